What follows belongs to an exercise in optimizing a design on an open flow for small area, a short achievable clock period and few clock cycles per item; a production flow would make more cautious choices. Where RTL was checked, it was by simulation tests only, not by an equivalence proof against the original. Order is by start time. A run may have started before the one above it ended, and the first run may already hold edits. The series may have gaps, and a smaller design here may also do less where the tests do not look. The RTL of run 8 was laid out without a check of its function.

**flow/config.mk**
```make
export PLATFORM = sky130hd
export DESIGN_NAME = spsws_cal
export DESIGN_NICKNAME = spsws_cal
export VERILOG_FILES = /design/flow/design.v
export SDC_FILE = /design/flow/constraint.sdc
export NUM_CORES = 4
export LEC_CHECK = 0
export CAP_MARGIN = 20
export CORE_MARGIN = 2
export CORE_UTILIZATION = 40
export SLEW_MARGIN = 20
```
**flow/constraint.sdc**
```tcl
create_clock -name core_clock -period 10.0 [get_ports {clk}]
set_input_delay 2.0000 -clock core_clock [delete_from_list [all_inputs] [get_ports {clk}]]
set_output_delay 2.0000 -clock core_clock [all_outputs]
set_load 0.01 [all_outputs]
```
**flow/design.v**
```verilog
module spsws_cal (
    input  wire        clk,
    input  wire        rst,           
    input  wire        start,         
    output wire        ready,
    input  wire [31:0] f0_eff,        
    input  wire [31:0] fh_eff,        
    input  wire [31:0] fl_eff,        
    input  wire [31:0] symbol_us,     
    input  wire [31:0] ramp_us,       
    input  wire [7:0]  pwr_min,       
    input  wire [7:0]  pwr_max,       
    output reg         done,          
    output reg  [2:0]  fail_check,    
    output reg  [31:0] shift_dur,
    output reg  [31:0] idle,
    output reg  [31:0] t1,
    output reg  [31:0] t2,
    output reg  [31:0] t3,
    output reg  [31:0] t4,
    output reg  [31:0] period,
    output reg  [31:0] edge_step,
    output reg  [31:0] bit_step
);
    localparam [31:0] DWELL_NUM   = 32'd500000;
    localparam [31:0] EDGE_MARGIN = 32'd1000;
    localparam [2:0] S_IDLE  = 3'd0,
                     S_DIV   = 3'd1,
                     S_CALC1 = 3'd2,
                     S_CALC2 = 3'd3,
                     S_CHECK = 3'd4;
    reg [2:0] state;
    reg [31:0] f0_r, fl_r, s_r, r_r;
    reg [8:0]  range_r;
    reg [31:0] dh, dl, es, bs;
    reg signed [35:0] ih, il, d_avg;
    reg signed [35:0] tt1, tt2, tt3, tt4;
    reg [1:0]  div_sel;       
    reg [31:0] dv_q;
    reg [31:0] dv_r;
    reg [31:0] dv_d;
    reg [5:0]  dv_cnt;
    wire [32:0] dv_trial = {dv_r, dv_q[31]};
    wire [33:0] dv_diff  = {1'b0, dv_trial} - {2'b00, dv_d};
    wire        dv_take  = ~dv_diff[33];
    wire [31:0] dv_r_nxt = dv_take ? dv_diff[31:0] : dv_trial[31:0];
    wire [31:0] dv_q_nxt = {dv_q[30:0], dv_take};
    wire        dh_pos    = fh_eff > f0_eff;
    wire        dl_pos    = f0_eff > fl_eff;
    wire [8:0]  range_in  = {pwr_max[7], pwr_max} - {pwr_min[7], pwr_min} + 9'd1;
    wire [31:0] edge_num  = (s_r > EDGE_MARGIN) ? (s_r - EDGE_MARGIN) : 32'd0;
    reg [31:0] nx_num, nx_den;
    always @(*) begin
        case (div_sel)
            2'd0:    begin nx_num = DWELL_NUM; nx_den = f0_r - fl_r;        end
            2'd1:    begin nx_num = edge_num;  nx_den = {23'd0, range_r};  end
            default: begin nx_num = r_r;       nx_den = {23'd0, range_r};  end
        endcase
    end
    wire signed [35:0] s_s    = {4'd0, s_r};
    wire signed [35:0] r_s    = {4'd0, r_r};
    wire signed [35:0] base   = s_s - (r_s <<< 1);
    wire signed [35:0] ih_sum = base - $signed({4'd0, dh});
    wire signed [35:0] il_sum = base - $signed({4'd0, dl});
    wire signed [35:0] i_sum  = ih + il;
    wire signed [35:0] i_avg  = i_sum >>> 1;
    wire chk2 = (tt1 > 36'sd0) && (tt1 < tt2) && (tt2 < tt3) &&
                (tt3 < tt4) && (tt4 < s_s);
    wire chk4 = (s_r > EDGE_MARGIN) && (es >= 32'd1);
    wire chk5 = (bs >= 32'd1);
    assign ready = (state == S_IDLE);
    always @(posedge clk) begin
        if (rst) begin
            state      <= S_IDLE;
            done       <= 1'b0;
            fail_check <= 3'd0;
            shift_dur  <= 32'd0;
            idle       <= 32'd0;
            t1         <= 32'd0;
            t2         <= 32'd0;
            t3         <= 32'd0;
            t4         <= 32'd0;
            period     <= 32'd0;
            edge_step  <= 32'd0;
            bit_step   <= 32'd0;
            div_sel    <= 2'd0;
            dv_cnt     <= 6'd0;
        end else begin
            done <= 1'b0;
            case (state)
                S_IDLE: begin
                    if (start) begin
                        f0_r    <= f0_eff;
                        fl_r    <= fl_eff;
                        s_r     <= symbol_us;
                        r_r     <= ramp_us;
                        range_r <= range_in;
                        if (!(dh_pos && dl_pos)) begin
                            fail_check <= 3'd1;
                            done       <= 1'b1;
                        end else begin
                            div_sel <= 2'd0;
                            dv_q    <= DWELL_NUM;
                            dv_r    <= 32'd0;
                            dv_d    <= fh_eff - f0_eff;
                            dv_cnt  <= 6'd32;
                            state   <= S_DIV;
                        end
                    end
                end
                S_DIV: begin
                    if (dv_cnt != 6'd0) begin
                        dv_q   <= dv_q_nxt;
                        dv_r   <= dv_r_nxt;
                        dv_cnt <= dv_cnt - 6'd1;
                    end else begin
                        case (div_sel)
                            2'd0: dh <= dv_q;
                            2'd1: dl <= dv_q;
                            2'd2: es <= dv_q;
                            2'd3: bs <= dv_q;
                        endcase
                        if (div_sel == 2'd3) begin
                            state <= S_CALC1;
                        end else begin
                            div_sel <= div_sel + 2'd1;
                            dv_q    <= nx_num;
                            dv_r    <= 32'd0;
                            dv_d    <= nx_den;
                            dv_cnt  <= 6'd32;
                        end
                    end
                end
                S_CALC1: begin
                    ih    <= ih_sum >>> 1;
                    il    <= il_sum >>> 1;
                    d_avg <= ($signed({4'd0, dh}) + $signed({4'd0, dl})) >>> 1;
                    state <= S_CALC2;
                end
                S_CALC2: begin
                    tt1   <= i_avg;
                    tt2   <= i_avg + r_s;
                    tt3   <= i_avg + r_s + d_avg;
                    tt4   <= i_avg + (r_s <<< 1) + d_avg;
                    state <= S_CHECK;
                end
                S_CHECK: begin
                    if (!chk2) begin
                        fail_check <= 3'd2;
                    end else if (!chk4) begin
                        fail_check <= 3'd4;
                    end else if (!chk5) begin
                        fail_check <= 3'd5;
                    end else begin
                        fail_check <= 3'd0;
                        shift_dur  <= d_avg[31:0];
                        idle       <= tt1[31:0];
                        t1         <= tt1[31:0];
                        t2         <= tt2[31:0];
                        t3         <= tt3[31:0];
                        t4         <= tt4[31:0];
                        period     <= s_r;
                        edge_step  <= es;
                        bit_step   <= bs;
                    end
                    done  <= 1'b1;
                    state <= S_IDLE;
                end
                default: state <= S_IDLE;
            endcase
        end
    end
endmodule
```
**flow/run.sh**
```bash
#!/bin/bash
# synth_recipe.tcl (not shown) runs the flow's synth.tcl, then flattens the netlist and writes it again
# the make line also repeats each setting of config.mk as NAME=value (left out here)
make -C /OpenROAD-flow-scripts/flow DESIGN_CONFIG=/design/flow/config.mk WORK_HOME=/design/flow/orfs CLKGATE_MAP_FILE= SYNTH_SCRIPT=/design/flow/synth_recipe.tcl finish
```
==> run notes, run 1 <==
Vias in the first global route = 42008
Multi-input logic area = 28800 um^2
EDFF count, synth = 602
GRT overflow = 0
Worst-path maximum fanout = 6
Mux cell area share after synthesis = 2.418%
Setup tns final = 0 ns
Xor/xnor share of the synthesized area = 5.368%
Slew HR = 23.23%
Root buf cell = clkbuf_16
TritonCTS Buffers = 102
Most common cell in the netlist = edfxtp_1
Post-synthesis sequential area ratio = 42.28%
Post-synth ARST share = 0%
Max-cap viol count = 0
Clock buffer depth = 3
Synth area leaders = edfxtp_1 (33%), ha_1 (12%), dfxtp_1 (9.8%)
Core ar. = 137700 um^2
CTS Hold Bufs = 0
Routability cong. = 0.9432
Setup bufs post-CTS = 0
Largest net degree at the start of global routing = 236
Site row count = 136
Boundary pin count = 472
Fraction of the mapped netlist area in simple logic gates = 12.52%
Fin crit period = 7.141 ns
Fillers = 12789
Placed insts = 7613
Mapped Area = 55590 um^2
Drt drc = 0
Crit. End Element = register
Fmax = 140.0 MHz
Final Util = 47.56%
Most frequent cells after synthesis = edfxtp_1 (602), inv_1 (597), ha_1 (542)
Die Span X = 376.8 um
Adder-cell area share of the yosys netlist = 13.75%
Fin nets = 6687
CTS Sinks = 873
CP Launch Type = register
Setup violations, final = 0
Tcrit/Tclk final = 71.41%
RSZ-0062 raised after global routing = false
DR vias = 43272
Tightest Hold Check Type = reg -> reg
Post-DP HPWL = 135.9 mm
Final WL = 172.8 mm
Synth top area share = 32.52%
CP max-delay cell = fa_1
Largest area contributor in the netlist = edfxtp_1
Critical path class = reg -> reg
Skew-Pair Late Insertion Delay = 0.74 ns
Post-DRT Antenna Nets = 0
WL/cell = 22.13 um
DRT iter0 DRCs = 3444
Synthesis-stage register bit count = 873
Area Overhead vs Synth = 17.77%
Synthesized area per cell = 10.02 um^2
Via density = 5.542
First-pass GRT wire length = 256.6 mm
Initial antenna violation count = 2
Post-synth top flop = edfxtp_1
Layout Cells excl Fill = 7808
I/O Buffers = 471
Slew Limit Fails = 0
Main combinational cell family by area after synthesis = compound AO/OA/AOI/OAI gates
GRT Resource Usage Total = 23.69%
Yosys cell types = 87
Post-Route Skew = 0.03353 ns
Starting density of the core = 40.38%
Clock transition at path regs = 0.06 ns
CP Data Arrival Time = 7.62 ns
Drt first pass iters = 6
Die height = 376.8 um
CP dominant cell by count = a21oi_1
Share of cells above drive strength 1 = 4.291%
Synth Warn # = 1
Critical path's largest stage delay = 0.41 ns
Post-Synthesis Cells = 5546
# H-tree levels = 3
Post-CTS Resized = 0
Status = finished clean
FF/Latch Area = 23500 um^2
CP required = 10.48 ns
Worst-Margin Slew = 1.134 ns
Compound-Gate Fraction of Synth Area = 17.60%
Final Hold Viols = 0
Die area = 142000 um^2
CTS tree = done
## cell usage in the layout, fill, tap and decap left out, drive strengths merged, types with 171 or more instances in the layout
cell | Yosys | routed
a21o | 240 | 240
a21oi | 495 | 495
clkdlybuf4s50 | 0 | 470
dfxtp | 271 | 271
edfxtp | 602 | 602
ha | 542 | 542
inv | 597 | 608
nand2b | 263 | 263
nor2 | 297 | 297
o21ai | 189 | 189
o31ai | 171 | 171
xnor2 | 235 | 235
## cell type report
type / instances / area share [%]
sequential: 873 / 35.90
clock inverter: 67 / 1.336
antenna: 2 / 0.007645
inverter: 597 / 3.423
timing repair buffer: 508 / 7.697
clock buffer: 126 / 4.209
multi-input combinational: 3841 / 44.00
tap: 1794 / 3.429
## flip-flops by register name, indices dropped and copies added (netlist names), 34 cells and up
register / cells
ih: 34
il: 34
tt1: 34
tt2: 35
tt3: 36
tt4: 36
## kinds of logic after synthesis
logic type               after synthesis
AO/OA/AOI/OAI                       1502
AND/OR/NAND/NOR                     1281
flip-flops                           873
buffers and inverters                832
adder cells (fa/ha/maj)              585
XOR/XNOR                             339
multiplexers                         134
## path summary, 6_finish.rpt
path / start / end / slack, ns / depth (start not counted)
worst max-delay path: ih[0] / tt3[34] / 2.86 / 29
worst max register to register: ih[0] / tt3[34] / 2.86 / 29
worst min-delay path: t2[31] / t2[31] / 0.47 / 2
worst min register to register: t2[31] / t2[31] / 0.47 / 2
## worst max-delay path, delay by kind of cell, from the launching register on
family / cells / cell delay, ns
adders and majority gates: 3 / 1.21
AOI/OAI and AO/OA: 15 / 3.39
xor gates and xnor gates: 2 / 0.32
DFF: 1 / 0.37
and+or+nand+nor: 9 / 1.58
## layer usage
layer | vias to the layer above | wire (um) | global-route usage (%)
met5 | - | 0 | 0
met4 | 0 | 7274 | 9.321
met2 | 1317 | 79850 | 38.78
met3 | 271 | 9897 | 3.095
met1 | 20732 | 75810 | 31.73
li1 | 20952 | - | -
## per-stage QoR
step                      setup WS [ns]  instance area, um^2  hold slack (ns)
final                             2.859                65470           0.4688
after floorplan                  0.2413                55600           0.4616
after detailed placement          2.717                61830           0.4606
after global placement            2.764                61830           0.4587
after global routing              2.229                65460           0.4848
after CTS                         2.902                65460           0.4684
Testbench counts, summed over its fixed seeds: cycles 324,780, items 2,400.
Power of run 1 is not shown: the default activity estimate is doubtful for this run.
==> inputs of run 2 (changes only) <==
==> flow/design.v (replaced) <==
module spsws_cal (
    input  wire        clk,
    input  wire        rst,           
    input  wire        start,         
    output wire        ready,
    input  wire [31:0] f0_eff,        
    input  wire [31:0] fh_eff,        
    input  wire [31:0] fl_eff,        
    input  wire [31:0] symbol_us,     
    input  wire [31:0] ramp_us,       
    input  wire [7:0]  pwr_min,       
    input  wire [7:0]  pwr_max,       
    output reg         done,          
    output reg  [2:0]  fail_check,    
    output wire [31:0] shift_dur,
    output wire [31:0] idle,
    output wire [31:0] t1,
    output wire [31:0] t2,
    output wire [31:0] t3,
    output wire [31:0] t4,
    output wire [31:0] period,
    output wire [31:0] edge_step,
    output wire [31:0] bit_step
);
    localparam [18:0] DWELL_NUM = 19'd500000;
    localparam [1:0] S_IDLE = 2'd0,
                     S_PREP = 2'd1,
                     S_DIV  = 2'd2,
                     S_POST = 2'd3;
    reg [1:0] state;
    wire st_idle = (state == S_IDLE);
    assign ready = st_idle;
    reg [18:0] o_sd;
    reg [31:0] o_t1, o_t2, o_t3, o_t4, o_per, o_es, o_bs;
    assign shift_dur = {13'd0, o_sd};
    assign idle      = o_t1;
    assign t1        = o_t1;
    assign t2        = o_t2;
    assign t3        = o_t3;
    assign t4        = o_t4;
    assign period    = o_per;
    assign edge_step = o_es;
    assign bit_step  = o_bs;
    wire [32:0] dh_full = {1'b0, fh_eff} - {1'b0, f0_eff};
    wire [32:0] dl_full = {1'b0, f0_eff} - {1'b0, fl_eff};
    reg [18:0] dh_r, dl_r;
    reg        dh_big, dl_big, dh_neg, dl_neg;
    reg [31:0] s_r, r_r;
    reg [8:0]  rng_r;
    always @(posedge clk) begin
        if (st_idle) begin
            dh_r   <= dh_full[18:0];
            dh_big <= |dh_full[31:19];
            dh_neg <= dh_full[32];
            dl_r   <= dl_full[18:0];
            dl_big <= |dl_full[31:19];
            dl_neg <= dl_full[32];
            s_r    <= symbol_us;
            r_r    <= ramp_us;
            rng_r  <= {pwr_max[7], pwr_max} - {pwr_min[7], pwr_min} + 9'd1;
        end
    end
    wire dh_ok = ~dh_neg & (dh_big | (|dh_r));
    wire dl_ok = ~dl_neg & (dl_big | (|dl_r));
    function [3:0] first_k(input [18:0] d);
        begin
            if      (d[18])    first_k = 4'd0;
            else if (d[17:16] != 0) first_k = 4'd1;
            else if (d[15:14] != 0) first_k = 4'd2;
            else if (d[13:12] != 0) first_k = 4'd3;
            else if (d[11:10] != 0) first_k = 4'd4;
            else if (d[9:8]   != 0) first_k = 4'd5;
            else if (d[7:6]   != 0) first_k = 4'd6;
            else if (d[5:4]   != 0) first_k = 4'd7;
            else if (d[3:2]   != 0) first_k = 4'd8;
            else                    first_k = 4'd9;
        end
    endfunction
    function [19:0] n_shr(input [3:0] k);    
        begin
            n_shr = {1'b0, DWELL_NUM} >> {k, 1'b0};
        end
    endfunction
    function [1:0] n_bits(input [3:0] k);     
        begin
            n_bits = {DWELL_NUM[{k, 1'b0} - 5'd1], DWELL_NUM[{k, 1'b0} - 5'd2]};
        end
    endfunction
    reg [18:0] qh, ql, remh, reml;
    reg [3:0]  kh, kl;
    wire [3:0]  kh0   = first_k(dh_r);
    wire [19:0] th0   = n_shr(kh0);
    wire [20:0] th0d  = {1'b0, th0} - {2'b0, dh_r};
    wire [3:0]  kl0   = first_k(dl_r);
    wire [19:0] tl0   = n_shr(kl0);
    wire [20:0] tl0d  = {1'b0, tl0} - {2'b0, dl_r};
    function [20:0] step2(input [18:0] rem, input [18:0] d, input [1:0] nb);
        reg [19:0] a;
        reg [20:0] s;
        reg [18:0] r1;
        reg        g1, g0;
        begin
            a  = {rem, nb[1]};
            s  = {1'b0, a} - {2'b0, d};
            g1 = ~s[20];
            r1 = g1 ? s[18:0] : a[18:0];
            a  = {r1, nb[0]};
            s  = {1'b0, a} - {2'b0, d};
            g0 = ~s[20];
            step2 = {g1, g0, g0 ? s[18:0] : a[18:0]};
        end
    endfunction
    wire [20:0] sh = step2(remh, dh_r, n_bits(kh));
    wire [20:0] sl = step2(reml, dl_r, n_bits(kl));
    reg [31:0] xe, xb;
    reg [7:0]  re, rb;
    reg [3:0]  ke, kb;        
    function [39:0] step4(input [7:0] rem, input [31:0] x, input [8:0] r);
        reg [8:0] a;
        reg [9:0] s;
        reg [7:0] rr;
        reg [31:0] xx;
        integer i;
        begin
            rr = rem;
            xx = x;
            for (i = 0; i < 4; i = i + 1) begin
                a  = {rr, xx[31]};
                s  = {1'b0, a} - {1'b0, r};
                xx = {xx[30:0], ~s[9]};
                rr = s[9] ? a[7:0] : s[7:0];
            end
            step4 = {rr, xx};
        end
    endfunction
    wire [39:0] se = step4(re, xe, rng_r);
    wire [39:0] sb = step4(rb, xb, rng_r);
    wire skip_e = (re == 8'd0) && (xe[31:16] == 16'd0) && (ke[3:2] != 2'd0);
    wire skip_b = (rb == 8'd0) && (xb[31:16] == 16'd0) && (kb[3:2] != 2'd0);
    wire chk4 = (s_r > 32'd1000) && ((s_r - 32'd1000) >= {23'd0, rng_r});
    wire chk5 = (r_r >= {23'd0, rng_r});
    reg  c4_r, c5_r;
    wire [19:0] sig  = {1'b0, qh} + {1'b0, ql};
    wire [1:0]  cc   = {1'b0, s_r[0] ^ qh[0]} + {1'b0, s_r[0] ^ ql[0]};
    wire signed [37:0] s2  = {5'd0, s_r, 1'b0};
    wire signed [37:0] r4  = {4'd0, r_r, 2'd0};
    wire signed [37:0] u   = {18'd0, sig} + {36'd0, cc};
    wire signed [37:0] v   = {18'd0, sig} - {36'd0, sig[0], 1'b0} - {36'd0, cc};
    wire signed [37:0] a1  = s2 - r4 - u;
    wire signed [37:0] a2  = s2 - u;
    wire signed [37:0] a3  = s2 + v;
    wire signed [37:0] a4  = s2 + r4 + v;
    wire signed [37:0] a4s = r4 - s2 + v;       
    wire chk2 = ~a1[37] && (|a1[36:2]) &&       
                (|r_r) &&                       
                (|sig[19:1]) &&                 
                a4s[37];                        
    wire pass = chk2 & c4_r & c5_r;
    wire last_h = (kh == 4'd0) || (kh == 4'd1);
    wire all_done = (kh <= 4'd1) && (kl <= 4'd1) &&
                    (skip_e ? (ke == 4'd4) : (ke <= 4'd1)) &&
                    (skip_b ? (kb == 4'd4) : (kb <= 4'd1));
    always @(posedge clk) begin
        if (rst) begin
            state      <= S_IDLE;
            done       <= 1'b0;
            fail_check <= 3'd0;
            o_sd       <= 19'd0;
            o_t1       <= 32'd0;
            o_t2       <= 32'd0;
            o_t3       <= 32'd0;
            o_t4       <= 32'd0;
            o_per      <= 32'd0;
            o_es       <= 32'd0;
            o_bs       <= 32'd0;
        end else begin
            done <= 1'b0;
            case (state)
                S_IDLE: begin
                    if (start) state <= S_PREP;
                end
                S_PREP: begin
                    if (!(dh_ok && dl_ok)) begin
                        fail_check <= 3'd1;
                        done       <= 1'b1;
                        state      <= S_IDLE;
                    end else begin
                        state <= S_DIV;
                    end
                end
                S_DIV: begin
                    if (all_done) state <= S_POST;
                end
                S_POST: begin
                    if (!chk2)       fail_check <= 3'd2;
                    else if (!c4_r)  fail_check <= 3'd4;
                    else if (!c5_r)  fail_check <= 3'd5;
                    else             fail_check <= 3'd0;
                    if (pass) begin
                        o_sd  <= sig[19:1];
                        o_t1  <= a1[33:2];
                        o_t2  <= a2[33:2];
                        o_t3  <= a3[33:2];
                        o_t4  <= a4[33:2];
                        o_per <= s_r;
                        o_es  <= xe;
                        o_bs  <= xb;
                    end
                    done  <= 1'b1;
                    state <= S_IDLE;
                end
                default: state <= S_IDLE;
            endcase
        end
    end
    always @(posedge clk) begin
        if (st_idle) begin
            xe <= symbol_us - 32'd1000;
            xb <= ramp_us;
            re <= 8'd0;
            rb <= 8'd0;
            ke <= 4'd8;
            kb <= 4'd8;
        end else if (state == S_PREP || state == S_DIV) begin
            if (ke != 4'd0) begin
                if (skip_e) begin
                    xe <= {xe[15:0], 16'd0};
                    ke <= ke - 4'd4;
                end else begin
                    {re, xe} <= se;
                    ke <= ke - 4'd1;
                end
            end
            if (kb != 4'd0) begin
                if (skip_b) begin
                    xb <= {xb[15:0], 16'd0};
                    kb <= kb - 4'd4;
                end else begin
                    {rb, xb} <= sb;
                    kb <= kb - 4'd1;
                end
            end
        end
        if (state == S_PREP) begin
            c4_r <= chk4;
            c5_r <= chk5;
            if (dh_big) begin
                qh <= 19'd0;
                kh <= 4'd0;
            end else begin
                qh   <= {18'd0, ~th0d[20]};
                remh <= th0d[20] ? th0[18:0] : th0d[18:0];
                kh   <= kh0;
            end
            if (dl_big) begin
                ql <= 19'd0;
                kl <= 4'd0;
            end else begin
                ql   <= {18'd0, ~tl0d[20]};
                reml <= tl0d[20] ? tl0[18:0] : tl0d[18:0];
                kl   <= kl0;
            end
        end else if (state == S_DIV) begin
            if (kh != 4'd0) begin
                qh   <= {qh[16:0], sh[20:19]};
                remh <= sh[18:0];
                kh   <= kh - 4'd1;
            end
            if (kl != 4'd0) begin
                ql   <= {ql[16:0], sl[20:19]};
                reml <= sl[18:0];
                kl   <= kl - 4'd1;
            end
        end
    end
endmodule
==> run 2 against run 1 <==
Effect of this change:
- flip-flop and latch count is 335 lower
- die area is 12% lower
- register-to-register slack worse by 1.9 ns
- setup slack worse by 1.9 ns
- routed wire length is 5.4% higher
- global-route usage is 4.5 points higher
- largest cell class unchanged
- synthesized cell count is 6.5% higher
- clock skew is 0.024 ns higher
- worst hold slack worse by 0.0073 ns
==> run notes, run 2 <==
Final WL = 182.1 mm (was 172.8 mm)
Post-DRT Antenna Nets = 0 (unchanged)
Skew-Pair Late Insertion Delay = 0.68 ns (was 0.74 ns)
Post-Route Skew = 0.05753 ns (was 0.03353 ns)
Clock transition at path regs = 0.06 ns (about the same)
Die Span X = 352.9 um (was 376.8 um)
EDFF count, synth = 265 (was 602)
Most frequent cells in the layout = a21oi_1 (566), ha_1 (536), inv_1 (493) (was edfxtp_1 (602), inv_1 (597), ha_1 (542))
TritonCTS Buffers = 66 (was 102)
Post-DP HPWL = 143.6 mm (was 135.9 mm)
Status = finished clean (unchanged)
Final Hold Viols = 0 (unchanged)
RSZ-0062 raised after global routing = false (unchanged)
CTS tree = done (unchanged)
Most frequent cells after synthesis = a21oi_1 (569), ha_1 (538), o21ai_0 (495) (was edfxtp_1 (602), inv_1 (597), ha_1 (542))
Post-synth ARST share = 0% (unchanged)
Slew Limit Fails = 0 (unchanged)
Worst-Margin Slew = 1.155 ns (was 1.134 ns)
GRT overflow = 0 (unchanged)
Drt first pass iters = 7 (was 6)
Die height = 352.9 um (was 376.8 um)
Drt drc = 0 (unchanged)
Fmax = 110.3 MHz (was 140.0 MHz)
CTS Hold Bufs = 0 (unchanged)
Placed insts = 7800 (was 7613)
Synth Warn # = 1 (unchanged)
CP required = 10.59 ns (was 10.48 ns)
Max-cap viol count = 0 (unchanged)
Initial antenna violation count = 9 (was 2)
Crit. End Element = register (unchanged)
Tcrit/Tclk final = 90.65% (was 71.41%)
Commonest non-fill, non-tap cell in the layout = a21oi_1 (was edfxtp_1)
Area Overhead vs Synth = 17.44% (was 17.77%)
Yosys cell types = 99 (was 87)
Synthesis-stage register bit count = 538 (was 873)
I/O Buffers = 458 (was 471)
Synth top area share = 16.34% (was 32.52%)
Setup violations, final = 0 (unchanged)
Largest area contributor in the netlist = edfxtp_1 (unchanged)
DRT iter0 DRCs = 4129 (was 3444)
WL/cell = 22.97 um (was 22.13 um)
Via density = 5.859 (was 5.542)
Mapped Area = 48690 um^2 (was 55590 um^2)
Share of cells above drive strength 1 = 5.556% (was 4.291%)
Routability cong. = 0.9586 (was 0.9432)
Most common cell in the netlist = a21oi_1 (was edfxtp_1)
Vias in the first global route = 43874 (was 42008)
Post-synthesis sequential area ratio = 27.57% (was 42.28%)
Core ar. = 121200 um^2 (was 137700 um^2)
Root buf cell = clkbuf_16 (unchanged)
Layout Cells excl Fill = 7929 (was 7808)
Worst-path maximum fanout = 10 (was 6)
Critical path class = reg -> reg (unchanged)
Starting density of the core = 40.16% (was 40.38%)
Largest net degree at the start of global routing = 200 (was 236)
Boundary pin count = 472 (unchanged)
Slew HR = 23.01% (was 23.23%)
First-pass GRT wire length = 271.7 mm (was 256.6 mm)
Die area = 124500 um^2 (was 142000 um^2)
Fin crit period = 9.065 ns (was 7.141 ns)
Clock buffer depth = 3 (unchanged)
Synthesized area per cell = 8.240 um^2 (was 10.02 um^2)
Site row count = 128 (was 136)
Post-Synthesis Cells = 5909 (was 5546)
CP Data Arrival Time = 9.65 ns (was 7.62 ns)
CP max-delay cell = or2_2 (was fa_1)
Fin nets = 7018 (was 6687)
Tightest Hold Check Type = reg -> reg (unchanged)
Critical path's largest stage delay = 0.39 ns (was 0.41 ns)
CP Launch Type = register (unchanged)
# H-tree levels = 3 (unchanged)
GRT Resource Usage Total = 28.15% (was 23.69%)
CTS Sinks = 538 (was 873)
DR vias = 46455 (was 43272)
Post-synth top flop = dfxtp_1 (was edfxtp_1)
Synth area leaders = edfxtp_1 (16%), ha_1 (14%), dfxtp_1 (11%) (was edfxtp_1 (33%), ha_1 (12%), dfxtp_1 (9.8%))
Final Util = 47.17% (was 47.56%)
CP dominant cell by count = o21ai_0 (was a21oi_1)
Fillers = 11930 (was 12789)
Final hold slack = 0.4615 ns (was 0.4688 ns)
[run 2: changes by cell type after synthesis, moves of 60 or more]
| cell | change |
|---|---|
| nand2b_1 | -200 |
| or4_1 | -140 |
| o21ai_0 | +312 |
| o31ai_1 | -132 |
| edfxtp_1 | -337 |
| nor2_1 | +60 |
| nand2_1 | +198 |
| a21oi_1 | +74 |
| nor3_1 | +89 |
| nand3_1 | +181 |
| mux2i_1 | -82 |
| a21o_1 | -92 |
| inv_1 | -103 |
[run 2: what timing repair did]
| action | 4_1_cts | 5_1_grt |
|---|---|---|
| pin swaps | 0 | 1 |
| gates resized for setup | 2 | 39 |
| setup buffers | 0 | 3 |
| setup endpoints to repair | 7 | 18 |
[run 2: worst max-delay path, delay by kind of cell (launching register included)]
family / cells / cell delay, ns
muxes: 1 / 0.27
AOI/OAI and AO/OA: 33 / 5.54
adders and majority gates: 4 / 1.02
buffers and inverters: 4 / 0.50
DFF: 1 / 0.38
and+or+nand+nor: 7 / 1.25
[run 2: path summary, 6_finish.rpt]
kind | start | to | slack [ns] | cells past startpoint
setup / recovery | rng_r[1] | re[1] | 0.94 | 49
hold / removal | o_t3[14] | o_t3[14] | 0.46 | 2
setup reg to reg | rng_r[1] | re[1] | 0.94 | 49
hold reg to reg | o_t3[14] | o_t3[14] | 0.46 | 2
[run 2: cell type report]
type	instances	area, um^2	share of cell area [%]
well taps	1625	2033	3.556
multi-input cells	4597	32330	56.54
clock inverters	35	326.6	0.5711
clock buffers	87	1852	3.238
repair buffers	548	5346	9.350
flip-flops and latches	538	13420	23.47
diodes	4	10.01	0.01750
inverters	495	1858	3.249
[run 2: kinds of logic (layout without fill, tap and decap cells)]
group                      Yosys count  count (layout)  share of synthesized area (%)
AOI/OAI and AO/OA                 1865            1865                          24.09
and+or+nand+nor                   1665            1665                          17.07
buffers and inverters              786            1165                          6.517
adders and majority gates          595             595                          16.13
DFF                                538             538                          27.57
xor gates and xnor gates           375             375                          6.802
muxes                               84              84                          1.814
other                                1              17                       0.007702
[run 2: metal layers]
layer | routed length (um) | vias to the layer above | GRT usage, %
met4 | 5382 | 4 | 7.906
li1 | - | 22142 | -
met5 | 29 | - | 0
met1 | 81940 | 22283 | 38.84
met2 | 80870 | 1758 | 45.14
met3 | 13930 | 268 | 4.827
[run 2: per-stage QoR]
step	TNS [ns]	instance area (um^2)	worst slack [ns]
floorplan	0	48740	0.5307
global placement	0	54880	0.1573
detailed placement	-0.01625	54910	-0.007923
CTS	0	57090	0.007606
global route	0	57180	0.08028
finish	0	57180	0.9350
Testbench counts for the RTL of run 2, summed over its fixed seeds: cycles 19,167, items 2,400.
Power of run 2 is not shown: the default activity estimate is doubtful for this run.
==> inputs of run 3 (changes only) <==
==> flow/design.v (replaced) <==
module spsws_cal (
    input  wire        clk,
    input  wire        rst,           
    input  wire        start,         
    output wire        ready,
    input  wire [31:0] f0_eff,        
    input  wire [31:0] fh_eff,        
    input  wire [31:0] fl_eff,        
    input  wire [31:0] symbol_us,     
    input  wire [31:0] ramp_us,       
    input  wire [7:0]  pwr_min,       
    input  wire [7:0]  pwr_max,       
    output reg         done,          
    output reg  [2:0]  fail_check,    
    output wire [31:0] shift_dur,
    output wire [31:0] idle,
    output wire [31:0] t1,
    output wire [31:0] t2,
    output wire [31:0] t3,
    output wire [31:0] t4,
    output wire [31:0] period,
    output wire [31:0] edge_step,
    output wire [31:0] bit_step
);
    localparam [18:0] DWELL_NUM = 19'd500000;
    localparam [1:0] S_IDLE = 2'd0,
                     S_DIV  = 2'd1,
                     S_POST = 2'd2;
    reg [1:0] state;
    wire st_idle = (state == S_IDLE);
    wire st_div  = (state == S_DIV);
    wire st_post = (state == S_POST);
    assign ready = st_idle;
    reg [18:0] o_sd;
    reg [31:0] o_t1, o_t2, o_t3, o_t4, o_per, o_es, o_bs;
    assign shift_dur = {13'd0, o_sd};
    assign idle      = o_t1;
    assign t1        = o_t1;
    assign t2        = o_t2;
    assign t3        = o_t3;
    assign t4        = o_t4;
    assign period    = o_per;
    assign edge_step = o_es;
    assign bit_step  = o_bs;
    function [2:0] dw_cycles(input [18:0] d);
        begin
            if      (d[18:15] != 4'd0) dw_cycles = 3'd1;
            else if (d[14:11] != 4'd0) dw_cycles = 3'd2;
            else if (d[10:7]  != 4'd0) dw_cycles = 3'd3;
            else if (d[6:3]   != 4'd0) dw_cycles = 3'd4;
            else                       dw_cycles = 3'd5;
        end
    endfunction
    function [18:0] dw_rem0(input [2:0] c);
        begin
            case (c)
                3'd1:    dw_rem0 = 19'd31250;
                3'd2:    dw_rem0 = 19'd1953;
                3'd3:    dw_rem0 = 19'd122;
                3'd4:    dw_rem0 = 19'd7;
                default: dw_rem0 = 19'd0;
            endcase
        end
    endfunction
    function [3:0] dw_nb(input [2:0] c);
        reg [23:0] n;
        begin
            n = {5'd0, DWELL_NUM};
            case (c)
                3'd1:    dw_nb = n[3:0];
                3'd2:    dw_nb = n[7:4];
                3'd3:    dw_nb = n[11:8];
                3'd4:    dw_nb = n[15:12];
                3'd5:    dw_nb = n[19:16];
                default: dw_nb = 4'd0;
            endcase
        end
    endfunction
    function [20:0] dw_digit(input [18:0] rem, input [1:0] nb,
                             input [18:0] d, input [20:0] d3);
        reg [20:0] x;
        reg [21:0] s1, s2, s3;
        begin
            x  = {rem, nb};
            s1 = {1'b0, x} - {3'd0, d};
            s2 = {1'b0, x} - {2'd0, d, 1'b0};
            s3 = {1'b0, x} - {1'b0, d3};
            if (!s3[21])      dw_digit = {2'd3, s3[18:0]};
            else if (!s2[21]) dw_digit = {2'd2, s2[18:0]};
            else if (!s1[21]) dw_digit = {2'd1, s1[18:0]};
            else              dw_digit = {2'd0, x[18:0]};
        end
    endfunction
    function [22:0] dw_cycle(input [18:0] rem, input [3:0] nb,
                             input [18:0] d, input [20:0] d3);
        reg [20:0] a, b;
        begin
            a = dw_digit(rem, nb[3:2], d, d3);
            b = dw_digit(a[18:0], nb[1:0], d, d3);
            dw_cycle = {a[20:19], b[20:19], b[18:0]};
        end
    endfunction
    function [9:0] rg_digit(input [7:0] rem, input [1:0] xb,
                            input [8:0] r, input [9:0] r3);
        reg [9:0]  x;
        reg [10:0] s1, s2, s3;
        begin
            x  = {rem, xb};
            s1 = {1'b0, x} - {2'd0, r};
            s2 = {1'b0, x} - {1'b0, r, 1'b0};
            s3 = {1'b0, x} - {1'b0, r3};
            if (!s3[10])      rg_digit = {2'd3, s3[7:0]};
            else if (!s2[10]) rg_digit = {2'd2, s2[7:0]};
            else if (!s1[10]) rg_digit = {2'd1, s1[7:0]};
            else              rg_digit = {2'd0, x[7:0]};
        end
    endfunction
    function [39:0] rg_cycle(input [7:0] rem, input [31:0] x,
                             input [8:0] r, input [9:0] r3);
        reg [9:0] a, b;
        begin
            a = rg_digit(rem, x[31:30], r, r3);
            b = rg_digit(a[7:0], x[29:28], r, r3);
            rg_cycle = {b[7:0], x[27:0], a[9:8], b[9:8]};
        end
    endfunction
    wire [32:0] dh_full = {1'b0, fh_eff} - {1'b0, f0_eff};
    wire [32:0] dl_full = {1'b0, f0_eff} - {1'b0, fl_eff};
    wire [20:0] dh3_in  = {fh_eff[19:0], 1'b0} + fh_eff[20:0]
                        - {f0_eff[19:0], 1'b0} - f0_eff[20:0];
    wire [20:0] dl3_in  = {f0_eff[19:0], 1'b0} + f0_eff[20:0]
                        - {fl_eff[19:0], 1'b0} - fl_eff[20:0];
    wire        dh_big_in = |dh_full[31:19];
    wire        dl_big_in = |dl_full[31:19];
    wire        ok1_in  = ~dh_full[32] & (|dh_full[31:0]) &
                          ~dl_full[32] & (|dl_full[31:0]);
    wire [2:0]  ch_in   = dh_big_in ? 3'd1 : dw_cycles(dh_full[18:0]);
    wire [2:0]  cl_in   = dl_big_in ? 3'd1 : dw_cycles(dl_full[18:0]);
    wire [8:0]  rng_in  = {pwr_max[7], pwr_max} - {pwr_min[7], pwr_min} + 9'd1;
    wire [9:0]  rng3_in = {pwr_max[7], pwr_max, 1'b0} + {pwr_max[7], pwr_max[7], pwr_max}
                        - {pwr_min[7], pwr_min, 1'b0} - {pwr_min[7], pwr_min[7], pwr_min}
                        + 10'd3;
    wire        s_small = (symbol_us[31:16] == 16'd0);
    wire        r_small = (ramp_us[31:16] == 16'd0);
    wire [31:0] en_in   = symbol_us - 32'd1000;
    reg  [18:0] dh_r, dl_r;
    reg  [20:0] dh3_r, dl3_r;
    reg         hbig_r, lbig_r, ok1_r;
    reg  [31:0] s_r;
    reg  [34:0] k1_r;           
    reg  [33:0] k4_r;           
    reg         rpos_r, c5_r;
    reg  [8:0]  rng_r;
    reg  [9:0]  rng3_r;
    always @(posedge clk) begin
        if (st_idle) begin
            dh_r   <= dh_full[18:0];
            dl_r   <= dl_full[18:0];
            dh3_r  <= dh3_in;
            dl3_r  <= dl3_in;
            hbig_r <= dh_big_in;
            lbig_r <= dl_big_in;
            ok1_r  <= ok1_in;
            s_r    <= symbol_us;
            k1_r   <= {2'd0, symbol_us, 1'b0} - {1'b0, ramp_us, 2'd0};
            k4_r   <= {1'b0, symbol_us, 1'b0} + {ramp_us, 2'd0};
            rpos_r <= |ramp_us;
            c5_r   <= (ramp_us >= {23'd0, rng_in});
            rng_r  <= rng_in;
            rng3_r <= rng3_in;
        end
    end
    reg [18:0] remh, reml;
    reg [18:0] qh, ql;
    reg [3:0]  nbh, nbl;
    reg [2:0]  ch, cl;           
    reg [31:0] xe, xb;           
    reg [7:0]  re, rb;
    reg [3:0]  ke, kb;           
    wire [22:0] sh = dw_cycle(remh, nbh, dh_r, dh3_r);
    wire [22:0] sl = dw_cycle(reml, nbl, dl_r, dl3_r);
    wire [39:0] se = rg_cycle(re, xe, rng_r, rng3_r);
    wire [39:0] sb = rg_cycle(rb, xb, rng_r, rng3_r);
    wire [31:0] es_fin = (ke != 4'd0) ? se[31:0] : xe;
    wire [31:0] bs_fin = (kb != 4'd0) ? sb[31:0] : xb;
    always @(posedge clk) begin
        if (st_idle) begin
            remh <= dw_rem0(ch_in);
            reml <= dw_rem0(cl_in);
            nbh  <= dw_nb(ch_in);
            nbl  <= dw_nb(cl_in);
            ch   <= ch_in;
            cl   <= cl_in;
            qh   <= 19'd0;
            ql   <= 19'd0;
            xe   <= s_small ? {en_in[15:0], 16'd0} : en_in;
            ke   <= s_small ? 4'd4 : 4'd8;
            xb   <= r_small ? {ramp_us[15:0], 16'd0} : ramp_us;
            kb   <= r_small ? 4'd4 : 4'd8;
            re   <= 8'd0;
            rb   <= 8'd0;
        end else if (st_div) begin
            if (ch != 3'd0) begin
                remh <= sh[18:0];
                qh   <= {qh[14:0], sh[22:19]};
                nbh  <= dw_nb(ch - 3'd1);
                ch   <= ch - 3'd1;
            end
            if (cl != 3'd0) begin
                reml <= sl[18:0];
                ql   <= {ql[14:0], sl[22:19]};
                nbl  <= dw_nb(cl - 3'd1);
                cl   <= cl - 3'd1;
            end
            if (ke != 4'd0) begin
                {re, xe} <= se;
                ke <= ke - 4'd1;
            end
            if (kb != 4'd0) begin
                {rb, xb} <= sb;
                kb <= kb - 4'd1;
            end
        end
    end
    wire [18:0] qh_e = hbig_r ? 19'd0 : qh;
    wire [18:0] ql_e = lbig_r ? 19'd0 : ql;
    wire [19:0] sig  = {1'b0, qh_e} + {1'b0, ql_e};
    wire        xo   = s_r[0] ^ qh_e[0];
    wire        yo   = s_r[0] ^ ql_e[0];
    wire        so   = qh_e[0] ^ ql_e[0];
    wire [21:0] u    = {2'd0, sig} + {21'd0, xo} + {21'd0, yo};
    wire signed [22:0] v = $signed({3'd0, sig}) - $signed({21'd0, so, 1'b0})
                         - $signed({22'd0, xo}) - $signed({22'd0, yo});
    wire signed [35:0] k1s = {k1_r[34], k1_r};
    wire [33:0] a1 = k1_r[33:0] - {12'd0, u};
    wire [33:0] a2 = {1'b0, s_r, 1'b0} - {12'd0, u};
    wire [33:0] a3 = {1'b0, s_r, 1'b0} + {{11{v[22]}}, v};
    wire [33:0] a4 = k4_r + {{11{v[22]}}, v};
    wire signed [35:0] c_t1 = k1s - 36'sd4 - $signed({17'd0, qh_e}) - $signed({17'd0, ql_e})
                            - $signed({35'd0, xo}) - $signed({35'd0, yo});
    wire signed [35:0] c_t4 = $signed({17'd0, qh_e}) + $signed({17'd0, ql_e})
                            - $signed({34'd0, so, 1'b0}) - $signed({35'd0, xo})
                            - $signed({35'd0, yo}) - k1s;
    wire c4   = (s_r >= {23'd0, rng_r} + 32'd1000);
    wire chk2 = ~c_t1[35] & c_t4[35] & rpos_r & (|sig[19:1]);
    wire pass = chk2 & c4 & c5_r;
    wire dw_last = (ch <= 3'd1) && (cl <= 3'd1);
    wire rg_last = (ke <= 4'd2) && (kb <= 4'd2);
    always @(posedge clk) begin
        if (rst) begin
            state      <= S_IDLE;
            done       <= 1'b0;
            fail_check <= 3'd0;
            o_sd       <= 19'd0;
            o_t1       <= 32'd0;
            o_t2       <= 32'd0;
            o_t3       <= 32'd0;
            o_t4       <= 32'd0;
            o_per      <= 32'd0;
            o_es       <= 32'd0;
            o_bs       <= 32'd0;
        end else begin
            done <= 1'b0;
            case (state)
                S_IDLE: begin
                    if (start) state <= S_DIV;
                end
                S_DIV: begin
                    if (!ok1_r) begin
                        fail_check <= 3'd1;
                        done       <= 1'b1;
                        state      <= S_IDLE;
                    end else if (dw_last && rg_last) begin
                        state <= S_POST;
                    end
                end
                S_POST: begin
                    if (!chk2)       fail_check <= 3'd2;
                    else if (!c4)    fail_check <= 3'd4;
                    else if (!c5_r)  fail_check <= 3'd5;
                    else             fail_check <= 3'd0;
                    if (pass) begin
                        o_sd  <= sig[19:1];
                        o_t1  <= a1[33:2];
                        o_t2  <= a2[33:2];
                        o_t3  <= a3[33:2];
                        o_t4  <= a4[33:2];
                        o_per <= s_r;
                        o_es  <= es_fin;
                        o_bs  <= bs_fin;
                    end
                    done  <= 1'b1;
                    state <= S_IDLE;
                end
                default: state <= S_IDLE;
            endcase
        end
    end
endmodule
==> run 3 against run 2 <==
Effect of this change:
- via count is 23% higher
- synthesized area rose by 29%
- die area is 29% higher
- utilization fell by 0.89 points
- worst hold slack worse by 0.016 ns
- critical path type unchanged
==> run notes, run 3 <==
Status = finished clean (unchanged)
Yosys cell types = 98 (was 99)
Fin crit period = 8.772 ns (was 9.065 ns)
Commonest non-fill, non-tap cell in the layout = ha_1 (was a21oi_1)
Most frequent cells after synthesis = ha_1 (868), nand2_1 (704), inv_1 (669) (was a21oi_1 (569), ha_1 (538), o21ai_0 (495))
Slew Limit Fails = 0 (unchanged)
Setup violations, final = 0 (unchanged)
Final WL = 216.3 mm (was 182.1 mm)
Starting density of the core = 40.30% (was 40.16%)
Post-Synthesis Cells = 7501 (was 5909)
Post-Route Skew = 0.03301 ns (was 0.05753 ns)
Drt drc = 0 (unchanged)
Critical path class = reg -> reg (unchanged)
Synthesis-stage register bit count = 624 (was 538)
Critical path's largest stage delay = 0.64 ns (was 0.39 ns)
GRT overflow = 0 (unchanged)
CP Data Arrival Time = 9.36 ns (was 9.65 ns)
Max-cap viol count = 0 (unchanged)
Die height = 400.9 um (was 352.9 um)
Fin nets = 9037 (was 7018)
Xor/xnor share of the synthesized area = 7.915% (was 6.802%)
Crit. End Element = register (unchanged)
Root buf cell = clkbuf_16 (unchanged)
DRT iter0 DRCs = 4676 (was 4129)
Placed insts = 9831 (was 7800)
Drt first pass iters = 6 (was 7)
Fmax = 114.0 MHz (was 110.3 MHz)
Most frequent cells in the layout = ha_1 (867), nand2_1 (703), inv_1 (669) (was a21oi_1 (566), ha_1 (536), inv_1 (493))
Largest area contributor in the netlist = ha_1 (was edfxtp_1)
Post-synth ARST share = 0% (unchanged)
Vias in the first global route = 53922 (was 43874)
Placed inst area = 69670 um^2 (was 54910 um^2)
Share of cells above drive strength 1 = 4.142% (was 5.556%)
Compound-Gate Fraction of Synth Area = 21.56% (was 24.09%)
CTS Sinks = 624 (was 538)
CP Launch Type = register (unchanged)
Die Span X = 400.9 um (was 352.9 um)
Post-synthesis sequential area ratio = 24.92% (was 27.57%)
Most common cell in the netlist = ha_1 (was a21oi_1)
Post-DP HPWL = 175.0 mm (was 143.6 mm)
Mux cell area share after synthesis = 2.065% (was 1.814%)
WL/cell = 21.68 um (was 22.97 um)
DR vias = 57182 (was 46455)
Design area = 72360 um^2 (was 57180 um^2)
Worst-Margin Slew = 1.163 ns (was 1.155 ns)
GRT Resource Usage Total = 25.92% (was 28.15%)
Site row count = 145 (was 128)
Setup tns final = 0 ns (unchanged)
Fillers = 15357 (was 11930)
RSZ-0062 raised after global routing = false (unchanged)
Synthesized area per cell = 8.402 um^2 (was 8.240 um^2)
Tightest Hold Check Type = reg -> reg (unchanged)
Routability cong. = 0.9699 (was 0.9586)
Layout Cells excl Fill = 9978 (was 7929)
Boundary pin count = 472 (unchanged)
Post-synth top flop = edfxtp_1 (was dfxtp_1)
CP max-delay cell = edfxtp_1 (was or2_2)
CTS Hold Bufs = 0 (unchanged)
I/O Buffers = 458 (unchanged)
Skew-Pair Late Insertion Delay = 0.70 ns (was 0.68 ns)
Mapped Area = 63020 um^2 (was 48690 um^2)
Adder-cell area share of the yosys netlist = 21.62% (was 16.13%)
CP required = 10.59 ns (about the same)
Worst slack at placement = 1.416 ns (was -0.007923 ns)
# H-tree levels = 3 (unchanged)
Worst-path maximum fanout = 122 (was 10)
Die area = 160800 um^2 (was 124500 um^2)
Slew HR = 21.93% (was 23.01%)
Fin worst setup slack = 1.228 ns (was 0.9350 ns)
Synth Warn # = 1 (unchanged)
First-pass GRT wire length = 326.2 mm (was 271.7 mm)
Final Hold Viols = 0 (unchanged)
Via density = 5.731 (was 5.859)
Main combinational cell family by area after synthesis = adder cells (was compound AO/OA/AOI/OAI gates)
Synth top area share = 17.23% (was 16.34%)
Core ar. = 156400 um^2 (was 121200 um^2)
Largest net degree at the start of global routing = 160 (was 200)
Tcrit/Tclk final = 87.72% (was 90.65%)
Synth area leaders = ha_1 (17%), edfxtp_1 (15%), dfxtp_1 (9.6%) (was edfxtp_1 (16%), ha_1 (14%), dfxtp_1 (11%))
Post-DRT Antenna Nets = 0 (unchanged)
Clock buffer depth = 3 (unchanged)
Initial antenna violation count = 9 (unchanged)
Clock transition at path regs = 0.06 ns (about the same)
CP dominant cell by count = ha_1 (was o21ai_0)
Post-CTS Resized = 0 (was 2)
Area Overhead vs Synth = 14.82% (was 17.44%)
Setup bufs post-CTS = 0 (unchanged)
Fraction of the mapped netlist area in simple logic gates = 16.02% (was 17.07%)
EDFF count, synth = 321 (was 265)
CTS tree = done (unchanged)
TritonCTS Buffers = 78 (was 66)
run 3: cell types whose count changed after synthesis, moves of 68 or more:
cell	change
a21oi_1	+83
fa_1	+82
ha_1	+330
inv_1	+175
nand2_1	+350
nand3_1	-153
nor2_1	+212
o21ai_0	-160
xnor2_1	+126
xor2_1	+68
run 3: cells by family (layout without fill, tap and decap cells):
logic type	Yosys count	after routing
AOI/OAI and AO/OA	2095	2095
xor gates and xnor gates	568	568
adders and majority gates	1007	1007
buffers and inverters	935	1340
DFF	624	624
muxes	126	126
other	1	15
and+or+nand+nor	2145	2145
run 3: final timing paths:
kind / startpoint / cells past startpoint / endpoint / slack (ns)
worst min register to register: qh[8] / 2 / qh[12] / 0.45
worst max register to register: hbig_r / 34 / o_t1[13] / 1.23
worst min-delay path: qh[8] / 2 / qh[12] / 0.45
worst max-delay path: hbig_r / 34 / o_t1[13] / 1.23
run 3: area by class of cell:
class | count | area [um^2] | share of cell area [%]
Antenna cell | 2 | 5.005 | 0.006916
Clock inverter | 34 | 347.8 | 0.4807
Clock buffer | 111 | 2326 | 3.214
Tap cell | 2058 | 2575 | 3.558
Inverter | 671 | 2519 | 3.481
Timing Repair Buffer | 524 | 5134 | 7.094
Sequential cell | 624 | 15710 | 21.70
Multi-Input combinational cell | 5954 | 43750 | 60.46
run 3: through the flow:
| step | utilization, % | hold slack (ns) |
|---|---|---|
| 2_1_floorplan | - | 0.4318 |
| 3_3_place_gp | 44.55 | 0.4414 |
| 3_5_place_dp | 44.55 | 0.4479 |
| 4_1_cts | 46.26 | 0.4476 |
| 5_1_grt | 46.27 | 0.4665 |
| 6_report | 46.27 | 0.4454 |
run 3: critical path, delay by kind of cell (launching register included):
family | cells | cell delay [ns]
mux | 1 | 0.22
xor+xnor | 1 | 0.21
buf+inv | 3 | 0.63
simple gates | 6 | 1.52
compound gates | 18 | 3.69
flops | 1 | 0.64
fa+ha+maj | 5 | 1.62
run 3: layer usage:
layer / track usage, % / up-vias / wire, um / share of wire [%]
met2: 40.73 / 1950 / 94920 / 44
met3: 3.709 / 270 / 15770 / 7.3
met5: 0 / - / 62 / 0.029
li1: - / 27614 / - / -
met4: 6.931 / 10 / 5664 / 2.6
met1: 37.00 / 27338 / 99870 / 46
Testbench counts for the RTL of run 3, summed over its fixed seeds: cycles 11,982, items 2,400.
Power of run 3 is not shown: the default activity estimate is doubtful for this run.
==> inputs of run 4 (changes only) <==
--- a/flow/config.mk
+++ b/flow/config.mk
@@ -10,2 +10,3 @@
 export CORE_UTILIZATION = 40
+export SETUP_SLACK_MARGIN = 2
 export SLEW_MARGIN = 20
==> run 4 against run 3 <==
Effect of this change:
- still clean on timing, DRC and antenna
- fmax grew 15%
- count of clock-buffer cells in the layout shrank 7
- die area is the same
- cell area grew 0.53%
- non-clock buffer count grew 21
- utilization grew 0.25 points
- first-iteration DRC count shrank 0.66%
- setup slack gained 1.2 ns
- synthesized cell count is the same
- synthesized area is the same
- critical path type unchanged
==> run notes, run 4 <==
Core ar. = 156400 um^2 (unchanged)
Main combinational cell family by area after synthesis = adder cells (unchanged)
RSZ-0062 raised after global routing = true (was false)
Worst r2r dst = o_t3[31] (was o_t1[13])
Max-cap viol count = 0 (unchanged)
Clock buffer depth = 3 (unchanged)
Status = finished clean (unchanged)
Synthesized area per cell = 8.402 um^2 (unchanged)
Slew HR = 14.94% (was 21.93%)
Synth top area share = 17.23% (unchanged)
Hold path start = o_t3[15] (was qh[8])
Routability cong. = 0.9346 (was 0.9699)
FF/Latch Area = 15710 um^2 (unchanged)
Post-synthesis sequential area ratio = 24.92% (unchanged)
Most common cell in the netlist = ha_1 (unchanged)
Worst slack at placement = 0.8176 ns (was 1.416 ns)
WL/cell = 21.89 um (was 21.68 um)
# diodes = 0 (was 2)
Setup tns final = 0 ns (unchanged)
Tcrit/Tclk final = 75.98% (was 87.72%)
Synth area leaders = ha_1 (17%), edfxtp_1 (15%), dfxtp_1 (9.6%) (unchanged)
Fin crit period = 7.598 ns (was 8.772 ns)
CTS tree = done (unchanged)
First-pass GRT wire length = 326.0 mm (was 326.2 mm)
Fillers = 15300 (was 15357)
Crit. End Element = register (unchanged)
Fraction of the mapped netlist area in simple logic gates = 16.02% (unchanged)
Adder-cell area share of the yosys netlist = 21.62% (unchanged)
Tightest Hold Check Type = reg -> reg (unchanged)
# H-tree levels = 3 (unchanged)
CP required = 10.63 ns (was 10.59 ns)
Die height = 400.9 um (unchanged)
Yosys cell types = 98 (unchanged)
TritonCTS Buffers = 76 (was 78)
Vias in the first global route = 54041 (was 53922)
Most frequent cells after synthesis = ha_1 (868), nand2_1 (704), inv_1 (669) (unchanged)
Post-Synthesis Cells = 7501 (unchanged)
Critical R2R Launch = lbig_r (was hbig_r)
Site row count = 145 (unchanged)
Initial antenna violation count = 7 (was 9)
Starting density of the core = 40.30% (unchanged)
DRT iter0 DRCs = 4645 (was 4676)
Area Overhead vs Synth = 15.43% (was 14.82%)
Commonest non-fill, non-tap cell in the layout = ha_1 (unchanged)
Final Hold Viols = 0 (unchanged)
Drt first pass iters = 8 (was 6)
Fin nets = 9057 (was 9037)
Slew Limit Fails = 0 (unchanged)
Hold path depth = 2 (unchanged)
Die Span X = 400.9 um (unchanged)
Worst-path maximum fanout = 9 (was 122)
Die area = 160800 um^2 (unchanged)
Setup violations, final = 0 (unchanged)
GRT Resource Usage Total = 25.93% (was 25.92%)
GRT overflow = 0 (unchanged)
Post-DRT Antenna Nets = 0 (unchanged)
Clock transition at path regs = 0.06 ns (about the same)
Multi-input logic area = 43930 um^2 (was 43750 um^2)
Critical path class = reg -> reg (unchanged)
Largest area contributor in the netlist = ha_1 (unchanged)
R2R setup slack = 2.40 ns (was 1.23 ns)
Synthesis-stage register bit count = 624 (unchanged)
Mux cell area share after synthesis = 2.065% (unchanged)
Share of cells above drive strength 1 = 4.763% (was 4.142%)
Fmax = 131.6 MHz (was 114.0 MHz)
Skew-Pair Late Insertion Delay = 0.71 ns (was 0.70 ns)
CP Launch Type = register (unchanged)
Largest net degree at the start of global routing = 118 (was 160)
Final WL = 218.8 mm (was 216.3 mm)
I/O Buffers = 458 (unchanged)
Xor/xnor share of the synthesized area = 7.915% (unchanged)
CTS Sinks = 624 (unchanged)
Root buf cell = clkbuf_16 (unchanged)
Boundary pin count = 472 (unchanged)
Compound-Gate Fraction of Synth Area = 21.56% (unchanged)
Drt drc = 0 (unchanged)
CP Data Arrival Time = 8.22 ns (was 9.36 ns)
Worst R2R Path Depth = 27 (was 34)
EDFF count, synth = 321 (unchanged)
Post-DP HPWL = 174.2 mm (was 175.0 mm)
Via density = 5.745 (was 5.731)
Most frequent cells in the layout = ha_1 (865), nand2_1 (702), inv_1 (668) (was ha_1 (867), nand2_1 (703), inv_1 (669))
Mapped Area = 63020 um^2 (unchanged)
DR vias = 57411 (was 57182)
Synth Warn # = 1 (unchanged)
Post-Route Skew = 0.04064 ns (was 0.03301 ns)
Post-synth top flop = edfxtp_1 (unchanged)
Worst Hold End = o_t3[15] (was qh[12])
Worst-Margin Slew = 1.268 ns (was 1.163 ns)
Post-synth ARST share = 0% (unchanged)
Fin worst setup slack = 2.402 ns (was 1.228 ns)
[run 4: how the worst max path moves through the flow]
stage                      to    from  slack, ns  cells past startpoint
floorplan            o_t4[29]  hbig_r       2.30                     31
global placement    o_per[29]  hbig_r       0.95                     36
detailed placement  o_per[10]  hbig_r       0.82                     36
CTS                  o_t4[31]  hbig_r       2.00                     37
global route         o_t4[29]  hbig_r       1.92                     27
finish               o_t3[31]  lbig_r       2.40                     27
[run 4: per-layer routing]
metal  routed length, um  up-vias  track usage (%)
li1                    -    27642                -
met1              101700    27503            37.17
met2               95790     1984            40.56
met3               15220      276            3.450
met4                5976        6            7.375
met5                  42        -                0
[run 4: cells by family (layout without fill, tap and decap cells)]
kind of cell | after synthesis | count (layout)
other cells | 1 | 13
xor+xnor | 568 | 568
mux | 126 | 126
simple gates | 2145 | 2145
flops | 624 | 624
buf+inv | 935 | 1357
fa+ha+maj | 1007 | 1007
compound gates | 2095 | 2096
[run 4: metrics by stage]
step / cells / utilization (%) / area (um^2) / hold slack [ns]
finish: 9994 / 46.52 / 72750 / 0.4501
global route: 9994 / 46.52 / 72750 / 0.4704
CTS: 9975 / 46.25 / 72340 / 0.4506
detailed placement: 9824 / 44.50 / 69590 / 0.4441
global placement: 9824 / 44.50 / 69590 / 0.4416
floorplan: 7513 / - / 63070 / 0.4318
[run 4: worst max-delay path, cell delays in order, from the launching register on]
cell,delay (ns)
edfxtp_1,0.44
buf_4,0.18
nor2b_4,0.21
xnor2_2,0.20
inv_2,0.14
ha_1,0.25
or3_1,0.51
nand3_1,0.16
nand3b_2,0.26
a2111o_1,0.58
or4_4,0.56
xor2_1,0.22
nand4_1,0.20
nor3_1,0.24
o211ai_1,0.21
or2_2,0.41
a21oi_1,0.23
ha_1,0.33
a21o_1,0.18
a21o_1,0.18
a21o_1,0.18
a31oi_2,0.27
o21ai_1,0.15
a21bo_2,0.24
a221o_1,0.42
a2111oi_2,0.33
a41oi_1,0.08
a31oi_1,0.18
[run 4: final cells by class]
cell class              instances  share of cell area [%]
clock buffers                 104                   3.029
clock inverters                37                  0.5263
inverters                     671                   3.462
multi-input cells            5955                   60.39
flip-flops and latches        624                   21.59
well taps                    2058                   3.540
repair buffers                545                   7.464
[run 4: repair_timing]
action,in CTS,in global routing
pin swaps,4,5
hold buffers,0,0
setup endpoints to repair,244,283
resized for setup,17,43
cloned,1,6
setup buffers,9,13
Power of run 4 is not shown: the default activity estimate is doubtful for this run.
==> inputs of run 5 (changes only) <==
--- a/flow/config.mk
+++ b/flow/config.mk
@@ -10,3 +10,3 @@
 export CORE_UTILIZATION = 40
-export SETUP_SLACK_MARGIN = 2
+export SETUP_SLACK_MARGIN = 4
 export SLEW_MARGIN = 20
==> run 5 against run 4 <==
Effect of this change:
- synthesized area did not move
- routed wire length increased by 8.3%
- register-to-register slack better by 0.66 ns
- first-iteration DRC count grew 5.1%
- die area is the same
- setup slack better by 0.66 ns
- global-route usage up 1.6 points
- clock skew is 0.0041 ns higher
- critical path depth increased by 12
- critical path type unchanged
- critical endpoint is now o_es[13]
- highest routed layer unchanged
==> run notes, run 5 <==
Skew-Pair Late Insertion Delay = 0.72 ns (was 0.71 ns)
Setup tns final = 0 ns (unchanged)
Multi-input logic area = 46840 um^2 (was 43930 um^2)
CTS tree = done (unchanged)
I/O Buffers = 458 (unchanged)
Drt drc = 0 (unchanged)
R2R setup slack = 3.07 ns (was 2.40 ns)
CP required = 10.62 ns (was 10.63 ns)
Tightest Hold Check Type = reg -> reg (unchanged)
Synthesis-stage register bit count = 624 (unchanged)
Most frequent cells after synthesis = ha_1 (868), nand2_1 (704), inv_1 (669) (unchanged)
Drt first pass iters = 6 (was 8)
# H-tree levels = 3 (unchanged)
Routability cong. = 0.9655 (was 0.9346)
Crit. End Element = register (unchanged)
Clock transition at path regs = 0.07 ns (was 0.06 ns)
Crit path max-delay family = compound AO/OA/AOI/OAI gates (unchanged)
Slew HR = 20.41% (was 14.94%)
Post-synth top flop = edfxtp_1 (unchanged)
CP startpoint = lbig_r (unchanged)
WL/cell = 22.97 um (was 21.89 um)
Most frequent cells in the layout = ha_1 (809), nand2_1 (657), inv_1 (640) (was ha_1 (865), nand2_1 (702), inv_1 (668))
Crit path depth = 39 (was 27)
Post-synth ARST share = 0% (unchanged)
First-pass GRT wire length = 344.2 mm (was 326.0 mm)
Fin crit period = 6.933 ns (was 7.598 ns)
Fmax = 144.2 MHz (was 131.6 MHz)
Critical path class = reg -> reg (unchanged)
Synth Warn # = 1 (unchanged)
Root buf cell = clkbuf_16 (unchanged)
GRT overflow = 0 (unchanged)
CP max-delay cell = edfxtp_1 (was a2111o_1)
FF/Latch Area = 15710 um^2 (unchanged)
Setup violations, final = 0 (unchanged)
Vias in the first global route = 56013 (was 54041)
Max-cap viol count = 0 (unchanged)
Final Hold Viols = 0 (unchanged)
CTS Sinks = 624 (unchanged)
EDFF count, synth = 321 (unchanged)
Worst-Margin Slew = 1.183 ns (was 1.268 ns)
Largest area contributor in the netlist = ha_1 (unchanged)
CP Launch Type = register (unchanged)
Post-Synthesis Cells = 7501 (unchanged)
Worst R2R Path Depth = 39 (was 27)
Status = finished clean (unchanged)
Area Overhead vs Synth = 26.26% (was 15.43%)
Boundary pin count = 472 (unchanged)
Core ar. = 156400 um^2 (unchanged)
Worst-path maximum fanout = 9 (unchanged)
Slew Limit Fails = 0 (unchanged)
CP bufs+invs = 7 (was 2)
Post-DP HPWL = 176.8 mm (was 174.2 mm)
Post-Route Skew = 0.04475 ns (was 0.04064 ns)
Post-DRT Antenna Nets = 0 (unchanged)
Tcrit/Tclk final = 69.33% (was 75.98%)
Via density = 5.805 (was 5.745)
CP Data Arrival Time = 7.55 ns (was 8.22 ns)
Starting density of the core = 40.30% (unchanged)
Initial antenna violation count = 9 (was 7)
Critical path's largest stage delay = 0.45 ns (was 0.58 ns)
Die area = 160800 um^2 (unchanged)
Worst setup path endpoint = o_es[13] (was o_t3[31])
Die height = 400.9 um (unchanged)
Worst r2r dst = o_es[13] (was o_t3[31])
Share of cells above drive strength 1 = 14.08% (was 4.763%)
CP dominant cell by count = ha_4 (was a21o_1)
Yosys cell types = 98 (unchanged)
RSZ-0062 raised after global routing = true (unchanged)
Hold path depth = 2 (unchanged)
Synth top area share = 17.23% (unchanged)
DRT iter0 DRCs = 4881 (was 4645)
Mapped Area = 63020 um^2 (unchanged)
Fin nets = 9367 (was 9057)
Synthesized area per cell = 8.402 um^2 (unchanged)
GRT Resource Usage Total = 27.55% (was 25.93%)
TritonCTS Buffers = 78 (was 76)
Critical R2R Launch = lbig_r (unchanged)
Fillers = 14572 (was 15300)
Synth area leaders = ha_1 (17%), edfxtp_1 (15%), dfxtp_1 (9.6%) (unchanged)
Site row count = 145 (unchanged)
Die Span X = 400.9 um (unchanged)
DR vias = 59833 (was 57411)
CTS Hold Bufs = 0 (unchanged)
Commonest non-fill, non-tap cell in the layout = ha_1 (unchanged)
Clock buffer depth = 3 (unchanged)
Post-synthesis sequential area ratio = 24.92% (unchanged)
Largest net degree at the start of global routing = 138 (was 118)
Most common cell in the netlist = ha_1 (unchanged)
Final WL = 236.8 mm (was 218.8 mm)
[run 5: cell counts after synthesis]
No cell type changed its count.
[run 5: layout make-up]
class                      instances  share of cell area (%)
antenna                            3                0.009434
timing repair buffer             852                   11.58
multi-input combinational       5956                   58.87
inverter                         671                   3.205
clock inverter                    42                  0.6337
sequential                       624                   19.74
tap                             2058                   3.236
clock buffer                     102                   2.733
[run 5: cell families (layout without fill, tap and decap cells)]
logic type / Yosys count / after routing / share of synthesized area [%]
buf+inv: 935 / 1667 / 5.896
xor+xnor: 568 / 568 / 7.915
mux: 126 / 126 / 2.065
compound gates: 2095 / 2095 / 21.56
other cells: 1 / 16 / 0.005950
flops: 624 / 624 / 24.92
simple gates: 2145 / 2147 / 16.02
fa+ha+maj: 1007 / 1007 / 21.62
[run 5: stage by stage]
step	area [um^2]	utilization, %	cells	worst slack [ns]	hold slack, ns
5_1_grt	79570	50.88	10306	2.725	0.4578
6_report	79570	50.88	10308	3.067	0.4319
3_3_place_gp	69750	44.60	9829	1.907	0.4388
3_5_place_dp	69760	44.61	9829	1.761	0.4452
2_1_floorplan	63530	-	7513	3.286	0.4318
4_1_cts	76120	48.67	10146	3.044	0.4333
[run 5: metal layers]
layer  track usage (%)  up-vias  part of all wire (%)
met4             8.547       10                   3.4
met3             4.474      391                   8.1
met2             43.33     2424                    44
li1                  -    28297                     -
met5                 0        -                 0.028
met1             38.52    28711                    44
[run 5: worst min-delay path by stage]
stage	from	end	slack, ns
after floorplan	qh[15]	qh[15]	0.43
after global placement	o_t2[5]	o_t2[5]	0.44
after detailed placement	o_t2[5]	o_t2[5]	0.45
after CTS	ql[7]	ql[11]	0.43
after global routing	ql[7]	ql[11]	0.46
final	ql[7]	ql[11]	0.43
[run 5: tightest hold or removal path: cells and delay by family, from the launching register on]
kind / cells / cell delay [ns]
flip-flops: 1 / 0.32
AO/OA/AOI/OAI: 1 / 0.05
AND/OR/NAND/NOR: 1 / 0.06
[run 5: timing repair]
item | CTS | global route
cloned | 34 | 20
setup buffers | 139 | 139
resized for setup | 417 | 462
pin swaps | 111 | 232
setup endpoints to repair | 333 | 324
Power of run 5 is not shown: the default activity estimate is doubtful for this run.
==> inputs of run 6 (changes only) <==
--- a/flow/design.v
+++ b/flow/design.v
@@ -138,2 +138,7 @@
     wire [2:0]  cl_in   = dl_big_in ? 3'd1 : dw_cycles(dl_full[18:0]);
+    wire [18:0] dh_in   = dh_big_in ? 19'h7FFFF : dh_full[18:0];
+    wire [18:0] dl_in   = dl_big_in ? 19'h7FFFF : dl_full[18:0];
+    wire [20:0] dh3x_in = dh_big_in ? 21'h17FFFD : dh3_in;
+    wire [20:0] dl3x_in = dl_big_in ? 21'h17FFFD : dl3_in;
+    wire [34:0] k1_in   = {2'd0, symbol_us, 1'b0} - {1'b0, ramp_us, 2'd0};
     wire [8:0]  rng_in  = {pwr_max[7], pwr_max} - {pwr_min[7], pwr_min} + 9'd1;
@@ -147,3 +152,4 @@
     reg  [20:0] dh3_r, dl3_r;
-    reg         hbig_r, lbig_r, ok1_r;
+    reg         ok1_r;
+    reg  [22:0] k1c_r;          
     reg  [31:0] s_r;
@@ -156,11 +162,11 @@
         if (st_idle) begin
-            dh_r   <= dh_full[18:0];
-            dl_r   <= dl_full[18:0];
-            dh3_r  <= dh3_in;
-            dl3_r  <= dl3_in;
-            hbig_r <= dh_big_in;
-            lbig_r <= dl_big_in;
+            dh_r   <= dh_in;
+            dl_r   <= dl_in;
+            dh3_r  <= dh3x_in;
+            dl3_r  <= dl3x_in;
             ok1_r  <= ok1_in;
             s_r    <= symbol_us;
-            k1_r   <= {2'd0, symbol_us, 1'b0} - {1'b0, ramp_us, 2'd0};
+            k1_r   <= k1_in;
+            k1c_r  <= k1_in[34] ? 23'h7FFFFF :
+                      (|k1_in[33:22]) ? 23'h3FFFFF : k1_in[22:0];
             k4_r   <= {1'b0, symbol_us, 1'b0} + {ramp_us, 2'd0};
@@ -202,2 +208,3 @@
         end else if (st_div) begin
+            c4 <= (s_r >= {23'd0, rng_r} + 32'd1000);
             if (ch != 3'd0) begin
@@ -224,4 +231,4 @@
     end
-    wire [18:0] qh_e = hbig_r ? 19'd0 : qh;
-    wire [18:0] ql_e = lbig_r ? 19'd0 : ql;
+    wire [18:0] qh_e = qh;
+    wire [18:0] ql_e = ql;
     wire [19:0] sig  = {1'b0, qh_e} + {1'b0, ql_e};
@@ -233,4 +240,3 @@
                          - $signed({22'd0, xo}) - $signed({22'd0, yo});
-    wire signed [35:0] k1s = {k1_r[34], k1_r};
-    wire [33:0] a1 = k1_r[33:0] - {12'd0, u};
+        wire [33:0] a1 = k1_r[33:0] - {12'd0, u};
     wire [33:0] a2 = {1'b0, s_r, 1'b0} - {12'd0, u};
@@ -238,9 +244,10 @@
     wire [33:0] a4 = k4_r + {{11{v[22]}}, v};
-    wire signed [35:0] c_t1 = k1s - 36'sd4 - $signed({17'd0, qh_e}) - $signed({17'd0, ql_e})
-                            - $signed({35'd0, xo}) - $signed({35'd0, yo});
-    wire signed [35:0] c_t4 = $signed({17'd0, qh_e}) + $signed({17'd0, ql_e})
-                            - $signed({34'd0, so, 1'b0}) - $signed({35'd0, xo})
-                            - $signed({35'd0, yo}) - k1s;
-    wire c4   = (s_r >= {23'd0, rng_r} + 32'd1000);
-    wire chk2 = ~c_t1[35] & c_t4[35] & rpos_r & (|sig[19:1]);
+    wire signed [24:0] k1cs = {{2{k1c_r[22]}}, k1c_r};
+    wire signed [24:0] c_t1 = k1cs - 25'sd4 - $signed({6'd0, qh_e}) - $signed({6'd0, ql_e})
+                            - $signed({24'd0, xo}) - $signed({24'd0, yo});
+    wire signed [24:0] c_t4 = $signed({6'd0, qh_e}) + $signed({6'd0, ql_e})
+                            - $signed({23'd0, so, 1'b0}) - $signed({24'd0, xo})
+                            - $signed({24'd0, yo}) - k1cs;
+    reg  c4;
+    wire chk2 = ~c_t1[24] & c_t4[24] & rpos_r & (|sig[19:1]);
     wire pass = chk2 & c4 & c5_r;
--- a/flow/config.mk
+++ b/flow/config.mk
@@ -10,3 +10,3 @@
 export CORE_UTILIZATION = 40
-export SETUP_SLACK_MARGIN = 4
+export SETUP_SLACK_MARGIN = 3
 export SLEW_MARGIN = 20
==> run 6 against run 5 <==
Effect of this change:
- still clean on timing, DRC and antenna
- flip-flop and latch count increased by 21
- critical path depth decreased by 13
- count of clock-buffer cells in the layout increased by 1
- via count down 1.4%
- cell area decreased by 4.7%
- setup slack gained 0.22 ns
- synthesized cell count rose by 2.1%
- routed wire length shrank 5.0%
- clock skew is 0.027 ns higher
- sequential share of layout area rose by 1.8 points
- cell count about the same
- critical path type unchanged
==> run notes, run 6 <==
Status = finished clean (unchanged)
Most frequent cells in the layout = ha_1 (845), nand2_1 (698), a21oi_1 (691) (was ha_1 (809), nand2_1 (657), inv_1 (640))
Via density = 5.719 (was 5.805)
Vias in the first global route = 55379 (was 56013)
Worst-path maximum fanout = 14 (was 9)
RSZ-0062 raised after global routing = true (unchanged)
CTS Hold Bufs = 0 (unchanged)
First-pass GRT wire length = 334.8 mm (was 344.2 mm)
GRT Resource Usage Total = 26.21% (was 27.55%)
Synth top area share = 16.50% (was 17.23%)
# H-tree levels = 3 (unchanged)
Boundary pin count = 472 (unchanged)
Routability cong. = 0.9397 (was 0.9655)
Placed inst area = 71270 um^2 (was 69760 um^2)
Drt drc = 0 (unchanged)
Initial antenna violation count = 9 (unchanged)
GRT overflow = 0 (unchanged)
Fin crit period = 6.715 ns (was 6.933 ns)
Post-synthesis sequential area ratio = 25.28% (was 24.92%)
Yosys cell types = 121 (was 98)
Share of cells above drive strength 1 = 6.548% (was 14.08%)
Drt first pass iters = 8 (was 6)
Synth Warn # = 1 (unchanged)
WL/cell = 21.80 um (was 22.97 um)
DRT iter0 DRCs = 5001 (was 4881)
Starting density of the core = 40.24% (was 40.30%)
Site row count = 147 (was 145)
CP required = 10.44 ns (was 10.62 ns)
Die area = 164800 um^2 (was 160800 um^2)
Worst-Margin Slew = 1.176 ns (was 1.183 ns)
Die height = 405.9 um (was 400.9 um)
Core ar. = 160600 um^2 (was 156400 um^2)
Synthesized area per cell = 8.437 um^2 (was 8.402 um^2)
Tightest Hold Check Type = reg -> reg (unchanged)
Critical path class = reg -> reg (unchanged)
CP Launch Type = register (unchanged)
Post-synth top flop = edfxtp_1 (unchanged)
Max-cap viol count = 0 (unchanged)
DR vias = 59011 (was 59833)
Clock transition at path regs = 0.06 ns (was 0.07 ns)
Post-synth ARST share = 0% (unchanged)
Synthesis-stage register bit count = 645 (was 624)
Final Hold Viols = 0 (unchanged)
I/O Buffers = 458 (unchanged)
Die Span X = 405.9 um (was 400.9 um)
Skew-Pair Late Insertion Delay = 0.71 ns (was 0.72 ns)
Root buf cell = clkbuf_16 (unchanged)
Setup violations, final = 0 (unchanged)
Post-DP HPWL = 176.4 mm (was 176.8 mm)
Most frequent cells after synthesis = ha_1 (852), a21oi_1 (709), nand2_1 (704) (was ha_1 (868), nand2_1 (704), inv_1 (669))
Clock buffer depth = 3 (unchanged)
EDFF count, synth = 342 (was 321)
CTS tree = done (unchanged)
Setup tns final = 0 ns (unchanged)
Crit. End Element = register (unchanged)
Most common cell in the netlist = ha_1 (unchanged)
Post-Synthesis Cells = 7659 (was 7501)
TritonCTS Buffers = 78 (unchanged)
Layout Cells excl Fill = 10318 (was 10308)
Slew HR = 21.38% (was 20.41%)
Slew Limit Fails = 0 (unchanged)
Synth area leaders = ha_1 (16%), edfxtp_1 (16%), dfxtp_1 (9.4%) (was ha_1 (17%), edfxtp_1 (15%), dfxtp_1 (9.6%))
Design area = 75810 um^2 (was 79570 um^2)
Post-DRT Antenna Nets = 0 (unchanged)
Fin nets = 9265 (was 9367)
CP Data Arrival Time = 7.15 ns (was 7.55 ns)
Fmax = 148.9 MHz (was 144.2 MHz)
CTS Sinks = 645 (was 624)
Tcrit/Tclk final = 67.15% (was 69.33%)
Commonest non-fill, non-tap cell in the layout = ha_1 (unchanged)
Mapped Area = 64620 um^2 (was 63020 um^2)
Largest net degree at the start of global routing = 104 (was 138)
Post-Route Skew = 0.07178 ns (was 0.04475 ns)
Largest area contributor in the netlist = ha_1 (unchanged)
Final WL = 225.0 mm (was 236.8 mm)
Placed insts = 10085 (was 9829)
Area Overhead vs Synth = 17.32% (was 26.26%)
==> run 6: cell types whose count changed after synthesis, sizes merged, moves of 31 or more <==
cell / previous run / this run
a211oi: 151 / 200
o21ai: 339 / 392
a21oi: 653 / 712
nand2b: 102 / 133
nand3: 114 / 153
==> run 6: kinds of logic (layout without fill, tap and decap cells) <==
logic type               Yosys count  after routing  synth area share [%]
adder cells (fa/ha/maj)          994            994                 20.90
AND/OR/NAND/NOR                 2205           2212                 16.24
other                              1             16              0.005804
AO/OA/AOI/OAI                   2198           2199                 22.08
multiplexers                     142            142                 2.256
XOR/XNOR                         545            545                 7.440
buffers and inverters            929           1405                 5.807
flip-flops                       645            645                 25.28
==> run 6: final cells by class <==
cell class | instances | area (um^2)
repair buffers | 601 | 6083
clock buffers | 103 | 2172
diodes | 3 | 7.507
well taps | 2160 | 2703
clock inverters | 40 | 415.4
flip-flops and latches | 645 | 16340
fillers | 15598 | 84760
inverters | 661 | 2490
multi-input cells | 6105 | 45590
==> run 6: per-layer routing <==
metal / wire, um / GRT usage, % / up-vias
li1: - / - / 28471
met1: 102000 / 36.44 / 28272
met2: 100600 / 41.72 / 1923
met3: 14230 / 3.462 / 335
met4: 8056 / 8.876 / 10
met5: 63 / 0 / -
==> run 6: metrics by stage <==
stage / worst slack (ns) / hold slack (ns) / util [%]
finish: 3.285 / 0.4507 / 47.21
global route: 2.951 / 0.4671 / 47.21
CTS: 2.966 / 0.4547 / 46.57
detailed placement: 1.562 / 0.4464 / 44.39
global placement: 1.575 / 0.4421 / 44.39
floorplan: 3.193 / 0.4647 / -
==> run 6: path summary, 6_finish.rpt <==
| path | start | endpoint | slack (ns) | cells past startpoint |
|---|---|---|---|---|
| worst min register to register | o_t2[6] | o_t2[6] | 0.45 | 2 |
| worst min-delay path | o_t2[6] | o_t2[6] | 0.45 | 2 |
| worst max register to register | nbl[3] | reml[7] | 3.28 | 26 |
| worst max-delay path | nbl[3] | reml[7] | 3.28 | 26 |
==> run 6: timing repair <==
item / 4_1_cts / 5_1_grt
setup buffers: 31 / 38
gates cloned: 10 / 8
endpoints found under the setup margin: 306 / 304
endpoints found under the hold margin: 0 / 0
pin swaps: 13 / 45
resized for setup: 111 / 122
==> run 6: worst max-delay path, cell delays in order, from the launching register on <==
cell and delay (ns):
edfxtp_1 0.47, inv_1 0.09, ha_1 0.17, inv_1 0.06
fa_1 0.42, a211oi_2 0.30, o21a_1 0.20, o21ai_1 0.10
a41o_1 0.33, a21boi_4 0.26, o21bai_1 0.10, buf_4 0.21
o21ai_4 0.20, nor2_1 0.07, a21oi_2 0.15, ha_1 0.29
o21ai_0 0.12, a21boi_1 0.17, o41ai_2 0.47, a31oi_2 0.20
o22ai_2 0.24, o21ai_0 0.15, and4_1 0.28, or4_4 0.63
nor2_4 0.25, o211ai_1 0.14, a211o_1 0.32
Testbench counts for the RTL of run 6, summed over its fixed seeds: cycles 11,982, items 2,400.
Power of run 6 is not shown: the default activity estimate is doubtful for this run.
==> inputs of run 7 (changes only) <==
--- a/flow/config.mk
+++ b/flow/config.mk
@@ -10,3 +10,3 @@
 export CORE_UTILIZATION = 40
-export SETUP_SLACK_MARGIN = 3
+export SETUP_SLACK_MARGIN = 4.5
 export SLEW_MARGIN = 20
==> run 7 against run 6 <==
Effect of this change:
- still clean on timing, DRC and antenna
- synthesized area is the same
- synthesized cell count unchanged
- critical path depth rose by 1
- global-route usage rose by 2.3 points
- critical endpoint is now o_t4[29]
==> run notes, run 7 <==
CP Data Arrival Time = 6.99 ns (was 7.15 ns)
CTS Sinks = 645 (unchanged)
Synth Warn # = 1 (unchanged)
Synthesized area per cell = 8.437 um^2 (unchanged)
Initial antenna violation count = 10 (was 9)
Setup tns final = 0 ns (unchanged)
Final Util = 53.87% (was 47.21%)
Via density = 5.812 (was 5.719)
First-pass GRT wire length = 362.1 mm (was 334.8 mm)
EDFF count, synth = 342 (unchanged)
Yosys cell types = 121 (unchanged)
CP Launch Type = register (unchanged)
Commonest non-fill, non-tap cell in the layout = ha_1 (unchanged)
Setup violations, final = 0 (unchanged)
Worst R2R Path Depth = 27 (was 26)
GRT overflow = 0 (unchanged)
Vias in the first global route = 58874 (was 55379)
DRT iter0 DRCs = 5391 (was 5001)
Drt drc = 0 (unchanged)
Site row count = 147 (unchanged)
Synth top area share = 16.50% (unchanged)
Post-synth ARST share = 0% (unchanged)
Largest net degree at the start of global routing = 138 (was 104)
CTS tree = done (unchanged)
Tcrit/Tclk final = 63.65% (was 67.15%)
Most common cell in the netlist = ha_1 (unchanged)
TritonCTS Buffers = 80 (was 78)
Most frequent cells in the layout = ha_1 (734), inv_1 (610), nand2_1 (581) (was ha_1 (845), nand2_1 (698), a21oi_1 (691))
Fin crit period = 6.365 ns (was 6.715 ns)
Most frequent cells after synthesis = ha_1 (852), a21oi_1 (709), nand2_1 (704) (unchanged)
Share of cells above drive strength 1 = 21.41% (was 6.548%)
Critical path's largest stage delay = 0.59 ns (was 0.63 ns)
Die height = 405.9 um (unchanged)
Synth area leaders = ha_1 (16%), edfxtp_1 (16%), dfxtp_1 (9.4%) (unchanged)
Post-DP HPWL = 178.4 mm (was 176.4 mm)
WL/cell = 23.22 um (was 21.80 um)
Post-DRT Antenna Nets = 0 (unchanged)
Post-synthesis sequential area ratio = 25.28% (unchanged)
Starting density of the core = 40.24% (unchanged)
Post-Synthesis Cells = 7659 (unchanged)
Core ar. = 160600 um^2 (unchanged)
Die Span X = 405.9 um (unchanged)
Clock buffer depth = 3 (unchanged)
Final WL = 250.4 mm (was 225.0 mm)
Fin nets = 9723 (was 9265)
I/O Buffers = 458 (unchanged)
Post-synth top flop = edfxtp_1 (unchanged)
Mapped Area = 64620 um^2 (unchanged)
Slew Limit Fails = 0 (unchanged)
Boundary pin count = 472 (unchanged)
CP required = 10.62 ns (was 10.44 ns)
Max-cap viol count = 0 (unchanged)
Drt first pass iters = 5 (was 8)
DR vias = 62685 (was 59011)
# H-tree levels = 3 (unchanged)
Clock transition at path regs = 0.06 ns (about the same)
Status = finished clean (unchanged)
Root buf cell = clkbuf_16 (unchanged)
Worst-Margin Slew = 1.194 ns (was 1.176 ns)
CP max-delay cell = or4_1 (was or4_4)
RSZ-0062 raised after global routing = true (unchanged)
Fmax = 157.1 MHz (was 148.9 MHz)
Crit. End Element = register (unchanged)
Synthesis-stage register bit count = 645 (unchanged)
Tightest Hold Check Type = reg -> reg (unchanged)
Slew HR = 20.21% (was 21.38%)
GRT Resource Usage Total = 28.56% (was 26.21%)
Largest area contributor in the netlist = ha_1 (unchanged)
Worst-path maximum fanout = 7 (was 14)
Area Overhead vs Synth = 33.86% (was 17.32%)
Critical path class = reg -> reg (unchanged)
Final Hold Viols = 0 (unchanged)
Post-Route Skew = 0.05574 ns (was 0.07178 ns)
Skew-Pair Late Insertion Delay = 0.72 ns (was 0.71 ns)
CTS Hold Bufs = 0 (unchanged)
Die area = 164800 um^2 (unchanged)
Hold path depth = 2 (unchanged)
Routability cong. = 0.9362 (was 0.9397)
## run 7: cell count changes in the layout (fill, tap and decap cells not counted), sizes merged, moves of 2 or more
cell and delta:
bufinv +5, clkdlybuf4s18 +2, clkdlybuf4s15 +9, clkbuf +25, inv -7, dlygate4sd2 +21, dlymetal6s2s +18, clkinvlp +11
a21o +2, buf +453, clkinv -4, diode +4, clkdlybuf4s50 -78
## run 7: timing repair
action | 4_1_cts | 5_1_grt
setup buffers | 305 | 191
pin swaps | 293 | 385
setup endpoints to repair | 429 | 409
gates resized for setup | 940 | 712
cloned | 50 | 12
hold endpoints to repair | 0 | 0
## run 7: final timing paths
kind                            startpoint  endpoint  slack, ns
worst max-delay path                 ql[0]  o_t4[29]       3.63
worst min-delay path              o_t4[25]  o_t4[25]       0.45
worst max register to register       ql[0]  o_t4[29]       3.63
worst min register to register    o_t4[25]  o_t4[25]       0.45
## run 7: metrics by stage
step	cells	setup slack [ns]	cell area, um^2	hold WS (ns)
detailed placement	10070	2.555	71790	0.4448
global route	10783	3.238	86490	0.4667
CTS	10575	3.486	81990	0.4525
floorplan	7671	4.107	65820	0.4647
global placement	10070	2.647	71790	0.4397
finish	10785	3.635	86490	0.4490
## run 7: area by class of cell
class,count,area (um^2)
Multi-Input combinational cell,6112,51060
Timing Repair Buffer,1050,11070
Fill cell,14400,74070
Clock buffer,105,2208
Tap cell,2160,2703
Clock inverter,45,549.3
Sequential cell,645,16350
Antenna cell,7,17.52
Inverter,661,2541
## run 7: worst max-delay path: cells and delay by family (launching register included)
family | cells | cell delay, ns
XOR/XNOR | 3 | 0.84
AO/OA/AOI/OAI | 9 | 1.68
buffers and inverters | 3 | 0.36
AND/OR/NAND/NOR | 8 | 2.04
flip-flops | 1 | 0.36
adder cells (fa/ha/maj) | 4 | 0.98
## run 7: kinds of logic after synthesis
logic type,after synthesis,synth area share (%)
DFF,645,25.28
adders and majority gates,994,20.90
muxes,142,2.256
and+or+nand+nor,2205,16.24
AOI/OAI and AO/OA,2198,22.08
xor gates and xnor gates,545,7.440
other,1,0.005804
buffers and inverters,929,5.807
## run 7: metal layers
metal,track usage [%],vias to the layer above,wire length (um)
li1,-,29417,-
met1,38.95,30233,108100
met2,45.45,2528,112200
met3,4.075,501,18580
met4,11.18,6,11460
met5,0,-,41
Power of run 7 is not shown: the default activity estimate is doubtful for this run.
==> inputs of run 8 (changes only) <==
--- a/flow/design.v
+++ b/flow/design.v
@@ -169,4 +169,2 @@
             k1_r   <= k1_in;
-            k1c_r  <= k1_in[34] ? 23'h7FFFFF :
-                      (|k1_in[33:22]) ? 23'h3FFFFF : k1_in[22:0];
             k4_r   <= {1'b0, symbol_us, 1'b0} + {ramp_us, 2'd0};
@@ -209,2 +207,4 @@
             c4 <= (s_r >= {23'd0, rng_r} + 32'd1000);
+            k1c_r <= k1_r[34] ? 23'h7FFFFF :
+                     (|k1_r[33:22]) ? 23'h3FFFFF : k1_r[22:0];
             if (ch != 3'd0) begin
--- a/flow/config.mk
+++ b/flow/config.mk
@@ -10,3 +10,3 @@
 export CORE_UTILIZATION = 40
-export SETUP_SLACK_MARGIN = 4.5
+export SETUP_SLACK_MARGIN = 2
 export SLEW_MARGIN = 20
==> run 8 against run 7 <==
Effect of this change:
- the layout now fails its checks (capacitance limit, slew limit)
- global-route usage down 2.1 points
- flip-flop and latch count up 1
- setup slack worse by 1.3 ns
- cell count down 5.3%
- count of clock-buffer cells in the layout up 14
- highest routed layer unchanged
- critical path depth down 2
- fmax down 17%
- utilization down 7.7 points
==> run notes, run 8 <==
I/O Buffers = 458 (unchanged)
Drt drc = 0 (unchanged)
Multi-input logic area = 44330 um^2 (was 51060 um^2)
Drt first pass iters = 7 (was 5)
Met2 wire length = 98.00 mm (was 112.2 mm)
CP bufs+invs = 1 (was 3)
Max-cap viol count = 2 (was 0)
Starting density of the core = 40.13% (was 40.24%)
GRT Resource Usage Total = 26.43% (was 28.56%)
WL/cell = 21.99 um (was 23.22 um)
CTS Sinks = 646 (was 645)
Site row count = 147 (unchanged)
Top sig layer = met5 (unchanged)
TritonCTS Buffers = 83 (was 80)
Crit path max-delay family = compound AO/OA/AOI/OAI gates (was simple AND/OR/NAND/NOR gates)
Tightest Hold Check Type = reg -> reg (unchanged)
Post-synthesis sequential area ratio = 25.49% (was 25.28%)
Fillers = 15674 (was 14400)
Most common cell in the netlist = ha_1 (unchanged)
Post-DRT Antenna Nets = 0 (unchanged)
FF/Latch Area = 16370 um^2 (was 16350 um^2)
Fmax = 131.1 MHz (was 157.1 MHz)
Post-Route Skew = 0.05340 ns (was 0.05574 ns)
Post-DP HPWL = 179.9 mm (was 178.4 mm)
CP Launch Type = register (unchanged)
Setup violations, final = 0 (unchanged)
Clock transition at path regs = 0.06 ns (about the same)
CP max-delay cell = o21ai_0 (was or4_1)
Clock buffer depth = 3 (unchanged)
CTS Hold Bufs = 0 (unchanged)
Initial antenna violation count = 27 (was 10)
Critical path's largest stage delay = 0.57 ns (was 0.59 ns)
Fin nets = 9227 (was 9723)
Core ar. = 160000 um^2 (was 160600 um^2)
Synthesis-stage register bit count = 646 (was 645)
Boundary pin count = 472 (unchanged)
Tcrit/Tclk final = 76.31% (was 63.65%)
CP dominant cell by count = o21ai_0
CP required = 10.46 ns (was 10.62 ns)
Slew Limit Fails = 12 (was 0)
Commonest non-fill, non-tap cell in the layout = ha_1 (unchanged)
Largest net degree at the start of global routing = 172 (was 138)
Critical path class = reg -> reg (unchanged)
Die Span X = 404.6 um (was 405.9 um)
CP Data Arrival Time = 8.09 ns (was 6.99 ns)
Synth top area share = 16.60% (was 16.50%)
Final Hold Viols = 0 (unchanged)
First-pass GRT wire length = 334.5 mm (was 362.1 mm)
Routability cong. = 0.9558 (was 0.9362)
Root buf cell = clkbuf_16 (unchanged)
Via density = 5.710 (was 5.812)
Crit. End Element = register (unchanged)
Final WL = 224.6 mm (was 250.4 mm)
DR vias = 58336 (was 62685)
Synth area leaders = ha_1 (17%), edfxtp_1 (16%), dfxtp_1 (9.4%) (was ha_1 (16%), edfxtp_1 (16%), dfxtp_1 (9.4%))
Worst-path maximum fanout = 16 (was 7)
Mapped Area = 64210 um^2 (was 64620 um^2)
Post-Synthesis Cells = 7703 (was 7659)
Post-synth top flop = edfxtp_1 (unchanged)
Skew-Pair Late Insertion Delay = 0.72 ns (about the same)
Die area = 163700 um^2 (was 164800 um^2)
Largest area contributor in the netlist = ha_1 (unchanged)
Area Overhead vs Synth = 14.99% (was 33.86%)
Status = finished with violations (was finished clean)
Blocking Checks = capacitance limit, slew limit
Met3 wire len = 15.22 mm (was 18.58 mm)
GRT overflow = 0 (unchanged)
Slew HR = -71.81% (was 20.21%)
Synth Warn # = 1 (unchanged)
Design area = 73830 um^2 (was 86490 um^2)
Vias in the first global route = 55025 (was 58874)
Post-synth ARST share = 0% (unchanged)
Yosys cell types = 100 (was 121)
Share of cells above drive strength 1 = 4.209% (was 21.41%)
RSZ-0062 raised after global routing = true (unchanged)
CTS tree = done (unchanged)
Most frequent cells after synthesis = ha_1 (852), a21oi_1 (803), nor2_1 (672) (was ha_1 (852), a21oi_1 (709), nand2_1 (704))
# H-tree levels = 3 (unchanged)
Setup tns final = 0 ns (unchanged)
Routed length on met1 = 103.9 mm (was 108.1 mm)
DRT iter0 DRCs = 4955 (was 5391)
Synthesized area per cell = 8.335 um^2 (was 8.437 um^2)
Die height = 404.6 um (was 405.9 um)
Worst-Margin Slew = 2.550 ns (was 1.194 ns)
Most frequent cells in the layout = ha_1 (850), a21oi_1 (802), nor2_1 (670) (was ha_1 (734), inv_1 (610), nand2_1 (581))
EDFF count, synth = 343 (was 342)
Fin crit period = 7.631 ns (was 6.365 ns)
Placed inst area = 70790 um^2 (was 71790 um^2)
run 8: layer usage:
layer  up-vias  GRT usage [%]
li1      28236              -
met4        24          8.628
met1     27815          37.29
met2      1879          41.14
met3       382          4.038
met5         -              0
run 8: layout make-up:
type / count / share of cell area (%)
clock buffer: 119 / 3.360
antenna: 6 / 0.02034
inverter: 661 / 3.362
clock inverter: 37 / 0.5660
tap: 2086 / 3.535
timing repair buffer: 524 / 6.946
multi-input combinational: 6138 / 60.04
sequential: 646 / 22.17
run 8: cell families after synthesis:
logic type / share of synthesized area, %
simple gates: 16.40
mux: 1.945
flops: 25.49
compound gates: 21.80
fa+ha+maj: 21.05
other cells: 0.005841
xor+xnor: 7.503
buf+inv: 5.811
run 8: path summary, 6_finish.rpt:
| check | cells after the start | to | slack, ns | from |
|---|---|---|---|---|
| min | 2 | o_per[19] | 0.45 | o_per[19] |
| min reg2reg | 2 | o_per[19] | 0.45 | o_per[19] |
| max | 25 | reml[0] | 2.37 | dl_r[1] |
| max reg2reg | 25 | reml[0] | 2.37 | dl_r[1] |
run 8: tightest hold or removal path, cell delays in order (launching register included):
cell	delay [ns]
dfxtp_1	0.31
nand2_1	0.05
a21oi_1	0.05
run 8: repair_timing:
action	CTS	global route
setup buffers	0	4
resized for setup	0	16
setup endpoints to repair	0	97
run 8: stage by stage:
stage / hold WS [ns] / std cells / setup slack, ns / utilization, %
global placement: 0.4416 / 10049 / 2.289 / 44.24
global route: 0.4693 / 10216 / 1.924 / 46.14
CTS: 0.4541 / 10205 / 2.237 / 46.05
floorplan: 0.4692 / 7715 / 2.473 / -
finish: 0.4536 / 10217 / 2.369 / 46.14
detailed placement: 0.4455 / 10049 / 2.244 / 44.24
Power of run 8 is not shown: the default activity estimate is doubtful for this run.
==> inputs of run 9 (changes only) <==
--- a/flow/design.v
+++ b/flow/design.v
@@ -34,3 +34,5 @@
     reg [18:0] o_sd;
-    reg [31:0] o_t1, o_t2, o_t3, o_t4, o_per, o_es, o_bs;
+    reg [31:0] o_t2, o_t3, o_r, o_per, o_es, o_bs;
+    wire [31:0] o_t1 = o_t2 - o_r;
+    wire [31:0] o_t4 = o_t3 + o_r;
     assign shift_dur = {13'd0, o_sd};
@@ -142,3 +144,2 @@
     wire [20:0] dl3x_in = dl_big_in ? 21'h17FFFD : dl3_in;
-    wire [34:0] k1_in   = {2'd0, symbol_us, 1'b0} - {1'b0, ramp_us, 2'd0};
     wire [8:0]  rng_in  = {pwr_max[7], pwr_max} - {pwr_min[7], pwr_min} + 9'd1;
@@ -155,4 +156,3 @@
     reg  [31:0] s_r;
-    reg  [34:0] k1_r;           
-    reg  [33:0] k4_r;           
+    reg  [31:0] r_r;
     reg         rpos_r, c5_r;
@@ -168,4 +168,3 @@
             s_r    <= symbol_us;
-            k1_r   <= k1_in;
-            k4_r   <= {1'b0, symbol_us, 1'b0} + {ramp_us, 2'd0};
+            r_r    <= ramp_us;
             rpos_r <= |ramp_us;
@@ -186,2 +185,3 @@
     wire [39:0] se = rg_cycle(re, xe, rng_r, rng3_r);
+    wire [34:0] k1_dv = {2'd0, s_r, 1'b0} - {1'b0, r_r, 2'd0};    
     wire [39:0] sb = rg_cycle(rb, xb, rng_r, rng3_r);
@@ -207,4 +207,4 @@
             c4 <= (s_r >= {23'd0, rng_r} + 32'd1000);
-            k1c_r <= k1_r[34] ? 23'h7FFFFF :
-                     (|k1_r[33:22]) ? 23'h3FFFFF : k1_r[22:0];
+            k1c_r <= k1_dv[34] ? 23'h7FFFFF :
+                     (|k1_dv[33:22]) ? 23'h3FFFFF : k1_dv[22:0];
             if (ch != 3'd0) begin
@@ -240,6 +240,4 @@
                          - $signed({22'd0, xo}) - $signed({22'd0, yo});
-        wire [33:0] a1 = k1_r[33:0] - {12'd0, u};
-    wire [33:0] a2 = {1'b0, s_r, 1'b0} - {12'd0, u};
+        wire [33:0] a2 = {1'b0, s_r, 1'b0} - {12'd0, u};
     wire [33:0] a3 = {1'b0, s_r, 1'b0} + {{11{v[22]}}, v};
-    wire [33:0] a4 = k4_r + {{11{v[22]}}, v};
     wire signed [24:0] k1cs = {{2{k1c_r[22]}}, k1c_r};
@@ -261,6 +259,5 @@
             o_sd       <= 19'd0;
-            o_t1       <= 32'd0;
             o_t2       <= 32'd0;
             o_t3       <= 32'd0;
-            o_t4       <= 32'd0;
+            o_r        <= 32'd0;
             o_per      <= 32'd0;
@@ -290,6 +287,5 @@
                         o_sd  <= sig[19:1];
-                        o_t1  <= a1[33:2];
                         o_t2  <= a2[33:2];
                         o_t3  <= a3[33:2];
-                        o_t4  <= a4[33:2];
+                        o_r   <= r_r;
                         o_per <= s_r;
--- a/flow/config.mk
+++ b/flow/config.mk
@@ -10,3 +10,3 @@
 export CORE_UTILIZATION = 40
-export SETUP_SLACK_MARGIN = 2
+export SETUP_SLACK_MARGIN = 3
 export SLEW_MARGIN = 20
==> run 9 against run 8 <==
Effect of this change:
- the run now finishes clean
- die area decreased by 5.1%
- synthesized area decreased by 5.1%
- setup slack better by 0.88 ns
- global-route usage fell by 1.3 points
- fmax rose by 13%
- cell area is 3.8% lower
- count of clock-buffer cells in the layout fell by 29
- non-clock buffer count is 42 higher
- via count down 6.0%
- clock skew decreased by 0.0042 ns
- first-iteration DRC count down 11%
==> run notes, run 9 <==
Vias in the first global route = 51759 (was 55025)
Site row count = 143 (was 147)
Synth area leaders = ha_1 (17%), edfxtp_1 (15%), dfxtp_1 (8.9%) (was ha_1 (17%), edfxtp_1 (16%), dfxtp_1 (9.4%))
Die height = 394.3 um (was 404.6 um)
Post-DP HPWL = 162.7 mm (was 179.9 mm)
RSZ-0062 raised after global routing = true (unchanged)
Worst R2R Path Depth = 25 (unchanged)
Slew Limit Fails = 0 (was 12)
Most common cell in the netlist = ha_1 (unchanged)
Tightest Hold Check Type = reg -> reg (unchanged)
Largest area contributor in the netlist = ha_1 (unchanged)
CTS tree = done (unchanged)
Starting density of the core = 40.20% (was 40.13%)
# H-tree levels = 3 (unchanged)
Setup tns final = 0 ns (unchanged)
Synthesized area per cell = 8.468 um^2 (was 8.335 um^2)
Boundary pin count = 472 (unchanged)
DR vias = 54830 (was 58336)
GRT overflow = 0 (unchanged)
Hold path depth = 2 (unchanged)
Final WL = 205.3 mm (was 224.6 mm)
CP max-delay cell = or2_2 (was o21ai_0)
Hold path start = fail_check[2] (was o_per[19])
Via density = 5.642 (was 5.710)
Synth top area share = 17.31% (was 16.60%)
CP required = 10.47 ns (was 10.46 ns)
Fin nets = 8788 (was 9227)
Post-Synthesis Cells = 7195 (was 7703)
Max-cap viol count = 0 (was 2)
Crit path max-delay family = compound AO/OA/AOI/OAI gates (unchanged)
Setup violations, final = 0 (unchanged)
Fmax = 148.2 MHz (was 131.1 MHz)
CP Data Arrival Time = 7.21 ns (was 8.09 ns)
Largest net degree at the start of global routing = 92 (was 172)
Final Hold Viols = 0 (unchanged)
Fillers = 14737 (was 15674)
Most frequent cells in the layout = ha_1 (840), inv_1 (710), nor2_1 (617) (was ha_1 (850), a21oi_1 (802), nor2_1 (670))
Critical path class = reg -> reg (unchanged)
CTS Sinks = 582 (was 646)
R2R setup slack = 3.25 ns (was 2.37 ns)
Critical path's largest stage delay = 0.40 ns (was 0.57 ns)
Critical R2R Launch = dh_r[4] (was dl_r[1])
M2 GR Usage = 40.46% (was 41.14%)
GRT Resource Usage Total = 25.18% (was 26.43%)
EDFF count, synth = 311 (was 343)
I/O Buffers = 458 (unchanged)
Core ar. = 151500 um^2 (was 160000 um^2)
Worst Hold End = fail_check[2] (was o_per[19])
Routability cong. = 0.9402 (was 0.9558)
Status = finished clean (was finished with violations)
Share of cells above drive strength 1 = 5.259% (was 4.209%)
CP Launch Type = register (unchanged)
Tcrit/Tclk final = 67.46% (was 76.31%)
Clock buffer depth = 3 (unchanged)
GR Util met3 = 3.749% (was 4.038%)
Clock transition at path regs = 0.06 ns (about the same)
Layout Cells excl Fill = 9719 (was 10217)
Commonest non-fill, non-tap cell in the layout = ha_1 (unchanged)
CP bufs+invs = 2 (was 1)
Post-DRT Antenna Nets = 0 (unchanged)
Drt drc = 0 (unchanged)
Die area = 155400 um^2 (was 163700 um^2)
Placed insts = 9535 (was 10049)
GR peak layer = met2 (unchanged)
Initial antenna violation count = 14 (was 27)
Drt first pass iters = 6 (was 7)
Synthesis-stage register bit count = 582 (was 646)
Post-synth ARST share = 0% (unchanged)
Worst r2r dst = remh[0] (was reml[0])
DRT iter0 DRCs = 4431 (was 4955)
WL/cell = 21.12 um (was 21.99 um)
Post-synth top flop = edfxtp_1 (unchanged)
TritonCTS Buffers = 70 (was 83)
Die Span X = 394.3 um (was 404.6 um)
Worst-path maximum fanout = 30 (was 16)
Post-synthesis sequential area ratio = 24.23% (was 25.49%)
Root buf cell = clkbuf_16 (unchanged)
Skew-Pair Late Insertion Delay = 0.72 ns (about the same)
Fin crit period = 6.746 ns (was 7.631 ns)
Worst-Margin Slew = 1.051 ns (was 2.550 ns)
Post-Route Skew = 0.04919 ns (was 0.05340 ns)
Synth Warn # = 1 (unchanged)
Most frequent cells after synthesis = ha_1 (843), inv_1 (712), nor2_1 (623) (was ha_1 (852), a21oi_1 (803), nor2_1 (672))
Slew HR = 29.95% (was -71.81%)
Area Overhead vs Synth = 16.61% (was 14.99%)
Mapped Area = 60920 um^2 (was 64210 um^2)
Yosys cell types = 102 (was 100)
M1 GR Usage = 34.77% (was 37.29%)
Crit. End Element = register (unchanged)
First-pass GRT wire length = 307.6 mm (was 334.5 mm)
[run 9: cell count changes in the layout (fill, tap and decap cells not counted), moves of 39 or more]
cell,delta
a21oi_1,-257
nand2_1,-90
nor3_1,-57
inv_1,+51
nor2_1,-53
mux2i_1,+116
xor2_1,-39
[run 9: layout make-up]
class / count / area (um^2) / area share, %
diodes: 7 / 17.52 / 0.02466
clock buffers: 90 / 1908 / 2.686
clock inverters: 39 / 439.2 / 0.6182
inverters: 714 / 2684 / 3.778
multi-input cells: 5691 / 42950 / 60.46
flip-flops and latches: 582 / 14770 / 20.79
well taps: 2030 / 2540 / 3.575
repair buffers: 566 / 5729 / 8.064
[run 9: kinds of logic (layout without fill, tap and decap cells)]
kind of cell	after synthesis	after routing	synth area share, %
adders and majority gates	985	985	21.96
and+or+nand+nor	1984	1984	15.41
DFF	582	582	24.23
buffers and inverters	935	1409	6.182
AOI/OAI and AO/OA	1967	1968	20.95
muxes	246	246	4.116
xor gates and xnor gates	495	495	7.141
other	1	20	0.006155
[run 9: timing repair]
item	4_1_cts	5_1_grt
gates resized for setup	53	87
gates cloned	1	17
endpoints found under the setup margin	272	286
pin swaps	4	16
hold buffers	0	0
setup buffers	8	22
[run 9: stage by stage]
step | hold WS, ns | utilization [%] | instance area (um^2) | worst slack [ns]
2_1_floorplan | 0.4647 | - | 60970 | 3.452
3_3_place_gp | 0.4597 | 44.57 | 67540 | 2.086
3_5_place_dp | 0.4473 | 44.57 | 67540 | 1.965
4_1_cts | 0.4585 | 46.32 | 70200 | 3.008
5_1_grt | 0.5093 | 46.87 | 71040 | 2.907
6_report | 0.4668 | 46.88 | 71040 | 3.254
[run 9: how the worst max path moves through the flow]
stage	from	to	slack, ns	depth (start not counted)
2_1_floorplan	state[0]	xb[0]	3.45	6
3_3_place_gp	nbl[3]	reml[16]	2.09	25
3_5_place_dp	dl_r[1]	reml[11]	1.96	23
4_1_cts	ql[0]	o_per[2]	3.01	32
5_1_grt	qh[0]	o_t3[20]	2.91	33
6_report	dh_r[4]	remh[0]	3.25	25
[run 9: worst register-to-register path, cell delays in order (launching register included)]
cell,delay (ns)
edfxtp_1,0.37
inv_1,0.24
ha_1,0.34
a21o_1,0.21
or3_1,0.36
o2111a_1,0.33
o211a_1,0.27
o21a_1,0.19
buf_4,0.23
mux2i_1,0.19
nand2_1,0.07
o211ai_1,0.10
o21ai_0,0.32
ha_1,0.34
a21o_1,0.16
a21oi_1,0.15
nor2b_1,0.08
or2_2,0.30
a21oi_1,0.20
a21boi_2,0.25
o21ai_0,0.14
o41a_1,0.36
or2_2,0.40
o21ai_1,0.30
mux2_2,0.37
mux2i_1,0.28
[run 9: routing by layer]
metal  vias up  wire length (um)
met5         -                80
met4        12              6176
met3       268             13670
met2      1727             92020
met1     26183             93340
li1      26640                 -
Testbench counts for the RTL of run 9, summed over its fixed seeds: cycles 11,982, items 2,400.
Power of run 9 is not shown: the default activity estimate is doubtful for this run.
==> inputs of run 10 (changes only) <==
--- a/flow/config.mk
+++ b/flow/config.mk
@@ -10,3 +10,3 @@
 export CORE_UTILIZATION = 40
-export SETUP_SLACK_MARGIN = 3
+export SETUP_SLACK_MARGIN = 3.5
 export SLEW_MARGIN = 20
==> run 10 against run 9 <==
Effect of this change:
- clock skew shrank 0.0021 ns
- synthesized area is the same
- non-clock buffer count grew 85
- via count grew 1.2%
- cell area grew 2.7%
- utilization grew 1.3 points
==> run notes, run 10 <==
Slew HR = 31.67% (was 29.95%)
Largest net degree at the start of global routing = 97 (was 92)
Commonest non-fill, non-tap cell in the layout = ha_1 (unchanged)
Post-DRT Antenna Nets = 0 (unchanged)
Synthesis-stage register bit count = 582 (unchanged)
Worst-Margin Slew = 1.025 ns (was 1.051 ns)
Placed inst area = 67510 um^2 (was 67540 um^2)
CP startpoint = qh[0] (was dh_r[4])
CP Data Arrival Time = 7.01 ns (was 7.21 ns)
Design area = 72960 um^2 (was 71040 um^2)
Yosys cell types = 102 (unchanged)
Starting density of the core = 40.20% (unchanged)
Most common cell in the netlist = ha_1 (unchanged)
Core ar. = 151500 um^2 (unchanged)
Layout Cells excl Fill = 9804 (was 9719)
Placed insts = 9531 (was 9535)
Post-Route Skew = 0.04708 ns (was 0.04919 ns)
Routability cong. = 0.9451 (was 0.9402)
Fmax = 156.1 MHz (was 148.2 MHz)
GRT overflow = 0 (unchanged)
CTS tree = done (unchanged)
I/O Buffers = 458 (unchanged)
Crit path max-delay family = compound AO/OA/AOI/OAI gates (unchanged)
Die height = 394.3 um (unchanged)
Area Overhead vs Synth = 19.75% (was 16.61%)
CTS Hold Bufs = 0 (unchanged)
Max-cap viol count = 0 (unchanged)
Mapped Area = 60920 um^2 (unchanged)
Vias in the first global route = 53179 (was 51759)
Post-synth ARST share = 0% (unchanged)
Post-synth top flop = edfxtp_1 (unchanged)
Largest area contributor in the netlist = ha_1 (unchanged)
Fin nets = 8874 (was 8788)
Worst-path maximum fanout = 7 (was 30)
CP required = 10.61 ns (was 10.47 ns)
CTS Sinks = 582 (unchanged)
CP max-delay cell = or4_1 (was or2_2)
TritonCTS Buffers = 70 (unchanged)
Final Hold Viols = 0 (unchanged)
Setup violations, final = 0 (unchanged)
Crit. End Element = register (unchanged)
Initial antenna violation count = 12 (was 14)
Post-synthesis sequential area ratio = 24.23% (unchanged)
CP dominant cell by count = o21ai_0
Hold path start = o_es[1] (was fail_check[2])
Synthesized area per cell = 8.468 um^2 (unchanged)
Final WL = 208.7 mm (was 205.3 mm)
DR vias = 55473 (was 54830)
Critical path class = reg -> reg (unchanged)
Tcrit/Tclk final = 64.06% (was 67.46%)
CP Launch Type = register (unchanged)
Setup tns final = 0 ns (unchanged)
Synth Warn # = 1 (unchanged)
Status = finished clean (unchanged)
Clock buffer depth = 3 (unchanged)
Site row count = 143 (unchanged)
CP bufs+invs = 2 (unchanged)
Tightest Hold Check Type = reg -> reg (unchanged)
WL/cell = 21.28 um (was 21.12 um)
Synth top area share = 17.31% (unchanged)
Root buf cell = clkbuf_16 (unchanged)
Die Span X = 394.3 um (unchanged)
Synth area leaders = ha_1 (17%), edfxtp_1 (15%), dfxtp_1 (8.9%) (unchanged)
Skew-Pair Late Insertion Delay = 0.69 ns (was 0.72 ns)
Clock transition at path regs = 0.06 ns (about the same)
Drt drc = 0 (unchanged)
DRT iter0 DRCs = 4259 (was 4431)
Share of cells above drive strength 1 = 7.917% (was 5.259%)
Post-DP HPWL = 161.4 mm (was 162.7 mm)
GRT Resource Usage Total = 25.47% (was 25.18%)
EDFF count, synth = 311 (unchanged)
Critical path's largest stage delay = 0.52 ns (was 0.40 ns)
Drt first pass iters = 6 (unchanged)
Most frequent cells in the layout = ha_1 (833), inv_1 (702), nor2_1 (616) (was ha_1 (840), inv_1 (710), nor2_1 (617))
Critical R2R Launch = qh[0] (was dh_r[4])
Post-Synthesis Cells = 7195 (unchanged)
Most frequent cells after synthesis = ha_1 (843), inv_1 (712), nor2_1 (623) (unchanged)
RSZ-0062 raised after global routing = true (unchanged)
# H-tree levels = 3 (unchanged)
Slew Limit Fails = 0 (unchanged)
First-pass GRT wire length = 312.4 mm (was 307.6 mm)
Fin crit period = 6.406 ns (was 6.746 ns)
Die area = 155400 um^2 (unchanged)
Boundary pin count = 472 (unchanged)
Via density = 5.658 (was 5.642)
-- run 10: metrics by stage --
| step | worst slack (ns) | hold slack [ns] | utilization (%) |
|---|---|---|---|
| final | 3.594 | 0.4570 | 48.14 |
| after detailed placement | 1.941 | 0.4566 | 44.55 |
| after global placement | 2.047 | 0.4510 | 44.55 |
| after global routing | 3.261 | 0.4896 | 48.14 |
| after floorplan | 3.681 | 0.4647 | - |
| after CTS | 3.434 | 0.4646 | 47.00 |
-- run 10: repair_timing --
item,CTS,global route
setup endpoints to repair,313,319
resized for setup,176,215
cloned,14,20
pin swaps,28,57
setup buffers,45,58
-- run 10: cells by family (layout without fill, tap and decap cells) --
kind of cell	Yosys count	after routing	share of synthesized area, %
AND/OR/NAND/NOR	1984	1984	15.41
AO/OA/AOI/OAI	1967	1969	20.95
adder cells (fa/ha/maj)	985	985	21.96
buffers and inverters	935	1494	6.182
flip-flops	582	582	24.23
XOR/XNOR	495	495	7.141
multiplexers	246	246	4.116
other	1	19	0.006155
-- run 10: area by class of cell --
class / instances / area [um^2]
fill: 14535 / 78590
multi-input combinational: 5692 / 43760
sequential: 582 / 14780
timing repair buffer: 651 / 6782
inverter: 714 / 2690
tap: 2030 / 2540
clock buffer: 92 / 2011
clock inverter: 37 / 384.1
antenna: 6 / 15.01
-- run 10: worst register-to-register path, delay by kind of cell, from the launching register on --
kind	cells	cell delay, ns
simple gates	8	1.94
buf+inv	2	0.34
fa+ha+maj	3	0.98
xor+xnor	2	0.46
flops	1	0.37
compound gates	10	2.23
-- run 10: path summary, 6_finish.rpt --
path                   end  slack [ns]  cells past startpoint
setup / recovery  o_t3[31]        3.59                     25
hold / removal     o_es[1]        0.46                      2
setup reg to reg  o_t3[31]        3.59                     25
hold reg to reg    o_es[1]        0.46                      2
-- run 10: layer usage --
layer | part of all wire (%) | track usage (%) | wire [um] | vias to the layer above
met5 | 0.019 | 0 | 40 | -
met4 | 3.3 | 8.381 | 6934 | 8
met3 | 6.6 | 3.728 | 13830 | 308
met2 | 45 | 41.27 | 94030 | 1780
met1 | 45 | 34.65 | 93830 | 26572
li1 | - | - | - | 26805
Power of run 10 is not shown: the default activity estimate is doubtful for this run.
==> inputs of run 11 (changes only) <==
--- a/flow/design.v
+++ b/flow/design.v
@@ -46,9 +46,10 @@
     assign bit_step  = o_bs;
-    function [2:0] dw_cycles(input [18:0] d);
-        begin
-            if      (d[18:15] != 4'd0) dw_cycles = 3'd1;
-            else if (d[14:11] != 4'd0) dw_cycles = 3'd2;
-            else if (d[10:7]  != 4'd0) dw_cycles = 3'd3;
-            else if (d[6:3]   != 4'd0) dw_cycles = 3'd4;
-            else                       dw_cycles = 3'd5;
+    localparam [2:0] SLOW_CYCLES = 3'd7;
+    localparam [18:0] SLOW_REM0  = 19'd3906;       
+    function [2:0] dw_cycles(input [11:0] d);
+        begin
+            if      (d[11])           dw_cycles = 3'd2;
+            else if (d[10:7] != 4'd0) dw_cycles = 3'd3;
+            else if (d[6:3]  != 4'd0) dw_cycles = 3'd4;
+            else                      dw_cycles = 3'd5;
         end
@@ -80,6 +81,13 @@
     endfunction
-    function [20:0] dw_digit(input [18:0] rem, input [1:0] nb,
-                             input [18:0] d, input [20:0] d3);
-        reg [20:0] x;
-        reg [21:0] s1, s2, s3;
+    function dw_sb(input [2:0] c);
+        reg [7:0] n;
+        begin
+            n = {1'b0, DWELL_NUM[6:0]};
+            dw_sb = n[c - 3'd1];
+        end
+    endfunction
+    function [13:0] dw_digit(input [11:0] rem, input [1:0] nb,
+                             input [11:0] d, input [13:0] d3);
+        reg [13:0] x;
+        reg [14:0] s1, s2, s3;
         begin
@@ -89,15 +97,24 @@
             s3 = {1'b0, x} - {1'b0, d3};
-            if (!s3[21])      dw_digit = {2'd3, s3[18:0]};
-            else if (!s2[21]) dw_digit = {2'd2, s2[18:0]};
-            else if (!s1[21]) dw_digit = {2'd1, s1[18:0]};
-            else              dw_digit = {2'd0, x[18:0]};
+            if (!s3[14])      dw_digit = {2'd3, s3[11:0]};
+            else if (!s2[14]) dw_digit = {2'd2, s2[11:0]};
+            else if (!s1[14]) dw_digit = {2'd1, s1[11:0]};
+            else              dw_digit = {2'd0, x[11:0]};
         end
     endfunction
-    function [22:0] dw_cycle(input [18:0] rem, input [3:0] nb,
-                             input [18:0] d, input [20:0] d3);
-        reg [20:0] a, b;
+    function [15:0] dw_cycle(input [11:0] rem, input [3:0] nb,
+                             input [11:0] d, input [13:0] d3);
+        reg [13:0] a, b;
         begin
             a = dw_digit(rem, nb[3:2], d, d3);
-            b = dw_digit(a[18:0], nb[1:0], d, d3);
-            dw_cycle = {a[20:19], b[20:19], b[18:0]};
+            b = dw_digit(a[11:0], nb[1:0], d, d3);
+            dw_cycle = {a[13:12], b[13:12], b[11:0]};
+        end
+    endfunction
+    function [19:0] dw_slow(input [18:0] rem, input nb, input [18:0] d);
+        reg [19:0] x;
+        reg [20:0] s;
+        begin
+            x = {rem, nb};
+            s = {1'b0, x} - {2'd0, d};
+            dw_slow = s[20] ? {1'b0, x[18:0]} : {1'b1, s[18:0]};
         end
@@ -130,6 +147,6 @@
     wire [32:0] dl_full = {1'b0, f0_eff} - {1'b0, fl_eff};
-    wire [20:0] dh3_in  = {fh_eff[19:0], 1'b0} + fh_eff[20:0]
-                        - {f0_eff[19:0], 1'b0} - f0_eff[20:0];
-    wire [20:0] dl3_in  = {f0_eff[19:0], 1'b0} + f0_eff[20:0]
-                        - {fl_eff[19:0], 1'b0} - fl_eff[20:0];
+    wire [13:0] dh3_in  = {fh_eff[12:0], 1'b0} + fh_eff[13:0]
+                        - {f0_eff[12:0], 1'b0} - f0_eff[13:0];
+    wire [13:0] dl3_in  = {f0_eff[12:0], 1'b0} + f0_eff[13:0]
+                        - {fl_eff[12:0], 1'b0} - fl_eff[13:0];
     wire        dh_big_in = |dh_full[31:19];
@@ -138,8 +155,8 @@
                           ~dl_full[32] & (|dl_full[31:0]);
-    wire [2:0]  ch_in   = dh_big_in ? 3'd1 : dw_cycles(dh_full[18:0]);
-    wire [2:0]  cl_in   = dl_big_in ? 3'd1 : dw_cycles(dl_full[18:0]);
+    wire        hslow_in = dh_big_in | (|dh_full[18:12]);
+    wire        lslow_in = dl_big_in | (|dl_full[18:12]);
+    wire [2:0]  ch_in   = hslow_in ? SLOW_CYCLES : dw_cycles(dh_full[11:0]);
+    wire [2:0]  cl_in   = lslow_in ? SLOW_CYCLES : dw_cycles(dl_full[11:0]);
     wire [18:0] dh_in   = dh_big_in ? 19'h7FFFF : dh_full[18:0];
     wire [18:0] dl_in   = dl_big_in ? 19'h7FFFF : dl_full[18:0];
-    wire [20:0] dh3x_in = dh_big_in ? 21'h17FFFD : dh3_in;
-    wire [20:0] dl3x_in = dl_big_in ? 21'h17FFFD : dl3_in;
     wire [8:0]  rng_in  = {pwr_max[7], pwr_max} - {pwr_min[7], pwr_min} + 9'd1;
@@ -152,3 +169,4 @@
     reg  [18:0] dh_r, dl_r;
-    reg  [20:0] dh3_r, dl3_r;
+    reg  [13:0] dh3_r, dl3_r;
+    reg         hslow, lslow;
     reg         ok1_r;
@@ -164,4 +182,6 @@
             dl_r   <= dl_in;
-            dh3_r  <= dh3x_in;
-            dl3_r  <= dl3x_in;
+            dh3_r  <= dh3_in;
+            dl3_r  <= dl3_in;
+            hslow  <= hslow_in;
+            lslow  <= lslow_in;
             ok1_r  <= ok1_in;
@@ -182,4 +202,6 @@
     reg [3:0]  ke, kb;           
-    wire [22:0] sh = dw_cycle(remh, nbh, dh_r, dh3_r);
-    wire [22:0] sl = dw_cycle(reml, nbl, dl_r, dl3_r);
+    wire [15:0] sh  = dw_cycle(remh[11:0], nbh, dh_r[11:0], dh3_r);
+    wire [15:0] sl  = dw_cycle(reml[11:0], nbl, dl_r[11:0], dl3_r);
+    wire [19:0] shs = dw_slow(remh, nbh[3], dh_r);
+    wire [19:0] sls = dw_slow(reml, nbl[3], dl_r);
     wire [39:0] se = rg_cycle(re, xe, rng_r, rng3_r);
@@ -191,6 +213,6 @@
         if (st_idle) begin
-            remh <= dw_rem0(ch_in);
-            reml <= dw_rem0(cl_in);
-            nbh  <= dw_nb(ch_in);
-            nbl  <= dw_nb(cl_in);
+            remh <= hslow_in ? SLOW_REM0 : dw_rem0(ch_in);
+            reml <= lslow_in ? SLOW_REM0 : dw_rem0(cl_in);
+            nbh  <= hslow_in ? {dw_sb(SLOW_CYCLES), 3'd0} : dw_nb(ch_in);
+            nbl  <= lslow_in ? {dw_sb(SLOW_CYCLES), 3'd0} : dw_nb(cl_in);
             ch   <= ch_in;
@@ -210,5 +232,11 @@
             if (ch != 3'd0) begin
-                remh <= sh[18:0];
-                qh   <= {qh[14:0], sh[22:19]};
-                nbh  <= dw_nb(ch - 3'd1);
+                if (hslow) begin
+                    remh <= shs[18:0];
+                    qh   <= {qh[17:0], shs[19]};
+                    nbh  <= {dw_sb(ch - 3'd1), 3'd0};
+                end else begin
+                    remh <= {7'd0, sh[11:0]};
+                    qh   <= {qh[14:0], sh[15:12]};
+                    nbh  <= dw_nb(ch - 3'd1);
+                end
                 ch   <= ch - 3'd1;
@@ -216,5 +244,11 @@
             if (cl != 3'd0) begin
-                reml <= sl[18:0];
-                ql   <= {ql[14:0], sl[22:19]};
-                nbl  <= dw_nb(cl - 3'd1);
+                if (lslow) begin
+                    reml <= sls[18:0];
+                    ql   <= {ql[17:0], sls[19]};
+                    nbl  <= {dw_sb(cl - 3'd1), 3'd0};
+                end else begin
+                    reml <= {7'd0, sl[11:0]};
+                    ql   <= {ql[14:0], sl[15:12]};
+                    nbl  <= dw_nb(cl - 3'd1);
+                end
                 cl   <= cl - 3'd1;
--- a/flow/config.mk
+++ b/flow/config.mk
@@ -10,3 +10,3 @@
 export CORE_UTILIZATION = 40
-export SETUP_SLACK_MARGIN = 3.5
+export SETUP_SLACK_MARGIN = 3
 export SLEW_MARGIN = 20
==> run 11 against run 10 <==
Effect of this change:
- still clean on timing, DRC and antenna
- worst hold slack worse by 0.0020 ns
- routed wire length down 9.7%
- cell area down 10%
- first-iteration DRC count down 7.8%
- setup slack worse by 0.37 ns
- synthesized area down 8.0%
- clock skew down 0.0058 ns
- critical path depth up 3
- flip-flop and latch count down 10
- critical endpoint is now o_t3[29]
- largest cell class unchanged
- highest routed layer unchanged
==> run notes, run 11 <==
Via density = 5.630 (was 5.658)
Critical R2R Launch = ql[1] (was qh[0])
Drt drc = 0 (unchanged)
Fin crit period = 6.774 ns (was 6.406 ns)
CTS Hold Bufs = 0 (unchanged)
# H-tree levels = 3 (unchanged)
Share of cells above drive strength 1 = 5.009% (was 7.917%)
Site row count = 137 (was 143)
Post-synth ARST share = 0% (unchanged)
Starting density of the core = 40.24% (was 40.20%)
Critical path's largest stage delay = 0.49 ns (was 0.52 ns)
RSZ-0062 raised after global routing = true (unchanged)
TritonCTS Buffers = 68 (was 70)
CTS tree = done (unchanged)
Worst R2R Path Depth = 28 (was 25)
Core ar. = 139400 um^2 (was 151500 um^2)
Clock transition at path regs = 0.06 ns (about the same)
Worst Hold End = o_per[23] (was o_es[1])
Most frequent cells after synthesis = ha_1 (766), inv_1 (693), nand2_1 (586) (was ha_1 (843), inv_1 (712), nor2_1 (623))
CP Launch Type = register (unchanged)
Commonest non-fill, non-tap cell in the layout = ha_1 (unchanged)
Max-cap viol count = 0 (unchanged)
Hold path start = o_per[23] (was o_es[1])
DR vias = 50585 (was 55473)
Crit. End Element = register (unchanged)
First-pass GRT wire length = 282.1 mm (was 312.4 mm)
Setup tns final = 0 ns (unchanged)
Status = finished clean (unchanged)
Synth top area share = 17.09% (was 17.31%)
Synth Warn # = 1 (unchanged)
Synth area leaders = ha_1 (17%), edfxtp_1 (16%), dfxtp_1 (9.7%) (was ha_1 (17%), edfxtp_1 (15%), dfxtp_1 (8.9%))
Final Hold Viols = 0 (unchanged)
Clock buffer depth = 3 (unchanged)
Largest net degree at the start of global routing = 86 (was 97)
Hold path depth = 2 (unchanged)
Setup violations, final = 0 (unchanged)
Slew HR = 16.22% (was 31.67%)
Routability cong. = 0.9339 (was 0.9451)
Post-DRT Antenna Nets = 0 (unchanged)
CP required = 10.53 ns (was 10.61 ns)
Yosys cell types = 102 (unchanged)
Tightest Hold Check Type = reg -> reg (unchanged)
CTS Sinks = 572 (was 582)
Worst r2r dst = o_t3[29] (was o_t3[31])
CP max-delay cell = dfxtp_1 (was or4_1)
Fmax = 147.6 MHz (was 156.1 MHz)
Slew Limit Fails = 0 (unchanged)
Critical path class = reg -> reg (unchanged)
Drt first pass iters = 6 (unchanged)
Worst-path maximum fanout = 6 (was 7)
EDFF count, synth = 301 (was 311)
Die height = 378.4 um (was 394.3 um)
CP Data Arrival Time = 7.30 ns (was 7.01 ns)
Skew-Pair Late Insertion Delay = 0.68 ns (was 0.69 ns)
Boundary pin count = 472 (unchanged)
DRT iter0 DRCs = 3925 (was 4259)
WL/cell = 20.98 um (was 21.28 um)
GRT overflow = 0 (unchanged)
I/O Buffers = 458 (unchanged)
Worst-Margin Slew = 1.257 ns (was 1.025 ns)
Initial antenna violation count = 7 (was 12)
Final WL = 188.5 mm (was 208.7 mm)
Mapped Area = 56080 um^2 (was 60920 um^2)
Most frequent cells in the layout = ha_1 (761), inv_1 (689), nand2_1 (583) (was ha_1 (833), inv_1 (702), nor2_1 (616))
Most common cell in the netlist = ha_1 (unchanged)
Fin nets = 8112 (was 8874)
Die area = 143200 um^2 (was 155400 um^2)
Synthesized area per cell = 8.433 um^2 (was 8.468 um^2)
Post-synthesis sequential area ratio = 25.79% (was 24.23%)
Area Overhead vs Synth = 16.88% (was 19.75%)
Post-DP HPWL = 149.7 mm (was 161.4 mm)
Largest area contributor in the netlist = ha_1 (unchanged)
Synthesis-stage register bit count = 572 (was 582)
R2R setup slack = 3.23 ns (was 3.59 ns)
Post-Route Skew = 0.04127 ns (was 0.04708 ns)
Post-synth top flop = edfxtp_1 (unchanged)
Vias in the first global route = 47838 (was 53179)
GRT Resource Usage Total = 25.39% (was 25.47%)
Tcrit/Tclk final = 67.74% (was 64.06%)
Root buf cell = clkbuf_16 (unchanged)
Die Span X = 378.4 um (was 394.3 um)
Post-Synthesis Cells = 6650 (was 7195)
-- run 11: area by class of cell --
| class | instances | area, um^2 |
|---|---|---|
| fillers | 13511 | 73810 |
| inverters | 700 | 2639 |
| repair buffers | 543 | 5324 |
| diodes | 2 | 5.005 |
| clock inverters | 29 | 356.6 |
| well taps | 1876 | 2347 |
| clock buffers | 95 | 1957 |
| flip-flops and latches | 572 | 14470 |
| multi-input cells | 5168 | 38450 |
-- run 11: cells by family after synthesis --
kind of cell    Yosys count  synth area share (%)
compound gates         1846                 21.31
xor+xnor                420                 6.573
fa+ha+maj               881                 21.18
buf+inv                 925                 6.575
flops                   572                 25.79
mux                     170                 3.081
other cells               1              0.006687
simple gates           1835                 15.49
-- run 11: how the worst max path moves through the flow --
stage | startpoint | end | slack (ns) | cells past startpoint
2_1_floorplan | qh[0] | o_t2[11] | 3.85 | 28
3_3_place_gp | qh[0] | o_t3[1] | 2.16 | 28
3_5_place_dp | qh[0] | o_t3[1] | 1.95 | 28
4_1_cts | ql[0] | o_t3[1] | 2.97 | 32
5_1_grt | rng_r[1] | xe[0] | 2.88 | 25
6_report | ql[1] | o_t3[29] | 3.23 | 28
-- run 11: through the flow --
stage | area, um^2 | setup slack (ns) | std cells | hold WS, ns | util (%)
2_1_floorplan | 56130 | 3.848 | 6662 | 0.4530 | -
3_3_place_gp | 62400 | 2.156 | 8819 | 0.4459 | 44.78
3_5_place_dp | 62400 | 1.947 | 8819 | 0.4470 | 44.78
4_1_cts | 64960 | 2.970 | 8953 | 0.4549 | 46.61
5_1_grt | 65540 | 2.877 | 8983 | 0.4807 | 47.03
6_report | 65550 | 3.226 | 8985 | 0.4550 | 47.04
-- run 11: repair_timing --
item	in CTS	in global routing
setup buffers	5	30
gates cloned	5	0
resized for setup	30	85
hold endpoints to repair	0	0
pin swaps	2	21
setup endpoints to repair	228	260
-- run 11: metal layers --
metal | GRT usage (%) | vias to the layer above | part of all wire, %
met5 | 0 | - | 0.029
met4 | 6.683 | 10 | 2.6
met3 | 3.097 | 274 | 5.7
met2 | 41.15 | 1550 | 45
met1 | 35.51 | 24235 | 46
li1 | - | 24516 | -
-- run 11: critical path, delay by kind of cell, from the launching register on --
kind,cells,cell delay [ns]
DFF,1,0.49
xor gates and xnor gates,3,0.61
buffers and inverters,3,0.52
and+or+nand+nor,13,2.45
AOI/OAI and AO/OA,7,1.76
adders and majority gates,2,0.77
Testbench counts for the RTL of run 11, summed over its fixed seeds: cycles 11,982, items 2,400.
Power of run 11 is not shown: the default activity estimate is doubtful for this run.
==> inputs of run 12 (changes only) <==
--- a/flow/config.mk
+++ b/flow/config.mk
@@ -7,3 +7,3 @@
 export LEC_CHECK = 0
-export CAP_MARGIN = 20
+export CAP_MARGIN = 5
 export CORE_MARGIN = 2
@@ -11,2 +11,2 @@
 export SETUP_SLACK_MARGIN = 3
-export SLEW_MARGIN = 20
+export SLEW_MARGIN = 5
==> run 12 against run 11 <==
Effect of this change:
- clock skew is the same
- die area stayed put
- worst hold slack unchanged
- setup slack stayed put
- register-to-register slack about the same
- count of clock-buffer cells in the layout unchanged
- first-iteration DRC count unchanged
- non-clock buffer count stayed put
==> run notes, run 12 <==
Synth top area share = 17.09% (unchanged)
Final hold slack = 0.4550 ns (unchanged)
Boundary pin count = 472 (unchanged)
Vias in the first global route = 47838 (unchanged)
Most frequent cells in the layout = ha_1 (761), inv_1 (689), nand2_1 (583) (unchanged)
Via density = 5.630 (unchanged)
Worst R2R Path Depth = 28 (unchanged)
Fin crit period = 6.774 ns (unchanged)
GRT Resource Usage Total = 25.39% (unchanged)
Clock transition at path regs = 0.06 ns (about the same)
Slew Limit Fails = 0 (unchanged)
Post-Route Skew = 0.04127 ns (unchanged)
Max-cap viol count = 0 (unchanged)
Placed insts = 8819 (unchanged)
Critical path's largest stage delay = 0.49 ns (about the same)
Post-DP HPWL = 149.7 mm (unchanged)
WL/cell = 20.98 um (unchanged)
Worst r2r dst = o_t3[29] (unchanged)
CP startpoint = ql[1] (unchanged)
Post-synth top flop = edfxtp_1 (unchanged)
Largest net degree at the start of global routing = 86 (unchanged)
Critical path class = reg -> reg (unchanged)
Synthesized area per cell = 8.433 um^2 (unchanged)
Post-synthesis sequential area ratio = 25.79% (unchanged)
Die Span X = 378.4 um (unchanged)
Core ar. = 139400 um^2 (unchanged)
RSZ-0062 raised after global routing = true (unchanged)
Initial antenna violation count = 7 (unchanged)
Status = finished clean (unchanged)
Commonest non-fill, non-tap cell in the layout = ha_1 (unchanged)
CP Data Arrival Time = 7.30 ns (about the same)
Tightest Hold Check Type = reg -> reg (unchanged)
Mapped Area = 56080 um^2 (unchanged)
Largest area contributor in the netlist = ha_1 (unchanged)
Area Overhead vs Synth = 16.88% (unchanged)
Drt drc = 0 (unchanged)
Worst setup path endpoint = o_t3[29] (unchanged)
TritonCTS Buffers = 68 (unchanged)
CP bufs+invs = 3 (unchanged)
CTS Sinks = 572 (unchanged)
Drt first pass iters = 6 (unchanged)
Fin nets = 8112 (unchanged)
Worst-Margin Slew = 1.257 ns (unchanged)
Crit path max-delay family = simple AND/OR/NAND/NOR gates (unchanged)
Root buf cell = clkbuf_16 (unchanged)
Post-DRT Antenna Nets = 0 (unchanged)
First-pass GRT wire length = 282.1 mm (unchanged)
Final WL = 188.5 mm (unchanged)
GRT overflow = 0 (unchanged)
CTS Hold Bufs = 0 (unchanged)
Routability cong. = 0.9339 (unchanged)
R2R setup slack = 3.23 ns (about the same)
CP required = 10.53 ns (about the same)
Synth Warn # = 1 (unchanged)
# H-tree levels = 3 (unchanged)
Tcrit/Tclk final = 67.74% (unchanged)
Critical R2R Launch = ql[1] (unchanged)
Site row count = 137 (unchanged)
Skew-Pair Late Insertion Delay = 0.68 ns (about the same)
Synthesis-stage register bit count = 572 (unchanged)
Crit. End Element = register (unchanged)
Setup tns final = 0 ns (unchanged)
Share of cells above drive strength 1 = 5.009% (unchanged)
Die area = 143200 um^2 (unchanged)
Slew HR = 16.22% (unchanged)
DRT iter0 DRCs = 3925 (unchanged)
I/O Buffers = 458 (unchanged)
Yosys cell types = 102 (unchanged)
Layout Cells excl Fill = 8985 (unchanged)
Final Hold Viols = 0 (unchanged)
Worst-path maximum fanout = 6 (unchanged)
Crit path depth = 28 (unchanged)
CP max-delay cell = dfxtp_1 (unchanged)
Setup violations, final = 0 (unchanged)
Fmax = 147.6 MHz (unchanged)
DR vias = 50585 (unchanged)
Post-Synthesis Cells = 6650 (unchanged)
Most common cell in the netlist = ha_1 (unchanged)
Most frequent cells after synthesis = ha_1 (766), inv_1 (693), nand2_1 (586) (unchanged)
CTS tree = done (unchanged)
Die height = 378.4 um (unchanged)
Post-synth ARST share = 0% (unchanged)
EDFF count, synth = 301 (unchanged)
CP Launch Type = register (unchanged)
Clock buffer depth = 3 (unchanged)
Starting density of the core = 40.24% (unchanged)
Synth area leaders = ha_1 (17%), edfxtp_1 (16%), dfxtp_1 (9.7%) (unchanged)
run 12: cell counts after synthesis:
No cell type changed its count.
run 12: logic make-up after synthesis:
logic type / synth area share (%)
other: 0.006687
multiplexers: 3.081
AND/OR/NAND/NOR: 15.49
adder cells (fa/ha/maj): 21.18
flip-flops: 25.79
XOR/XNOR: 6.573
buffers and inverters: 6.575
AO/OA/AOI/OAI: 21.31
run 12: layout make-up:
| type | instances | area, um^2 |
|---|---|---|
| fillers | 13511 | 73810 |
| multi-input cells | 5168 | 38450 |
| flip-flops and latches | 572 | 14470 |
| repair buffers | 543 | 5324 |
| inverters | 700 | 2639 |
| well taps | 1876 | 2347 |
| clock buffers | 95 | 1957 |
| clock inverters | 29 | 356.6 |
| diodes | 2 | 5.005 |
run 12: timing repair:
action,4_1_cts,5_1_grt
pin swaps,2,21
setup buffers,5,30
resized for setup,30,85
gates cloned,5,0
setup endpoints to repair,228,260
run 12: how the worst min path moves through the flow:
stage | startpoint | end | slack (ns) | depth (start not counted)
floorplan | o_r[10] | o_r[10] | 0.45 | 2
global placement | o_per[23] | o_per[23] | 0.45 | 2
detailed placement | o_per[23] | o_per[23] | 0.45 | 2
CTS | o_per[23] | o_per[23] | 0.45 | 2
global route | o_per[23] | o_per[23] | 0.48 | 2
finish | o_per[23] | o_per[23] | 0.46 | 2
run 12: worst min-delay path: cells and delay by family, from the launching register on:
kind	cells	cell delay (ns)
compound gates	1	0.05
flops	1	0.30
simple gates	1	0.05
run 12: stage by stage:
step           setup WS [ns]  util (%)  area, um^2
2_1_floorplan          3.848         -       56130
3_3_place_gp           2.156     44.78       62400
3_5_place_dp           1.947     44.78       62400
4_1_cts                2.970     46.61       64960
5_1_grt                2.877     47.03       65540
6_report               3.226     47.04       65550
run 12: routing by layer:
layer	vias up	global-route usage, %	part of all wire (%)
li1	24516	-	-
met1	24235	35.51	46
met2	1550	41.15	45
met3	274	3.097	5.7
met4	10	6.683	2.6
met5	-	0	0.029
Power of run 12 is not shown: the default activity estimate is doubtful for this run.
==> inputs of run 13 (changes only) <==
--- a/flow/config.mk
+++ b/flow/config.mk
@@ -7,6 +7,6 @@
 export LEC_CHECK = 0
-export CAP_MARGIN = 5
+export CAP_MARGIN = 20
 export CORE_MARGIN = 2
-export CORE_UTILIZATION = 40
-export SETUP_SLACK_MARGIN = 3
-export SLEW_MARGIN = 5
+export CORE_UTILIZATION = 60
+export SETUP_SLACK_MARGIN = 3.5
+export SLEW_MARGIN = 20
==> run 13 against run 12 <==
Effect of this change:
- setup slack better by 0.36 ns
- clock skew increased by 0.032 ns
- routed wire length down 1.7%
- non-clock buffer count increased by 60
- flip-flop and latch count is the same
- synthesized area did not move
- fmax grew 5.5%
- first-iteration DRC count increased by 33%
- critical path type unchanged
- largest cell class unchanged
==> run notes, run 13 <==
Status = finished clean (unchanged)
GRT Resource Usage Total = 36.30% (was 25.39%)
Worst-Margin Slew = 1.181 ns (was 1.257 ns)
Max-cap viol count = 0 (unchanged)
Fmax = 155.8 MHz (was 147.6 MHz)
Critical path class = reg -> reg (unchanged)
Site row count = 112 (was 137)
DR vias = 52446 (was 50585)
Most frequent cells after synthesis = ha_1 (766), inv_1 (693), nand2_1 (586) (unchanged)
Initial antenna violation count = 8 (was 7)
Root buf cell = clkbuf_16 (unchanged)
Area Overhead vs Synth = 18.28% (was 16.88%)
Post-DP HPWL = 140.6 mm (was 149.7 mm)
Post-synth top flop = edfxtp_1 (unchanged)
EDFF count, synth = 301 (unchanged)
Vias in the first global route = 47915 (was 47838)
Final Hold Viols = 0 (unchanged)
Final WL = 185.3 mm (was 188.5 mm)
Commonest non-fill, non-tap cell in the layout = ha_1 (unchanged)
Fin crit period = 6.418 ns (was 6.774 ns)
Crit. End Element = register (unchanged)
Post-Synthesis Cells = 6650 (unchanged)
Routability cong. = 0.9871 (was 0.9339)
Die area = 95930 um^2 (was 143200 um^2)
Most frequent cells in the layout = ha_1 (757), inv_1 (684), nand2_1 (578) (was ha_1 (761), inv_1 (689), nand2_1 (583))
Synthesized area per cell = 8.433 um^2 (unchanged)
Drt drc = 0 (unchanged)
Mapped Area = 56080 um^2 (unchanged)
Post-Route Skew = 0.07296 ns (was 0.04127 ns)
Synth area leaders = ha_1 (17%), edfxtp_1 (16%), dfxtp_1 (9.7%) (unchanged)
Drt first pass iters = 6 (unchanged)
Largest area contributor in the netlist = ha_1 (unchanged)
Fin worst setup slack = 3.582 ns (was 3.226 ns)
WL/cell = 21.98 um (was 20.98 um)
Final Util = 71.39% (was 47.04%)
Boundary pin count = 472 (unchanged)
Largest net degree at the start of global routing = 105 (was 86)
TritonCTS Buffers = 70 (was 68)
First-pass GRT wire length = 272.1 mm (was 282.1 mm)
Via density = 6.219 (was 5.630)
CP Data Arrival Time = 6.87 ns (was 7.30 ns)
Die height = 309.7 um (was 378.4 um)
Worst-path maximum fanout = 19 (was 6)
Slew Limit Fails = 0 (unchanged)
Synth top area share = 17.09% (unchanged)
Tightest Hold Check Type = reg -> reg (unchanged)
Post-DRT Antenna Nets = 0 (unchanged)
Most common cell in the netlist = ha_1 (unchanged)
Skew-Pair Late Insertion Delay = 0.70 ns (was 0.68 ns)
GRT overflow = 0 (unchanged)
# H-tree levels = 3 (unchanged)
CTS tree = done (unchanged)
Placed inst area = 61570 um^2 (was 62400 um^2)
Design area = 66330 um^2 (was 65550 um^2)
Synth Warn # = 1 (unchanged)
DRT iter0 DRCs = 5215 (was 3925)
Die Span X = 309.7 um (was 378.4 um)
Worst slack at placement = 2.174 ns (was 1.947 ns)
Clock buffer depth = 3 (unchanged)
CP required = 10.45 ns (was 10.53 ns)
Yosys cell types = 102 (unchanged)
Post-synth ARST share = 0% (unchanged)
Synthesis-stage register bit count = 572 (unchanged)
Core ar. = 92910 um^2 (was 139400 um^2)
Setup violations, final = 0 (unchanged)
I/O Buffers = 458 (unchanged)
Starting density of the core = 60.36% (was 40.24%)
RSZ-0062 raised after global routing = true (unchanged)
Fin nets = 8180 (was 8112)
Slew HR = 21.11% (was 16.22%)
CP Launch Type = register (unchanged)
CTS Sinks = 572 (unchanged)
Post-synthesis sequential area ratio = 25.79% (unchanged)
Tcrit/Tclk final = 64.18% (was 67.74%)
Setup tns final = 0 ns (unchanged)
Share of cells above drive strength 1 = 7.384% (was 5.009%)
Clock transition at path regs = 0.06 ns (about the same)
==> run 13: cell counts after synthesis <==
No cell type changed its count.
==> run 13: layer usage <==
layer | vias up | wire length (um) | GRT usage, % | share of wire (%)
met5 | - | 47 | 0 | 0.025
met4 | 6 | 5993 | 11.27 | 3.2
met3 | 406 | 18270 | 6.647 | 9.9
met2 | 2423 | 81890 | 56.43 | 44
met1 | 24965 | 79110 | 51.11 | 43
li1 | 24646 | - | - | -
==> run 13: final timing paths <==
path,start,end,slack (ns),cells after the start
setup / recovery,nbh[2],remh[5],3.58,22
hold / removal,o_per[5],o_per[5],0.46,2
setup reg to reg,nbh[2],remh[5],3.58,22
hold reg to reg,o_per[5],o_per[5],0.46,2
==> run 13: layout make-up <==
cell class                      count  area, um^2
Clock inverter                     49       636.9
Fill cell                        7584       26580
Sequential cell                   572       14480
Multi-Input combinational cell   5174       39040
Timing Repair Buffer              603        6116
Tap cell                         1254        1569
Clock buffer                       80        1841
Inverter                          700        2645
Antenna cell                        1       2.502
==> run 13: worst max-delay path: stages (launching register included) <==
cell and delay, ns:
edfxtp_1 0.47, inv_1 0.12, ha_1 0.18, inv_1 0.06, fa_1 0.40, a21oi_1 0.23, o211ai_1 0.14, a31oi_1 0.34
o211ai_1 0.17, a221o_2 0.56, o21ai_0 0.77, ha_1 0.40, o21ai_0 0.15, a21oi_1 0.07, nor2_1 0.15, o21ai_0 0.16
a41oi_1 0.30, a21oi_1 0.11, buf_4 0.21, or2_2 0.42, a211o_1 0.29, a221oi_1 0.25, o21bai_1 0.23
==> run 13: kinds of logic after synthesis <==
group / after synthesis / share of synthesized area, %
other cells: 1 / 0.006687
flops: 572 / 25.79
buf+inv: 925 / 6.575
mux: 170 / 3.081
xor+xnor: 420 / 6.573
simple gates: 1835 / 15.49
fa+ha+maj: 881 / 21.18
compound gates: 1846 / 21.31
==> run 13: through the flow <==
stage          hold slack, ns  instances
4_1_cts                0.4549       8355
3_3_place_gp           0.4430       8190
3_5_place_dp           0.4475       8190
6_report               0.4554       8433
2_1_floorplan          0.4530       6662
5_1_grt                0.4717       8433
==> run 13: timing repair <==
action / CTS / global route
pin swaps: 20 / 65
hold buffers: 0 / 0
setup buffers: 29 / 60
setup endpoints to repair: 277 / 297
gates resized for setup: 124 / 169
cloned: 7 / 17
Power of run 13 is not shown: the default activity estimate is doubtful for this run.
==> inputs of run 14 (changes only) <==
--- a/flow/config.mk
+++ b/flow/config.mk
@@ -10,3 +10,3 @@
 export CORE_UTILIZATION = 60
-export SETUP_SLACK_MARGIN = 3.5
+export SETUP_SLACK_MARGIN = 4
 export SLEW_MARGIN = 20
==> run 14 against run 13 <==
Effect of this change:
- still clean
- synthesized cell count is the same
- die area is the same
- via count grew 5.8%
- utilization grew 4.4 points
- non-clock buffer count grew 132
- cell count grew 1.6%
- count of clock-buffer cells in the layout grew 11
- worst hold slack gained 0.013 ns
- fmax shrank 0.46%
- critical path depth grew 11
- highest routed layer unchanged
==> run notes, run 14 <==
Tcrit/Tclk final = 64.48% (was 64.18%)
Final WL = 207.1 mm (was 185.3 mm)
Post-synthesis sequential area ratio = 25.79% (unchanged)
Routability cong. = 0.9921 (was 0.9871)
R2R setup slack = 3.55 ns (was 3.58 ns)
CP bufs+invs = 6 (was 3)
First-pass GRT wire length = 304.3 mm (was 272.1 mm)
Setup tns final = 0 ns (unchanged)
Commonest non-fill, non-tap cell in the layout = ha_1 (unchanged)
Boundary pin count = 472 (unchanged)
Status = finished clean (unchanged)
Fillers = 6702 (was 7584)
CP max-delay cell = or4_4 (was o21ai_0)
Synth area leaders = ha_1 (17%), edfxtp_1 (16%), dfxtp_1 (9.7%) (unchanged)
Area Overhead vs Synth = 25.50% (was 18.28%)
Worst r2r dst = o_t3[1] (was remh[5])
Die Span X = 309.7 um (unchanged)
Most common cell in the netlist = ha_1 (unchanged)
Fraction of the mapped netlist area in simple logic gates = 15.49% (unchanged)
Synth Warn # = 1 (unchanged)
Post-synth top flop = edfxtp_1 (unchanged)
CTS tree = done (unchanged)
Worst slack at placement = 2.574 ns (was 2.174 ns)
Synthesized area per cell = 8.433 um^2 (unchanged)
Critical R2R Launch = qh[0] (was nbh[2])
Mapped Area = 56080 um^2 (unchanged)
CP startpoint = qh[0] (was nbh[2])
Mux cell area share after synthesis = 3.081% (unchanged)
GRT overflow = 0 (unchanged)
Core ar. = 92910 um^2 (unchanged)
EDFF count, synth = 301 (unchanged)
GR Util met3 = 9.926% (was 6.647%)
Crit. End Element = register (unchanged)
Critical path class = reg -> reg (unchanged)
Vias in the first global route = 52373 (was 47915)
CP Data Arrival Time = 6.99 ns (was 6.87 ns)
Post-DP HPWL = 142.4 mm (was 140.6 mm)
Site row count = 112 (unchanged)
Max-cap viol count = 0 (unchanged)
Synthesis-stage register bit count = 572 (unchanged)
Die area = 95930 um^2 (unchanged)
Post-Synthesis Cells = 6650 (unchanged)
GR peak layer = met2 (unchanged)
M2 GR Usage = 62.18% (was 56.43%)
Skew-Pair Late Insertion Delay = 0.68 ns (was 0.70 ns)
Initial antenna violation count = 6 (was 8)
Worst-Margin Slew = 1.083 ns (was 1.181 ns)
Fin nets = 8317 (was 8180)
Fin worst setup slack = 3.552 ns (was 3.582 ns)
Largest net degree at the start of global routing = 85 (was 105)
# H-tree levels = 3 (unchanged)
DR vias = 55477 (was 52446)
Slew Limit Fails = 0 (unchanged)
Drt drc = 0 (unchanged)
Critical path's largest stage delay = 0.46 ns (was 0.77 ns)
Post-DRT Antenna Nets = 0 (unchanged)
Fin crit period = 6.448 ns (was 6.418 ns)
Main combinational cell family by area after synthesis = compound AO/OA/AOI/OAI gates (unchanged)
CP required = 10.54 ns (was 10.45 ns)
Clock transition at path regs = 0.06 ns (about the same)
Root buf cell = clkbuf_16 (unchanged)
WL/cell = 24.16 um (was 21.98 um)
Slew HR = 27.78% (was 21.11%)
Adder-cell area share of the yosys netlist = 21.18% (unchanged)
I/O Buffers = 458 (unchanged)
Clock buffer depth = 3 (unchanged)
Worst R2R Path Depth = 33 (was 22)
Worst setup path endpoint = o_t3[1] (was remh[5])
Xor/xnor share of the synthesized area = 6.573% (unchanged)
Starting density of the core = 60.36% (unchanged)
DRT iter0 DRCs = 6743 (was 5215)
Most frequent cells after synthesis = ha_1 (766), inv_1 (693), nand2_1 (586) (unchanged)
Die height = 309.7 um (unchanged)
TritonCTS Buffers = 67 (was 70)
Crit path max-delay family = compound AO/OA/AOI/OAI gates (unchanged)
Final Util = 75.75% (was 71.39%)
Fmax = 155.1 MHz (was 155.8 MHz)
Synth top area share = 17.09% (unchanged)
Yosys cell types = 102 (unchanged)
Crit path depth = 33 (was 22)
CTS Sinks = 572 (unchanged)
Post-Route Skew = 0.03584 ns (was 0.07296 ns)
CP Launch Type = register (unchanged)
GRT Resource Usage Total = 41.03% (was 36.30%)
Worst-path maximum fanout = 6 (was 19)
M1 GR Usage = 54.79% (was 51.11%)
Final Hold Viols = 0 (unchanged)
Share of cells above drive strength 1 = 14.08% (was 7.384%)
Via density = 6.473 (was 6.219)
Final hold slack = 0.4684 ns (was 0.4554 ns)
Drt first pass iters = 11 (was 6)
Most frequent cells in the layout = ha_1 (751), inv_1 (684), a21oi_1 (465) (was ha_1 (757), inv_1 (684), nand2_1 (578))
Setup violations, final = 0 (unchanged)
Tightest Hold Check Type = reg -> reg (unchanged)
Post-synth ARST share = 0% (unchanged)
RSZ-0062 raised after global routing = true (unchanged)
Largest area contributor in the netlist = ha_1 (unchanged)
Compound-Gate Fraction of Synth Area = 21.31% (unchanged)
-- run 14: through the flow --
stage                     cells  instance area [um^2]
after floorplan            6662                 56150
after global placement     8190                 61600
after detailed placement   8190                 61610
after CTS                  8488                 68880
after global routing       8569                 70380
final                      8570                 70380
-- run 14: final cells by class --
cell class / instances / area [um^2] / share of cell area (%)
antenna: 3 / 7.507 / 0.01067
clock buffer: 91 / 1797 / 2.553
clock inverter: 33 / 545.5 / 0.7751
inverter: 700 / 2643 / 3.755
multi-input combinational: 5182 / 41130 / 58.43
sequential: 572 / 14500 / 20.60
tap: 1254 / 1569 / 2.229
timing repair buffer: 735 / 8198 / 11.65
-- run 14: timing repair --
action	4_1_cts	5_1_grt
resized for setup	714	238
hold buffers	0	0
endpoints found under the setup margin	337	330
setup buffers	109	75
hold endpoints to repair	0	0
pin swaps	253	70
gates cloned	65	3
-- run 14: how the worst min path moves through the flow --
stage	startpoint	end	slack (ns)	depth (start not counted)
after floorplan	o_r[10]	o_r[10]	0.45	2
after global placement	o_per[26]	o_per[26]	0.44	2
after detailed placement	o_per[20]	o_per[20]	0.45	2
after CTS	o_per[3]	o_per[3]	0.46	2
after global routing	o_sd[12]	o_sd[12]	0.48	2
final	o_sd[12]	o_sd[12]	0.47	2
-- run 14: cell families after synthesis --
logic type / count (synthesis)
buffers and inverters: 925
xor gates and xnor gates: 420
adders and majority gates: 881
muxes: 170
AOI/OAI and AO/OA: 1846
and+or+nand+nor: 1835
DFF: 572
other: 1
-- run 14: tightest hold or removal path: cells and delay by family, from the launching register on --
kind,cells,cell delay [ns]
simple gates,1,0.07
compound gates,1,0.05
flops,1,0.31
-- run 14: routing by layer --
layer  up-vias  wire (um)
met5         -         18
met4         4      11950
met3       886      24610
met2      3355      88910
met1     26239      81600
li1      24993          -
Power of run 14 is not shown: the default activity estimate is doubtful for this run.
==> inputs of run 15 (changes only) <==
--- a/flow/config.mk
+++ b/flow/config.mk
@@ -9,4 +9,4 @@
 export CORE_MARGIN = 2
-export CORE_UTILIZATION = 60
-export SETUP_SLACK_MARGIN = 4
+export CORE_UTILIZATION = 70
+export SETUP_SLACK_MARGIN = 3.5
 export SLEW_MARGIN = 20
==> run 15 against run 14 <==
Effect of this change:
- still clean
- setup slack lost 0.11 ns
- first-iteration DRC count increased by 10%
- count of clock-buffer cells in the layout decreased by 8
- register-to-register slack got worse by 0.11 ns
- clock skew grew 0.027 ns
- critical path type unchanged
- highest routed layer unchanged
==> run notes, run 15 <==
Post-DRT Antenna Nets = 0 (unchanged)
Synthesis-stage register bit count = 572 (unchanged)
DR vias = 55613 (was 55477)
GRT overflow = 0 (unchanged)
Slew HR = 21.83% (was 27.78%)
Post-synth ARST share = 0% (unchanged)
TritonCTS Buffers = 67 (unchanged)
Starting density of the core = 70.87% (was 60.36%)
Synthesized area per cell = 8.433 um^2 (unchanged)
Initial antenna violation count = 8 (was 6)
Worst-Margin Slew = 1.168 ns (was 1.083 ns)
Yosys cell types = 102 (unchanged)
Post-synth top flop = edfxtp_1 (unchanged)
Vias in the first global route = 52258 (was 52373)
Adder-cell area share of the yosys netlist = 21.18% (unchanged)
Tcrit/Tclk final = 65.57% (was 64.48%)
Most frequent cells after synthesis = ha_1 (766), inv_1 (693), nand2_1 (586) (unchanged)
Xor/xnor share of the synthesized area = 6.573% (unchanged)
Commonest non-fill, non-tap cell in the layout = ha_1 (unchanged)
Synth area leaders = ha_1 (17%), edfxtp_1 (16%), dfxtp_1 (9.7%) (unchanged)
Fraction of the mapped netlist area in simple logic gates = 15.49% (unchanged)
Post-DP HPWL = 140.9 mm (was 142.4 mm)
Synth top area share = 17.09% (unchanged)
Synth Warn # = 1 (unchanged)
Core ar. = 79130 um^2 (was 92910 um^2)
Drt drc = 0 (unchanged)
Status = finished clean (unchanged)
Mux cell area share after synthesis = 3.081% (unchanged)
Slew Limit Fails = 0 (unchanged)
I/O Buffers = 458 (unchanged)
Worst Hold End = o_per[15] (was o_sd[12])
Routability cong. = 1.004 (was 0.9921)
CP max-delay cell = edfxtp_1 (was or4_4)
Setup violations, final = 0 (unchanged)
Site row count = 103 (was 112)
Most common cell in the netlist = ha_1 (unchanged)
Die height = 287.0 um (was 309.7 um)
Largest area contributor in the netlist = ha_1 (unchanged)
Via density = 6.776 (was 6.473)
CTS tree = done (unchanged)
Final hold slack = 0.4554 ns (was 0.4684 ns)
DRT iter0 DRCs = 7450 (was 6743)
Critical path's largest stage delay = 0.53 ns (was 0.46 ns)
CP required = 10.42 ns (was 10.54 ns)
Post-synthesis sequential area ratio = 25.79% (unchanged)
Tightest Hold Check Type = reg -> reg (unchanged)
Skew-Pair Late Insertion Delay = 0.68 ns (about the same)
Fin crit period = 6.557 ns (was 6.448 ns)
Post-Synthesis Cells = 6650 (unchanged)
Main combinational cell family by area after synthesis = compound AO/OA/AOI/OAI gates (unchanged)
Worst r2r dst = xb[0] (was o_t3[1])
Die Span X = 287.0 um (was 309.7 um)
Placed inst area = 61290 um^2 (was 61610 um^2)
Drt first pass iters = 7 (was 11)
EDFF count, synth = 301 (unchanged)
Multi-input logic area = 39130 um^2 (was 41130 um^2)
CTS Sinks = 572 (unchanged)
WL/cell = 24.10 um (was 24.16 um)
Worst R2R Path Depth = 23 (was 33)
GRT Resource Usage Total = 44.49% (was 41.03%)
Clock buffer depth = 3 (unchanged)
RSZ-0062 raised after global routing = true (unchanged)
Final WL = 197.8 mm (was 207.1 mm)
Setup tns final = 0 ns (unchanged)
Hold path depth = 2 (unchanged)
Largest net degree at the start of global routing = 88 (was 85)
Share of cells above drive strength 1 = 7.246% (was 14.08%)
First-pass GRT wire length = 289.0 mm (was 304.3 mm)
Mapped Area = 56080 um^2 (unchanged)
Post-Route Skew = 0.06248 ns (was 0.03584 ns)
Final Hold Viols = 0 (unchanged)
Root buf cell = clkbuf_16 (unchanged)
Max-cap viol count = 0 (unchanged)
# H-tree levels = 3 (unchanged)
Die area = 82390 um^2 (was 95930 um^2)
Crit. End Element = register (unchanged)
FF/Latch Area = 14490 um^2 (was 14500 um^2)
Worst-path maximum fanout = 12 (was 6)
Compound-Gate Fraction of Synth Area = 21.31% (unchanged)
Design area = 65950 um^2 (was 70380 um^2)
Critical R2R Launch = rng_r[1] (was qh[0])
Fillers = 4737 (was 6702)
Boundary pin count = 472 (unchanged)
Clock transition at path regs = 0.06 ns (about the same)
R2R setup slack = 3.44 ns (was 3.55 ns)
Area Overhead vs Synth = 17.60% (was 25.50%)
CTS Hold Bufs = 0 (unchanged)
Worst-path cell chain = clkinvlp_4 > buf_4 > fa_1 > a21o_1 > a21oi_1 > o21bai_1 > a21oi_1 > o21bai_1 > buf_4 > a21oi_2 > mux2i_4 > ha_1 > nor2b_1 > o21ai_0 > a21boi_0 > o21ai_0 > a21boi_0 > o21ai_0 > a21oi_1 > a211oi_2 > a21boi_1 > and2_1 > o32ai_1
Hold path start = o_per[15] (was o_sd[12])
Most frequent cells in the layout = ha_1 (756), inv_1 (686), nand2_1 (574) (was ha_1 (751), inv_1 (684), a21oi_1 (465))
Critical path class = reg -> reg (unchanged)
CP Data Arrival Time = 6.98 ns (was 6.99 ns)
Fin nets = 8153 (was 8317)
CP Launch Type = register (unchanged)
Fmax = 152.5 MHz (was 155.1 MHz)
==> run 15: cell counts after synthesis <==
Identical to the previous run, type by type.
==> run 15: worst max-delay path, delay by kind of cell, from the launching register on <==
kind / cells / cell delay (ns)
flops: 1 / 0.53
simple gates: 2 / 0.40
fa+ha+maj: 2 / 0.76
buf+inv: 3 / 0.69
mux: 1 / 0.39
compound gates: 15 / 3.54
==> run 15: logic make-up after synthesis <==
group / after synthesis
AOI/OAI and AO/OA: 1846
xor gates and xnor gates: 420
adders and majority gates: 881
buffers and inverters: 925
DFF: 572
muxes: 170
other: 1
and+or+nand+nor: 1835
==> run 15: how the worst max path moves through the flow <==
stage | slack [ns] | depth (start not counted) | from | to
2_1_floorplan | 3.85 | 28 | qh[0] | o_t2[11]
3_3_place_gp | 2.48 | 29 | qh[0] | o_sd[16]
3_5_place_dp | 2.29 | 29 | qh[0] | o_sd[9]
4_1_cts | 3.50 | 25 | qh[3] | o_t3[29]
5_1_grt | 3.28 | 14 | o_t3[6] | t4[31]
6_report | 3.44 | 23 | rng_r[1] | xb[0]
==> run 15: what timing repair did <==
| item | 4_1_cts | 5_1_grt |
|---|---|---|
| gates cloned | 8 | 9 |
| endpoints found under the setup margin | 269 | 291 |
| setup buffers | 29 | 46 |
| pin swaps | 17 | 70 |
| resized for setup | 102 | 210 |
==> run 15: layer usage <==
metal	GRT usage [%]	share of wire (%)	routed length, um
met5	0	0.016	32
met4	22.27	6.4	12640
met3	10.45	14	27170
met2	68.60	43	85180
met1	58.60	37	72730
==> run 15: metrics by stage <==
step / setup WS [ns] / utilization (%) / instances
6_report: 3.443 / 83.35 / 8207
5_1_grt: 3.276 / 83.33 / 8201
4_1_cts: 3.502 / 81.47 / 8144
3_5_place_dp: 2.292 / 77.46 / 7983
3_3_place_gp: 2.475 / 77.46 / 7983
2_1_floorplan: 3.848 / - / 6662
==> run 15: final cells by class <==
class,instances,area share (%)
Clock buffer,83,2.821
Antenna cell,8,0.03035
Tap cell,1050,1.992
Multi-Input combinational cell,5167,59.33
Inverter,700,4.009
Sequential cell,572,21.96
Timing Repair Buffer,586,9.095
Clock inverter,41,0.7608
Power of run 15 is not shown: the default activity estimate is doubtful for this run.
==> inputs of run 16 (changes only) <==
--- a/flow/config.mk
+++ b/flow/config.mk
@@ -9,3 +9,4 @@
 export CORE_MARGIN = 2
-export CORE_UTILIZATION = 70
+export CORE_UTILIZATION = 60
+export CTS_BUF_LIST = sky130_fd_sc_hd__clkbuf_4 sky130_fd_sc_hd__clkbuf_8
 export SETUP_SLACK_MARGIN = 3.5
==> run 16 against run 15 <==
Effect of this change:
- fmax up 3.2%
- routed wire length down 6.6%
- cell area about the same
- non-clock buffer count up 15
- synthesized area unchanged
- worst hold slack worse by 0.00090 ns
- critical endpoint is now t4[6]
- setup slack better by 0.21 ns
- register-to-register slack better by 0.21 ns
- sequential share of layout area about the same
- still clean
==> run notes, run 16 <==
Worst r2r dst = o_t3[31] (was xb[0])
Yosys cell types = 102 (unchanged)
Multi-input logic area = 38910 um^2 (was 39130 um^2)
Critical path's largest stage delay = 0.55 ns (was 0.53 ns)
Initial antenna violation count = 12 (was 8)
Post-Route Skew = 0.08302 ns (was 0.06248 ns)
Boundary pin count = 472 (unchanged)
Fin nets = 8206 (was 8153)
Synthesis-stage register bit count = 572 (unchanged)
# H-tree levels = 3 (unchanged)
FF/Latch Area = 14490 um^2 (about the same)
Slew HR = 25.17% (was 21.83%)
Worst-path cell chain = ha_1 > inv_1 > fa_2 > nor2b_1 > o21ai_1 > a21boi_2 > buf_4 > buf_4 > buf_4 > buf_4 > buf_4 > buf_4 > buf_4 > buf_4 > buf_4 > buf_4 > o21a_1 > o21a_1 > nor2_1 > clkdlybuf4s50_1 (was clkinvlp_4 > buf_4 > fa_1 > a21o_1 > a21oi_1 > o21bai_1 > a21oi_1 > o21bai_1 > buf_4 > a21oi_2 > mux2i_4 > ha_1 > nor2b_1 > o21ai_0 > a21boi_0 > o21ai_0 > a21boi_0 > o21ai_0 > a21oi_1 > a211oi_2 > a21boi_1 > and2_1 > o32ai_1)
GRT overflow = 0 (unchanged)
Skew-Pair Late Insertion Delay = 0.85 ns (was 0.68 ns)
RSZ-0062 raised after global routing = true (unchanged)
Post-DRT Antenna Nets = 0 (unchanged)
Clock buffer depth = 3 (unchanged)
Synth top area share = 17.09% (unchanged)
CTS Hold Bufs = 0 (unchanged)
CTS tree = done (unchanged)
Status = finished clean (unchanged)
Area Overhead vs Synth = 17.61% (was 17.60%)
Final WL = 184.7 mm (was 197.8 mm)
Worst-path maximum fanout = 3 (was 12)
First-pass GRT wire length = 272.6 mm (was 289.0 mm)
Worst R2R Path Depth = 27 (was 23)
TritonCTS Buffers = 102 (was 67)
Synth area leaders = ha_1 (17%), edfxtp_1 (16%), dfxtp_1 (9.7%) (unchanged)
Critical path class = reg -> out (was reg -> reg)
Synth Warn # = 1 (unchanged)
Layout Cells excl Fill = 8496 (was 8207)
Crit path depth = 20 (was 23)
Fmax = 157.4 MHz (was 152.5 MHz)
Largest net degree at the start of global routing = 105 (was 88)
Tcrit/Tclk final = 63.51% (was 65.57%)
Worst setup path endpoint = t4[6] (was xb[0])
R2R setup slack = 3.65 ns (was 3.44 ns)
Worst-Margin Slew = 1.118 ns (was 1.168 ns)
CP required = 8.00 ns (was 10.42 ns)
Post-synth ARST share = 0% (unchanged)
DRT iter0 DRCs = 5171 (was 7450)
Synthesized area per cell = 8.433 um^2 (unchanged)
CP max-delay cell = clkdlybuf4s50_1 (was edfxtp_1)
Most frequent cells after synthesis = ha_1 (766), inv_1 (693), nand2_1 (586) (unchanged)
Post-Synthesis Cells = 6650 (unchanged)
Most common cell in the netlist = ha_1 (unchanged)
Root buf cell = clkbuf_8 (was clkbuf_16)
Fin crit period = 6.351 ns (was 6.557 ns)
Die Span X = 309.7 um (was 287.0 um)
Die area = 95930 um^2 (was 82390 um^2)
Final Hold Viols = 0 (unchanged)
Crit. End Element = primary output (was register)
CP Launch Type = register (unchanged)
CP bufs+invs = 12 (was 3)
Post-synth top flop = edfxtp_1 (unchanged)
Commonest non-fill, non-tap cell in the layout = ha_1 (unchanged)
CTS Sinks = 572 (unchanged)
Drt first pass iters = 8 (was 7)
Starting density of the core = 60.36% (was 70.87%)
CP dominant cell by count = buf_4
EDFF count, synth = 301 (unchanged)
Max-cap viol count = 0 (unchanged)
Post-DP HPWL = 140.6 mm (was 140.9 mm)
Largest area contributor in the netlist = ha_1 (unchanged)
Site row count = 112 (was 103)
Hold path start = o_per[2] (was o_per[15])
Post-synthesis sequential area ratio = 25.79% (unchanged)
I/O Buffers = 458 (unchanged)
Hold path depth = 2 (unchanged)
Most frequent cells in the layout = ha_1 (756), inv_1 (685), nand2_1 (581) (was ha_1 (756), inv_1 (686), nand2_1 (574))
Crit path max-delay family = buffers and inverters (was compound AO/OA/AOI/OAI gates)
DR vias = 52530 (was 55613)
Drt drc = 0 (unchanged)
Placed insts = 8190 (was 7983)
Fillers = 7707 (was 4737)
Slew Limit Fails = 0 (unchanged)
Setup tns final = 0 ns (unchanged)
GRT Resource Usage Total = 36.39% (was 44.49%)
Vias in the first global route = 48161 (was 52258)
Mapped Area = 56080 um^2 (unchanged)
CP startpoint = o_t3[0] (was rng_r[1])
Tightest Hold Check Type = reg -> reg (unchanged)
Clock transition at path regs = 0.06 ns (about the same)
Routability cong. = 0.9871 (was 1.004)
Critical R2R Launch = qh[0] (was rng_r[1])
Die height = 309.7 um (was 287.0 um)
Core ar. = 92910 um^2 (was 79130 um^2)
WL/cell = 21.74 um (was 24.10 um)
Share of cells above drive strength 1 = 7.698% (was 7.246%)
Setup violations, final = 0 (unchanged)
CP Data Arrival Time = 4.35 ns (was 6.98 ns)
Via density = 6.183 (was 6.776)
run 16: cell counts after synthesis:
No cell type changed its count.
run 16: logic make-up after synthesis:
group                      count (synthesis)  synth area share (%)
xor gates and xnor gates                 420                 6.573
DFF                                      572                 25.79
other                                      1              0.006687
adders and majority gates                881                 21.18
buffers and inverters                    925                 6.575
muxes                                    170                 3.081
AOI/OAI and AO/OA                       1846                 21.31
and+or+nand+nor                         1835                 15.49
run 16: layer usage:
layer	vias to the layer above	share of wire (%)	GRT usage, %
met5	-	0.031	0
met4	8	3.3	12.41
met3	392	10	6.694
met2	2459	44	56.27
met1	24919	43	51.03
li1	24752	-	-
run 16: what timing repair did:
item	in CTS	in global routing
setup endpoints to repair	279	283
pin swaps	13	51
resized for setup	118	153
setup buffers	33	54
gates cloned	6	14
run 16: worst min path at each step:
stage	end	slack [ns]
after CTS	o_sd[5]	0.46
after floorplan	o_r[10]	0.45
after global routing	o_per[4]	0.47
after detailed placement	o_sd[5]	0.45
final	o_per[2]	0.45
after global placement	o_per[2]	0.44
run 16: tightest hold or removal path, delay by kind of cell (launching register included):
family / cells / cell delay (ns)
AND/OR/NAND/NOR: 1 / 0.05
flip-flops: 1 / 0.31
AO/OA/AOI/OAI: 1 / 0.05
run 16: cell type report:
class	instances	area share [%]
Timing Repair Buffer	601	9.256
Sequential cell	572	21.97
Clock buffer	126	2.411
Antenna cell	6	0.02276
Clock inverter	67	0.9789
Inverter	700	3.999
Tap cell	1254	2.379
Multi-Input combinational cell	5170	58.99
run 16: metrics by stage:
stage | hold WS, ns | worst slack [ns] | util [%] | instance area (um^2)
5_1_grt | 0.4712 | 3.377 | 70.99 | 65950
3_5_place_dp | 0.4475 | 2.174 | 66.27 | 61570
4_1_cts | 0.4555 | 3.445 | 69.55 | 64620
6_report | 0.4545 | 3.649 | 70.99 | 65960
2_1_floorplan | 0.4530 | 3.848 | - | 56130
3_3_place_gp | 0.4430 | 2.364 | 66.27 | 61570
Power of run 16 is not shown: the default activity estimate is doubtful for this run.
==> inputs of run 17 (changes only) <==
--- a/flow/config.mk
+++ b/flow/config.mk
@@ -10,3 +10,3 @@
 export CORE_UTILIZATION = 60
-export CTS_BUF_LIST = sky130_fd_sc_hd__clkbuf_4 sky130_fd_sc_hd__clkbuf_8
+export CTS_BUF_LIST = sky130_fd_sc_hd__clkbuf_2 sky130_fd_sc_hd__clkbuf_4
 export SETUP_SLACK_MARGIN = 3.5
==> run 17 against run 16 <==
Effect of this change:
- non-clock buffer count is 50 higher
- synthesized cell count stayed put
- setup slack worse by 0.086 ns
- flip-flop and latch count stayed put
- largest cell class unchanged
- via count is 2.4% higher
- critical path depth is 5 lower
- die area stayed put
- fmax is 1.3% lower
==> run notes, run 17 <==
Status = finished clean (unchanged)
Most common cell in the netlist = ha_1 (unchanged)
Synth top area share = 17.09% (unchanged)
Final WL = 190.5 mm (was 184.7 mm)
Setup tns final = 0 ns (unchanged)
WL/cell = 22.02 um (was 21.74 um)
Max-cap viol count = 0 (unchanged)
CP startpoint = o_t3[1] (was o_t3[0])
Crit. End Element = primary output (unchanged)
Fin nets = 8317 (was 8206)
Boundary pin count = 472 (unchanged)
CP Launch Type = register (unchanged)
EDFF count, synth = 301 (unchanged)
DR vias = 53771 (was 52530)
Vias in the first global route = 48714 (was 48161)
CP required = 8.00 ns (about the same)
Critical path class = reg -> out (unchanged)
FF/Latch Area = 14500 um^2 (was 14490 um^2)
Die area = 95930 um^2 (unchanged)
Main combinational cell family by area after synthesis = compound AO/OA/AOI/OAI gates (unchanged)
R2R setup slack = 3.57 ns (was 3.65 ns)
Tightest Hold Check Type = reg -> reg (unchanged)
Via density = 6.215 (was 6.183)
Largest area contributor in the netlist = ha_1 (unchanged)
CP Data Arrival Time = 4.44 ns (was 4.35 ns)
Multi-input logic area = 39640 um^2 (was 38910 um^2)
Post-DP HPWL = 140.6 mm (unchanged)
Worst r2r dst = o_t3[31] (unchanged)
Synthesized area per cell = 8.433 um^2 (unchanged)
Mapped Area = 56080 um^2 (unchanged)
Clock buffer depth = 3 (unchanged)
Compound-Gate Fraction of Synth Area = 21.31% (unchanged)
Slew Limit Fails = 0 (unchanged)
Share of cells above drive strength 1 = 11.54% (was 7.698%)
Xor/xnor share of the synthesized area = 6.573% (unchanged)
CTS Sinks = 572 (unchanged)
Post-Route Skew = 0.1034 ns (was 0.08302 ns)
Initial antenna violation count = 11 (was 12)
Worst-path maximum fanout = 3 (unchanged)
GRT Resource Usage Total = 36.66% (was 36.39%)
Adder-cell area share of the yosys netlist = 21.18% (unchanged)
Synth Warn # = 1 (unchanged)
Most frequent cells in the layout = ha_1 (755), inv_1 (681), nand2_1 (545) (was ha_1 (756), inv_1 (685), nand2_1 (581))
Worst Hold End = o_per[2] (unchanged)
Drt drc = 0 (unchanged)
Die height = 309.7 um (unchanged)
Most frequent cells after synthesis = ha_1 (766), inv_1 (693), nand2_1 (586) (unchanged)
Worst R2R Path Depth = 26 (was 27)
Worst-Margin Slew = 1.214 ns (was 1.118 ns)
Synth area leaders = ha_1 (17%), edfxtp_1 (16%), dfxtp_1 (9.7%) (unchanged)
Post-synth ARST share = 0% (unchanged)
Site row count = 112 (unchanged)
Setup violations, final = 0 (unchanged)
Die Span X = 309.7 um (unchanged)
Area Overhead vs Synth = 20.13% (was 17.61%)
Drt first pass iters = 8 (unchanged)
Fillers = 7495 (was 7707)
Yosys cell types = 102 (unchanged)
Commonest non-fill, non-tap cell in the layout = ha_1 (unchanged)
Fmax = 155.4 MHz (was 157.4 MHz)
Post-synthesis sequential area ratio = 25.79% (unchanged)
Routability cong. = 0.9871 (unchanged)
Synthesis-stage register bit count = 572 (unchanged)
Slew HR = 18.87% (was 25.17%)
CTS tree = done (unchanged)
Final Hold Viols = 0 (unchanged)
Clock transition at path regs = 0.06 ns (about the same)
Skew-Pair Late Insertion Delay = 1.15 ns (was 0.85 ns)
I/O Buffers = 458 (unchanged)
Largest net degree at the start of global routing = 105 (unchanged)
Post-synth top flop = edfxtp_1 (unchanged)
First-pass GRT wire length = 274.0 mm (was 272.6 mm)
Tcrit/Tclk final = 64.37% (was 63.51%)
CTS Hold Bufs = 0 (unchanged)
Starting density of the core = 60.36% (unchanged)
Final hold slack = 0.4543 ns (was 0.4545 ns)
Post-DRT Antenna Nets = 0 (unchanged)
Critical R2R Launch = ql[1] (was qh[0])
# H-tree levels = 4 (was 3)
Root buf cell = clkbuf_4 (was clkbuf_8)
RSZ-0062 raised after global routing = true (unchanged)
TritonCTS Buffers = 160 (was 102)
Hold path depth = 2 (unchanged)
Mux cell area share after synthesis = 3.081% (unchanged)
Core ar. = 92910 um^2 (unchanged)
Hold path start = o_per[2] (unchanged)
Fraction of the mapped netlist area in simple logic gates = 15.49% (unchanged)
Post-Synthesis Cells = 6650 (unchanged)
GRT overflow = 0 (unchanged)
DRT iter0 DRCs = 5379 (was 5171)
Fin crit period = 6.437 ns (was 6.351 ns)
## run 17: cell counts after synthesis
Identical to the previous run, type by type.
## run 17: logic make-up after synthesis
| group | after synthesis |
|---|---|
| AO/OA/AOI/OAI | 1846 |
| XOR/XNOR | 420 |
| adder cells (fa/ha/maj) | 881 |
| buffers and inverters | 925 |
| flip-flops | 572 |
| multiplexers | 170 |
| other | 1 |
| AND/OR/NAND/NOR | 1835 |
## run 17: critical path: stages (launching register included)
cell,delay (ns)
dfxtp_1,0.33
ha_1,0.31
a21oi_2,0.20
nor2_1,0.10
o311a_4,0.39
o311ai_4,0.25
buf_4,0.18
a211oi_1,0.08
o21bai_1,0.25
a31o_2,0.23
a21oi_2,0.07
a41oi_1,0.25
o21ai_0,0.10
a21oi_1,0.17
xnor2_1,0.14
clkdlybuf4s15_2,0.25
## run 17: worst max path at each step
stage                           to  slack (ns)  cells after the start
final                       t4[31]        3.56                     15
after global routing        t1[30]        3.33                     18
after CTS                  remh[2]        3.34                     21
after detailed placement   o_bs[3]        2.17                     29
after global placement     o_es[1]        2.36                     28
after floorplan           o_t2[11]        3.85                     28
## run 17: area by class of cell
type | count | area share, %
clock buffers | 248 | 2.764
inverters | 700 | 3.921
repair buffers | 651 | 10.13
diodes | 4 | 0.01486
multi-input cells | 5173 | 58.84
clock inverters | 50 | 0.4773
well taps | 1254 | 2.329
flip-flops and latches | 572 | 21.52
## run 17: layer usage
layer	vias up	track usage, %	wire length (um)	part of all wire, %
met5	-	0	67	0.035
met4	6	12.79	7161	3.8
met3	486	7.760	20200	11
met2	2682	56.33	83270	44
met1	25527	50.95	79840	42
li1	25070	-	-	-
## run 17: repair_timing
action / 4_1_cts / 5_1_grt
pin swaps: 27 / 136
endpoints found under the setup margin: 302 / 284
resized for setup: 164 / 343
endpoints found under the hold margin: 0 / 0
setup buffers: 40 / 74
cloned: 7 / 39
## run 17: through the flow
step / utilization, % / setup WS [ns] / instance area (um^2) / instances
global placement: 66.27 / 2.364 / 61570 / 8190
CTS: 69.74 / 3.341 / 64790 / 8535
floorplan: - / 3.848 / 56130 / 6662
detailed placement: 66.27 / 2.174 / 61570 / 8190
finish: 72.51 / 3.563 / 67370 / 8652
global route: 72.51 / 3.330 / 67370 / 8652
Power of run 17 is not shown: the default activity estimate is doubtful for this run.
==> inputs of run 18 (changes only) <==
--- a/flow/design.v
+++ b/flow/design.v
@@ -46,8 +46,7 @@
     assign bit_step  = o_bs;
-    localparam [2:0] SLOW_CYCLES = 3'd7;
-    localparam [18:0] SLOW_REM0  = 19'd3906;       
-    function [2:0] dw_cycles(input [11:0] d);
+    localparam [3:0] SLOW_CYCLES = 4'd8;
+    localparam [18:0] SLOW_REM0  = 19'd1953;       
+    function [3:0] dw_cycles(input [10:0] d);
         begin
-            if      (d[11])           dw_cycles = 3'd2;
-            else if (d[10:7] != 4'd0) dw_cycles = 3'd3;
+            if      (d[10:7] != 4'd0) dw_cycles = 3'd3;
             else if (d[6:3]  != 4'd0) dw_cycles = 3'd4;
@@ -56,9 +55,7 @@
     endfunction
-    function [18:0] dw_rem0(input [2:0] c);
+    function [18:0] dw_rem0(input [3:0] c);
         begin
             case (c)
-                3'd1:    dw_rem0 = 19'd31250;
-                3'd2:    dw_rem0 = 19'd1953;
-                3'd3:    dw_rem0 = 19'd122;
-                3'd4:    dw_rem0 = 19'd7;
+                4'd3:    dw_rem0 = 19'd122;
+                4'd4:    dw_rem0 = 19'd7;
                 default: dw_rem0 = 19'd0;
@@ -67,3 +64,3 @@
     endfunction
-    function [3:0] dw_nb(input [2:0] c);
+    function [3:0] dw_nb(input [3:0] c);
         reg [23:0] n;
@@ -72,7 +69,7 @@
             case (c)
-                3'd1:    dw_nb = n[3:0];
-                3'd2:    dw_nb = n[7:4];
-                3'd3:    dw_nb = n[11:8];
-                3'd4:    dw_nb = n[15:12];
-                3'd5:    dw_nb = n[19:16];
+                4'd1:    dw_nb = n[3:0];
+                4'd2:    dw_nb = n[7:4];
+                4'd3:    dw_nb = n[11:8];
+                4'd4:    dw_nb = n[15:12];
+                4'd5:    dw_nb = n[19:16];
                 default: dw_nb = 4'd0;
@@ -81,13 +78,13 @@
     endfunction
-    function dw_sb(input [2:0] c);
-        reg [7:0] n;
+    function dw_sb(input [3:0] c);
+        reg [15:0] n;
         begin
-            n = {1'b0, DWELL_NUM[6:0]};
-            dw_sb = n[c - 3'd1];
+            n = {8'd0, DWELL_NUM[7:0]};
+            dw_sb = n[c - 4'd1];
         end
     endfunction
-    function [13:0] dw_digit(input [11:0] rem, input [1:0] nb,
-                             input [11:0] d, input [13:0] d3);
-        reg [13:0] x;
-        reg [14:0] s1, s2, s3;
+    function [12:0] dw_digit(input [10:0] rem, input [1:0] nb,
+                             input [10:0] d, input [12:0] d3);
+        reg [12:0] x;
+        reg [13:0] s1, s2, s3;
         begin
@@ -97,15 +94,15 @@
             s3 = {1'b0, x} - {1'b0, d3};
-            if (!s3[14])      dw_digit = {2'd3, s3[11:0]};
-            else if (!s2[14]) dw_digit = {2'd2, s2[11:0]};
-            else if (!s1[14]) dw_digit = {2'd1, s1[11:0]};
-            else              dw_digit = {2'd0, x[11:0]};
+            if (!s3[13])      dw_digit = {2'd3, s3[10:0]};
+            else if (!s2[13]) dw_digit = {2'd2, s2[10:0]};
+            else if (!s1[13]) dw_digit = {2'd1, s1[10:0]};
+            else              dw_digit = {2'd0, x[10:0]};
         end
     endfunction
-    function [15:0] dw_cycle(input [11:0] rem, input [3:0] nb,
-                             input [11:0] d, input [13:0] d3);
-        reg [13:0] a, b;
+    function [14:0] dw_cycle(input [10:0] rem, input [3:0] nb,
+                             input [10:0] d, input [12:0] d3);
+        reg [12:0] a, b;
         begin
             a = dw_digit(rem, nb[3:2], d, d3);
-            b = dw_digit(a[11:0], nb[1:0], d, d3);
-            dw_cycle = {a[13:12], b[13:12], b[11:0]};
+            b = dw_digit(a[10:0], nb[1:0], d, d3);
+            dw_cycle = {a[12:11], b[12:11], b[10:0]};
         end
@@ -147,6 +144,6 @@
     wire [32:0] dl_full = {1'b0, f0_eff} - {1'b0, fl_eff};
-    wire [13:0] dh3_in  = {fh_eff[12:0], 1'b0} + fh_eff[13:0]
-                        - {f0_eff[12:0], 1'b0} - f0_eff[13:0];
-    wire [13:0] dl3_in  = {f0_eff[12:0], 1'b0} + f0_eff[13:0]
-                        - {fl_eff[12:0], 1'b0} - fl_eff[13:0];
+    wire [12:0] dh3_in  = {fh_eff[11:0], 1'b0} + fh_eff[12:0]
+                        - {f0_eff[11:0], 1'b0} - f0_eff[12:0];
+    wire [12:0] dl3_in  = {f0_eff[11:0], 1'b0} + f0_eff[12:0]
+                        - {fl_eff[11:0], 1'b0} - fl_eff[12:0];
     wire        dh_big_in = |dh_full[31:19];
@@ -155,6 +152,6 @@
                           ~dl_full[32] & (|dl_full[31:0]);
-    wire        hslow_in = dh_big_in | (|dh_full[18:12]);
-    wire        lslow_in = dl_big_in | (|dl_full[18:12]);
-    wire [2:0]  ch_in   = hslow_in ? SLOW_CYCLES : dw_cycles(dh_full[11:0]);
-    wire [2:0]  cl_in   = lslow_in ? SLOW_CYCLES : dw_cycles(dl_full[11:0]);
+    wire        hslow_in = dh_big_in | (|dh_full[18:11]);
+    wire        lslow_in = dl_big_in | (|dl_full[18:11]);
+    wire [3:0]  ch_in   = hslow_in ? SLOW_CYCLES : dw_cycles(dh_full[10:0]);
+    wire [3:0]  cl_in   = lslow_in ? SLOW_CYCLES : dw_cycles(dl_full[10:0]);
     wire [18:0] dh_in   = dh_big_in ? 19'h7FFFF : dh_full[18:0];
@@ -169,3 +166,3 @@
     reg  [18:0] dh_r, dl_r;
-    reg  [13:0] dh3_r, dl3_r;
+    reg  [12:0] dh3_r, dl3_r;
     reg         hslow, lslow;
@@ -198,3 +195,3 @@
     reg [3:0]  nbh, nbl;
-    reg [2:0]  ch, cl;           
+    reg [3:0]  ch, cl;           
     reg [31:0] xe, xb;           
@@ -202,4 +199,4 @@
     reg [3:0]  ke, kb;           
-    wire [15:0] sh  = dw_cycle(remh[11:0], nbh, dh_r[11:0], dh3_r);
-    wire [15:0] sl  = dw_cycle(reml[11:0], nbl, dl_r[11:0], dl3_r);
+    wire [14:0] sh  = dw_cycle(remh[10:0], nbh, dh_r[10:0], dh3_r);
+    wire [14:0] sl  = dw_cycle(reml[10:0], nbl, dl_r[10:0], dl3_r);
     wire [19:0] shs = dw_slow(remh, nbh[3], dh_r);
@@ -231,3 +228,3 @@
                      (|k1_dv[33:22]) ? 23'h3FFFFF : k1_dv[22:0];
-            if (ch != 3'd0) begin
+            if (ch != 4'd0) begin
                 if (hslow) begin
@@ -235,11 +232,11 @@
                     qh   <= {qh[17:0], shs[19]};
-                    nbh  <= {dw_sb(ch - 3'd1), 3'd0};
+                    nbh  <= {dw_sb(ch - 4'd1), 3'd0};
                 end else begin
-                    remh <= {7'd0, sh[11:0]};
-                    qh   <= {qh[14:0], sh[15:12]};
-                    nbh  <= dw_nb(ch - 3'd1);
+                    remh <= {8'd0, sh[10:0]};
+                    qh   <= {qh[14:0], sh[14:11]};
+                    nbh  <= dw_nb(ch - 4'd1);
                 end
-                ch   <= ch - 3'd1;
+                ch   <= ch - 4'd1;
             end
-            if (cl != 3'd0) begin
+            if (cl != 4'd0) begin
                 if (lslow) begin
@@ -247,9 +244,9 @@
                     ql   <= {ql[17:0], sls[19]};
-                    nbl  <= {dw_sb(cl - 3'd1), 3'd0};
+                    nbl  <= {dw_sb(cl - 4'd1), 3'd0};
                 end else begin
-                    reml <= {7'd0, sl[11:0]};
-                    ql   <= {ql[14:0], sl[15:12]};
-                    nbl  <= dw_nb(cl - 3'd1);
+                    reml <= {8'd0, sl[10:0]};
+                    ql   <= {ql[14:0], sl[14:11]};
+                    nbl  <= dw_nb(cl - 4'd1);
                 end
-                cl   <= cl - 3'd1;
+                cl   <= cl - 4'd1;
             end
@@ -285,3 +282,3 @@
     wire pass = chk2 & c4 & c5_r;
-    wire dw_last = (ch <= 3'd1) && (cl <= 3'd1);
+    wire dw_last = (ch <= 4'd1) && (cl <= 4'd1);
     wire rg_last = (ke <= 4'd2) && (kb <= 4'd2);
--- a/flow/config.mk
+++ b/flow/config.mk
@@ -10,3 +10,3 @@
 export CORE_UTILIZATION = 60
-export CTS_BUF_LIST = sky130_fd_sc_hd__clkbuf_2 sky130_fd_sc_hd__clkbuf_4
+export CTS_BUF_LIST = sky130_fd_sc_hd__clkbuf_4 sky130_fd_sc_hd__clkbuf_8
 export SETUP_SLACK_MARGIN = 3.5
==> run 18 against run 17 <==
Effect of this change:
- flip-flop and latch count unchanged
- setup slack improved by 0.024 ns
- first-iteration DRC count decreased by 1.5%
- non-clock buffer count decreased by 75
- critical endpoint is now t4[22]
- cell area decreased by 2.8%
- clock skew decreased by 0.025 ns
- worst hold slack improved by 0.0021 ns
- routed wire length decreased by 1.6%
- count of clock-buffer cells in the layout decreased by 109
- critical path type unchanged
- global-route usage increased by 0.83 points
- sequential share of layout area increased by 0.61 points
==> run notes, run 18 <==
Status = finished clean (unchanged)
FF/Latch Area = 14490 um^2 (was 14500 um^2)
Final Hold Viols = 0 (unchanged)
Commonest non-fill, non-tap cell in the layout = ha_1 (unchanged)
Post-Synthesis Cells = 6578 (was 6650)
Most frequent cells in the layout = ha_1 (739), inv_1 (695), nand2_1 (577) (was ha_1 (755), inv_1 (681), nand2_1 (545))
Main combinational cell family by area after synthesis = compound AO/OA/AOI/OAI gates (unchanged)
Die Span X = 309.2 um (was 309.7 um)
CTS Sinks = 572 (unchanged)
Post-Route Skew = 0.07882 ns (was 0.1034 ns)
Fin crit period = 6.413 ns (was 6.437 ns)
CP required = 8.00 ns (about the same)
RSZ-0062 raised after global routing = true (unchanged)
Post-synthesis sequential area ratio = 25.88% (was 25.79%)
DRT iter0 DRCs = 5300 (was 5379)
Fillers = 7353 (was 7495)
Post-synth ARST share = 0% (unchanged)
Post-DP HPWL = 142.5 mm (was 140.6 mm)
Largest area contributor in the netlist = ha_1 (unchanged)
Tcrit/Tclk final = 64.13% (was 64.37%)
Vias in the first global route = 49296 (was 48714)
GR Util met3 = 8.173% (was 7.760%)
Max-cap viol count = 0 (unchanged)
EDFF count, synth = 301 (unchanged)
# H-tree levels = 3 (was 4)
Synth area leaders = ha_1 (17%), edfxtp_1 (16%), dfxtp_1 (9.7%) (unchanged)
Worst slack at placement = 1.935 ns (was 2.174 ns)
GRT overflow = 0 (unchanged)
Multi-input logic area = 38580 um^2 (was 39640 um^2)
CP Launch Type = register (unchanged)
Drt drc = 0 (unchanged)
Die area = 95610 um^2 (was 95930 um^2)
Critical path class = reg -> out (unchanged)
Fin worst setup slack = 3.587 ns (was 3.563 ns)
Synth top area share = 16.83% (was 17.09%)
First-pass GRT wire length = 280.4 mm (was 274.0 mm)
M1 GR Usage = 51.62% (was 50.95%)
Xor/xnor share of the synthesized area = 6.499% (was 6.573%)
Clock transition at path regs = 0.08 ns (was 0.06 ns)
DR vias = 52301 (was 53771)
Adder-cell area share of the yosys netlist = 20.83% (was 21.18%)
Core ar. = 91940 um^2 (was 92910 um^2)
CTS tree = done (unchanged)
Routability cong. = 0.9874 (was 0.9871)
Final WL = 187.5 mm (was 190.5 mm)
Synth Warn # = 1 (unchanged)
Fin nets = 8086 (was 8317)
Drt first pass iters = 6 (was 8)
Slew HR = 28.24% (was 18.87%)
Compound-Gate Fraction of Synth Area = 21.59% (was 21.31%)
Via density = 6.240 (was 6.215)
Mapped Area = 55890 um^2 (was 56080 um^2)
CP Data Arrival Time = 4.41 ns (was 4.44 ns)
Root buf cell = clkbuf_8 (was clkbuf_4)
M2 GR Usage = 57.81% (was 56.33%)
Die height = 309.2 um (was 309.7 um)
I/O Buffers = 458 (unchanged)
Post-DRT Antenna Nets = 0 (unchanged)
Setup tns final = 0 ns (unchanged)
Yosys cell types = 104 (was 102)
Area Overhead vs Synth = 17.11% (was 20.13%)
Site row count = 111 (was 112)
Synthesis-stage register bit count = 572 (unchanged)
Worst-path maximum fanout = 3 (unchanged)
Fraction of the mapped netlist area in simple logic gates = 15.31% (was 15.49%)
Clock buffer depth = 3 (unchanged)
TritonCTS Buffers = 101 (was 160)
Tightest Hold Check Type = reg -> reg (unchanged)
Mux cell area share after synthesis = 3.096% (was 3.081%)
Final Util = 71.19% (was 72.51%)
Crit. End Element = primary output (unchanged)
Post-synth top flop = edfxtp_1 (unchanged)
Worst-Margin Slew = 1.069 ns (was 1.214 ns)
Slew Limit Fails = 0 (unchanged)
GRT Resource Usage Total = 37.50% (was 36.66%)
WL/cell = 22.37 um (was 22.02 um)
Starting density of the core = 60.79% (was 60.36%)
Synthesized area per cell = 8.496 um^2 (was 8.433 um^2)
Most common cell in the netlist = ha_1 (unchanged)
Setup violations, final = 0 (unchanged)
Most frequent cells after synthesis = ha_1 (752), inv_1 (701), nand2_1 (584) (was ha_1 (766), inv_1 (693), nand2_1 (586))
Boundary pin count = 472 (unchanged)
Fmax = 155.9 MHz (was 155.4 MHz)
Skew-Pair Late Insertion Delay = 0.81 ns (was 1.15 ns)
Initial antenna violation count = 5 (was 11)
Share of cells above drive strength 1 = 8.692% (was 11.54%)
Largest net degree at the start of global routing = 95 (was 105)
GR peak layer = met2 (unchanged)
run 18: cell types whose count changed after synthesis, moves of 22 or more:
cell      previous run  this run
a211oi_2             1        62
a211oi_1           144       103
o21ai_0            340       301
a21oi_1            544       573
o21a_1             107        84
nor3_1             130       108
run 18: metal layers:
| metal | vias up | share of wire, % |
|---|---|---|
| li1 | 24336 | - |
| met1 | 24915 | 42 |
| met2 | 2563 | 44 |
| met3 | 485 | 10 |
| met4 | 2 | 3.8 |
| met5 | - | 0.037 |
run 18: path summary, 6_finish.rpt:
check                           cells past startpoint  startpoint  slack (ns)       end
worst max-delay path                               15      o_r[0]        3.59    t4[22]
worst max register to register                     24       ql[6]        3.69  o_t3[30]
worst min-delay path                                2    o_per[4]        0.46  o_per[4]
worst min register to register                      2    o_per[4]        0.46  o_per[4]
run 18: repair_timing:
action                     4_1_cts  5_1_grt
setup endpoints to repair      312      329
hold buffers                     0        0
resized for setup               95      144
pin swaps                       13       45
setup buffers                   17       43
cloned                          10       11
run 18: per-stage QoR:
stage               hold WS [ns]  std cells  cell area [um^2]
floorplan                 0.4530       6590             55930
global placement          0.4442       8103             61330
detailed placement        0.4498       8103             61340
CTS                       0.4578       8322             64320
global route              0.4725       8379             65450
finish                    0.4564       8382             65450
run 18: critical path, stage by stage (launching register included):
cell	delay, ns
dfxtp_4	0.40
ha_1	0.18
inv_1	0.06
fa_1	0.41
inv_1	0.08
a21oi_1	0.06
o21bai_1	0.21
a21o_1	0.18
a31o_2	0.21
a211oi_2	0.11
a311o_1	0.43
a21oi_2	0.22
inv_1	0.06
o21ai_0	0.19
xor2_1	0.25
clkdlybuf4s50_1	0.58
run 18: cell families after synthesis:
| logic type | count (synthesis) |
|---|---|
| other | 1 |
| xor gates and xnor gates | 413 |
| muxes | 170 |
| adders and majority gates | 864 |
| AOI/OAI and AO/OA | 1811 |
| DFF | 572 |
| buffers and inverters | 934 |
| and+or+nand+nor | 1813 |
run 18: layout make-up:
cell class              count  area share, %
clock buffers             139          2.646
diodes                      6        0.02294
clock inverters            53         0.8507
inverters                 703          4.032
well taps                1243          2.376
multi-input cells        5090          58.95
repair buffers            576          8.992
flip-flops and latches    572          22.13
Testbench counts for the RTL of run 18, summed over its fixed seeds: cycles 11,982, items 2,400.
Power of run 18 is not shown: the default activity estimate is doubtful for this run.
==> inputs of run 19 (changes only) <==
==> flow/design.v: back to that of run 11 <==
--- a/flow/config.mk
+++ b/flow/config.mk
@@ -11,3 +11,3 @@
 export CTS_BUF_LIST = sky130_fd_sc_hd__clkbuf_4 sky130_fd_sc_hd__clkbuf_8
-export SETUP_SLACK_MARGIN = 3.5
+export SETUP_SLACK_MARGIN = 3.75
 export SLEW_MARGIN = 20
==> run 19 against run 18 <==
Effect of this change:
- still clean on timing, DRC and antenna
- synthesized area up 0.34%
- via count up 1.6%
- routed wire length up 0.85%
- global-route usage down 0.50 points
- synthesized cell count up 1.1%
- flip-flop and latch count unchanged
- setup slack better by 0.18 ns
- sequential share of layout area down 0.51 points
- clock skew up 0.0047 ns
- first-iteration DRC count about the same
- cell count up 1.8%
- largest cell class unchanged
==> run notes, run 19 <==
Status = finished clean (unchanged)
Drt drc = 0 (unchanged)
I/O Buffers = 458 (unchanged)
Share of cells above drive strength 1 = 9.492% (was 8.692%)
Die area = 95930 um^2 (was 95610 um^2)
Synthesis-stage register bit count = 572 (unchanged)
TritonCTS Buffers = 102 (was 101)
Hold path depth = 2 (unchanged)
Routability cong. = 0.9871 (was 0.9874)
Fin nets = 8239 (was 8086)
Final WL = 189.1 mm (was 187.5 mm)
CP Launch Type = register (unchanged)
Drt first pass iters = 6 (unchanged)
Die height = 309.7 um (was 309.2 um)
Yosys cell types = 102 (was 104)
FF/Latch Area = 14510 um^2 (was 14490 um^2)
Post-DP HPWL = 140.6 mm (was 142.5 mm)
Worst R2R Path Depth = 30 (was 24)
Worst-path maximum fanout = 8 (was 3)
CP Data Arrival Time = 6.89 ns (was 4.41 ns)
Largest area contributor in the netlist = ha_1 (unchanged)
Slew HR = 26.23% (was 28.24%)
Largest net degree at the start of global routing = 105 (was 95)
Synthesized area per cell = 8.433 um^2 (was 8.496 um^2)
Post-synth top flop = edfxtp_1 (unchanged)
First-pass GRT wire length = 276.8 mm (was 280.4 mm)
Crit. End Element = register (was primary output)
Root buf cell = clkbuf_8 (unchanged)
Critical path class = reg -> reg (was reg -> out)
Critical path's largest stage delay = 0.46 ns (was 0.58 ns)
Met2 wire length = 82.22 mm (was 82.31 mm)
CTS Sinks = 572 (unchanged)
Most frequent cells after synthesis = ha_1 (766), inv_1 (693), nand2_1 (586) (was ha_1 (752), inv_1 (701), nand2_1 (584))
CP required = 10.66 ns (was 8.00 ns)
Multi-input logic area = 39510 um^2 (was 38580 um^2)
# H-tree levels = 3 (unchanged)
Die Span X = 309.7 um (was 309.2 um)
Initial antenna violation count = 14 (was 5)
Post-synth ARST share = 0% (unchanged)
DRT iter0 DRCs = 5303 (was 5300)
Fin crit period = 6.231 ns (was 6.413 ns)
Site row count = 112 (was 111)
CTS tree = done (unchanged)
Worst-Margin Slew = 1.103 ns (was 1.069 ns)
Fillers = 7506 (was 7353)
Top sig layer = met5 (unchanged)
Area Overhead vs Synth = 19.59% (was 17.11%)
Clock transition at path regs = 0.06 ns (was 0.08 ns)
Routed length on met1 = 78.83 mm (was 78.92 mm)
Slew Limit Fails = 0 (unchanged)
Setup violations, final = 0 (unchanged)
Post-synthesis sequential area ratio = 25.79% (was 25.88%)
RSZ-0062 raised after global routing = true (unchanged)
Synth area leaders = ha_1 (17%), edfxtp_1 (16%), dfxtp_1 (9.7%) (unchanged)
Met3 wire len = 20.66 mm (was 19.10 mm)
Commonest non-fill, non-tap cell in the layout = ha_1 (unchanged)
WL/cell = 22.17 um (was 22.37 um)
Synth Warn # = 1 (unchanged)
Synth top area share = 17.09% (was 16.83%)
DR vias = 53126 (was 52301)
Crit path max-delay family = compound AO/OA/AOI/OAI gates (unchanged)
Tightest Hold Check Type = reg -> reg (unchanged)
Core ar. = 92910 um^2 (was 91940 um^2)
CP bufs+invs = 3 (was 4)
Max-cap viol count = 0 (unchanged)
Fmax = 160.5 MHz (was 155.9 MHz)
Most common cell in the netlist = ha_1 (unchanged)
Post-DRT Antenna Nets = 0 (unchanged)
Starting density of the core = 60.36% (was 60.79%)
CP max-delay cell = a2111o_1 (was clkdlybuf4s50_1)
GRT Resource Usage Total = 36.99% (was 37.50%)
Setup tns final = 0 ns (unchanged)
Vias in the first global route = 48669 (was 49296)
Via density = 6.228 (was 6.240)
Tcrit/Tclk final = 62.31% (was 64.13%)
Clock buffer depth = 3 (unchanged)
Post-Synthesis Cells = 6650 (was 6578)
Skew-Pair Late Insertion Delay = 0.86 ns (was 0.81 ns)
GRT overflow = 0 (unchanged)
Final Hold Viols = 0 (unchanged)
Crit path depth = 30 (was 15)
Most frequent cells in the layout = ha_1 (752), inv_1 (681), nand2_1 (573) (was ha_1 (739), inv_1 (695), nand2_1 (577))
Post-Route Skew = 0.08352 ns (was 0.07882 ns)
Mapped Area = 56080 um^2 (was 55890 um^2)
Boundary pin count = 472 (unchanged)
EDFF count, synth = 301 (unchanged)
run 19: cell count changes after synthesis, sizes merged, moves of 11 or more:
cell and delta:
a21oi -31, nand3 +15, or3 +11, o22ai +17, ha +14, a211oi -20, o21a +22, o21ai +29
a21o +21, xor2 +12, nor3 +23
run 19: worst paths after layout:
check                 from  endpoint  slack (ns)
setup / recovery     qh[0]  o_t3[28]        3.77
setup reg to reg     qh[0]  o_t3[28]        3.77
hold reg to reg   o_per[2]  o_per[2]        0.45
hold / removal    o_per[2]  o_per[2]        0.45
run 19: through the flow:
| stage | setup slack, ns | hold slack, ns | utilization (%) | std cells | instance area, um^2 |
|---|---|---|---|---|---|
| after detailed placement | 2.174 | 0.4475 | 66.27 | 8190 | 61570 |
| after floorplan | 3.848 | 0.4530 | - | 6662 | 56130 |
| after CTS | 3.651 | 0.4555 | 70.37 | 8459 | 65380 |
| final | 3.769 | 0.4548 | 72.19 | 8530 | 67070 |
| after global placement | 2.364 | 0.4430 | 66.27 | 8190 | 61570 |
| after global routing | 3.542 | 0.4712 | 72.18 | 8528 | 67060 |
run 19: cell families (layout without fill, tap and decap cells):
kind of cell / Yosys count / count (layout) / share of synthesized area, %
AOI/OAI and AO/OA: 1846 / 1846 / 21.31
and+or+nand+nor: 1835 / 1841 / 15.49
buffers and inverters: 925 / 1526 / 6.575
adders and majority gates: 881 / 881 / 21.18
DFF: 572 / 572 / 25.79
xor gates and xnor gates: 420 / 420 / 6.573
muxes: 170 / 170 / 3.081
other: 1 / 20 / 0.006687
run 19: routing by layer:
layer | vias up | GRT usage, %
li1 | 24834 | -
met1 | 25171 | 51.48
met2 | 2624 | 56.80
met3 | 483 | 7.220
met4 | 14 | 13.82
met5 | - | 0
run 19: area by class of cell:
| class | instances | share of cell area [%] |
|---|---|---|
| Inverter | 700 | 3.942 |
| Timing Repair Buffer | 633 | 9.821 |
| Clock buffer | 126 | 2.371 |
| Tap cell | 1254 | 2.339 |
| Sequential cell | 572 | 21.63 |
| Multi-Input combinational cell | 5171 | 58.91 |
| Antenna cell | 7 | 0.02612 |
| Clock inverter | 67 | 0.9627 |
run 19: timing repair:
action | CTS | global route
gates resized for setup | 216 | 238
cloned | 14 | 21
setup endpoints to repair | 309 | 312
pin swaps | 50 | 100
hold buffers | 0 | 0
setup buffers | 62 | 43
run 19: worst min-delay path: cells and delay by family, from the launching register on:
family	cells	cell delay [ns]
DFF	1	0.31
AOI/OAI and AO/OA	1	0.05
and+or+nand+nor	1	0.05
Testbench counts for the RTL of run 19, summed over its fixed seeds: cycles 11,982, items 2,400.
Power of run 19 is not shown: the default activity estimate is doubtful for this run.

[port drivers added, routing unchanged]
In the flow no input, the clock included, has a driving cell. The finished layouts below were timed again as built, in two steps. Step 1 assumes that a clkbuf_16 drives the clock port and a buf_2 every other input. Step 2 also shifts input and output timing later by t, the mid clock arrival at the registers, as if the neighbouring blocks saw the same clock. Slacks: ideal / step 1 / step 2; pairs: ideal / step 1.
run | shift t [ns] | slack for setup (ns) | hold WS [ns] | worst register clock-pin slew, ns | worst slew at a driven data input, ns
run 1 | 0.798 | 2.859 / 2.859 / 2.679 | 0.469 / 0.469 / 0.469 | 0.07 / 0.07 | 0.10
run 2 | 0.724 | 0.935 / 0.935 / 0.935 | 0.462 / 0.462 / 0.462 | 0.07 / 0.07 | 0.12
run 3 | 0.769 | 1.228 / 1.228 / 1.228 | 0.445 / 0.445 / 0.445 | 0.07 / 0.07 | 0.15
run 4 | 0.779 | 2.402 / 2.402 / 1.986 | 0.450 / 0.450 / 0.450 | 0.08 / 0.08 | 0.15
run 5 | 0.776 | 3.067 / 3.067 / 3.067 | 0.432 / 0.432 / 0.432 | 0.07 / 0.07 | 0.18
run 6 | 0.754 | 3.285 / 3.285 / 2.627 | 0.451 / 0.451 / 0.451 | 0.07 / 0.07 | 0.20
run 7 | 0.775 | 3.635 / 3.635 / 3.635 | 0.449 / 0.449 / 0.449 | 0.07 / 0.07 | 0.19
run 8 | 0.783 | 2.369 / 2.369 / 2.052 | 0.454 / 0.454 / 0.454 | 0.07 / 0.07 | 0.19
run 9 | 0.766 | 3.254 / 3.181 / 2.581 | 0.467 / 0.467 / 0.467 | 0.07 / 0.07 | 0.17
run 10 | 0.734 | 3.594 / 3.594 / 3.010 | 0.457 / 0.457 / 0.457 | 0.07 / 0.07 | 0.16
run 11 | 0.738 | 3.226 / 3.223 / 2.782 | 0.455 / 0.455 / 0.455 | 0.08 / 0.08 | 0.12
run 12 | 0.738 | 3.226 / 3.223 / 2.782 | 0.455 / 0.455 / 0.455 | 0.08 / 0.08 | 0.12
run 13 | 0.740 | 3.582 / 3.575 / 2.990 | 0.455 / 0.455 / 0.455 | 0.07 / 0.07 | 0.08
run 14 | 0.735 | 3.552 / 3.552 / 3.447 | 0.468 / 0.468 / 0.468 | 0.07 / 0.07 | 0.08
run 15 | 0.726 | 3.443 / 3.443 / 2.932 | 0.455 / 0.455 / 0.455 | 0.07 / 0.07 | 0.09
run 16 | 0.883 | 3.649 / 3.577 / 2.926 | 0.454 / 0.454 / 0.454 | 0.08 / 0.08 | 0.08
run 17 | 1.171 | 3.563 / 3.492 / 2.630 | 0.454 / 0.454 / 0.454 | 0.08 / 0.08 | 0.09
run 18 | 0.839 | 3.587 / 3.516 / 2.864 | 0.456 / 0.456 / 0.456 | 0.08 / 0.08 | 0.08
run 19 | 0.889 | 3.769 / 3.756 / 3.093 | 0.455 / 0.455 / 0.455 | 0.08 / 0.08 | 0.09
The setup slack of run 17, which loses most, moves by -0.071 ns with the drivers and by -0.933 ns with both steps.
